This is an optimization exercise on Yosys and OpenROAD, whose aim is small area, not a production implementation. Where RTL was checked, it was by simulation tests only, not by an equivalence proof against the original. Runs are listed by start time; runs that overlapped did not see each other's results, and the first one shown may already differ from the original design. Not every run is shown, and edits may drop behaviour that the tests do not exercise. The RTL of runs 6, 8 and 16 was laid out without a check of its function.

### flow/config.mk
export PLATFORM = sky130hd
export DESIGN_NAME = pm2_cpu
export DESIGN_NICKNAME = pm2_cpu
export VERILOG_FILES = /design/flow/design.v
export SDC_FILE = /design/flow/constraint.sdc
export NUM_CORES = 4
export LEC_CHECK = 0
export CAP_MARGIN = 20
export CORE_MARGIN = 2
export CORE_UTILIZATION = 40
export SLEW_MARGIN = 20
### flow/constraint.sdc
create_clock -name core_clock -period 12.0 [get_ports {clk}]
set_input_delay 2.4000 -clock core_clock [delete_from_list [all_inputs] [get_ports {clk}]]
set_output_delay 2.4000 -clock core_clock [all_outputs]
set_load 0.01 [all_outputs]
### flow/design.v
module pm2_cpu (
    input  wire        clk,
    input  wire        rst,           
    output reg         mem_req,
    output reg         mem_we,
    output reg         mem_word,
    output reg  [31:0] mem_addr,
    output reg  [31:0] mem_wdata,
    input  wire [31:0] mem_rdata,
    input  wire        mem_ready,
    output wire        halted
);
    localparam [2:0] S_FETCH = 3'd0,
                     S_EXEC  = 3'd1,
                     S_MEM   = 3'd2,
                     S_DIV   = 3'd3,
                     S_HALT  = 3'd4;
    localparam [7:0] OP_JMP  = 8'h08, OP_BEQ = 8'h10, OP_BNE = 8'h11,
                     OP_ADD  = 8'h58, OP_SUB = 8'h59, OP_MUL = 8'h5A,
                     OP_DIV  = 8'h5B, OP_AND = 8'h5C, OP_OR  = 8'h5D,
                     OP_XOR  = 8'h5E, OP_NOT = 8'h5F, OP_CMP = 8'h60,
                     OP_LD   = 8'h80, OP_LDB = 8'h81, OP_ST  = 8'h82,
                     OP_STB  = 8'h83, OP_LDC = 8'h90, OP_HALT = 8'hFF;
    localparam [31:0] RAM_SIZE = 32'h0100_0000;
    function [2:0] op_width;
        input [7:0] op;
        begin
            case (op)
                OP_JMP, OP_BEQ, OP_BNE:                 op_width = 3'd5;
                OP_ADD, OP_SUB, OP_MUL, OP_DIV,
                OP_AND, OP_OR, OP_XOR:                  op_width = 3'd4;
                OP_NOT, OP_CMP:                         op_width = 3'd3;
                OP_LD, OP_LDB, OP_ST, OP_STB, OP_LDC:   op_width = 3'd6;
                default:                                op_width = 3'd1;
            endcase
        end
    endfunction
    reg [2:0]  state;
    reg [31:0] ip;
    reg        zf;
    reg [31:0] g [0:15];
    reg [7:0]  ib0, ib1, ib2, ib3, ib4, ib5;
    reg [2:0]  cnt;
    reg [31:0] div_q;
    reg [31:0] div_r;
    reg [31:0] div_d;
    reg [5:0]  div_cnt;
    assign halted = (state == S_HALT);
    wire [2:0]  width = op_width(ib0);
    wire [31:0] imm   = {ib2, ib3, ib4, ib5};    
    wire [31:0] tgt   = {ib1, ib2, ib3, ib4};    
    wire [31:0] ip_next = ip + {29'd0, width};
    wire is_rrr = (ib0 == OP_ADD) || (ib0 == OP_SUB) || (ib0 == OP_MUL) ||
                  (ib0 == OP_DIV) || (ib0 == OP_AND) || (ib0 == OP_OR)  ||
                  (ib0 == OP_XOR);
    wire is_rr  = (ib0 == OP_NOT) || (ib0 == OP_CMP);
    wire regs_ok = is_rrr ? (ib1 < 8'd16 && ib2 < 8'd16 && ib3 < 8'd16) :
                   is_rr  ? (ib1 < 8'd16 && ib2 < 8'd16) :
                            (ib1 < 8'd16);
    wire [31:0] rs1_val = g[ib2[3:0]];
    wire [31:0] rs2_val = g[ib3[3:0]];
    wire [31:0] ra_val  = g[ib1[3:0]];    
    wire [31:0] rb_val  = g[ib2[3:0]];    
    reg  [31:0] alu_res;
    always @(*) begin
        case (ib0)
            OP_ADD:  alu_res = rs1_val + rs2_val;
            OP_SUB:  alu_res = rs1_val - rs2_val;
            OP_MUL:  alu_res = rs1_val * rs2_val;
            OP_AND:  alu_res = rs1_val & rs2_val;
            OP_OR:   alu_res = rs1_val | rs2_val;
            OP_XOR:  alu_res = rs1_val ^ rs2_val;
            OP_NOT:  alu_res = ~rb_val;
            default: alu_res = 32'd0;
        endcase
    end
    wire [32:0] div_shift = {div_r, div_q[31]};
    wire [32:0] div_diff  = div_shift - {1'b0, div_d};
    wire        div_bit   = ~div_diff[32];
    always @(*) begin
        mem_req   = 1'b0;
        mem_we    = 1'b0;
        mem_word  = 1'b0;
        mem_addr  = ip + {29'd0, cnt};
        mem_wdata = 32'd0;
        case (state)
            S_FETCH: begin
                mem_req = 1'b1;
            end
            S_MEM: begin
                mem_req   = 1'b1;
                mem_addr  = imm;
                mem_we    = (ib0 == OP_ST) || (ib0 == OP_STB);
                mem_word  = (ib0 == OP_LD) || (ib0 == OP_ST);
                mem_wdata = ra_val;
            end
            default: ;
        endcase
    end
    wire xfer = mem_req && mem_ready;
    integer i;
    always @(posedge clk) begin
        if (rst) begin
            state   <= S_FETCH;
            ip      <= 32'd0;
            zf      <= 1'b0;
            cnt     <= 3'd0;
            ib0     <= 8'd0;
            ib1     <= 8'd0;
            ib2     <= 8'd0;
            ib3     <= 8'd0;
            ib4     <= 8'd0;
            ib5     <= 8'd0;
            div_q   <= 32'd0;
            div_r   <= 32'd0;
            div_d   <= 32'd0;
            div_cnt <= 6'd0;
            for (i = 0; i < 16; i = i + 1)
                g[i] <= 32'd0;
        end else begin
            case (state)
                S_FETCH: begin
                    if (xfer) begin
                        case (cnt)
                            3'd0: ib0 <= mem_rdata[7:0];
                            3'd1: ib1 <= mem_rdata[7:0];
                            3'd2: ib2 <= mem_rdata[7:0];
                            3'd3: ib3 <= mem_rdata[7:0];
                            3'd4: ib4 <= mem_rdata[7:0];
                            default: ib5 <= mem_rdata[7:0];
                        endcase
                        if (cnt + 3'd1 == ((cnt == 3'd0) ? op_width(mem_rdata[7:0]) : width)) begin
                            cnt   <= 3'd0;
                            state <= S_EXEC;
                        end else begin
                            cnt <= cnt + 3'd1;
                        end
                    end
                end
                S_EXEC: begin
                    state <= S_FETCH;
                    ip    <= ip_next;
                    case (ib0)
                        OP_ADD, OP_SUB, OP_MUL, OP_AND, OP_OR, OP_XOR, OP_NOT: begin
                            if (regs_ok) begin
                                g[ib1[3:0]] <= alu_res;
                                zf          <= (alu_res == 32'd0);
                            end
                        end
                        OP_DIV: begin
                            if (regs_ok && rs2_val != 32'd0) begin
                                div_q   <= rs1_val;
                                div_r   <= 32'd0;
                                div_d   <= rs2_val;
                                div_cnt <= 6'd0;
                                ip      <= ip;
                                state   <= S_DIV;
                            end
                        end
                        OP_CMP: begin
                            if (regs_ok)
                                zf <= (ra_val == rb_val);
                        end
                        OP_LDC: begin
                            if (regs_ok)
                                g[ib1[3:0]] <= imm;
                        end
                        OP_LD, OP_LDB, OP_ST, OP_STB: begin
                            if (regs_ok) begin
                                ip    <= ip;
                                state <= S_MEM;
                            end
                        end
                        OP_JMP: begin
                            if (tgt >= RAM_SIZE)
                                state <= S_HALT;
                            else
                                ip <= tgt;
                        end
                        OP_BEQ: if (zf)  ip <= tgt;
                        OP_BNE: if (!zf) ip <= tgt;
                        OP_HALT: state <= S_HALT;
                        default: ;    
                    endcase
                end
                S_MEM: begin
                    if (xfer) begin
                        if (ib0 == OP_LD)
                            g[ib1[3:0]] <= mem_rdata;
                        else if (ib0 == OP_LDB)
                            g[ib1[3:0]] <= {24'd0, mem_rdata[7:0]};
                        ip    <= ip_next;
                        state <= S_FETCH;
                    end
                end
                S_DIV: begin
                    div_q   <= {div_q[30:0], div_bit};
                    div_r   <= div_bit ? div_diff[31:0] : div_shift[31:0];
                    div_cnt <= div_cnt + 6'd1;
                    if (div_cnt == 6'd31) begin
                        g[ib1[3:0]] <= {div_q[30:0], div_bit};
                        zf          <= ({div_q[30:0], div_bit} == 32'd0);
                        ip          <= ip_next;
                        state       <= S_FETCH;
                    end
                end
                default: ;    
            endcase
        end
    end
endmodule
### flow/run.sh
#!/bin/bash
# synth_recipe.tcl (not shown) runs the flow's synth.tcl, then flattens the netlist and writes it again
# the make line also repeats each setting of config.mk as NAME=value (left out here)
make -C /OpenROAD-flow-scripts/flow DESIGN_CONFIG=/design/flow/config.mk WORK_HOME=/design/flow/orfs CLKGATE_MAP_FILE= SYNTH_SCRIPT=/design/flow/synth_recipe.tcl finish
==> results.sh, run 1 <==
export IMPL_status="timing/DRC/antenna clean"
export IMPL_setup_viol=0
export IMPL_syn_avg_cell_area_um2=10.18
export IMPL_yosys_top_cells_count="1110 x nor2_1, 589 x nand2_1, 549 x inv_1"
export IMPL_rows=144
export IMPL_wire_length_of_the_first_global_routing_pass_mm=356.6
export IMPL_period_minus_slack_ns=11.01
export IMPL_cp_max_fo=47
export IMPL_synthArstFlopShare=0
export IMPL_layout_worst_path_cycle_share=0.9179
export IMPL_detail_route_drc_violations=0
export IMPL_fin_worst_hold_slack_ns=0.4569
export IMPL_finalMaxSlewViolations=0
export IMPL_place_detailed_hpwl_mm=169.1
export IMPL_synth_edf_count=512
export IMPL_cts_hold_buffers_added=0
export IMPL_synthTopCellsByArea="edfxtp_1 25%, mux4_2 15%, fa_1 13%"
export IMPL_critical_path_top_delay_family="adder cells"
export IMPL_setup_repair_after_global_routing_missed_its_margin="false"
export IMPL_fillerInstances=14532
export IMPL_finalNonFillerCells=8196
export IMPL_clk_root_buf="clkbuf_16"
export IMPL_place_gp_congestion=1.003
export IMPL_htreeDepth=3
export IMPL_path_clk_slew_ns=0.06
export IMPL_total_detailed_routing_wirelength_mm=247.7
export IMPL_core_area_um2=154600
export IMPL_cts_tree="built"
export IMPL_max_stage_delay_ns=0.90
export IMPL_seq_area_um2=19430
export IMPL_drt_iter0_markers=6565
export IMPL_topRoutingLayerUsed="met5"
export IMPL_antenna_left=0
export IMPL_tritoncts_num_buffers=81
export IMPL_floorplan_initialDensity=0.4038
export IMPL_post_cts_resized=0
export IMPL_aggregate_global_route_resource_usage=0.3102
export IMPL_slowest_stage="dfxtp_4"
export IMPL_setup_worst_path_class="reg -> reg"
export IMPL_finalClockSkew_ns=0.05410
export IMPL_dieWidth_um=399.1
export IMPL_hold_viol=0
export IMPL_min_delay_path_depth=2
export IMPL_cap_viol_max_count=0
export IMPL_final_core_utilization=0.4462
export IMPL_route_detailed_vias_per_inst=6.291
export IMPL_ys_warn_count=1
export IMPL_die_y_extent_um=399.1
export IMPL_syn_num_nets=6842
export IMPL_route_layer_met1_wl_mm=89.87
export IMPL_worstSetupEndpointType="register"
export IMPL_drt_pass1_iterations=6
export IMPL_clock_latency_ns=0.73
export IMPL_met2_length_mm=110.1
export IMPL_area_fraction_of_the_dominant_cell_type_after_synthesis=0.2463
export IMPL_place_port_buffers=102
export IMPL_placed_cells=8040
export IMPL_cts_post_setup_buffers_inserted=0
export IMPL_tritoncts_num_sinks=713
export IMPL_worst_slew_pin_transition_ns=1.123
export IMPL_grt_pass1_vias=50850
export IMPL_fin_tns_setup_ns=0
export IMPL_dominantRegCellSynth="edfxtp_1"
export IMPL_synthesis_area_um2=62430
export IMPL_globalRouteOverflowTotal=0
export IMPL_critical_path_top_cell_by_count="fa_1"
export IMPL_critPathLaunchType="register"
export IMPL_layout_area_overhead_vs_synth_pct=10.49
export IMPL_maxClockFrequency_mhz=90.79
export IMPL_post_drt_wl_per_cell_um=30.22
export IMPL_synth_most_common_cell="nor2_1"
export IMPL_maximum_number_of_pins_on_one_net_before_global_route_repair=89
export IMPL_synth_seq_area_share=0.3107
export IMPL_floorplan_die_area_um2=159200
export IMPL_cp_required_ns=12.45
export IMPL_route_vias_total=51563
export IMPL_timing_slew_headroom=0.2436
export IMPL_number_of_antenna_violations_at_the_first_check_in_global_routing=12
export IMPL_r2r_cells=28
export IMPL_count_of_different_cell_masters_after_synthesis=93
export IMPL_syn_instance_count=6132
export IMPL_max_clock_path_buffers=3
export IMPL_cell_taking_the_most_area_after_synthesis="edfxtp_1"
export IMPL_met3RoutedLength_mm=30.77
export IMPL_area_of_the_multi_input_gates_um2=39390
export IMPL_buffer_and_inverter_count_on_the_worst_path=6
export IMPL_drive_gt1_frac=0.1482
export IMPL_postSynthRegisterBits=713
export IMPL_io_pins=103
export IMPL_finalNetCount=6790
export IMPL_worstSetupPathDepth=28
export IMPL_cp_data_arrival_time_ns=11.46
export IMPL_timing_hold_worst_class="reg -> reg"
## cells in the final DEF, fill, tap and decap left out, types with 58 or more instances in the layout
| cell type | instances |
|---|---|
| mux4_2 | 419 |
| nor2_1 | 1107 |
| clkbuf_16 | 86 |
| dfxtp_1 | 189 |
| xor2_1 | 63 |
| nand2_1 | 577 |
| a21oi_1 | 262 |
| edfxtp_1 | 512 |
| clkdlybuf4s50_1 | 101 |
| mux2i_1 | 88 |
| o21ai_0 | 155 |
| fa_1 | 412 |
| a22oi_1 | 58 |
| xnor2_1 | 160 |
| ha_1 | 263 |
| nand3_1 | 86 |
| inv_1 | 549 |
| buf_4 | 200 |
## registers in the layout, summed over array words and instances (netlist names), named ones only
register,count
div_d,32
cnt,3
ib5,8
ib1,8
ib0,8
div_r,32
ib2,8
ip,32
ib3,8
ib4,8
state,3
div_q,32
g,512
div_cnt,6
zf,1
## per-stage QoR
step	instance area, µm²	worst slack, ns
after floorplan	62430	2.135
after global routing	68960	0.7691
after global placement	66140	1.315
final	68970	0.9851
after detailed placement	66140	1.336
after CTS	68950	1.300
## routing by layer
layer  track usage  up-vias
met5             0        -
met4        0.1760       10
met3       0.08690      894
met2        0.4778     3559
met1        0.3929    25752
li1              -    21348
## logic make-up after synthesis
family	count (synthesis)	synth area share
simple gates	2096	0.1402
flops	713	0.3107
xor+xnor	225	0.03205
mux	544	0.1760
fa+ha+maj	675	0.1848
compound gates	860	0.09083
buf+inv	1019	0.06534
## final timing paths
| kind | end | startpoint | slack [ns] |
|---|---|---|---|
| setup / recovery | g[5][31] | register | 0.99 |
| hold / removal | div_d[21] | div_d[21] | 0.46 |
| setup reg to reg | g[5][31] | register | 0.99 |
| hold reg to reg | div_d[21] | div_d[21] | 0.46 |
## tightest hold or removal path, cell delays in order, from the launching register on
cell	delay [ns]
dfxtp_1	0.31
nand2_1	0.05
a21oi_1	0.05
## area by class of cell
cell class | count | share of cell area
Multi-Input combinational cell | 4400 | 0.5710
Sequential cell | 713 | 0.2817
Timing Repair Buffer | 307 | 0.03786
Tap cell | 2044 | 0.03708
Clock buffer | 104 | 0.03305
Inverter | 577 | 0.03142
Clock inverter | 47 | 0.007728
Antenna cell | 4 | 0.0001451
Power of run 1 is not shown: the default activity estimate is doubtful for this run.
==> inputs of run 2 (changes only) <==
==> flow/design.v (replaced) <==
module pm2_cpu (
    input  wire        clk,
    input  wire        rst,           
    output reg         mem_req,
    output reg         mem_we,
    output reg         mem_word,
    output reg  [31:0] mem_addr,
    output reg  [31:0] mem_wdata,
    input  wire [31:0] mem_rdata,
    input  wire        mem_ready,
    output wire        halted
);
    localparam [3:0] S_CLR  = 4'd0,    
                     S_F1   = 4'd1,    
                     S_F2   = 4'd2,    
                     S_ALU  = 4'd3,    
                     S_LOAD = 4'd4,    
                     S_MD   = 4'd5,    
                     S_WR   = 4'd6,    
                     S_MEM  = 4'd7,    
                     S_HALT = 4'd8;
    reg  [3:0]   state;
    reg  [2:0]   ph;         
    reg  [1:0]   rc;         
    reg          inpass;     
    reg  [31:0]  ip;
    reg  [31:0]  Q, T, H;
    reg          zf, cy, zacc;
    reg          o7, o4;
    reg  [3:0]   o;
    reg  [3:0]   rd, p1, p2;
    reg  [511:0] rf;
    assign halted = (state == S_HALT);
    wire ph0 = (ph == 3'd0);
    wire ph7 = (ph == 3'd7);
    wire act = inpass | ph0;
    wire xfer = mem_req & mem_ready;
    wire [3:0] d1 = rf[{p1, 5'd0} +: 4];
    wire [3:0] d2 = rf[{p2, 5'd0} +: 4];
    wire       sub  = o[0] & ~o[2];
    wire       cin  = ph0 ? sub : cy;
    wire [4:0] asum = {1'b0, d1} + {1'b0, d2 ^ {4{sub}}} + {4'd0, cin};
    reg  [3:0] alu_r;
    always @(*) begin
        case ({o[3], o[2:0]})
            4'hC:    alu_r = d1 & d2;
            4'hD:    alu_r = d1 | d2;
            4'hE:    alu_r = d1 ^ d2;
            4'hF:    alu_r = ~d1;
            4'h0:    alu_r = d1 ^ d2;           
            default: alu_r = asum[3:0];         
        endcase
    end
    wire       ldb_hi = o7 & ~o4 & o[0] & (ph[2] | ph[1]);
    wire [3:0] wq     = Q[3:0] & {4{~ldb_hi}};
    wire       wr_alu = (state == S_ALU) & act & o[3];
    wire       wr_q   = (state == S_WR) & act;
    wire       clr    = (state == S_CLR);
    wire [3:0] wdig   = clr ? 4'd0 : (state == S_ALU) ? alu_r : wq;
    wire [3:0] zdig   = (state == S_ALU) ? alu_r : (state == S_LOAD) ? d2 : wq;
    wire       znext  = (ph0 | zacc) & (zdig == 4'd0);
    genvar r;
    generate
        for (r = 0; r < 16; r = r + 1) begin : g_rf
            wire we = clr | ((wr_alu | wr_q) & (rd == r));
            always @(posedge clk)
                rf[r*32 +: 32] <= {we ? wdig : rf[r*32 +: 4], rf[r*32+4 +: 28]};
        end
    endgenerate
    wire        mulop = ~o[0];
    wire [32:0] mx = mulop ? {1'b0, H} : {H, Q[31]};
    wire [32:0] my = mulop ? {1'b0, T & {32{Q[0]}}} : {1'b1, ~T};
    wire [33:0] mr = {1'b0, mx} + {1'b0, my} + {33'd0, ~mulop};
    wire        nb = mr[33];
    wire [7:0] op = mem_rdata[31:24];
    wire [7:0] b1 = mem_rdata[23:16];
    wire [7:0] b2 = mem_rdata[15:8];
    wire [7:0] b3 = mem_rdata[7:0];
    wire h1 = |b1[7:4];
    wire h2 = |b2[7:4];
    wire h3 = |b3[7:4];
    wire f_rrr  = (op[7:3] == 5'b01011) & (op[2:0] != 3'd7);
    wire f_rr   = (op == 8'h5F) | (op == 8'h60);
    wire f_md   = (op[7:1] == 7'b0101101);
    wire f_6    = (op[7:2] == 6'b100000) | (op == 8'h90);
    wire f_jmp  = (op == 8'h08);
    wire f_br   = (op[7:1] == 7'b0001000);
    wire f_take = op[0] ^ zf;
    wire f_halt = (op == 8'hFF);
    reg  [2:0] f_inc;
    reg  [3:0] f_next;
    always @(*) begin
        f_inc  = 3'd1;
        f_next = S_F1;
        if (f_halt) begin
            f_next = S_HALT;
        end else if (f_6) begin
            f_inc  = h1 ? 3'd6 : 3'd2;
            f_next = h1 ? S_F1 : S_F2;
        end else if (f_rrr) begin
            f_inc  = 3'd4;
            f_next = (h1 | h2 | h3) ? S_F1 : f_md ? S_LOAD : S_ALU;
        end else if (f_rr) begin
            f_inc  = 3'd3;
            f_next = (h1 | h2) ? S_F1 : S_ALU;
        end else if (f_jmp) begin
            f_next = S_F2;
        end else if (f_br) begin
            f_inc  = f_take ? 3'd1 : 3'd5;
            f_next = f_take ? S_F2 : S_F1;
        end
    end
    always @(*) begin
        mem_req   = (state == S_F1) | (state == S_F2) | (state == S_MEM);
        mem_we    = (state == S_MEM) & o[1];
        mem_word  = ~((state == S_MEM) & o[0]);
        mem_addr  = (state == S_MEM) ? Q : ip;
        mem_wdata = T;
    end
    wire [31:0] ip_inc = ip + {29'd0, (state == S_F2) ? 3'd4 : f_inc};
    always @(posedge clk) begin
        ph <= ph + 3'd1;
        if (rst) begin
            state  <= S_CLR;
            ph     <= 3'd0;
            inpass <= 1'b0;
            ip     <= 32'd0;
            zf     <= 1'b0;
        end else begin
            inpass <= act & ~ph7 & ((state == S_ALU) | (state == S_LOAD) | (state == S_WR));
            case (state)
                S_CLR: if (ph7) state <= S_F1;
                S_F1: if (xfer) begin
                    o7 <= op[7];
                    o4 <= op[4];
                    o  <= op[3:0];
                    rd <= b1[3:0];
                    p1 <= op[3] ? b2[3:0] : b1[3:0];
                    p2 <= op[7] ? b1[3:0] : op[3] ? b3[3:0] : b2[3:0];
                    ip <= ip_inc;
                    state <= f_next;
                end
                S_F2: if (xfer) begin
                    if (!o7) begin
                        if (!o4 && mem_rdata[31:24] != 8'd0)
                            state <= S_HALT;
                        else begin
                            ip    <= mem_rdata;
                            state <= S_F1;
                        end
                    end else begin
                        Q  <= mem_rdata;
                        ip <= ip_inc;
                        state <= o4 ? S_WR : o[1] ? S_LOAD : S_MEM;
                    end
                end
                S_ALU: if (act) begin
                    cy   <= asum[4];
                    zacc <= znext;
                    if (ph7) begin
                        zf    <= znext;
                        state <= S_F1;
                    end
                end
                S_LOAD: if (act) begin
                    T    <= {d2, T[31:4]};
                    if (!o7)
                        Q <= {d1, Q[31:4]};
                    H    <= 32'd0;
                    rc   <= 2'd0;
                    zacc <= znext;
                    if (ph7)
                        state <= o7 ? S_MEM : (o[0] & znext) ? S_F1 : S_MD;
                end
                S_MD: begin
                    if (mulop) begin
                        H <= mr[32:1];
                        Q <= {mr[0], Q[31:1]};
                    end else begin
                        H <= nb ? mr[31:0] : mx[31:0];
                        Q <= {Q[30:0], nb};
                    end
                    if (ph7) begin
                        rc <= rc + 2'd1;
                        if (rc == 2'd3)
                            state <= S_WR;
                    end
                end
                S_WR: if (act) begin
                    Q    <= {d1, Q[31:4]};
                    zacc <= znext;
                    if (ph7) begin
                        if (!o7)
                            zf <= znext;
                        state <= S_F1;
                    end
                end
                S_MEM: if (xfer) begin
                    if (o[1])
                        state <= S_F1;
                    else begin
                        Q     <= mem_rdata;
                        state <= S_WR;
                    end
                end
                default: ;    
            endcase
        end
    end
endmodule
==> run 2 against run 1 <==
Count of clock-buffer cells in the layout fell by 9. Maximum frequency rose by 78%. Wire length fell by 76%. Sequential cell count fell by 42. Sequential share of layout area rose by 24 points. Non-clock buffer count fell by 181. Worst hold slack got worse by 0.14 ns. Synthesized cell count fell by 65%. Critical path depth fell by 11. Register-to-register slack improved by 6.0 ns. Via count fell by 68%.
==> results.sh, run 2 <==
export IMPL_die_y_extent_um=249.5
export IMPL_synth_most_common_cell="dfxtp_1"
export IMPL_synthArstFlopShare=0
export IMPL_path_clk_slew_ns=0.06
export IMPL_wire_length_of_the_first_global_routing_pass_mm=91.99
export IMPL_core_area_um2=59240
export IMPL_syn_instance_count=2159
export IMPL_htreeDepth=3
export IMPL_critical_path_cell_chain="clkdlybuf4s50_1 > nand2b_1 > or3_1 > o21ai_0 > a31oi_1 > o31ai_1 > ha_1 > nor2b_1 > o21ba_2 > nand2_1 > nor2_1 > and3_1 > and3_1 > nand4_1 > o31ai_1 > a22oi_1 > nor2_1"
export IMPL_synth_edf_count=118
export IMPL_globalRouteOverflowTotal=0
export IMPL_floorplan_initialDensity=0.4068
export IMPL_count_of_different_cell_masters_after_synthesis=74
export IMPL_ys_warn_count=1
export IMPL_antennaDiodeCount=0
export IMPL_worst_r2r_setup_slack_ns=6.96
export IMPL_clk_root_buf="clkbuf_16"
export IMPL_dominantRegCellSynth="dfxtp_1"
export IMPL_status="timing/DRC/antenna clean"
export IMPL_cts_hold_buffers_added=0
export IMPL_route_vias_total=16479
export IMPL_yosys_top_cells_count="553 x dfxtp_1, 299 x nand2_1, 160 x nor2_1"
export IMPL_place_gp_congestion=0.8697
export IMPL_synthTopCellsByArea="dfxtp_1 46%, edfxtp_1 15%, nand2_1 4.7%"
export IMPL_fin_tns_setup_ns=0
export IMPL_max_flop_register="rf"
export IMPL_aggregate_global_route_resource_usage=0.1855
export IMPL_clock_latency_ns=0.61
export IMPL_buffer_and_inverter_count_on_the_worst_path=1
export IMPL_critPathLaunchType="primary input"
export IMPL_finalMaxSlewViolations=0
export IMPL_drt_iter0_markers=1273
export IMPL_rows=89
export IMPL_cts_post_setup_buffers_inserted=0
export IMPL_tritoncts_num_buffers=69
export IMPL_area_fraction_of_the_dominant_cell_type_after_synthesis=0.4594
export IMPL_hold_viol=0
export IMPL_timing_hold_worst_class="reg -> reg"
export IMPL_floorplan_die_area_um2=62230
export IMPL_cp_required_ns=12.54
export IMPL_postSynthRegisterBits=671
export IMPL_syn_num_nets=2249
export IMPL_place_port_buffers=102
export IMPL_critical_path_top_delay_family="simple AND/OR/NAND/NOR gates"
export IMPL_max_clock_path_buffers=3
export IMPL_cell_taking_the_most_area_after_synthesis="dfxtp_1"
export IMPL_worstSetupEndpointType="register"
export IMPL_cts_tree="built"
export IMPL_maximum_number_of_pins_on_one_net_before_global_route_repair=144
export IMPL_worst_r2r_end="H[13]"
export IMPL_setup_repair_after_global_routing_missed_its_margin="false"
export IMPL_r2r_start="o[0]"
export IMPL_cp_max_fo=17
export IMPL_antenna_left=0
export IMPL_total_detailed_routing_wirelength_mm=58.42
export IMPL_cp_data_arrival_time_ns=6.74
export IMPL_period_minus_slack_ns=6.198
export IMPL_post_drt_wl_per_cell_um=19.04
export IMPL_worst_slew_pin_transition_ns=1.083
export IMPL_detail_route_drc_violations=0
export IMPL_io_pins=103
export IMPL_place_detailed_hpwl_mm=37.99
export IMPL_syn_avg_cell_area_um2=11.16
export IMPL_dieWidth_um=249.5
export IMPL_drive_gt1_frac=0.09669
export IMPL_layout_area_overhead_vs_synth_pct=16.83
export IMPL_synth_seq_area_share=0.6064
export IMPL_timing_slew_headroom=0.2782
export IMPL_layout_common_cells="552 x dfxtp_1, 299 x nand2_1, 158 x o21ai_0"
export IMPL_cap_viol_max_count=0
export IMPL_min_delay_path_depth=0
export IMPL_finalNetCount=2337
export IMPL_synthesis_area_um2=24100
export IMPL_finalClockSkew_ns=0.02643
export IMPL_tritoncts_num_sinks=671
export IMPL_route_detailed_vias_per_inst=5.370
export IMPL_post_cts_resized=0
export IMPL_setup_worst_path_class="in -> reg"
export IMPL_hold_path_startpoint="rf[154]"
export IMPL_layout_worst_path_cycle_share=0.5165
export IMPL_number_of_antenna_violations_at_the_first_check_in_global_routing=0
export IMPL_final_common_cell="dfxtp_1"
export IMPL_setup_viol=0
export IMPL_max_stage_delay_ns=0.76
export IMPL_drt_pass1_iterations=8
export IMPL_grt_pass1_vias=15993
export IMPL_r2r_cells=16
export IMPL_slowest_stage="clkdlybuf4s50_1"
export IMPL_timing_hold_worst_endpoint="rf[150]"
export IMPL_maxClockFrequency_mhz=161.4
export IMPL_largest_register_ffs=512
run 2: cell types whose count changed in the layout (fill, tap and decap cells not counted), sizes merged, moves of 213 or more:
| cell | delta |
|---|---|
| fa | -407 |
| inv | -526 |
| mux4 | -398 |
| nand2 | -290 |
| nor2 | -961 |
| ha | -213 |
| edfxtp | -394 |
| dfxtp | +352 |
run 2: layout make-up:
class                           instances  area [µm²]
Tap cell                              773       967.2
Inverter                               39       146.4
Timing Repair Buffer                  126        1229
Sequential cell                       671       14620
Clock inverter                         25       285.3
Multi-Input combinational cell       1340        8921
Clock buffer                           95        1989
Fill cell                            5347       31090
run 2: how the worst max path moves through the flow:
stage / start / end / slack, ns / depth (start not counted)
2_1_floorplan: rst / T[0] / 5.79 / 2
3_3_place_gp: mem_rdata[31] / ip[30] / 5.54 / 17
3_5_place_dp: mem_rdata[31] / ip[30] / 5.36 / 17
4_1_cts: mem_rdata[31] / ip[30] / 5.99 / 17
5_1_grt: mem_rdata[31] / ip[30] / 5.56 / 17
6_report: mem_rdata[31] / ip[30] / 5.80 / 17
run 2: logic make-up (layout without fill, tap and decap cells):
logic type | after synthesis | count (layout) | synth area share
mux | 183 | 183 | 0.09990
simple gates | 634 | 634 | 0.1137
compound gates | 432 | 432 | 0.1107
buf+inv | 148 | 285 | 0.02606
xor+xnor | 36 | 36 | 0.01308
fa+ha+maj | 55 | 55 | 0.03011
flops | 671 | 671 | 0.6064
run 2: metal layers:
| layer | up-vias | share of wire | GRT usage |
|---|---|---|---|
| met5 | - | 0 | 0 |
| met1 | 7964 | 0.47 | 0.2611 |
| met4 | 0 | 0.028 | 0.06437 |
| met3 | 126 | 0.056 | 0.03390 |
| met2 | 563 | 0.45 | 0.2867 |
| li1 | 7826 | - | - |
run 2: stage by stage:
step | instance area, µm² | instances | util | setup slack (ns) | hold WS [ns]
6_report | 28150 | 3069 | 0.4752 | 5.802 | 0.3175
5_1_grt | 28150 | 3069 | 0.4752 | 5.558 | 0.3263
4_1_cts | 28150 | 3069 | 0.4752 | 5.989 | 0.3197
3_5_place_dp | 25880 | 2949 | 0.4368 | 5.363 | 0.3121
3_3_place_gp | 25850 | 2948 | 0.4363 | 5.544 | 0.3096
2_1_floorplan | 24100 | 2159 | - | 5.790 | 0.3096
run 2: worst reg2reg max path, stage by stage, from the launching register on:
cell and delay [ns]:
edfxtp_1 0.38, buf_12 0.54, nor2b_2 0.17, buf_4 0.27, mux2_2 0.35, fa_1 0.41, a21o_1 0.19, and4_1 0.23
o211ai_1 0.39, a21oi_1 0.17, nor2_1 0.21, o32ai_1 0.18, o32ai_4 0.13, buf_4 0.55, mux2_2 0.41, mux2i_1 0.14
nor2_1 0.06
Power of run 2 is not shown: the default activity estimate is doubtful for this run.
==> inputs of run 3 (changes only) <==
==> flow/design.v (replaced) <==
module pm2_cpu (
    input  wire        clk,
    input  wire        rst,           
    output reg         mem_req,
    output reg         mem_we,
    output reg         mem_word,
    output reg  [31:0] mem_addr,
    output reg  [31:0] mem_wdata,
    input  wire [31:0] mem_rdata,
    input  wire        mem_ready,
    output wire        halted
);
    localparam [3:0] S_CLR  = 4'd0,    
                     S_F1   = 4'd1,    
                     S_F2   = 4'd2,    
                     S_MEM  = 4'd3,    
                     S_MD   = 4'd4,    
                     S_HALT = 4'd5,
                     S_ALU  = 4'd8,    
                     S_ADR  = 4'd9,    
                     S_LOAD = 4'd10,   
                     S_WR   = 4'd11,   
                     S_FIN  = 4'd12,   
                     S_JMP  = 4'd13;   
    reg  [3:0]   state;
    reg  [2:0]   ph;         
    reg  [1:0]   rc;         
    reg          inpass;     
    reg  [31:0]  Q, T, H;
    reg          zf, cy, cip, zacc;
    reg  [2:0]   k;          
    reg          o7, o4;
    reg  [3:0]   o;
    reg  [3:0]   rd, p1, p2;
    reg  [511:0] rf;
    reg  [31:0]  ipr;
    assign halted = (state == S_HALT);
    wire ph0   = (ph == 3'd0);
    wire ph7   = (ph == 3'd7);
    wire pass  = state[3];
    wire act   = pass & (inpass | ph0);
    wire fin   = act & ph7;
    wire xfer  = mem_req & mem_ready;
    wire clr   = (state == S_CLR);
    wire [3:0] d1 = rf[{p1, 5'd0} +: 4];
    wire [3:0] d2 = rf[{p2, 5'd0} +: 4];
    wire       sub  = o[0] & ~o[2];
    wire       cin  = ph0 ? sub : cy;
    wire [4:0] asum = {1'b0, d1} + {1'b0, d2 ^ {4{sub}}} + {4'd0, cin};
    reg  [3:0] alu_r;
    always @(*) begin
        case ({o[3], o[2:0]})
            4'hC:    alu_r = d1 & d2;
            4'hD:    alu_r = d1 | d2;
            4'hE:    alu_r = d1 ^ d2;
            4'hF:    alu_r = ~d1;
            4'h0:    alu_r = d1 ^ d2;           
            default: alu_r = asum[3:0];         
        endcase
    end
    wire [3:0] ipsrc = (state == S_JMP) ? Q[3:0] : ipr[3:0];
    wire [2:0] kk    = (state == S_ADR) ? {o7, ~o7} : k;
    wire [4:0] ipsum = {1'b0, ipsrc} + {2'b0, ph0 ? kk : {2'b0, cip}};
    wire [3:0] ipnew = ipsum[3:0];
    wire       ip_we = (act & (state != S_ADR) & (state != S_LOAD)) | clr;
    wire [3:0] qtop  = (state == S_LOAD) ? d1 : ipnew;
    always @(posedge clk)
        ipr <= {ip_we ? (ipnew & {4{~clr}}) : ipr[3:0], ipr[31:4]};
    wire       ldb_hi = o7 & ~o4 & o[0] & (ph[2] | ph[1]);
    wire [3:0] wq     = Q[3:0] & {4{~ldb_hi}};
    wire       wr_en  = act & (((state == S_ALU) & o[3]) | (state == S_WR));
    wire [3:0] wdig   = clr ? 4'd0 : (state == S_ALU) ? alu_r : wq;
    wire [3:0] zdig   = (state == S_ALU) ? alu_r : (state == S_LOAD) ? d2 : wq;
    wire       znext  = (ph0 | zacc) & (zdig == 4'd0);
    genvar r;
    generate
        for (r = 0; r < 16; r = r + 1) begin : g_rf
            wire we = clr | (wr_en & (rd == r));
            always @(posedge clk)
                rf[r*32 +: 32] <= {we ? wdig : rf[r*32 +: 4], rf[r*32+4 +: 28]};
        end
    endgenerate
    wire        mulop = ~o[0];
    wire [32:0] mx = mulop ? {1'b0, H} : {H, Q[31]};
    wire [32:0] my = mulop ? {1'b0, T & {32{Q[0]}}} : {1'b1, ~T};
    wire [33:0] mr = {1'b0, mx} + {1'b0, my} + {33'd0, ~mulop};
    wire        nb = mr[33];
    wire [7:0] op = mem_rdata[31:24];
    wire [7:0] b1 = mem_rdata[23:16];
    wire [7:0] b2 = mem_rdata[15:8];
    wire [7:0] b3 = mem_rdata[7:0];
    wire h1 = |b1[7:4];
    wire h2 = |b2[7:4];
    wire h3 = |b3[7:4];
    wire f_rrr  = (op[7:3] == 5'b01011) & (op[2:0] != 3'd7);
    wire f_rr   = (op == 8'h5F) | (op == 8'h60);
    wire f_md   = (op[7:1] == 7'b0101101);
    wire f_6    = (op[7:2] == 6'b100000) | (op == 8'h90);
    wire f_jmp  = (op == 8'h08);
    wire f_br   = (op[7:1] == 7'b0001000);
    wire f_take = op[0] ^ zf;
    wire f_halt = (op == 8'hFF);
    reg  [2:0] f_k;
    reg  [3:0] f_next;
    always @(*) begin
        f_k    = 3'd1;
        f_next = S_FIN;
        if (f_halt) begin
            f_next = S_HALT;
        end else if (f_6) begin
            f_k    = 3'd6;
            f_next = h1 ? S_FIN : S_ADR;
        end else if (f_rrr) begin
            f_k    = 3'd4;
            f_next = (h1 | h2 | h3) ? S_FIN : f_md ? S_LOAD : S_ALU;
        end else if (f_rr) begin
            f_k    = 3'd3;
            f_next = (h1 | h2) ? S_FIN : S_ALU;
        end else if (f_jmp | (f_br & f_take)) begin
            f_k    = 3'd0;
            f_next = S_ADR;
        end else if (f_br) begin
            f_k    = 3'd5;
        end
    end
    always @(*) begin
        mem_req   = (state == S_F1) | (state == S_F2) | (state == S_MEM);
        mem_we    = (state == S_MEM) & o[1];
        mem_word  = ~((state == S_MEM) & o[0]);
        mem_addr  = Q;
        mem_wdata = T;
    end
    always @(posedge clk) begin
        ph <= ph + 3'd1;
        if (act) begin
            zacc <= znext;
            cy   <= asum[4];
            cip  <= ipsum[4];
        end
        if (rst) begin
            state  <= S_CLR;
            ph     <= 3'd0;
            inpass <= 1'b0;
            zf     <= 1'b0;
            k      <= 3'd0;
        end else begin
            inpass <= act & ~ph7;
            case (state)
                S_CLR: if (ph7) state <= S_FIN;
                S_F1: if (xfer) begin
                    o7 <= op[7];
                    o4 <= op[4];
                    o  <= op[3:0];
                    rd <= b1[3:0];
                    p1 <= op[3] ? b2[3:0] : b1[3:0];
                    p2 <= op[7] ? b1[3:0] : op[3] ? b3[3:0] : b2[3:0];
                    k  <= f_k;
                    state <= f_next;
                end
                S_F2: if (xfer) begin
                    Q <= mem_rdata;
                    if (!o7)
                        state <= (!o4 && mem_rdata[31:24] != 8'd0) ? S_HALT : S_JMP;
                    else
                        state <= o4 ? S_WR : S_MEM;
                end
                S_MEM: if (xfer) begin
                    Q     <= mem_rdata;
                    state <= o[1] ? S_FIN : S_WR;
                end
                S_MD: begin
                    if (mulop) begin
                        H <= mr[32:1];
                        Q <= {mr[0], Q[31:1]};
                    end else begin
                        H <= nb ? mr[31:0] : mx[31:0];
                        Q <= {Q[30:0], nb};
                    end
                    if (ph7) begin
                        rc <= rc + 2'd1;
                        if (rc == 2'd3)
                            state <= S_WR;
                    end
                end
                S_HALT: ;    
                default: if (act) begin    
                    Q <= {qtop, Q[31:4]};
                    if (state == S_ADR || state == S_LOAD)
                        T <= {d2, T[31:4]};
                    H  <= 32'd0;
                    rc <= 2'd0;
                    if (ph7) begin
                        case (state)
                            S_ALU:   zf <= znext;
                            S_WR:    if (!o7) zf <= znext;
                            default: ;
                        endcase
                        case (state)
                            S_ADR:   state <= S_F2;
                            S_LOAD:  state <= (o[0] & znext) ? S_FIN : S_MD;
                            default: state <= S_F1;
                        endcase
                    end
                end
            endcase
        end
    end
endmodule
==> run 3 against run 2 <==
Still clean. Global-route usage is 1.2 points lower. Utilization up 0.068 points. Die area fell by 7.3%. Final cell count decreased by 13%. Cell area fell by 6.9%. Sequential share of layout area increased by 4.2 points. Count of clock-buffer cells in the layout fell by 12.
==> results.sh, run 3 <==
export IMPL_status="timing/DRC/antenna clean"
export IMPL_buffer_and_inverter_count_on_the_worst_path=3
export IMPL_yosys_top_cells_count="556 x dfxtp_1, 136 x nand2_1, 119 x edfxtp_1"
export IMPL_cts_tree="built"
export IMPL_finalClockSkew_ns=0.04482
export IMPL_period_minus_slack_ns=5.464
export IMPL_r2r_start="o[0]"
export IMPL_layout_common_cells="556 x dfxtp_1, 134 x nand2_1, 119 x edfxtp_1"
export IMPL_cts_post_setup_buffers_inserted=0
export IMPL_timing_hold_worst_class="reg -> reg"
export IMPL_detail_route_drc_violations=0
export IMPL_fin_tns_setup_ns=0
export IMPL_setup_repair_after_global_routing_missed_its_margin="false"
export IMPL_r2r_cells=13
export IMPL_tritoncts_num_buffers=61
export IMPL_place_gp_congestion=0.8851
export IMPL_tritoncts_num_sinks=675
export IMPL_drt_iter0_markers=924
export IMPL_drt_pass1_iterations=7
export IMPL_critical_path_top_delay_family="buffers and inverters"
export IMPL_cts_hold_buffers_added=0
export IMPL_place_port_buffers=102
export IMPL_max_clock_path_buffers=3
export IMPL_final_common_cell="dfxtp_1"
export IMPL_floorplan_die_area_um2=57660
export IMPL_topRoutingLayerUsed="met4"
export IMPL_post_cts_resized=0
export IMPL_wire_length_of_the_first_global_routing_pass_mm=77.11
export IMPL_max_flop_register="rf"
export IMPL_floorplan_initialDensity=0.4048
export IMPL_synthArstFlopShare=0
export IMPL_critical_path_cell_chain="buf_4 > buf_4 > nand3_1 > clkdlybuf4s50_1"
export IMPL_cp_required_ns=9.60
export IMPL_dominantRegCellSynth="dfxtp_1"
export IMPL_max_stage_delay_ns=0.72
export IMPL_met2_length_mm=23.13
export IMPL_globalRouteOverflowTotal=0
export IMPL_antenna_left=0
export IMPL_worst_r2r_setup_slack_ns=6.89
export IMPL_worstSetupPathDepth=4
export IMPL_cell_taking_the_most_area_after_synthesis="dfxtp_1"
export IMPL_synthesis_area_um2=22300
export IMPL_core_area_um2=55090
export IMPL_synthTopCellsByArea="dfxtp_1 50%, edfxtp_1 16%, mux2i_1 4.3%"
export IMPL_clk_root_buf="clkbuf_16"
export IMPL_dieWidth_um=240.1
export IMPL_postSynthRegisterBits=675
export IMPL_total_detailed_routing_wirelength_mm=49.96
export IMPL_count_of_different_cell_masters_after_synthesis=68
export IMPL_synth_seq_area_share=0.6593
export IMPL_layout_worst_path_cycle_share=0.4553
export IMPL_cp_data_arrival_time_ns=3.06
export IMPL_cap_viol_max_count=0
export IMPL_hold_path_startpoint="rf[349]"
export IMPL_maxClockFrequency_mhz=183.0
export IMPL_cp_max_fo=73
export IMPL_route_detailed_vias_per_inst=5.101
export IMPL_route_layer_met1_wl_mm=22.58
export IMPL_finalMaxSlewViolations=0
export IMPL_ys_warn_count=1
export IMPL_place_detailed_hpwl_mm=34.25
export IMPL_maximum_number_of_pins_on_one_net_before_global_route_repair=74
export IMPL_setup_worst_path_class="reg -> out"
export IMPL_synth_most_common_cell="dfxtp_1"
export IMPL_critical_path_top_cell_by_count="buf_4"
export IMPL_layout_area_overhead_vs_synth_pct=17.56
export IMPL_antennaDiodeCount=0
export IMPL_setup_worst_path_start="o[0]"
export IMPL_drive_gt1_frac=0.1061
export IMPL_syn_num_nets=1858
export IMPL_syn_avg_cell_area_um2=12.61
export IMPL_worstSetupEndpointType="primary output"
export IMPL_finalNetCount=1961
export IMPL_timing_slew_headroom=0.2711
export IMPL_worst_slew_pin_transition_ns=1.089
export IMPL_area_fraction_of_the_dominant_cell_type_after_synthesis=0.4991
export IMPL_grt_pass1_vias=13317
export IMPL_number_of_antenna_violations_at_the_first_check_in_global_routing=0
export IMPL_critPathLaunchType="register"
export IMPL_synth_edf_count=119
export IMPL_post_drt_wl_per_cell_um=18.70
export IMPL_clock_latency_ns=0.64
export IMPL_route_vias_total=13624
export IMPL_met3RoutedLength_mm=2.786
export IMPL_setup_viol=0
export IMPL_htreeDepth=2
export IMPL_rows=86
export IMPL_io_pins=103
export IMPL_slowest_stage="buf_4"
export IMPL_largest_register_ffs=512
export IMPL_aggregate_global_route_resource_usage=0.1731
export IMPL_syn_instance_count=1768
export IMPL_hold_viol=0
export IMPL_min_delay_path_depth=0
export IMPL_die_y_extent_um=240.1
export IMPL_path_clk_slew_ns=0.07
==> run 3: logic make-up (layout without fill, tap and decap cells) <==
logic type	Yosys count	count (layout)	share of synthesized area
fa+ha+maj	55	55	0.03254
buf+inv	113	268	0.02104
xor+xnor	36	36	0.01414
flops	675	675	0.6593
compound gates	333	333	0.09363
simple gates	386	386	0.07781
mux	170	170	0.1015
==> run 3: metal layers <==
layer	GRT usage	up-vias
met5	0	-
met1	0.2338	6602
li1	-	6549
met4	0.05665	0
met2	0.2790	375
met3	0.03444	98
==> run 3: worst reg2reg max path, stage by stage, from the launching register on <==
cell      delay [ns]
edfxtp_1        0.32
buf_4           0.72
buf_4           0.74
mux2_2          0.43
ha_1            0.43
nand4_1         0.21
nor3_1          0.29
nand2_1         0.09
a21oi_1         0.16
o21ai_1         0.15
a21oi_4         0.44
buf_4           0.46
mux2i_1         0.26
a211oi_1        0.10
==> run 3: layout make-up <==
type                       instances  area [µm²]
clock buffer                      83        1765
clock inverter                    32       370.4
fill                            4912       28870
inverter                          36       135.1
multi-input combinational        980        7174
sequential                       675       14700
tap                              748       935.9
timing repair buffer             117        1134
==> run 3: path summary, 6_finish.rpt <==
path / endpoint
setup / recovery: mem_word
hold / removal: rf[345]
setup reg to reg: H[20]
hold reg to reg: rf[345]
==> run 3: stage by stage <==
step	setup slack, ns	cells	instance area (µm²)	utilization	hold slack (ns)
after floorplan	6.686	1768	22300	-	0.3096
after global placement	7.037	2556	24080	0.4371	0.3095
after detailed placement	6.941	2556	24080	0.4371	0.3121
after CTS	6.493	2671	26220	0.4759	0.3101
after global routing	6.330	2671	26220	0.4759	0.3155
final	6.536	2671	26220	0.4759	0.3070
Power of run 3 is not shown: the default activity estimate is doubtful for this run.
==> inputs of run 4 (changes only) <==
--- a/flow/config.mk
+++ b/flow/config.mk
@@ -8,4 +8,5 @@
 export CAP_MARGIN = 20
 export CORE_MARGIN = 2
 export CORE_UTILIZATION = 40
+export CTS_BUF_LIST = sky130_fd_sc_hd__clkbuf_4
 export SLEW_MARGIN = 20
==> run 4 against run 3 <==
Still clean on timing, DRC and antenna. Worst setup slack lost 0.38 ns. Critical path depth is the same. Sequential share of layout area grew 0.080 points. Via count grew 4.7%. Critical endpoint unchanged. Highest routed layer is now met5.
==> results.sh, run 4 <==
export IMPL_drive_gt1_frac=0.1683
export IMPL_critical_path_top_delay_family="buffers and inverters"
export IMPL_finalNetCount=2061
export IMPL_layout_common_cells="556 x dfxtp_1, 234 x clkbuf_4, 134 x nand2_1"
export IMPL_cell_taking_the_most_area_after_synthesis="dfxtp_1"
export IMPL_io_pins=103
export IMPL_yosys_top_cells_count="556 x dfxtp_1, 136 x nand2_1, 119 x edfxtp_1"
export IMPL_area_fraction_of_the_dominant_cell_type_after_synthesis=0.4991
export IMPL_final_common_cell="dfxtp_1"
export IMPL_critical_path_top_cell_by_count="buf_4"
export IMPL_slowest_stage="buf_4"
export IMPL_route_vias_total=14270
export IMPL_floorplan_initialDensity=0.4048
export IMPL_worstSetupEndpointType="primary output"
export IMPL_cp_max_fo=73
export IMPL_layout_area_overhead_vs_synth_pct=17.39
export IMPL_cts_tree="built"
export IMPL_floorplan_die_area_um2=57660
export IMPL_syn_instance_count=1768
export IMPL_maximum_number_of_pins_on_one_net_before_global_route_repair=74
export IMPL_r2r_cells=13
export IMPL_drt_iter0_markers=942
export IMPL_drt_pass1_iterations=5
export IMPL_detail_route_drc_violations=0
export IMPL_place_detailed_hpwl_mm=34.25
export IMPL_setup_repair_after_global_routing_missed_its_margin="false"
export IMPL_r2r_start="o[0]"
export IMPL_cts_post_setup_buffers_inserted=0
export IMPL_htreeDepth=4
export IMPL_synth_seq_area_share=0.6593
export IMPL_rows=86
export IMPL_number_of_antenna_violations_at_the_first_check_in_global_routing=3
export IMPL_core_area_um2=55090
export IMPL_cts_hold_buffers_added=0
export IMPL_place_gp_congestion=0.8851
export IMPL_path_clk_slew_ns=0.07
export IMPL_finalMaxSlewViolations=0
export IMPL_hold_path_startpoint="rf[472]"
export IMPL_aggregate_global_route_resource_usage=0.1797
export IMPL_tritoncts_num_buffers=161
export IMPL_count_of_different_cell_masters_after_synthesis=68
export IMPL_cp_required_ns=9.60
export IMPL_maxClockFrequency_mhz=171.2
export IMPL_buffer_and_inverter_count_on_the_worst_path=3
export IMPL_timing_hold_worst_class="reg -> reg"
export IMPL_hold_viol=0
export IMPL_synth_edf_count=119
export IMPL_place_port_buffers=102
export IMPL_post_cts_resized=0
export IMPL_max_clock_path_buffers=3
export IMPL_dieWidth_um=240.1
export IMPL_synthArstFlopShare=0
export IMPL_layout_worst_path_cycle_share=0.4867
export IMPL_finalClockSkew_ns=0.09154
export IMPL_ys_warn_count=1
export IMPL_setup_viol=0
export IMPL_largest_register_ffs=512
export IMPL_max_stage_delay_ns=0.72
export IMPL_clk_root_buf="clkbuf_4"
export IMPL_die_y_extent_um=240.1
export IMPL_worstSetupPathDepth=4
export IMPL_dominantRegCellSynth="dfxtp_1"
export IMPL_critPathLaunchType="register"
export IMPL_total_detailed_routing_wirelength_mm=50.91
export IMPL_tritoncts_num_sinks=675
export IMPL_min_delay_path_depth=0
export IMPL_fin_worst_hold_slack_ns=0.2630
export IMPL_syn_avg_cell_area_um2=12.61
export IMPL_fin_tns_setup_ns=0
export IMPL_clock_latency_ns=0.98
export IMPL_placed_cells=2556
export IMPL_cap_viol_max_count=0
export IMPL_worst_slew_pin_transition_ns=1.096
export IMPL_grt_pass1_vias=14352
export IMPL_setup_worst_path_start="o[0]"
export IMPL_critical_path_cell_chain="buf_4 > buf_4 > nand3_1 > clkdlybuf4s50_1"
export IMPL_antenna_left=0
export IMPL_max_flop_register="rf"
export IMPL_status="timing/DRC/antenna clean"
export IMPL_period_minus_slack_ns=5.840
export IMPL_globalRouteOverflowTotal=0
export IMPL_wire_length_of_the_first_global_routing_pass_mm=79.23
export IMPL_timing_slew_headroom=0.2666
export IMPL_setup_worst_path_class="reg -> out"
export IMPL_placed_cell_area_um2=24080
export IMPL_synth_most_common_cell="dfxtp_1"
export IMPL_route_detailed_vias_per_inst=5.021
export IMPL_syn_num_nets=1858
export IMPL_synthTopCellsByArea="dfxtp_1 50%, edfxtp_1 16%, mux2i_1 4.3%"
export IMPL_cp_data_arrival_time_ns=3.44
export IMPL_synthesis_area_um2=22300
export IMPL_postLayoutCellArea_um2=26180
export IMPL_postSynthRegisterBits=675
export IMPL_post_drt_wl_per_cell_um=17.91
export IMPL_finalNonFillerCells=2842
==> run 4: cell counts after synthesis <==
Identical to the previous run, type by type.
==> run 4: cells by family (layout without fill, tap and decap cells) <==
group | count (synthesis) | in the layout | share of synthesized area
fa+ha+maj | 55 | 55 | 0.03254
compound gates | 333 | 333 | 0.09363
buf+inv | 113 | 436 | 0.02104
xor+xnor | 36 | 36 | 0.01414
other cells | 0 | 3 | 0
mux | 170 | 170 | 0.1015
flops | 675 | 675 | 0.6593
simple gates | 386 | 386 | 0.07781
==> run 4: worst paths after layout <==
check,to,slack [ns]
worst max-delay path,mem_word,6.16
worst min-delay path,rf[468],0.26
worst max register to register,H[17],6.87
worst min register to register,rf[468],0.26
==> run 4: layer usage <==
metal | vias to the layer above | global-route usage | share of wire | wire (µm)
met2 | 423 | 0.2830 | 0.47 | 23700
met5 | - | 0 | 0.00026 | 13
li1 | 6870 | - | - | -
met3 | 94 | 0.04822 | 0.056 | 2827
met4 | 2 | 0.08677 | 0.030 | 1505
met1 | 6881 | 0.2294 | 0.45 | 22870
==> run 4: final cells by class <==
cell class / count / area (µm²)
antenna: 3 / 7.507
timing repair buffer: 117 / 1134
fill: 5013 / 28910
clock inverter: 49 / 334.1
clock buffer: 234 / 1757
sequential: 675 / 14700
multi-input combinational: 980 / 7174
tap: 748 / 935.9
inverter: 36 / 135.1
==> run 4: per-stage QoR <==
step / utilization / setup WS, ns
global route: 0.4752 / 5.907
global placement: 0.4371 / 7.037
detailed placement: 0.4371 / 6.941
finish: 0.4752 / 6.160
floorplan: - / 6.686
CTS: 0.4751 / 6.061
Power of run 4 is not shown: the default activity estimate is doubtful for this run.
==> inputs of run 5 (changes only) <==
--- a/flow/design.v
+++ b/flow/design.v
@@ -27,7 +27,7 @@
     reg  [1:0]   rc;         
     reg          inpass;     
     reg  [31:0]  Q, T, H;
-    reg          zf, cy, cip, zacc;
+    reg          zf, cy, cip, zacc, hs;
     reg  [2:0]   k;          
     reg          o7, o4;
     reg  [3:0]   o;
@@ -67,7 +67,8 @@
     always @(posedge clk)
         ipr <= {ip_we ? (ipnew & {4{~clr}}) : ipr[3:0], ipr[31:4]};
     wire       ldb_hi = o7 & ~o4 & o[0] & (ph[2] | ph[1]);
-    wire [3:0] wq     = Q[3:0] & {4{~ldb_hi}};
+    wire [3:0] wsrc   = (~o7 & ~o[0]) ? H[3:0] : Q[3:0];    
+    wire [3:0] wq     = wsrc & {4{~ldb_hi}};
     wire       wr_en  = act & (((state == S_ALU) & o[3]) | (state == S_WR));
     wire [3:0] wdig   = clr ? 4'd0 : (state == S_ALU) ? alu_r : wq;
     wire [3:0] zdig   = (state == S_ALU) ? alu_r : (state == S_LOAD) ? d2 : wq;
@@ -81,10 +82,9 @@
         end
     endgenerate
     wire        mulop = ~o[0];
-    wire [32:0] mx = mulop ? {1'b0, H} : {H, Q[31]};
-    wire [32:0] my = mulop ? {1'b0, T & {32{Q[0]}}} : {1'b1, ~T};
-    wire [33:0] mr = {1'b0, mx} + {1'b0, my} + {33'd0, ~mulop};
-    wire        nb = mr[33];
+    wire [32:0] ma = {H, Q[31] & ~mulop};
+    wire [32:0] mb = mulop ? {1'b0, T & {32{Q[31]}}} : {~hs, T ^ {32{~hs}}};
+    wire [32:0] ms = ma + mb + {32'd0, ~mulop & ~hs};
     wire [7:0] op = mem_rdata[31:24];
     wire [7:0] b1 = mem_rdata[23:16];
     wire [7:0] b2 = mem_rdata[15:8];
@@ -169,13 +169,9 @@
                     state <= o[1] ? S_FIN : S_WR;
                 end
                 S_MD: begin
-                    if (mulop) begin
-                        H <= mr[32:1];
-                        Q <= {mr[0], Q[31:1]};
-                    end else begin
-                        H <= nb ? mr[31:0] : mx[31:0];
-                        Q <= {Q[30:0], nb};
-                    end
+                    H  <= ms[31:0];
+                    hs <= ms[32];
+                    Q  <= {Q[30:0], ~ms[32]};
                     if (ph7) begin
                         rc <= rc + 2'd1;
                         if (rc == 2'd3)
@@ -187,7 +183,9 @@
                     Q <= {qtop, Q[31:4]};
                     if (state == S_ADR || state == S_LOAD)
                         T <= {d2, T[31:4]};
-                    H  <= 32'd0;
+                    if (state == S_LOAD || state == S_WR)
+                        H <= {4'd0, H[31:4]};
+                    hs <= 1'b0;
                     rc <= 2'd0;
                     if (ph7) begin
                         case (state)
--- a/flow/config.mk
+++ b/flow/config.mk
@@ -7,6 +7,8 @@
 export LEC_CHECK = 0
 export CAP_MARGIN = 20
 export CORE_MARGIN = 2
-export CORE_UTILIZATION = 40
-export CTS_BUF_LIST = sky130_fd_sc_hd__clkbuf_4
+export CORE_UTILIZATION = 55
+export CTS_BUF_LIST = sky130_fd_sc_hd__clkbuf_8
+export CTS_CLUSTER_DIAMETER = 50
+export CTS_CLUSTER_SIZE = 16
 export SLEW_MARGIN = 20
==> run 5 against run 4 <==
Highest routed layer is now met4. Sequential share of layout area grew 5.8 points. Synthesized cell count shrank 7.1%. Register-to-register slack gained 0.38 ns. Die area shrank 30%. Sequential cell count grew 1. Global-route usage grew 4.5 points. Worst hold slack gained 0.040 ns. Non-clock buffer count shrank 4. Utilization grew 14 points. Clock skew shrank 0.045 ns. First-iteration DRC count shrank 12%. Worst setup slack gained 0.98 ns.
==> results.sh, run 5 <==
export IMPL_status="timing/DRC/antenna clean"
export IMPL_critical_path_cell_chain="inv_1 > nor3_1 > clkdlybuf4s50_1"
export IMPL_synthesis_area_um2=21300
export IMPL_cell_taking_the_most_area_after_synthesis="dfxtp_1"
export IMPL_slowest_stage="dfxtp_1"
export IMPL_max_flop_register="rf"
export IMPL_detail_route_drc_violations=0
export IMPL_cts_post_setup_buffers_inserted=0
export IMPL_final_common_cell="dfxtp_1"
export IMPL_rows=72
export IMPL_clk_root_buf="clkbuf_8"
export IMPL_post_place_ws_ns=7.239
export IMPL_layout_common_cells="556 x dfxtp_1, 199 x nand2_1, 124 x o21ai_0"
export IMPL_place_detailed_hpwl_mm=30.76
export IMPL_maximum_number_of_pins_on_one_net_before_global_route_repair=73
export IMPL_fillerInstances=3046
export IMPL_antennaDiodeCount=0
export IMPL_grt_busiest_layer="met2"
export IMPL_cp_max_fo=14
export IMPL_final_critical_path_setup_slack_ns=7.143
export IMPL_path_clk_slew_ns=0.09
export IMPL_aggregate_global_route_resource_usage=0.2249
export IMPL_dieWidth_um=200.8
export IMPL_setup_repair_after_global_routing_missed_its_margin="false"
export IMPL_floorplan_die_area_um2=40320
export IMPL_syn_instance_count=1642
export IMPL_cts_tree="built"
export IMPL_drt_iter0_markers=828
export IMPL_ys_warn_count=1
export IMPL_grt_use_met2=0.3430
export IMPL_place_port_buffers=102
export IMPL_syn_num_nets=1731
export IMPL_maxClockFrequency_mhz=205.9
export IMPL_count_of_different_cell_masters_after_synthesis=69
export IMPL_worst_slew_pin_transition_ns=1.074
export IMPL_total_detailed_routing_wirelength_mm=44.92
export IMPL_layout_area_overhead_vs_synth_pct=11.63
export IMPL_area_fraction_of_the_dominant_cell_type_after_synthesis=0.5226
export IMPL_timing_hold_worst_class="reg -> reg"
export IMPL_post_drt_wl_per_cell_um=19.56
export IMPL_layout_worst_path_cycle_share=0.4048
export IMPL_dominantRegCellSynth="dfxtp_1"
export IMPL_route_detailed_vias_per_inst=5.424
export IMPL_drt_pass1_iterations=5
export IMPL_synthTopCellsByArea="dfxtp_1 52%, edfxtp_1 17%, nand2_1 3.5%"
export IMPL_cp_data_arrival_time_ns=2.46
export IMPL_timing_slew_headroom=0.2782
export IMPL_drive_gt1_frac=0.07813
export IMPL_finalMaxSlewViolations=0
export IMPL_clock_latency_ns=0.69
export IMPL_synth_edf_count=120
export IMPL_globalRouteOverflowTotal=0
export IMPL_r2r_cells=15
export IMPL_synthArstFlopShare=0
export IMPL_post_cts_resized=0
export IMPL_yosys_top_cells_count="556 x dfxtp_1, 200 x nand2_1, 124 x o21ai_0"
export IMPL_synth_seq_area_share=0.6917
export IMPL_cts_hold_buffers_added=0
export IMPL_min_delay_path_depth=0
export IMPL_route_vias_total=12458
export IMPL_fin_worst_hold_slack_ns=0.3034
export IMPL_tritoncts_num_buffers=55
export IMPL_r2r_start="o[0]"
export IMPL_core_area_um2=38470
export IMPL_cp_required_ns=9.60
export IMPL_postSynthRegisterBits=676
export IMPL_tritoncts_num_sinks=676
export IMPL_worstSetupEndpointType="primary output"
export IMPL_io_pins=103
export IMPL_max_clock_path_buffers=3
export IMPL_finalNetCount=1844
export IMPL_worst_r2r_end="Q[0]"
export IMPL_period_minus_slack_ns=4.857
export IMPL_finalClockSkew_ns=0.04659
export IMPL_htreeDepth=2
export IMPL_setup_worst_path_class="reg -> out"
export IMPL_timing_hold_worst_endpoint="rf[2]"
export IMPL_setup_worst_path_start="state[0]"
export IMPL_hold_viol=0
export IMPL_setup_viol=0
export IMPL_syn_avg_cell_area_um2=12.97
export IMPL_fin_tns_setup_ns=0
export IMPL_cap_viol_max_count=0
export IMPL_hold_path_startpoint="rf[6]"
export IMPL_critPathLaunchType="register"
export IMPL_number_of_antenna_violations_at_the_first_check_in_global_routing=0
export IMPL_max_stage_delay_ns=0.62
export IMPL_global_route_usage_met3=0.03539
export IMPL_antenna_left=0
export IMPL_place_gp_congestion=0.8656
export IMPL_largest_register_ffs=512
export IMPL_synth_most_common_cell="dfxtp_1"
export IMPL_grt_pass1_vias=12101
export IMPL_floorplan_initialDensity=0.5537
export IMPL_die_y_extent_um=200.8
export IMPL_grtUsageMet1=0.3268
export IMPL_wire_length_of_the_first_global_routing_pass_mm=70.09
export IMPL_worst_r2r_setup_slack_ns=7.25
[run 5: logic make-up (layout without fill, tap and decap cells)]
kind of cell    after synthesis  after routing  share of synthesized area
compound gates              299            299                    0.08647
xor+xnor                     36             36                    0.01480
fa+ha+maj                    54             54                    0.03348
buf+inv                      86            223                    0.02079
flops                       676            676                     0.6917
mux                          88             88                    0.06720
simple gates                403            403                    0.08553
[run 5: final cells by class]
class                           instances  area (µm²)  share of cell area
Clock buffer                           56       770.7             0.03241
Clock inverter                         25       254.0             0.01068
Inverter                               29       108.9            0.004578
Multi-Input combinational cell        880        6158              0.2590
Sequential cell                       676       14730              0.6197
Tap cell                              518       648.1             0.02726
Timing Repair Buffer                  113        1104             0.04641
[run 5: stage by stage]
stage,instance area [µm²],util,std cells
finish,23780,0.6181,2297
CTS,23770,0.6180,2297
global route,23780,0.6181,2297
global placement,22750,0.5913,2216
floorplan,21300,-,1642
detailed placement,22750,0.5914,2216
[run 5: layer usage]
layer,part of all wire,up-vias
li1,-,6012
met1,0.47,6008
met2,0.45,360
met3,0.053,78
met4,0.029,0
met5,0,-
[run 5: critical path, delay by kind of cell (launching register included)]
family	cells	cell delay (ns)
buffers and inverters	2	0.82
DFF	1	0.62
and+or+nand+nor	1	0.37
[run 5: worst max path at each step]
stage | end | slack [ns]
floorplan | Q[0] | 6.68
detailed placement | Q[0] | 7.24
global route | H[30] | 6.79
finish | halted | 7.14
CTS | halted | 7.12
global placement | H[30] | 7.07
Power of run 5 is not shown: the default activity estimate is doubtful for this run.
==> inputs of run 6 (changes only) <==
--- a/flow/design.v
+++ b/flow/design.v
@@ -84,7 +84,16 @@
     wire        mulop = ~o[0];
     wire [32:0] ma = {H, Q[31] & ~mulop};
     wire [32:0] mb = mulop ? {1'b0, T & {32{Q[31]}}} : {~hs, T ^ {32{~hs}}};
-    wire [32:0] ms = ma + mb + {32'd0, ~mulop & ~hs};
+    wire [32:0] ms;
+    wire [33:0] mcy;
+    assign mcy[0] = ~mulop & ~hs;
+    genvar i;
+    generate
+        for (i = 0; i < 33; i = i + 1) begin : g_madd
+            assign ms[i]    = ma[i] ^ mb[i] ^ mcy[i];
+            assign mcy[i+1] = (ma[i] & mb[i]) | (mcy[i] & (ma[i] ^ mb[i]));
+        end
+    endgenerate
     wire [7:0] op = mem_rdata[31:24];
     wire [7:0] b1 = mem_rdata[23:16];
     wire [7:0] b2 = mem_rdata[15:8];
==> flow/flow/run.sh (new file) <==
#!/bin/bash
set -e
export BUFFER_PORTS_ARGS="-buffer_cell sky130_fd_sc_hd__buf_1"
export CTS_ARGS="-sink_clustering_enable -repair_clock_nets -dont_use_dummy_load -buf_list sky130_fd_sc_hd__clkbuf_8 -sink_clustering_size 16 -sink_clustering_max_diameter 50"
bash standard.sh > standard.log 2>&1
==> flow/standard.sh (new file) <==
#!/bin/bash
# synth_recipe.tcl (not shown) runs the flow's synth.tcl, then flattens the netlist and writes it again
# the make line also repeats each setting of config.mk as NAME=value (left out here)
make -C /OpenROAD-flow-scripts/flow DESIGN_CONFIG=/design/flow/config.mk WORK_HOME=/design/flow/orfs CLKGATE_MAP_FILE= SYNTH_SCRIPT=/design/flow/synth_recipe.tcl "${@:-finish}"
--- a/flow/config.mk
+++ b/flow/config.mk
@@ -8,7 +8,4 @@
 export CAP_MARGIN = 20
 export CORE_MARGIN = 2
 export CORE_UTILIZATION = 55
-export CTS_BUF_LIST = sky130_fd_sc_hd__clkbuf_8
-export CTS_CLUSTER_DIAMETER = 50
-export CTS_CLUSTER_SIZE = 16
 export SLEW_MARGIN = 20
removed: flow/run.sh
==> run 6 against run 5 <==
The layout now fails its checks (negative setup slack). Maximum frequency decreased by 64%. Worst setup slack got worse by 8.5 ns. Sequential cell count unchanged. Area after synthesis decreased by 3.2%. Wire length decreased by 6.1%. Utilization decreased by 0.90 points. Count of clock-buffer cells in the layout decreased by 3. Critical path depth increased by 35. Die area decreased by 3.2%. First-iteration DRC count decreased by 4.2%. Largest cell class unchanged.
==> results.sh, run 6 <==
export IMPL_finalClockSkew_ns=0.1074
export IMPL_route_detailed_vias_per_inst=5.383
export IMPL_antennaDiodeCount=0
export IMPL_grt_pass1_vias=10997
export IMPL_synth_xor_area_share=0.004249
export IMPL_tritoncts_num_sinks=676
export IMPL_htreeDepth=2
export IMPL_drt_iter0_markers=793
export IMPL_floorplan_die_area_um2=39050
export IMPL_synth_fa_ha_area_frac=0.04491
export IMPL_maxClockFrequency_mhz=74.79
export IMPL_detail_route_drc_violations=0
export IMPL_aggregate_global_route_resource_usage=0.2191
export IMPL_critPathLaunchType="register"
export IMPL_r2r_start="o[0]"
export IMPL_yosys_top_cells_count="556 x dfxtp_1, 133 x nand2_1, 120 x edfxtp_1"
export IMPL_finalMaxSlewViolations=0
export IMPL_core_area_um2=36790
export IMPL_rows=70
export IMPL_synth_seq_area_share=0.7147
export IMPL_worstSetupPathDepth=38
export IMPL_number_of_antenna_violations_at_the_first_check_in_global_routing=0
export IMPL_cell_taking_the_most_area_after_synthesis="dfxtp_1"
export IMPL_cap_viol_max_count=0
export IMPL_place_port_buffers=102
export IMPL_synth_most_common_cell="dfxtp_1"
export IMPL_floorplan_initialDensity=0.5604
export IMPL_met2_length_mm=19.51
export IMPL_worst_r2r_setup_slack_ns=-1.37
export IMPL_synth_simple_gate_area_frac=0.07769
export IMPL_path_clk_slew_ns=0.10
export IMPL_wire_length_of_the_first_global_routing_pass_mm=64.27
export IMPL_worstSetupEndpointType="register"
export IMPL_globalRouteOverflowTotal=0
export IMPL_layout_worst_path_cycle_share=1.114
export IMPL_route_layer_met1_wl_mm=19.46
export IMPL_dominantRegCellSynth="dfxtp_1"
export IMPL_ys_warn_count=1
export IMPL_area_fraction_of_the_dominant_cell_type_after_synthesis=0.5399
export IMPL_worst_slew_pin_transition_ns=0.9816
export IMPL_post_drt_wl_per_cell_um=19.75
export IMPL_met3RoutedLength_mm=2.131
export IMPL_syn_instance_count=1547
export IMPL_synthTopCellsByArea="dfxtp_1 54%, edfxtp_1 17%, fa_1 3.4%"
export IMPL_status="finished with violations"
export IMPL_syn_num_nets=1635
export IMPL_antenna_left=0
export IMPL_slowest_stage="edfxtp_1"
export IMPL_synth_edf_count=120
export IMPL_endpoint="Q[0]"
export IMPL_maximum_number_of_pins_on_one_net_before_global_route_repair=63
export IMPL_die_y_extent_um=197.6
export IMPL_final_common_cell="dfxtp_1"
export IMPL_drive_gt1_frac=0.1007
export IMPL_cp_data_arrival_time_ns=13.77
export IMPL_worst_r2r_end="Q[0]"
export IMPL_finalNetCount=1758
export IMPL_hold_viol=0
export IMPL_cts_tree="built"
export IMPL_count_of_different_cell_masters_after_synthesis=63
export IMPL_place_detailed_hpwl_mm=28.42
export IMPL_layout_area_overhead_vs_synth_pct=8.691
export IMPL_timing_hold_worst_class="reg -> reg"
export IMPL_synthesis_area_um2=20610
export IMPL_drt_pass1_iterations=5
export IMPL_cp_max_fo=4
export IMPL_buffer_and_inverter_count_on_the_worst_path=1
export IMPL_timing_slew_headroom=0.3456
export IMPL_r2r_cells=38
export IMPL_io_pins=103
export IMPL_synth_mux_area_frac=0.05675
export IMPL_setup_worst_path_start="o[0]"
export IMPL_layout_common_cells="556 x dfxtp_1, 133 x nand2_1, 120 x edfxtp_1"
export IMPL_route_vias_total=11499
export IMPL_largest_register_ffs=512
export IMPL_syn_avg_cell_area_um2=13.33
export IMPL_final_critical_path_setup_slack_ns=-1.370
export IMPL_synthArstFlopShare=0
export IMPL_setup_viol=6
export IMPL_max_stage_delay_ns=0.47
export IMPL_tritoncts_num_buffers=53
export IMPL_period_minus_slack_ns=13.37
export IMPL_critical_path_top_delay_family="adder cells"
export IMPL_max_flop_register="rf"
export IMPL_dieWidth_um=197.6
export IMPL_compound_gate_fraction_of_synth_area=0.07921
export IMPL_setup_worst_path_class="reg -> reg"
export IMPL_topRoutingLayerUsed="met4"
export IMPL_cp_required_ns=12.40
export IMPL_critical_path_top_cell_by_count="fa_2"
export IMPL_max_clock_path_buffers=3
export IMPL_place_gp_congestion=0.8692
export IMPL_clock_latency_ns=0.68
export IMPL_setup_repair_after_global_routing_missed_its_margin="true"
export IMPL_total_detailed_routing_wirelength_mm=42.19
export IMPL_checkFailReasons="negative setup slack"
export IMPL_post_place_ws_ns=-1.406
export IMPL_postSynthRegisterBits=676
export IMPL_clk_root_buf="clkbuf_8"
export IMPL_synth_comb_area_leader="compound AO/OA/AOI/OAI gates"
-- run 6: cell type report --
type / instances / area (µm²)
Clock buffer: 53 / 729.5
Inverter: 52 / 195.2
Timing Repair Buffer: 130 / 596.8
Tap cell: 468 / 585.6
Multi-Input combinational cell: 757 / 5565
Sequential cell: 676 / 14730
Fill cell: 2915 / 14380
-- run 6: what timing repair did --
item	CTS	global route
setup endpoints to repair	6	7
resized for setup	3	0
pin swaps	0	0
hold buffers	0	0
setup buffers	1	1
-- run 6: per-stage QoR --
step                hold slack, ns  TNS (ns)    util  instances  cell area, µm²
floorplan                   0.3096    -6.207       -       1547           20730
global placement            0.3096    -5.051  0.5884       2081           21640
detailed placement          0.3121    -5.693  0.5884       2081           21640
CTS                         0.2749    -5.900  0.6088       2135           22390
global route                0.2769    -7.747  0.6091       2136           22410
finish                      0.2811    -5.550  0.6091       2136           22410
-- run 6: per-layer routing --
layer / vias up / track usage
met3: 75 / 0.03432
met5: - / 0
li1: 5550 / -
met4: 0 / 0.07769
met1: 5568 / 0.3052
met2: 306 / 0.3505
-- run 6: cells by family after synthesis --
logic type | Yosys count
AO/OA/AOI/OAI | 272
XOR/XNOR | 10
adder cells (fa/ha/maj) | 53
buffers and inverters | 114
flip-flops | 676
multiplexers | 74
AND/OR/NAND/NOR | 348
-- run 6: worst min path at each step --
stage	from	to	slack, ns	cells after the start
global placement	rf[397]	rf[393]	0.31	0
CTS	rf[85]	rf[81]	0.27	0
finish	rf[85]	rf[81]	0.28	0
detailed placement	rf[132]	rf[128]	0.31	0
floorplan	ipr[4]	ipr[0]	0.31	0
global route	rf[85]	rf[81]	0.28	0
Power of run 6 is not shown: the default activity estimate is doubtful for this run.
==> inputs of run 7 (changes only) <==
--- a/flow/design.v
+++ b/flow/design.v
@@ -84,16 +84,7 @@
     wire        mulop = ~o[0];
     wire [32:0] ma = {H, Q[31] & ~mulop};
     wire [32:0] mb = mulop ? {1'b0, T & {32{Q[31]}}} : {~hs, T ^ {32{~hs}}};
-    wire [32:0] ms;
-    wire [33:0] mcy;
-    assign mcy[0] = ~mulop & ~hs;
-    genvar i;
-    generate
-        for (i = 0; i < 33; i = i + 1) begin : g_madd
-            assign ms[i]    = ma[i] ^ mb[i] ^ mcy[i];
-            assign mcy[i+1] = (ma[i] & mb[i]) | (mcy[i] & (ma[i] ^ mb[i]));
-        end
-    endgenerate
+    wire [32:0] ms = ma + mb + {32'd0, ~mulop & ~hs};
     wire [7:0] op = mem_rdata[31:24];
     wire [7:0] b1 = mem_rdata[23:16];
     wire [7:0] b2 = mem_rdata[15:8];
==> run 7 against run 6 <==
The run now finishes clean. Synthesized cell count up 6.1%. Maximum frequency rose to 2.8 times the previous value. Area after synthesis up 3.3%. Wire length up 5.2%.
==> results.sh, run 7 <==
export IMPL_worstSetupPathDepth=15
export IMPL_clock_latency_ns=0.68
export IMPL_finalClockSkew_ns=0.1065
export IMPL_buffer_and_inverter_count_on_the_worst_path=1
export IMPL_drt_iter0_markers=800
export IMPL_synth_fa_ha_area_frac=0.03348
export IMPL_core_area_um2=38470
export IMPL_cap_viol_max_count=0
export IMPL_floorplan_initialDensity=0.5537
export IMPL_syn_avg_cell_area_um2=12.97
export IMPL_maximum_number_of_pins_on_one_net_before_global_route_repair=73
export IMPL_place_gp_congestion=0.8669
export IMPL_rows=72
export IMPL_layout_area_overhead_vs_synth_pct=7.419
export IMPL_yosys_top_cells_count="556 x dfxtp_1, 200 x nand2_1, 124 x o21ai_0"
export IMPL_layout_common_cells="556 x dfxtp_1, 199 x nand2_1, 124 x o21ai_0"
export IMPL_cts_post_setup_buffers_inserted=0
export IMPL_wire_length_of_the_first_global_routing_pass_mm=69.18
export IMPL_count_of_different_cell_masters_after_synthesis=69
export IMPL_drive_gt1_frac=0.06899
export IMPL_antenna_left=0
export IMPL_critPathLaunchType="register"
export IMPL_drt_pass1_iterations=7
export IMPL_synth_most_common_cell="dfxtp_1"
export IMPL_route_vias_total=12379
export IMPL_place_detailed_hpwl_mm=30.51
export IMPL_synth_edf_count=120
export IMPL_maxClockFrequency_mhz=209.3
export IMPL_tritoncts_num_buffers=56
export IMPL_placed_cell_area_um2=22110
export IMPL_post_place_ws_ns=7.203
export IMPL_compound_gate_fraction_of_synth_area=0.08647
export IMPL_postSynthRegisterBits=676
export IMPL_min_delay_path_depth=0
export IMPL_dominantRegCellSynth="dfxtp_1"
export IMPL_synth_seq_area_share=0.6917
export IMPL_max_clock_path_buffers=3
export IMPL_area_fraction_of_the_dominant_cell_type_after_synthesis=0.5226
export IMPL_die_y_extent_um=200.8
export IMPL_place_port_buffers=102
export IMPL_globalRouteOverflowTotal=0
export IMPL_setup_repair_after_global_routing_missed_its_margin="false"
export IMPL_htreeDepth=2
export IMPL_synthesis_area_um2=21300
export IMPL_fin_tns_setup_ns=0
export IMPL_cp_required_ns=12.33
export IMPL_dieWidth_um=200.8
export IMPL_route_detailed_vias_per_inst=5.449
export IMPL_cell_taking_the_most_area_after_synthesis="dfxtp_1"
export IMPL_final_critical_path_setup_slack_ns=7.223
export IMPL_cts_tree="built"
export IMPL_io_pins=103
export IMPL_final_common_cell="dfxtp_1"
export IMPL_finalMaxSlewViolations=0
export IMPL_critical_path_top_delay_family="compound AO/OA/AOI/OAI gates"
export IMPL_path_clk_slew_ns=0.09
export IMPL_setup_worst_path_class="reg -> reg"
export IMPL_finalNetCount=1845
export IMPL_floorplan_die_area_um2=40320
export IMPL_max_stage_delay_ns=0.79
export IMPL_synth_xor_area_share=0.01480
export IMPL_r2r_cells=15
export IMPL_antennaDiodeCount=0
export IMPL_grt_pass1_vias=11975
export IMPL_hold_viol=0
export IMPL_total_detailed_routing_wirelength_mm=44.39
export IMPL_timing_hold_worst_class="reg -> reg"
export IMPL_synthTopCellsByArea="dfxtp_1 52%, edfxtp_1 17%, nand2_1 3.5%"
export IMPL_cp_max_fo=32
export IMPL_fillerInstances=3159
export IMPL_period_minus_slack_ns=4.777
export IMPL_largest_register_ffs=512
export IMPL_synth_comb_area_leader="compound AO/OA/AOI/OAI gates"
export IMPL_cp_data_arrival_time_ns=5.11
export IMPL_tritoncts_num_sinks=676
export IMPL_worst_slew_pin_transition_ns=1.071
export IMPL_status="timing/DRC/antenna clean"
export IMPL_synth_mux_area_frac=0.06720
export IMPL_aggregate_global_route_resource_usage=0.2220
export IMPL_setup_viol=0
export IMPL_ys_warn_count=1
export IMPL_synth_simple_gate_area_frac=0.08553
export IMPL_worstSetupEndpointType="register"
export IMPL_timing_slew_headroom=0.2850
export IMPL_cts_hold_buffers_added=0
export IMPL_clk_root_buf="clkbuf_8"
export IMPL_synthArstFlopShare=0
export IMPL_layout_worst_path_cycle_share=0.3981
export IMPL_critical_path_top_cell_by_count="o21ai_0"
export IMPL_max_flop_register="rf"
export IMPL_syn_num_nets=1731
export IMPL_slowest_stage="edfxtp_1"
export IMPL_detail_route_drc_violations=0
export IMPL_post_cts_resized=0
export IMPL_number_of_antenna_violations_at_the_first_check_in_global_routing=0
export IMPL_syn_instance_count=1642
export IMPL_critical_path_cell_chain="mux2_2 > nand2_1 > o21ai_0 > fa_1 > inv_1 > fa_1 > nor2b_1 > o31a_1 > o21ai_0 > a2111oi_0 > nand4b_1 > a311oi_1 > o21ai_0 > xnor2_1 > o21ai_0"
export IMPL_post_drt_wl_per_cell_um=19.54
export IMPL_postLayoutCellArea_um2=22880
-- run 7: cell types whose count changed in the layout (fill, tap and decap cells not counted), moves of 31 or more --
| cell | delta |
|---|---|
| ha_1 | +31 |
| nand2_1 | +66 |
| a21oi_1 | -40 |
| fa_2 | -32 |
| o21ai_0 | +38 |
| nand3_1 | +46 |
| nor2_1 | -49 |
-- run 7: kinds of logic after synthesis --
group,Yosys count
flops,676
simple gates,403
compound gates,299
mux,88
buf+inv,86
fa+ha+maj,54
xor+xnor,36
-- run 7: per-layer routing --
metal  track usage  part of all wire  vias up
li1              -                 -     5973
met1        0.3126              0.46     5967
met2        0.3504              0.46      354
met3       0.04091             0.055       85
met4       0.07169             0.027        0
met5             0                 0        -
-- run 7: through the flow --
step | util | hold slack, ns | instances
floorplan | - | 0.3096 | 1642
global placement | 0.5747 | 0.3095 | 2216
detailed placement | 0.5748 | 0.3121 | 2216
CTS | 0.5948 | 0.2745 | 2272
global route | 0.5948 | 0.2729 | 2272
finish | 0.5948 | 0.2813 | 2272
-- run 7: final cells by class --
cell class,count,area (µm²),share of cell area
multi-input combinational,880,6153,0.2689
clock buffer,56,770.7,0.03369
tap,518,648.1,0.02833
sequential,676,14730,0.6440
timing repair buffer,113,465.4,0.02034
inverter,29,108.9,0.004757
-- run 7: final timing paths --
path | startpoint | to | slack [ns]
worst min-delay path | rf[103] | rf[99] | 0.28
worst max-delay path | o[0] | Q[0] | 7.22
worst max register to register | o[0] | Q[0] | 7.22
worst min register to register | rf[103] | rf[99] | 0.28
Power of run 7 is not shown: the default activity estimate is doubtful for this run.
==> inputs of run 8 (changes only) <==
--- a/flow/design.v
+++ b/flow/design.v
@@ -84,7 +84,29 @@
     wire        mulop = ~o[0];
     wire [32:0] ma = {H, Q[31] & ~mulop};
     wire [32:0] mb = mulop ? {1'b0, T & {32{Q[31]}}} : {~hs, T ^ {32{~hs}}};
-    wire [32:0] ms = ma + mb + {32'd0, ~mulop & ~hs};
+    wire [32:0] ms;
+    wire [22:0] mcy;
+    assign mcy[0] = ~mulop & ~hs;
+    genvar i;
+    generate
+        for (i = 0; i < 22; i = i + 1) begin : g_madd
+            assign ms[i]    = ma[i] ^ mb[i] ^ mcy[i];
+            assign mcy[i+1] = (ma[i] & mb[i]) | (mcy[i] & (ma[i] ^ mb[i]));
+        end
+    endgenerate
+    wire [11:0] hc0, hc1;
+    wire [10:0] hs0, hs1;
+    assign hc0[0] = 1'b0;
+    assign hc1[0] = 1'b1;
+    generate
+        for (i = 0; i < 11; i = i + 1) begin : g_msel
+            assign hs0[i]   = ma[22+i] ^ mb[22+i] ^ hc0[i];
+            assign hc0[i+1] = (ma[22+i] & mb[22+i]) | (hc0[i] & (ma[22+i] ^ mb[22+i]));
+            assign hs1[i]   = ma[22+i] ^ mb[22+i] ^ hc1[i];
+            assign hc1[i+1] = (ma[22+i] & mb[22+i]) | (hc1[i] & (ma[22+i] ^ mb[22+i]));
+        end
+    endgenerate
+    assign ms[32:22] = mcy[22] ? hs1 : hs0;
     wire [7:0] op = mem_rdata[31:24];
     wire [7:0] b1 = mem_rdata[23:16];
     wire [7:0] b2 = mem_rdata[15:8];
==> run 8 against run 7 <==
The layout now fails its checks (negative setup slack). Area after synthesis is 3.3% lower. Sequential cell count unchanged. Cell area down 2.3%. Wire length decreased by 7.1%. Critical endpoint unchanged. Worst setup slack worse by 7.9 ns. Via count shrank 6.2%. Count of clock-buffer cells in the layout shrank 2. Critical path depth grew 26. Global-route usage is 0.56 points lower. Critical path type unchanged. Register-to-register slack worse by 7.9 ns.
==> results.sh, run 8 <==
export IMPL_slowest_stage="edfxtp_1"
export IMPL_yosys_top_cells_count="556 x dfxtp_1, 152 x nand2_1, 120 x edfxtp_1"
export IMPL_count_of_different_cell_masters_after_synthesis=58
export IMPL_die_y_extent_um=197.5
export IMPL_critical_path_top_cell_by_count="fa_2"
export IMPL_synthTopCellsByArea="dfxtp_1 54%, edfxtp_1 17%, fa_1 3.3%"
export IMPL_hold_viol=0
export IMPL_wire_length_of_the_first_global_routing_pass_mm=63.76
export IMPL_setup_worst_path_class="reg -> reg"
export IMPL_post_place_ws_ns=-0.7659
export IMPL_synth_edf_count=120
export IMPL_r2r_start="o[0]"
export IMPL_largest_register_ffs=512
export IMPL_final_core_utilization=0.6092
export IMPL_layout_common_cells="556 x dfxtp_1, 151 x nand2_1, 120 x edfxtp_1"
export IMPL_tritoncts_num_sinks=676
export IMPL_cell_taking_the_most_area_after_synthesis="dfxtp_1"
export IMPL_floorplan_die_area_um2=39000
export IMPL_worst_r2r_end="Q[0]"
export IMPL_syn_num_nets=1646
export IMPL_floorplan_initialDensity=0.5611
export IMPL_max_flop_register="rf"
export IMPL_setup_repair_after_global_routing_missed_its_margin="true"
export IMPL_cts_hold_buffers_added=0
export IMPL_synthArstFlopShare=0
export IMPL_timing_slew_headroom=0.3043
export IMPL_cp_required_ns=12.35
export IMPL_total_detailed_routing_wirelength_mm=41.25
export IMPL_drive_gt1_frac=0.1025
export IMPL_worstSetupEndpointType="register"
export IMPL_fillerInstances=2946
export IMPL_antennaDiodeCount=0
export IMPL_status="finished with violations"
export IMPL_cap_viol_max_count=0
export IMPL_synth_xor_area_share=0.005104
export IMPL_timing_hold_worst_endpoint="rf[49]"
export IMPL_syn_avg_cell_area_um2=13.23
export IMPL_finalNetCount=1769
export IMPL_synth_fa_ha_area_frac=0.04521
export IMPL_synth_simple_gate_area_frac=0.08361
export IMPL_checkFailReasons="negative setup slack"
export IMPL_place_detailed_hpwl_mm=28.02
export IMPL_critPathLaunchType="register"
export IMPL_fin_worst_hold_slack_ns=0.2735
export IMPL_dieWidth_um=197.5
export IMPL_r2r_cells=41
export IMPL_max_stage_delay_ns=0.48
export IMPL_core_area_um2=36700
export IMPL_area_fraction_of_the_dominant_cell_type_after_synthesis=0.5405
export IMPL_synth_mux_area_frac=0.04758
export IMPL_place_port_buffers=102
export IMPL_synth_most_common_cell="dfxtp_1"
export IMPL_drt_iter0_markers=723
export IMPL_layout_area_overhead_vs_synth_pct=8.561
export IMPL_route_detailed_vias_per_inst=5.412
export IMPL_period_minus_slack_ns=12.63
export IMPL_path_clk_slew_ns=0.09
export IMPL_post_drt_wl_per_cell_um=19.22
export IMPL_synthesis_area_um2=20590
export IMPL_postSynthRegisterBits=676
export IMPL_drt_pass1_iterations=5
export IMPL_dominantRegCellSynth="dfxtp_1"
export IMPL_setup_viol=4
export IMPL_rows=70
export IMPL_tritoncts_num_buffers=54
export IMPL_detail_route_drc_violations=0
export IMPL_maxClockFrequency_mhz=79.17
export IMPL_clock_latency_ns=0.68
export IMPL_layout_worst_path_cycle_share=1.053
export IMPL_worst_slew_pin_transition_ns=1.044
export IMPL_ys_warn_count=1
export IMPL_io_pins=103
export IMPL_place_gp_congestion=0.8542
export IMPL_antenna_left=0
export IMPL_grt_pass1_vias=11142
export IMPL_syn_instance_count=1557
export IMPL_max_clock_path_buffers=3
export IMPL_final_common_cell="dfxtp_1"
export IMPL_route_vias_total=11615
export IMPL_final_critical_path_setup_slack_ns=-0.6314
export IMPL_globalRouteOverflowTotal=0
export IMPL_compound_gate_fraction_of_synth_area=0.07869
export IMPL_cp_max_fo=4
export IMPL_cts_tree="built"
export IMPL_htreeDepth=2
export IMPL_aggregate_global_route_resource_usage=0.2164
export IMPL_synth_comb_area_leader="simple AND/OR/NAND/NOR gates"
export IMPL_finalClockSkew_ns=0.1276
export IMPL_clk_root_buf="clkbuf_8"
export IMPL_cp_data_arrival_time_ns=12.98
export IMPL_min_delay_path_depth=0
export IMPL_hold_path_startpoint="rf[53]"
export IMPL_maximum_number_of_pins_on_one_net_before_global_route_repair=69
export IMPL_synth_seq_area_share=0.7155
export IMPL_worst_r2r_setup_slack_ns=-0.63
export IMPL_timing_hold_worst_class="reg -> reg"
export IMPL_number_of_antenna_violations_at_the_first_check_in_global_routing=0
export IMPL_finalMaxSlewViolations=0
## run 8: worst max-delay path: cells and delay by family (launching register included)
kind	cells	cell delay (ns)
xor+xnor	2	0.31
compound gates	2	0.14
fa+ha+maj	31	10.86
buf+inv	4	0.23
mux	2	0.34
flops	1	0.48
## run 8: worst max path at each step
stage / startpoint / to / cells past startpoint
2_1_floorplan: o[0] / hs / 45
3_3_place_gp: hs / Q[0] / 42
3_5_place_dp: hs / Q[0] / 42
4_1_cts: o[0] / Q[0] / 41
5_1_grt: o[0] / Q[0] / 41
6_report: o[0] / Q[0] / 41
## run 8: per-stage QoR
step	setup TNS [ns]	instances	instance area [µm²]
after floorplan	-1.768	1557	20710
after global placement	-1.752	2090	21570
final	-2.018	2146	22360
after detailed placement	-2.491	2090	21570
after CTS	-2.290	2145	22340
after global routing	-3.779	2146	22360
## run 8: logic make-up after synthesis
| group | after synthesis |
|---|---|
| AO/OA/AOI/OAI | 268 |
| adder cells (fa/ha/maj) | 54 |
| AND/OR/NAND/NOR | 373 |
| multiplexers | 57 |
| flip-flops | 676 |
| XOR/XNOR | 12 |
| buffers and inverters | 117 |
## run 8: final cells by class
class / count / area, µm² / area share
Clock buffer: 54 / 743.2 / 0.03325
Multi-Input combinational cell: 764 / 5504 / 0.2462
Timing Repair Buffer: 128 / 578.1 / 0.02586
Inverter: 56 / 210.2 / 0.009403
Tap cell: 468 / 585.6 / 0.02619
Sequential cell: 676 / 14730 / 0.6591
## run 8: routing by layer
| metal | part of all wire | vias up | global-route usage | wire (µm) |
|---|---|---|---|---|
| met5 | 0 | - | 0 | 0 |
| met4 | 0.025 | 0 | 0.06906 | 1017 |
| met3 | 0.054 | 72 | 0.04200 | 2236 |
| met2 | 0.46 | 279 | 0.3414 | 19090 |
| met1 | 0.46 | 5681 | 0.3038 | 18910 |
| li1 | - | 5583 | - | - |
## run 8: repair_timing
item,4_1_cts,5_1_grt
pin swaps,1,0
setup buffers,1,1
endpoints found under the setup margin,4,5
gates resized for setup,6,2
Power of run 8 is not shown: the default activity estimate is doubtful for this run.
==> inputs of run 9 (changes only) <==
--- a/flow/design.v
+++ b/flow/design.v
@@ -85,28 +85,16 @@
     wire [32:0] ma = {H, Q[31] & ~mulop};
     wire [32:0] mb = mulop ? {1'b0, T & {32{Q[31]}}} : {~hs, T ^ {32{~hs}}};
     wire [32:0] ms;
-    wire [22:0] mcy;
+    wire [20:0] mcy;
     assign mcy[0] = ~mulop & ~hs;
     genvar i;
     generate
-        for (i = 0; i < 22; i = i + 1) begin : g_madd
+        for (i = 0; i < 20; i = i + 1) begin : g_madd
             assign ms[i]    = ma[i] ^ mb[i] ^ mcy[i];
             assign mcy[i+1] = (ma[i] & mb[i]) | (mcy[i] & (ma[i] ^ mb[i]));
         end
     endgenerate
-    wire [11:0] hc0, hc1;
-    wire [10:0] hs0, hs1;
-    assign hc0[0] = 1'b0;
-    assign hc1[0] = 1'b1;
-    generate
-        for (i = 0; i < 11; i = i + 1) begin : g_msel
-            assign hs0[i]   = ma[22+i] ^ mb[22+i] ^ hc0[i];
-            assign hc0[i+1] = (ma[22+i] & mb[22+i]) | (hc0[i] & (ma[22+i] ^ mb[22+i]));
-            assign hs1[i]   = ma[22+i] ^ mb[22+i] ^ hc1[i];
-            assign hc1[i+1] = (ma[22+i] & mb[22+i]) | (hc1[i] & (ma[22+i] ^ mb[22+i]));
-        end
-    endgenerate
-    assign ms[32:22] = mcy[22] ? hs1 : hs0;
+    assign ms[32:20] = ma[32:20] + mb[32:20] + {12'd0, mcy[20]};
     wire [7:0] op = mem_rdata[31:24];
     wire [7:0] b1 = mem_rdata[23:16];
     wire [7:0] b2 = mem_rdata[15:8];
@@ -153,6 +141,10 @@
         mem_wdata = T;
     end
     always @(posedge clk) begin
+        H  <= (state == S_LOAD || state == S_WR) ? {4'd0, H[31:4]} : ms[31:0];
+        hs <= (state == S_MD) & ms[32];
+    end
+    always @(posedge clk) begin
         ph <= ph + 3'd1;
         if (act) begin
             zacc <= znext;
@@ -191,8 +183,6 @@
                     state <= o[1] ? S_FIN : S_WR;
                 end
                 S_MD: begin
-                    H  <= ms[31:0];
-                    hs <= ms[32];
                     Q  <= {Q[30:0], ~ms[32]};
                     if (ph7) begin
                         rc <= rc + 2'd1;
@@ -205,9 +195,6 @@
                     Q <= {qtop, Q[31:4]};
                     if (state == S_ADR || state == S_LOAD)
                         T <= {d2, T[31:4]};
-                    if (state == S_LOAD || state == S_WR)
-                        H <= {4'd0, H[31:4]};
-                    hs <= 1'b0;
                     rc <= 2'd0;
                     if (ph7) begin
                         case (state)
==> run 9 against run 8 <==
Register-to-register slack improved by 1.6 ns. Wire length decreased by 0.43%. Worst setup slack improved by 1.6 ns. Synthesized cell count increased by 1.0%. Area after synthesis decreased by 0.86%. Sequential share of layout area decreased by 0.48 points. Die area decreased by 0.84%. Cell area decreased by 1.5%. Global-route usage decreased by 0.31 points. Highest routed layer unchanged. The run now finishes clean.
==> results.sh, run 9 <==
export IMPL_hold_viol=0
export IMPL_number_of_antenna_violations_at_the_first_check_in_global_routing=0
export IMPL_cts_post_setup_buffers_inserted=0
export IMPL_floorplan_die_area_um2=38680
export IMPL_drive_gt1_frac=0.07350
export IMPL_globalRouteOverflowTotal=0
export IMPL_fillerInstances=2999
export IMPL_cp_data_arrival_time_ns=11.31
export IMPL_antenna_left=0
export IMPL_layout_worst_path_cycle_share=0.9154
export IMPL_max_clock_path_buffers=3
export IMPL_finalNetCount=1778
export IMPL_dominantRegCellSynth="dfxtp_1"
export IMPL_place_detailed_hpwl_mm=27.73
export IMPL_maxClockFrequency_mhz=91.04
export IMPL_layout_common_cells="589 x dfxtp_1, 141 x nand2_1, 105 x o21ai_0"
export IMPL_path_clk_slew_ns=0.09
export IMPL_tritoncts_num_buffers=53
export IMPL_post_cts_resized=0
export IMPL_count_of_different_cell_masters_after_synthesis=71
export IMPL_die_y_extent_um=196.7
export IMPL_finalClockSkew_ns=0.05523
export IMPL_htreeDepth=2
export IMPL_cell_taking_the_most_area_after_synthesis="dfxtp_1"
export IMPL_timing_slew_headroom=0.3514
export IMPL_area_of_the_multi_input_gates_um2=5624
export IMPL_syn_avg_cell_area_um2=12.98
export IMPL_drt_pass1_iterations=5
export IMPL_fin_tns_setup_ns=0
export IMPL_max_stage_delay_ns=0.45
export IMPL_yosys_top_cells_count="589 x dfxtp_1, 142 x nand2_1, 105 x o21ai_0"
export IMPL_post_drt_wl_per_cell_um=19.06
export IMPL_finalMaxSlewViolations=0
export IMPL_critPathLaunchType="register"
export IMPL_drt_iter0_markers=605
export IMPL_antennaDiodeCount=0
export IMPL_tritoncts_num_sinks=676
export IMPL_period_minus_slack_ns=10.98
export IMPL_clock_latency_ns=0.65
export IMPL_synth_edf_count=87
export IMPL_worst_slew_pin_transition_ns=0.9728
export IMPL_synth_seq_area_share=0.7055
export IMPL_timing_hold_worst_class="reg -> reg"
export IMPL_syn_instance_count=1573
export IMPL_core_area_um2=36610
export IMPL_syn_num_nets=1662
export IMPL_seq_area_um2=14400
export IMPL_synth_most_common_cell="dfxtp_1"
export IMPL_maximum_number_of_pins_on_one_net_before_global_route_repair=85
export IMPL_layout_area_overhead_vs_synth_pct=7.833
export IMPL_route_detailed_vias_per_inst=5.396
export IMPL_place_gp_congestion=0.8623
export IMPL_largest_register_ffs=512
export IMPL_total_detailed_routing_wirelength_mm=41.07
export IMPL_status="timing/DRC/antenna clean"
export IMPL_io_pins=103
export IMPL_aggregate_global_route_resource_usage=0.2133
export IMPL_synthesis_area_um2=20420
export IMPL_setup_viol=0
export IMPL_rows=70
export IMPL_max_flop_register="rf"
export IMPL_setup_worst_path_class="reg -> reg"
export IMPL_cp_required_ns=12.33
export IMPL_cap_viol_max_count=0
export IMPL_worstSetupEndpointType="register"
export IMPL_setup_repair_after_global_routing_missed_its_margin="false"
export IMPL_synthArstFlopShare=0
export IMPL_synthTopCellsByArea="dfxtp_1 58%, edfxtp_1 13%, nand2_1 2.6%"
export IMPL_detail_route_drc_violations=0
export IMPL_cts_tree="built"
export IMPL_dieWidth_um=196.7
export IMPL_wire_length_of_the_first_global_routing_pass_mm=62.98
export IMPL_route_vias_total=11629
export IMPL_final_common_cell="dfxtp_1"
export IMPL_grt_pass1_vias=11217
export IMPL_cp_max_fo=4
export IMPL_postSynthRegisterBits=676
export IMPL_ys_warn_count=1
export IMPL_clk_root_buf="clkbuf_8"
export IMPL_area_fraction_of_the_dominant_cell_type_after_synthesis=0.5776
export IMPL_floorplan_initialDensity=0.5577
export IMPL_slowest_stage="fa_1"
export IMPL_cts_hold_buffers_added=0
export IMPL_critical_path_top_cell_by_count="fa_1"
export IMPL_place_port_buffers=102
[run 9: path summary, 6_finish.rpt]
| kind | from | end | slack, ns | depth (start not counted) |
|---|---|---|---|---|
| worst min register to register | rf[146] | rf[142] | 0.30 | 0 |
| worst max-delay path | o[0] | Q[0] | 1.02 | 33 |
| worst max register to register | o[0] | Q[0] | 1.02 | 33 |
| worst min-delay path | rf[146] | rf[142] | 0.30 | 0 |
[run 9: worst max-delay path, delay by kind of cell (launching register included)]
| kind | cells | cell delay, ns |
|---|---|---|
| buffers and inverters | 1 | 0.09 |
| muxes | 1 | 0.26 |
| xor gates and xnor gates | 1 | 0.19 |
| AOI/OAI and AO/OA | 7 | 0.90 |
| DFF | 1 | 0.43 |
| adders and majority gates | 22 | 8.67 |
| and+or+nand+nor | 1 | 0.16 |
[run 9: stage by stage]
| step | area (µm²) | hold WS [ns] | util | cells | worst slack (ns) |
|---|---|---|---|---|---|
| 2_1_floorplan | 20420 | 0.3096 | - | 1573 | 1.066 |
| 3_3_place_gp | 21290 | 0.3096 | 0.5814 | 2102 | 1.099 |
| 3_5_place_dp | 21290 | 0.3121 | 0.5814 | 2102 | 0.9146 |
| 4_1_cts | 22010 | 0.3033 | 0.6013 | 2155 | 0.9183 |
| 5_1_grt | 22010 | 0.3084 | 0.6013 | 2155 | 0.4709 |
| 6_report | 22010 | 0.3044 | 0.6013 | 2155 | 1.015 |
[run 9: cells by family after synthesis]
| group | synth area share |
|---|---|
| flops | 0.7055 |
| simple gates | 0.08647 |
| compound gates | 0.08519 |
| buf+inv | 0.02096 |
| mux | 0.05099 |
| fa+ha+maj | 0.04229 |
| xor+xnor | 0.008580 |
[run 9: routing by layer]
layer / track usage / vias up / share of wire
met2: 0.3398 / 303 / 0.46
met1: 0.2951 / 5620 / 0.47
met3: 0.03576 / 66 / 0.047
met5: 0 / - / 0
met4: 0.08215 / 0 / 0.030
li1: - / 5640 / -
[run 9: final cells by class]
type / instances / area share
sequential: 676 / 0.6543
multi-input combinational: 796 / 0.2555
clock buffer: 53 / 0.03313
tap: 468 / 0.02660
timing repair buffer: 119 / 0.02319
inverter: 43 / 0.007332
Power of run 9 is not shown: the default activity estimate is doubtful for this run.
==> inputs of run 10 (changes only) <==
==> flow/flow/run.sh (replaced) <==
#!/bin/bash
set -e
export BUFFER_PORTS_ARGS="-buffer_cell sky130_fd_sc_hd__buf_1"
export CTS_ARGS="-sink_clustering_enable -repair_clock_nets -dont_use_dummy_load -buf_list sky130_fd_sc_hd__clkbuf_16 -sink_clustering_size 40 -sink_clustering_max_diameter 60"
bash standard.sh > standard.log 2>&1
==> run 10 against run 9 <==
Clock skew up 0.015 ns. Still clean on timing, DRC and antenna. Count of clock-buffer cells in the layout down 16. Non-clock buffer count unchanged. Via count down 0.96%. Largest cell class unchanged. Die area unchanged. Final cell count down 0.74%. Critical path depth unchanged. Wire length down 0.68%. Global-route usage down 0.16 points. Sequential share of layout area down 0.58 points. Maximum frequency down 0.13%. Synthesized cell count unchanged.
==> results.sh, run 10 <==
export IMPL_final_common_cell="dfxtp_1"
export IMPL_route_vias_total=11517
export IMPL_cp_data_arrival_time_ns=11.26
export IMPL_post_drt_wl_per_cell_um=19.07
export IMPL_synth_most_common_cell="dfxtp_1"
export IMPL_cts_tree="built"
export IMPL_critPathLaunchType="register"
export IMPL_timing_slew_headroom=0.3423
export IMPL_floorplan_die_area_um2=38680
export IMPL_fin_worst_hold_slack_ns=0.2634
export IMPL_fin_tns_setup_ns=0
export IMPL_drt_pass1_iterations=5
export IMPL_globalRouteOverflowTotal=0
export IMPL_path_clk_slew_ns=0.12
export IMPL_finalMaxSlewViolations=0
export IMPL_max_flop_register="rf"
export IMPL_count_of_different_cell_masters_after_synthesis=71
export IMPL_timing_hold_worst_class="reg -> reg"
export IMPL_place_detailed_hpwl_mm=27.73
export IMPL_setup_worst_path_class="reg -> reg"
export IMPL_cts_hold_buffers_added=0
export IMPL_maxClockFrequency_mhz=90.92
export IMPL_synthTopCellsByArea="dfxtp_1 58%, edfxtp_1 13%, nand2_1 2.6%"
export IMPL_cts_post_setup_buffers_inserted=0
export IMPL_floorplan_initialDensity=0.5577
export IMPL_max_clock_path_buffers=3
export IMPL_finalNonFillerCells=2139
export IMPL_cap_viol_max_count=0
export IMPL_buffer_and_inverter_count_on_the_worst_path=1
export IMPL_max_stage_delay_ns=0.45
export IMPL_htreeDepth=2
export IMPL_cp_max_fo=4
export IMPL_worstSetupEndpointType="register"
export IMPL_dieWidth_um=196.7
export IMPL_aggregate_global_route_resource_usage=0.2117
export IMPL_critical_path_top_cell_by_count="fa_1"
export IMPL_drt_iter0_markers=585
export IMPL_syn_avg_cell_area_um2=12.98
export IMPL_postSynthRegisterBits=676
export IMPL_layout_area_overhead_vs_synth_pct=8.794
export IMPL_status="timing/DRC/antenna clean"
export IMPL_syn_instance_count=1573
export IMPL_tritoncts_num_sinks=676
export IMPL_synthArstFlopShare=0
export IMPL_r2r_start="o[0]"
export IMPL_finalNetCount=1762
export IMPL_synthesis_area_um2=20420
export IMPL_synth_seq_area_share=0.7055
export IMPL_syn_num_nets=1662
export IMPL_critical_path_top_delay_family="adder cells"
export IMPL_tritoncts_num_buffers=37
export IMPL_antenna_left=0
export IMPL_area_fraction_of_the_dominant_cell_type_after_synthesis=0.5776
export IMPL_route_detailed_vias_per_inst=5.384
export IMPL_hold_path_startpoint="rf[40]"
export IMPL_synth_edf_count=87
export IMPL_cp_required_ns=12.26
export IMPL_yosys_top_cells_count="589 x dfxtp_1, 142 x nand2_1, 105 x o21ai_0"
export IMPL_placed_cells=2102
export IMPL_period_minus_slack_ns=11.00
export IMPL_core_area_um2=36610
export IMPL_setup_worst_path_start="o[0]"
export IMPL_clk_root_buf="clkbuf_16"
export IMPL_rows=70
export IMPL_die_y_extent_um=196.7
export IMPL_hold_viol=0
export IMPL_grt_pass1_vias=11047
export IMPL_number_of_antenna_violations_at_the_first_check_in_global_routing=0
export IMPL_detail_route_drc_violations=0
export IMPL_post_cts_resized=0
export IMPL_layout_common_cells="589 x dfxtp_1, 141 x nand2_1, 105 x o21ai_0"
export IMPL_place_gp_congestion=0.8623
export IMPL_finalClockSkew_ns=0.06982
export IMPL_dominantRegCellSynth="dfxtp_1"
export IMPL_setup_viol=0
export IMPL_worst_slew_pin_transition_ns=0.9865
export IMPL_largest_register_ffs=512
export IMPL_ys_warn_count=1
export IMPL_wire_length_of_the_first_global_routing_pass_mm=62.53
export IMPL_drive_gt1_frac=0.06463
export IMPL_cell_taking_the_most_area_after_synthesis="dfxtp_1"
export IMPL_maximum_number_of_pins_on_one_net_before_global_route_repair=85
export IMPL_io_pins=103
export IMPL_antennaDiodeCount=0
export IMPL_slowest_stage="fa_1"
export IMPL_setup_repair_after_global_routing_missed_its_margin="false"
export IMPL_place_port_buffers=102
export IMPL_clock_latency_ns=0.59
export IMPL_layout_worst_path_cycle_share=0.9166
export IMPL_total_detailed_routing_wirelength_mm=40.80
-- run 10: worst paths after layout --
path,end,slack (ns),cells past startpoint
worst min-delay path,rf[36],0.26,0
worst min register to register,rf[36],0.26,0
worst max-delay path,Q[0],1.00,33
worst max register to register,Q[0],1.00,33
-- run 10: worst register-to-register path: cells and delay by family (launching register included) --
family / cells / cell delay (ns)
flops: 1 / 0.43
simple gates: 1 / 0.17
mux: 1 / 0.26
xor+xnor: 1 / 0.19
fa+ha+maj: 22 / 8.66
buf+inv: 1 / 0.09
compound gates: 7 / 0.91
-- run 10: final cells by class --
type	count	area, µm²
Tap cell	468	585.6
Timing Repair Buffer	119	510.5
Fill cell	2963	14400
Inverter	43	161.4
Clock buffer	37	925.9
Multi-Input combinational cell	796	5624
Sequential cell	676	14400
-- run 10: logic make-up (layout without fill, tap and decap cells) --
| kind of cell | after synthesis | in the layout | share of synthesized area |
|---|---|---|---|
| fa+ha+maj | 54 | 54 | 0.04229 |
| mux | 58 | 58 | 0.05099 |
| xor+xnor | 20 | 20 | 0.008580 |
| simple gates | 384 | 384 | 0.08647 |
| flops | 676 | 676 | 0.7055 |
| compound gates | 280 | 280 | 0.08519 |
| buf+inv | 101 | 199 | 0.02096 |
-- run 10: per-stage QoR --
stage	setup slack, ns	utilization	area [µm²]
after CTS	0.9208	0.6067	22210
after detailed placement	0.9146	0.5814	21290
final	1.001	0.6067	22210
after global routing	0.4682	0.6067	22210
after global placement	1.099	0.5814	21290
after floorplan	1.066	-	20420
-- run 10: routing by layer --
metal  up-vias  global-route usage  share of wire
met2       290              0.3378           0.45
li1       5622                   -              -
met5         -                   0              0
met3        78             0.03611          0.049
met1      5527              0.2981           0.47
met4         0             0.06656          0.030
Power of run 10 is not shown: the default activity estimate is doubtful for this run.
==> inputs of run 11 (changes only) <==
==> flow/flow/run.sh (replaced) <==
#!/bin/bash
set -e
export BUFFER_PORTS_ARGS="-buffer_cell sky130_fd_sc_hd__buf_1"
export CTS_ARGS="-sink_clustering_enable -repair_clock_nets -dont_use_dummy_load -buf_list sky130_fd_sc_hd__clkbuf_8 -sink_clustering_size 24 -sink_clustering_max_diameter 40"
bash standard.sh > standard.log 2>&1
==> run 11 against run 10 <==
Global-route usage is 0.13 points higher. First-iteration DRC count rose by 11%. Sequential cell count unchanged. Utilization fell by 0.27 points. Cell area shrank 0.45%. Non-clock buffer count unchanged. Register-to-register slack is essentially flat. Via count grew 0.79%. Area after synthesis stayed put. Synthesized cell count unchanged. Maximum frequency hardly changed. Final cell count rose by 1.1%. Critical endpoint unchanged. Largest cell class unchanged. Highest routed layer unchanged.
==> results.sh, run 11 <==
export IMPL_layout_common_cells="589 x dfxtp_1, 141 x nand2_1, 105 x o21ai_0"
export IMPL_number_of_antenna_violations_at_the_first_check_in_global_routing=0
export IMPL_maxClockFrequency_mhz=90.96
export IMPL_antennaDiodeCount=0
export IMPL_io_pins=103
export IMPL_core_area_um2=36610
export IMPL_worstSetupEndpointType="register"
export IMPL_largest_register_ffs=512
export IMPL_drt_iter0_markers=648
export IMPL_antenna_left=0
export IMPL_syn_instance_count=1573
export IMPL_cts_post_setup_buffers_inserted=0
export IMPL_critical_path_top_cell_by_count="fa_1"
export IMPL_syn_avg_cell_area_um2=12.98
export IMPL_slowest_stage="fa_1"
export IMPL_yosys_top_cells_count="589 x dfxtp_1, 142 x nand2_1, 105 x o21ai_0"
export IMPL_area_fraction_of_the_dominant_cell_type_after_synthesis=0.5776
export IMPL_drive_gt1_frac=0.07733
export IMPL_timing_hold_worst_class="reg -> reg"
export IMPL_fillerInstances=2979
export IMPL_max_flop_register="rf"
export IMPL_maximum_number_of_pins_on_one_net_before_global_route_repair=85
export IMPL_layout_worst_path_cycle_share=0.9161
export IMPL_path_clk_slew_ns=0.11
export IMPL_setup_viol=0
export IMPL_total_detailed_routing_wirelength_mm=40.89
export IMPL_cts_hold_buffers_added=0
export IMPL_setup_worst_path_class="reg -> reg"
export IMPL_count_of_different_cell_masters_after_synthesis=71
export IMPL_synth_edf_count=87
export IMPL_clock_latency_ns=0.69
export IMPL_dieWidth_um=196.7
export IMPL_grt_pass1_vias=11229
export IMPL_place_gp_congestion=0.8623
export IMPL_cell_taking_the_most_area_after_synthesis="dfxtp_1"
export IMPL_route_vias_total=11608
export IMPL_fin_worst_hold_slack_ns=0.2883
export IMPL_tritoncts_num_buffers=60
export IMPL_worst_slew_pin_transition_ns=0.9738
export IMPL_cp_data_arrival_time_ns=11.33
export IMPL_dominantRegCellSynth="dfxtp_1"
export IMPL_fin_tns_setup_ns=0
export IMPL_max_clock_path_buffers=3
export IMPL_cp_max_fo=4
export IMPL_route_detailed_vias_per_inst=5.369
export IMPL_post_drt_wl_per_cell_um=18.91
export IMPL_critPathLaunchType="register"
export IMPL_setup_repair_after_global_routing_missed_its_margin="false"
export IMPL_floorplan_initialDensity=0.5577
export IMPL_htreeDepth=2
export IMPL_hold_viol=0
export IMPL_layout_area_overhead_vs_synth_pct=8.304
export IMPL_final_common_cell="dfxtp_1"
export IMPL_die_y_extent_um=196.7
export IMPL_drt_pass1_iterations=5
export IMPL_wire_length_of_the_first_global_routing_pass_mm=62.95
export IMPL_postSynthRegisterBits=676
export IMPL_synth_most_common_cell="dfxtp_1"
export IMPL_syn_num_nets=1662
export IMPL_synthTopCellsByArea="dfxtp_1 58%, edfxtp_1 13%, nand2_1 2.6%"
export IMPL_post_cts_resized=0
export IMPL_tritoncts_num_sinks=676
export IMPL_cap_viol_max_count=0
export IMPL_detail_route_drc_violations=0
export IMPL_clk_root_buf="clkbuf_8"
export IMPL_globalRouteOverflowTotal=0
export IMPL_cts_tree="built"
export IMPL_status="timing/DRC/antenna clean"
export IMPL_rows=70
export IMPL_place_detailed_hpwl_mm=27.73
export IMPL_aggregate_global_route_resource_usage=0.2129
export IMPL_timing_slew_headroom=0.3508
export IMPL_finalNetCount=1785
export IMPL_synthArstFlopShare=0
export IMPL_ys_warn_count=1
export IMPL_finalClockSkew_ns=0.1108
export IMPL_floorplan_die_area_um2=38680
export IMPL_cp_required_ns=12.34
export IMPL_period_minus_slack_ns=10.99
export IMPL_max_stage_delay_ns=0.45
export IMPL_synth_seq_area_share=0.7055
export IMPL_finalMaxSlewViolations=0
export IMPL_place_port_buffers=102
export IMPL_synthesis_area_um2=20420
-- run 11: kinds of logic (layout without fill, tap and decap cells) --
group                      after synthesis  count (layout)  share of synthesized area
buffers and inverters                  101             222                    0.02096
muxes                                   58              58                    0.05099
adders and majority gates               54              54                    0.04229
and+or+nand+nor                        384             384                    0.08647
xor gates and xnor gates                20              20                   0.008580
DFF                                    676             676                     0.7055
AOI/OAI and AO/OA                      280             280                    0.08519
-- run 11: final cells by class --
| cell class | count | area (µm²) | area share |
|---|---|---|---|
| timing repair buffer | 119 | 510.5 | 0.02309 |
| multi-input combinational | 796 | 5624 | 0.2544 |
| clock buffer | 60 | 825.8 | 0.03735 |
| sequential | 676 | 14400 | 0.6514 |
| inverter | 43 | 161.4 | 0.007300 |
| tap | 468 | 585.6 | 0.02648 |
-- run 11: critical path, delay by kind of cell (launching register included) --
| kind | cells | cell delay [ns] |
|---|---|---|
| adder cells (fa/ha/maj) | 22 | 8.67 |
| AO/OA/AOI/OAI | 7 | 0.91 |
| flip-flops | 1 | 0.43 |
| multiplexers | 1 | 0.26 |
| XOR/XNOR | 1 | 0.19 |
| AND/OR/NAND/NOR | 1 | 0.17 |
| buffers and inverters | 1 | 0.09 |
-- run 11: metal layers --
layer,up-vias,track usage,wire (µm)
li1,5669,-,-
met1,5538,0.2959,19060
met2,320,0.3375,18480
met3,81,0.03337,2045
met4,0,0.08633,1308
met5,-,0,0
-- run 11: final timing paths --
| kind | startpoint | to | slack, ns | depth (start not counted) |
|---|---|---|---|---|
| setup / recovery | o[0] | Q[0] | 1.01 | 33 |
| hold / removal | rf[211] | rf[207] | 0.29 | 0 |
| setup reg to reg | o[0] | Q[0] | 1.01 | 33 |
| hold reg to reg | rf[211] | rf[207] | 0.29 | 0 |
-- run 11: metrics by stage --
step	instances	area, µm²	util	setup WS (ns)
floorplan	1573	20420	-	1.066
global route	2162	22110	0.6040	0.4704
CTS	2162	22110	0.6040	0.9175
global placement	2102	21290	0.5814	1.099
finish	2162	22110	0.6040	1.007
detailed placement	2102	21290	0.5814	0.9146
Power of run 11 is not shown: the default activity estimate is doubtful for this run.
==> inputs of run 12 (changes only) <==
==> flow/flow/run.sh (replaced) <==
#!/bin/bash
set -e
export BUFFER_PORTS_ARGS="-buffer_cell sky130_fd_sc_hd__buf_1"
export CTS_ARGS="-sink_clustering_enable -repair_clock_nets -dont_use_dummy_load -buf_list sky130_fd_sc_hd__clkbuf_4 -sink_clustering_size 10 -sink_clustering_max_diameter 30"
bash standard.sh > standard.log 2>&1
==> run 12 against run 11 <==
Global-route usage grew 0.34 points. Still clean on timing, DRC and antenna. Critical endpoint unchanged. Cell area shrank 0.19%. Synthesized cell count is the same. Largest cell class unchanged. Critical path type unchanged. Utilization down 0.12 points. Count of clock-buffer cells in the layout rose by 44. Sequential cell count unchanged. Area after synthesis unchanged. Maximum frequency about the same. Via count is 2.5% higher. Critical path depth stayed put.
==> results.sh, run 12 <==
export IMPL_path_clk_slew_ns=0.08
export IMPL_synth_edf_count=87
export IMPL_clock_latency_ns=0.81
export IMPL_route_vias_total=11894
export IMPL_timing_hold_worst_endpoint="rf[19]"
export IMPL_antenna_left=0
export IMPL_maximum_number_of_pins_on_one_net_before_global_route_repair=85
export IMPL_r2r_cells=33
export IMPL_synth_most_common_cell="dfxtp_1"
export IMPL_timing_hold_worst_class="reg -> reg"
export IMPL_worst_slew_pin_transition_ns=0.9973
export IMPL_max_stage_delay_ns=0.45
export IMPL_status="timing/DRC/antenna clean"
export IMPL_core_area_um2=36610
export IMPL_synthesis_area_um2=20420
export IMPL_worstSetupEndpointType="register"
export IMPL_route_detailed_vias_per_inst=5.389
export IMPL_post_cts_resized=0
export IMPL_largest_register_ffs=512
export IMPL_dieWidth_um=196.7
export IMPL_cts_hold_buffers_added=0
export IMPL_fillerInstances=3005
export IMPL_detail_route_drc_violations=0
export IMPL_final_common_cell="dfxtp_1"
export IMPL_critical_path_top_cell_by_count="fa_1"
export IMPL_cp_required_ns=12.46
export IMPL_number_of_antenna_violations_at_the_first_check_in_global_routing=1
export IMPL_yosys_top_cells_count="589 x dfxtp_1, 142 x nand2_1, 105 x o21ai_0"
export IMPL_drt_iter0_markers=693
export IMPL_dominantRegCellSynth="dfxtp_1"
export IMPL_synth_seq_area_share=0.7055
export IMPL_finalNetCount=1829
export IMPL_synthArstFlopShare=0
export IMPL_slowest_stage="fa_1"
export IMPL_floorplan_die_area_um2=38680
export IMPL_grt_pass1_vias=11670
export IMPL_place_port_buffers=102
export IMPL_final_core_utilization=0.6028
export IMPL_r2r_start="o[0]"
export IMPL_globalRouteOverflowTotal=0
export IMPL_syn_num_nets=1662
export IMPL_total_detailed_routing_wirelength_mm=41.22
export IMPL_place_gp_congestion=0.8623
export IMPL_clk_root_buf="clkbuf_4"
export IMPL_worst_r2r_end="Q[0]"
export IMPL_post_drt_wl_per_cell_um=18.68
export IMPL_hold_viol=0
export IMPL_syn_avg_cell_area_um2=12.98
export IMPL_layout_area_overhead_vs_synth_pct=8.096
export IMPL_aggregate_global_route_resource_usage=0.2163
export IMPL_setup_viol=0
export IMPL_finalClockSkew_ns=0.1074
export IMPL_drive_gt1_frac=0.1007
export IMPL_io_pins=103
export IMPL_cts_tree="built"
export IMPL_cp_data_arrival_time_ns=11.45
export IMPL_syn_instance_count=1573
export IMPL_min_delay_path_depth=0
export IMPL_maxClockFrequency_mhz=91.00
export IMPL_postSynthRegisterBits=676
export IMPL_place_detailed_hpwl_mm=27.73
export IMPL_tritoncts_num_buffers=104
export IMPL_cp_max_fo=4
export IMPL_setup_repair_after_global_routing_missed_its_margin="false"
export IMPL_cap_viol_max_count=0
export IMPL_die_y_extent_um=196.7
export IMPL_rows=70
export IMPL_cell_taking_the_most_area_after_synthesis="dfxtp_1"
export IMPL_floorplan_initialDensity=0.5577
export IMPL_layout_worst_path_cycle_share=0.9157
export IMPL_ys_warn_count=1
export IMPL_period_minus_slack_ns=10.99
export IMPL_fin_tns_setup_ns=0
export IMPL_critPathLaunchType="register"
export IMPL_synthTopCellsByArea="dfxtp_1 58%, edfxtp_1 13%, nand2_1 2.6%"
export IMPL_hold_path_startpoint="rf[23]"
export IMPL_finalMaxSlewViolations=0
export IMPL_max_flop_register="rf"
export IMPL_count_of_different_cell_masters_after_synthesis=71
export IMPL_drt_pass1_iterations=4
export IMPL_setup_worst_path_class="reg -> reg"
export IMPL_layout_common_cells="589 x dfxtp_1, 141 x nand2_1, 105 x o21ai_0"
export IMPL_max_clock_path_buffers=3
export IMPL_timing_slew_headroom=0.3352
export IMPL_htreeDepth=3
export IMPL_tritoncts_num_sinks=676
export IMPL_area_fraction_of_the_dominant_cell_type_after_synthesis=0.5776
export IMPL_worst_r2r_setup_slack_ns=1.01
export IMPL_cts_post_setup_buffers_inserted=0
export IMPL_wire_length_of_the_first_global_routing_pass_mm=63.80
run 12: cell types whose count changed in the layout (fill, tap and decap cells not counted), sizes merged:
cell and change:
clkbuf +44, diode +1
run 12: cells by family after synthesis:
family / count (synthesis) / synth area share
mux: 58 / 0.05099
flops: 676 / 0.7055
compound gates: 280 / 0.08519
fa+ha+maj: 54 / 0.04229
simple gates: 384 / 0.08647
xor+xnor: 20 / 0.008580
buf+inv: 101 / 0.02096
run 12: per-layer routing:
layer / part of all wire / global-route usage / vias to the layer above
met5: 0 / 0 / -
met4: 0.029 / 0.09385 / 0
met3: 0.059 / 0.04552 / 78
met2: 0.46 / 0.3410 / 364
met1: 0.46 / 0.2919 / 5671
li1: - / - / 5781
run 12: critical path, delay by kind of cell (launching register included):
kind,cells,cell delay [ns]
AND/OR/NAND/NOR,1,0.17
buffers and inverters,1,0.09
XOR/XNOR,1,0.19
AO/OA/AOI/OAI,7,0.91
adder cells (fa/ha/maj),22,8.66
multiplexers,1,0.26
flip-flops,1,0.43
run 12: area by class of cell:
type                            instances  area (µm²)  share of cell area
Clock buffer                          104       780.7             0.03538
Sequential cell                       676       14400              0.6527
Antenna cell                            1       2.502           0.0001134
Timing Repair Buffer                  119       510.5             0.02313
Multi-Input combinational cell        796        5624              0.2548
Inverter                               43       161.4            0.007314
Tap cell                              468       585.6             0.02653
run 12: how the worst max path moves through the flow:
| stage | startpoint | endpoint | slack (ns) |
|---|---|---|---|
| 3_3_place_gp | o[0] | Q[0] | 1.10 |
| 5_1_grt | o[0] | Q[0] | 0.50 |
| 4_1_cts | o[0] | Q[0] | 0.94 |
| 3_5_place_dp | o[0] | Q[0] | 0.91 |
| 6_report | o[0] | Q[0] | 1.01 |
| 2_1_floorplan | o[0] | Q[0] | 1.07 |
run 12: metrics by stage:
stage | cell area [µm²] | hold slack, ns | setup WS (ns) | std cells
2_1_floorplan | 20420 | 0.3096 | 1.066 | 1573
3_3_place_gp | 21290 | 0.3096 | 1.099 | 2102
3_5_place_dp | 21290 | 0.3121 | 0.9146 | 2102
4_1_cts | 22070 | 0.2631 | 0.9352 | 2206
5_1_grt | 22070 | 0.2679 | 0.4955 | 2207
6_report | 22070 | 0.2646 | 1.011 | 2207
Power of run 12 is not shown: the default activity estimate is doubtful for this run.
==> inputs of run 13 (changes only) <==
==> flow/flow/run.sh (replaced) <==
#!/bin/bash
set -e
export BUFFER_PORTS_ARGS="-buffer_cell sky130_fd_sc_hd__buf_1"
export CTS_ARGS="-sink_clustering_enable -repair_clock_nets -dont_use_dummy_load -buf_list sky130_fd_sc_hd__clkbuf_8 -sink_clustering_size 16 -sink_clustering_max_diameter 50"
bash standard.sh > standard.log 2>&1
--- a/flow/config.mk
+++ b/flow/config.mk
@@ -7,5 +7,6 @@
 export LEC_CHECK = 0
 export CAP_MARGIN = 20
 export CORE_MARGIN = 2
-export CORE_UTILIZATION = 55
+export CORE_UTILIZATION = 65
+export GPL_TIMING_DRIVEN = 0
 export SLEW_MARGIN = 20
==> run 13 against run 12 <==
Via count up 1.2%. First-iteration DRC count up 39%. Largest cell class unchanged. Worst setup slack worse by 0.43 ns. Still clean. Cell area up 0.22%. Wire length up 1.4%. Die area down 15%. Synthesized cell count unchanged. Register-to-register slack worse by 0.43 ns. Utilization up 12 points. Sequential cell count unchanged. Area after synthesis unchanged. Critical endpoint unchanged. Count of clock-buffer cells in the layout down 52.
==> results.sh, run 13 <==
export IMPL_maximum_number_of_pins_on_one_net_before_global_route_repair=17
export IMPL_area_fraction_of_the_dominant_cell_type_after_synthesis=0.5776
export IMPL_finalMaxSlewViolations=0
export IMPL_globalRouteOverflowTotal=0
export IMPL_path_clk_slew_ns=0.09
export IMPL_postSynthRegisterBits=676
export IMPL_postLayoutCellArea_um2=22120
export IMPL_ys_warn_count=1
export IMPL_total_detailed_routing_wirelength_mm=41.81
export IMPL_synth_most_common_cell="dfxtp_1"
export IMPL_timing_slew_headroom=0.3455
export IMPL_synthTopCellsByArea="dfxtp_1 58%, edfxtp_1 13%, nand2_1 2.6%"
export IMPL_synthArstFlopShare=0
export IMPL_worst_slew_pin_transition_ns=0.9792
export IMPL_largest_register_ffs=512
export IMPL_r2r_cells=36
export IMPL_syn_avg_cell_area_um2=12.98
export IMPL_hold_path_startpoint="rf[273]"
export IMPL_dieWidth_um=181.2
export IMPL_status="timing/DRC/antenna clean"
export IMPL_post_drt_wl_per_cell_um=19.63
export IMPL_clock_latency_ns=0.59
export IMPL_htreeDepth=2
export IMPL_final_core_utilization=0.7193
export IMPL_wire_length_of_the_first_global_routing_pass_mm=64.39
export IMPL_dominantRegCellSynth="dfxtp_1"
export IMPL_maxClockFrequency_mhz=87.60
export IMPL_placed_cells=2077
export IMPL_slowest_stage="fa_1"
export IMPL_layout_common_cells="589 x dfxtp_1, 142 x nand2_1, 106 x buf_1"
export IMPL_place_detailed_hpwl_mm=30.68
export IMPL_timing_hold_worst_endpoint="rf[269]"
export IMPL_cell_taking_the_most_area_after_synthesis="dfxtp_1"
export IMPL_rows=64
export IMPL_max_flop_register="rf"
export IMPL_floorplan_initialDensity=0.6639
export IMPL_worst_r2r_setup_slack_ns=0.58
export IMPL_finalNonFillerCells=2130
export IMPL_max_clock_path_buffers=3
export IMPL_synth_seq_area_share=0.7055
export IMPL_final_common_cell="dfxtp_1"
export IMPL_layout_worst_path_cycle_share=0.9513
export IMPL_cts_tree="built"
export IMPL_cp_data_arrival_time_ns=11.72
export IMPL_synthesis_area_um2=20420
export IMPL_io_pins=103
export IMPL_r2r_start="o[0]"
export IMPL_min_delay_path_depth=0
export IMPL_place_port_buffers=102
export IMPL_drt_pass1_iterations=6
export IMPL_syn_num_nets=1662
export IMPL_cp_required_ns=12.31
export IMPL_floorplan_die_area_um2=32840
export IMPL_antenna_left=0
export IMPL_period_minus_slack_ns=11.42
export IMPL_critPathLaunchType="register"
export IMPL_cp_max_fo=10
export IMPL_critical_path_top_cell_by_count="fa_1"
export IMPL_drive_gt1_frac=0.06863
export IMPL_layout_area_overhead_vs_synth_pct=8.335
export IMPL_detail_route_drc_violations=0
export IMPL_clk_root_buf="clkbuf_8"
export IMPL_yosys_top_cells_count="589 x dfxtp_1, 142 x nand2_1, 105 x o21ai_0"
export IMPL_grt_pass1_vias=11971
export IMPL_buffer_and_inverter_count_on_the_worst_path=5
export IMPL_max_stage_delay_ns=0.45
export IMPL_hold_viol=0
export IMPL_tritoncts_num_buffers=52
export IMPL_finalClockSkew_ns=0.07461
export IMPL_worstSetupEndpointType="register"
export IMPL_drt_iter0_markers=964
export IMPL_core_area_um2=30750
export IMPL_count_of_different_cell_masters_after_synthesis=71
export IMPL_fin_tns_setup_ns=0
export IMPL_setup_viol=0
export IMPL_place_gp_congestion=0.9272
export IMPL_route_vias_total=12031
export IMPL_tritoncts_num_sinks=676
export IMPL_finalNetCount=1825
export IMPL_synth_edf_count=87
export IMPL_worst_r2r_end="Q[0]"
export IMPL_aggregate_global_route_resource_usage=0.2544
export IMPL_antennaDiodeCount=0
export IMPL_syn_instance_count=1573
export IMPL_die_y_extent_um=181.2
export IMPL_critical_path_top_delay_family="adder cells"
export IMPL_number_of_antenna_violations_at_the_first_check_in_global_routing=1
export IMPL_setup_worst_path_class="reg -> reg"
export IMPL_route_detailed_vias_per_inst=5.648
export IMPL_setup_repair_after_global_routing_missed_its_margin="false"
export IMPL_cap_viol_max_count=0
export IMPL_timing_hold_worst_class="reg -> reg"
export IMPL_placed_cell_area_um2=21380
## run 13: layer usage
| metal | GRT usage | up-vias | wire, µm |
|---|---|---|---|
| met2 | 0.4179 | 431 | 19390 |
| li1 | - | 5748 | - |
| met3 | 0.04193 | 106 | 2554 |
| met4 | 0.1018 | 0 | 1517 |
| met5 | 0 | - | 0 |
| met1 | 0.3406 | 5746 | 18350 |
## run 13: cells by family after synthesis
logic type	synth area share
flops	0.7055
fa+ha+maj	0.04229
compound gates	0.08519
xor+xnor	0.008580
buf+inv	0.02096
simple gates	0.08647
mux	0.05099
## run 13: how the worst max path moves through the flow
stage,start,depth (start not counted),slack (ns),to
after floorplan,o[0],35,1.07,Q[0]
after detailed placement,o[0],35,-0.23,Q[0]
after global routing,o[0],37,0.008,Q[0]
after CTS,o[0],36,0.17,Q[0]
after global placement,o[0],35,0.003,Q[0]
final,o[0],36,0.58,Q[0]
## run 13: cell type report
| type | instances | area (µm²) |
|---|---|---|
| repair buffers | 110 | 461.7 |
| clock buffers | 52 | 715.7 |
| multi-input cells | 796 | 5613 |
| well taps | 396 | 495.5 |
| flip-flops and latches | 676 | 14400 |
| plain buffers | 57 | 266.5 |
| inverters | 43 | 161.4 |
| fillers | 2087 | 8632 |
## run 13: per-stage QoR
step / hold slack [ns] / setup WS (ns)
after floorplan: 0.3096 / 1.066
after global placement: 0.3095 / 0.003382
after detailed placement: 0.3121 / -0.2326
after CTS: 0.2755 / 0.1716
after global routing: 0.2752 / 0.007994
final: 0.2723 / 0.5849
## run 13: timing repair
item,4_1_cts,5_1_grt
pin swaps,1,1
hold buffers,0,0
setup buffers,1,1
cloned,0,0
resized for setup,0,7
endpoints found under the setup margin,2,2
## run 13: worst reg2reg max path, delay by kind of cell (launching register included)
kind                     cells  cell delay [ns]
adder cells (fa/ha/maj)     22             8.77
buffers and inverters        5             0.88
AO/OA/AOI/OAI                6             0.75
XOR/XNOR                     1             0.14
AND/OR/NAND/NOR              2             0.24
flip-flops                   1             0.38
Power of run 13 is not shown: the default activity estimate is doubtful for this run.
==> inputs of run 14 (changes only) <==
==> flow/flow/run.sh (replaced) <==
#!/bin/bash
set -e
export BUFFER_PORTS_ARGS="-buffer_cell sky130_fd_sc_hd__buf_1"
export CTS_ARGS="-sink_clustering_enable -repair_clock_nets -dont_use_dummy_load -buf_list sky130_fd_sc_hd__clkbuf_8 -sink_clustering_size 20 -sink_clustering_max_diameter 50"
bash standard.sh > standard.log 2>&1
==> flow/config.mk (replaced) <==
export PLATFORM = sky130hd
export DESIGN_NAME = pm2_cpu
export DESIGN_NICKNAME = pm2_cpu
export VERILOG_FILES = /design/flow/design.v
export SDC_FILE = /design/flow/constraint.sdc
export NUM_CORES = 4
export LEC_CHECK = 0
export CAP_MARGIN = 0
export CORE_MARGIN = 2
export CORE_UTILIZATION = 55
export SLEW_MARGIN = 0
==> run 14 against run 13 <==
Count of clock-buffer cells in the layout fell by 6. Worst setup slack improved by 0.42 ns. Sequential cell count did not move.
==> results.sh, run 14 <==
export IMPL_status="timing/DRC/antenna clean"
export IMPL_cp_max_fo=4
export IMPL_place_gp_congestion=0.8623
export IMPL_max_clock_path_buffers=3
export IMPL_floorplan_die_area_um2=38680
export IMPL_synth_xor_area_share=0.008580
export IMPL_critPathLaunchType="register"
export IMPL_cp_data_arrival_time_ns=11.32
export IMPL_timing_hold_worst_endpoint="rf[384]"
export IMPL_post_drt_wl_per_cell_um=18.98
export IMPL_cts_post_setup_buffers_inserted=0
export IMPL_maximum_number_of_pins_on_one_net_before_global_route_repair=85
export IMPL_layout_common_cells="589 x dfxtp_1, 141 x nand2_1, 105 x o21ai_0"
export IMPL_number_of_antenna_violations_at_the_first_check_in_global_routing=0
export IMPL_finalMaxSlewViolations=0
export IMPL_path_clk_slew_ns=0.11
export IMPL_placed_cells=2102
export IMPL_worst_r2r_setup_slack_ns=1.00
export IMPL_clk_root_buf="clkbuf_8"
export IMPL_setup_worst_path_class="reg -> reg"
export IMPL_seq_area_um2=14400
export IMPL_cts_tree="built"
export IMPL_tritoncts_num_sinks=676
export IMPL_slowest_stage="fa_1"
export IMPL_finalNetCount=1771
export IMPL_setup_viol=0
export IMPL_drt_iter0_markers=682
export IMPL_period_minus_slack_ns=11.00
export IMPL_aggregate_global_route_resource_usage=0.2119
export IMPL_hold_path_startpoint="rf[388]"
export IMPL_finalNonFillerCells=2148
export IMPL_buffer_and_inverter_count_on_the_worst_path=1
export IMPL_rows=70
export IMPL_syn_num_nets=1662
export IMPL_htreeDepth=2
export IMPL_synth_fa_ha_area_frac=0.04229
export IMPL_io_pins=103
export IMPL_grt_busiest_layer="met2"
export IMPL_grt_pass1_vias=11108
export IMPL_synth_edf_count=87
export IMPL_synth_comb_area_leader="simple AND/OR/NAND/NOR gates"
export IMPL_worstSetupEndpointType="register"
export IMPL_area_of_the_multi_input_gates_um2=5624
export IMPL_final_common_cell="dfxtp_1"
export IMPL_synth_most_common_cell="dfxtp_1"
export IMPL_maxClockFrequency_mhz=90.95
export IMPL_route_vias_total=11557
export IMPL_largest_register_ffs=512
export IMPL_clock_latency_ns=0.65
export IMPL_finalClockSkew_ns=0.07812
export IMPL_dieWidth_um=196.7
export IMPL_r2r_cells=33
export IMPL_layout_area_overhead_vs_synth_pct=7.360
export IMPL_cap_viol_max_count=0
export IMPL_cp_required_ns=12.33
export IMPL_place_detailed_hpwl_mm=27.73
export IMPL_yosys_top_cells_count="589 x dfxtp_1, 142 x nand2_1, 105 x o21ai_0"
export IMPL_area_fraction_of_the_dominant_cell_type_after_synthesis=0.5776
export IMPL_grtUsageMet1=0.2949
export IMPL_cell_taking_the_most_area_after_synthesis="dfxtp_1"
export IMPL_critical_path_top_cell_by_count="fa_1"
export IMPL_ys_warn_count=1
export IMPL_synthTopCellsByArea="dfxtp_1 58%, edfxtp_1 13%, nand2_1 2.6%"
export IMPL_worst_r2r_end="Q[0]"
export IMPL_synth_simple_gate_area_frac=0.08647
export IMPL_route_detailed_vias_per_inst=5.380
export IMPL_die_y_extent_um=196.7
export IMPL_syn_instance_count=1573
export IMPL_tritoncts_num_buffers=46
export IMPL_antenna_left=0
export IMPL_post_cts_resized=0
export IMPL_globalRouteOverflowTotal=0
export IMPL_place_port_buffers=102
export IMPL_count_of_different_cell_masters_after_synthesis=71
export IMPL_timing_slew_headroom=0.3449
export IMPL_compound_gate_fraction_of_synth_area=0.08519
export IMPL_fillerInstances=3006
export IMPL_dominantRegCellSynth="dfxtp_1"
export IMPL_drive_gt1_frac=0.06964
export IMPL_core_area_um2=36610
export IMPL_cts_hold_buffers_added=0
export IMPL_max_flop_register="rf"
export IMPL_r2r_start="o[0]"
export IMPL_drt_pass1_iterations=4
export IMPL_worst_slew_pin_transition_ns=0.9826
export IMPL_synth_mux_area_frac=0.05099
export IMPL_min_delay_path_depth=0
export IMPL_grt_use_met2=0.3386
export IMPL_layout_worst_path_cycle_share=0.9163
export IMPL_timing_hold_worst_class="reg -> reg"
export IMPL_antennaDiodeCount=0
export IMPL_floorplan_initialDensity=0.5577
export IMPL_syn_avg_cell_area_um2=12.98
export IMPL_max_stage_delay_ns=0.45
export IMPL_synth_seq_area_share=0.7055
export IMPL_total_detailed_routing_wirelength_mm=40.76
export IMPL_fin_tns_setup_ns=0
export IMPL_wire_length_of_the_first_global_routing_pass_mm=62.68
export IMPL_fin_worst_hold_slack_ns=0.2678
export IMPL_critical_path_top_delay_family="adder cells"
export IMPL_final_core_utilization=0.5987
export IMPL_detail_route_drc_violations=0
export IMPL_hold_viol=0
export IMPL_global_route_usage_met3=0.03234
export IMPL_synthArstFlopShare=0
export IMPL_postSynthRegisterBits=676
export IMPL_synthesis_area_um2=20420
export IMPL_setup_repair_after_global_routing_missed_its_margin="false"
[run 14: worst register-to-register path, delay by kind of cell, from the launching register on]
family	cells	cell delay, ns
adders and majority gates	22	8.67
AOI/OAI and AO/OA	7	0.90
DFF	1	0.43
muxes	1	0.26
xor gates and xnor gates	1	0.19
and+or+nand+nor	1	0.16
buffers and inverters	1	0.09
[run 14: how the worst max path moves through the flow]
stage | from | end | slack, ns | cells after the start
floorplan | o[0] | Q[0] | 1.07 | 35
global placement | o[0] | Q[0] | 1.10 | 33
detailed placement | o[0] | Q[0] | 0.91 | 33
CTS | o[0] | Q[0] | 0.92 | 33
global route | o[0] | Q[0] | 0.47 | 33
finish | o[0] | Q[0] | 1.00 | 33
[run 14: logic make-up (layout without fill, tap and decap cells)]
logic type	Yosys count	after routing
and+or+nand+nor	384	384
AOI/OAI and AO/OA	280	280
buffers and inverters	101	208
xor gates and xnor gates	20	20
DFF	676	676
muxes	58	58
adders and majority gates	54	54
[run 14: layout make-up]
type                            count  area share
Timing Repair Buffer              119     0.02329
Inverter                           43    0.007364
Tap cell                          468     0.02672
Sequential cell                   676      0.6572
Multi-Input combinational cell    796      0.2566
Clock buffer                       46     0.02888
[run 14: through the flow]
stage	setup slack [ns]	cell area, µm²
global placement	1.099	21290
CTS	0.9165	21920
finish	1.005	21920
global route	0.4685	21920
floorplan	1.066	20420
detailed placement	0.9146	21290
[run 14: routing by layer]
metal	wire length, µm	share of wire
met3	2020	0.050
met5	0	0
met4	1184	0.029
met2	18510	0.45
met1	19050	0.47
Power of run 14 is not shown: the default activity estimate is doubtful for this run.
==> inputs of run 15 (changes only) <==
--- a/flow/config.mk
+++ b/flow/config.mk
@@ -5,7 +5,7 @@
 export SDC_FILE = /design/flow/constraint.sdc
 export NUM_CORES = 4
 export LEC_CHECK = 0
-export CAP_MARGIN = 0
+export CAP_MARGIN = 20
 export CORE_MARGIN = 2
 export CORE_UTILIZATION = 55
-export SLEW_MARGIN = 0
+export SLEW_MARGIN = 20
==> run 15 against run 14 <==
Still clean. Worst hold slack is the same. Sequential share of layout area did not move. Cell area did not move. Critical endpoint unchanged.
==> results.sh, run 15 <==
export IMPL_synthArstFlopShare=0
export IMPL_wire_length_of_the_first_global_routing_pass_mm=62.68
export IMPL_timing_slew_headroom=0.3449
export IMPL_synth_seq_area_share=0.7055
export IMPL_dominantRegCellSynth="dfxtp_1"
export IMPL_finalNetCount=1771
export IMPL_io_pins=103
export IMPL_min_delay_path_depth=0
export IMPL_cts_tree="built"
export IMPL_cp_data_arrival_time_ns=11.32
export IMPL_syn_num_nets=1662
export IMPL_tritoncts_num_buffers=46
export IMPL_fin_worst_hold_slack_ns=0.2678
export IMPL_hold_viol=0
export IMPL_placed_cell_area_um2=21290
export IMPL_max_stage_delay_ns=0.45
export IMPL_setup_viol=0
export IMPL_worst_slew_pin_transition_ns=0.9826
export IMPL_synth_xor_area_share=0.008580
export IMPL_worstSetupEndpointType="register"
export IMPL_aggregate_global_route_resource_usage=0.2119
export IMPL_buffer_and_inverter_count_on_the_worst_path=1
export IMPL_finalMaxSlewViolations=0
export IMPL_synth_mux_area_frac=0.05099
export IMPL_tritoncts_num_sinks=676
export IMPL_place_port_buffers=102
export IMPL_core_area_um2=36610
export IMPL_status="timing/DRC/antenna clean"
export IMPL_final_critical_path_setup_slack_ns=1.005
export IMPL_drt_iter0_markers=682
export IMPL_critPathLaunchType="register"
export IMPL_rows=70
export IMPL_layout_common_cells="589 x dfxtp_1, 141 x nand2_1, 105 x o21ai_0"
export IMPL_place_detailed_hpwl_mm=27.73
export IMPL_antennaDiodeCount=0
export IMPL_max_flop_register="rf"
export IMPL_cts_hold_buffers_added=0
export IMPL_postLayoutCellArea_um2=21920
export IMPL_finalClockSkew_ns=0.07812
export IMPL_layout_worst_path_cycle_share=0.9163
export IMPL_synth_edf_count=87
export IMPL_total_detailed_routing_wirelength_mm=40.76
export IMPL_dieWidth_um=196.7
export IMPL_postSynthRegisterBits=676
export IMPL_area_fraction_of_the_dominant_cell_type_after_synthesis=0.5776
export IMPL_largest_register_ffs=512
export IMPL_route_detailed_vias_per_inst=5.380
export IMPL_detail_route_drc_violations=0
export IMPL_place_gp_congestion=0.8623
export IMPL_globalRouteOverflowTotal=0
export IMPL_synthesis_area_um2=20420
export IMPL_post_place_ws_ns=0.9146
export IMPL_drt_pass1_iterations=4
export IMPL_max_clock_path_buffers=3
export IMPL_cp_max_fo=4
export IMPL_worstSetupPathDepth=33
export IMPL_syn_instance_count=1573
export IMPL_slowest_stage="fa_1"
export IMPL_synth_most_common_cell="dfxtp_1"
export IMPL_cell_taking_the_most_area_after_synthesis="dfxtp_1"
export IMPL_period_minus_slack_ns=11.00
export IMPL_timing_hold_worst_class="reg -> reg"
export IMPL_number_of_antenna_violations_at_the_first_check_in_global_routing=0
export IMPL_final_common_cell="dfxtp_1"
export IMPL_floorplan_initialDensity=0.5577
export IMPL_ys_warn_count=1
export IMPL_htreeDepth=2
export IMPL_post_cts_resized=0
export IMPL_synth_fa_ha_area_frac=0.04229
export IMPL_cp_required_ns=12.33
export IMPL_compound_gate_fraction_of_synth_area=0.08519
export IMPL_yosys_top_cells_count="589 x dfxtp_1, 142 x nand2_1, 105 x o21ai_0"
export IMPL_r2r_cells=33
export IMPL_syn_avg_cell_area_um2=12.98
export IMPL_floorplan_die_area_um2=38680
export IMPL_setup_repair_after_global_routing_missed_its_margin="false"
export IMPL_grt_pass1_vias=11108
export IMPL_count_of_different_cell_masters_after_synthesis=71
export IMPL_antenna_left=0
export IMPL_synth_simple_gate_area_frac=0.08647
export IMPL_cap_viol_max_count=0
export IMPL_clk_root_buf="clkbuf_8"
export IMPL_post_drt_wl_per_cell_um=18.98
export IMPL_path_clk_slew_ns=0.11
export IMPL_critical_path_top_cell_by_count="fa_1"
export IMPL_fin_tns_setup_ns=0
export IMPL_cts_post_setup_buffers_inserted=0
export IMPL_layout_area_overhead_vs_synth_pct=7.360
export IMPL_maximum_number_of_pins_on_one_net_before_global_route_repair=85
export IMPL_drive_gt1_frac=0.06964
export IMPL_critical_path_top_delay_family="adder cells"
export IMPL_clock_latency_ns=0.65
export IMPL_fillerInstances=3006
export IMPL_setup_worst_path_class="reg -> reg"
export IMPL_maxClockFrequency_mhz=90.95
export IMPL_route_vias_total=11557
export IMPL_synth_comb_area_leader="simple AND/OR/NAND/NOR gates"
export IMPL_die_y_extent_um=196.7
export IMPL_synthTopCellsByArea="dfxtp_1 58%, edfxtp_1 13%, nand2_1 2.6%"
-- run 15: cell counts after synthesis --
Identical to the previous run, type by type.
-- run 15: worst paths after layout --
| kind | from | end | slack, ns |
|---|---|---|---|
| worst max-delay path | o[0] | Q[0] | 1.00 |
| worst max register to register | o[0] | Q[0] | 1.00 |
| worst min register to register | rf[388] | rf[384] | 0.27 |
| worst min-delay path | rf[388] | rf[384] | 0.27 |
-- run 15: area by class of cell --
type,count,area [µm²],area share
Inverter,43,161.4,0.007364
Clock buffer,46,633.1,0.02888
Timing Repair Buffer,119,510.5,0.02329
Multi-Input combinational cell,796,5624,0.2566
Sequential cell,676,14400,0.6572
Tap cell,468,585.6,0.02672
-- run 15: through the flow --
stage | utilization | std cells
floorplan | - | 1573
global placement | 0.5814 | 2102
detailed placement | 0.5814 | 2102
CTS | 0.5987 | 2148
global route | 0.5987 | 2148
finish | 0.5987 | 2148
-- run 15: cells by family after synthesis --
group	Yosys count
and+or+nand+nor	384
buffers and inverters	101
muxes	58
AOI/OAI and AO/OA	280
adders and majority gates	54
xor gates and xnor gates	20
DFF	676
-- run 15: worst reg2reg max path: cells and delay by family (launching register included) --
kind                     cells  cell delay, ns
XOR/XNOR                     1            0.19
adder cells (fa/ha/maj)     22            8.67
multiplexers                 1            0.26
AO/OA/AOI/OAI                7            0.90
flip-flops                   1            0.43
AND/OR/NAND/NOR              1            0.16
buffers and inverters        1            0.09
-- run 15: per-layer routing --
metal,GRT usage,share of wire,vias up
li1,-,-,5635
met1,0.2949,0.47,5542
met2,0.3386,0.45,314
met3,0.03234,0.050,66
met4,0.08076,0.029,0
met5,0,0,-
Power of run 15 is not shown: the default activity estimate is doubtful for this run.
==> inputs of run 16 (changes only) <==
--- a/flow/design.v
+++ b/flow/design.v
@@ -16,6 +16,7 @@
                      S_MEM  = 4'd3,    
                      S_MD   = 4'd4,    
                      S_HALT = 4'd5,
+                     S_TL   = 4'd6,    
                      S_ALU  = 4'd8,    
                      S_ADR  = 4'd9,    
                      S_LOAD = 4'd10,   
@@ -32,6 +33,7 @@
     reg          o7, o4;
     reg  [3:0]   o;
     reg  [3:0]   rd, p1, p2;
+    reg          tl2;        
     reg  [511:0] rf;
     reg  [31:0]  ipr;
     assign halted = (state == S_HALT);
@@ -42,8 +44,14 @@
     wire fin   = act & ph7;
     wire xfer  = mem_req & mem_ready;
     wire clr   = (state == S_CLR);
-    wire [3:0] d1 = rf[{p1, 5'd0} +: 4];
-    wire [3:0] d2 = rf[{p2, 5'd0} +: 4];
+    wire [7:0] op = mem_rdata[31:24];
+    wire [7:0] b1 = mem_rdata[23:16];
+    wire [7:0] b2 = mem_rdata[15:8];
+    wire [7:0] b3 = mem_rdata[7:0];
+    wire [3:0] f_p2 = (op[7] | ~op[3]) ? b1[3:0] : b3[3:0];
+    wire [3:0] ps = (state == S_F1) ? f_p2 : p2;
+    wire [3:0] d1 = rf[{ps, 5'd0} +: 4];
+    wire [3:0] d2 = T[3:0];
     wire       sub  = o[0] & ~o[2];
     wire       cin  = ph0 ? sub : cy;
     wire [4:0] asum = {1'b0, d1} + {1'b0, d2 ^ {4{sub}}} + {4'd0, cin};
@@ -71,8 +79,8 @@
     wire [3:0] wq     = wsrc & {4{~ldb_hi}};
     wire       wr_en  = act & (((state == S_ALU) & o[3]) | (state == S_WR));
     wire [3:0] wdig   = clr ? 4'd0 : (state == S_ALU) ? alu_r : wq;
-    wire [3:0] zdig   = (state == S_ALU) ? alu_r : (state == S_LOAD) ? d2 : wq;
-    wire       znext  = (ph0 | zacc) & (zdig == 4'd0);
+    wire [3:0] zdig   = (state == S_ALU) ? alu_r : pass ? wq : d1;
+    wire       znext  = (pass ? (ph0 | zacc) : (state != S_TL) | zacc) & (zdig == 4'd0);
     genvar r;
     generate
         for (r = 0; r < 16; r = r + 1) begin : g_rf
@@ -95,10 +103,6 @@
         end
     endgenerate
     assign ms[32:20] = ma[32:20] + mb[32:20] + {12'd0, mcy[20]};
-    wire [7:0] op = mem_rdata[31:24];
-    wire [7:0] b1 = mem_rdata[23:16];
-    wire [7:0] b2 = mem_rdata[15:8];
-    wire [7:0] b3 = mem_rdata[7:0];
     wire h1 = |b1[7:4];
     wire h2 = |b2[7:4];
     wire h3 = |b3[7:4];
@@ -119,13 +123,13 @@
             f_next = S_HALT;
         end else if (f_6) begin
             f_k    = 3'd6;
-            f_next = h1 ? S_FIN : S_ADR;
+            f_next = h1 ? S_FIN : op[1] ? S_TL : S_ADR;
         end else if (f_rrr) begin
             f_k    = 3'd4;
-            f_next = (h1 | h2 | h3) ? S_FIN : f_md ? S_LOAD : S_ALU;
+            f_next = (h1 | h2 | h3) ? S_FIN : S_TL;
         end else if (f_rr) begin
             f_k    = 3'd3;
-            f_next = (h1 | h2) ? S_FIN : S_ALU;
+            f_next = (h1 | h2) ? S_FIN : S_TL;
         end else if (f_jmp | (f_br & f_take)) begin
             f_k    = 3'd0;
             f_next = S_ADR;
@@ -144,10 +148,16 @@
         H  <= (state == S_LOAD || state == S_WR) ? {4'd0, H[31:4]} : ms[31:0];
         hs <= (state == S_MD) & ms[32];
     end
+    wire t_load = (state == S_F1) | (state == S_TL);
+    wire t_hold = (state == S_F2) | (state == S_MEM) | (state == S_MD) | halted;
+    always @(posedge clk)
+        if (!t_hold)
+            T <= {t_load ? d1 : T[3:0], T[31:4]};
     always @(posedge clk) begin
         ph <= ph + 3'd1;
+        if (act | t_load)
+            zacc <= znext;
         if (act) begin
-            zacc <= znext;
             cy   <= asum[4];
             cip  <= ipsum[4];
         end
@@ -166,8 +176,9 @@
                     o4 <= op[4];
                     o  <= op[3:0];
                     rd <= b1[3:0];
-                    p1 <= op[3] ? b2[3:0] : b1[3:0];
-                    p2 <= op[7] ? b1[3:0] : op[3] ? b3[3:0] : b2[3:0];
+                    p1 <= b2[3:0];
+                    p2 <= f_p2;
+                    tl2 <= ~ph0 & ~ph7;
                     k  <= f_k;
                     state <= f_next;
                 end
@@ -190,11 +201,18 @@
                             state <= S_WR;
                     end
                 end
+                S_TL: if (ph7) begin
+                    tl2 <= 1'b0;
+                    if (!tl2)
+                        p2 <= p1;
+                    if (!tl2)
+                        state <= o7 ? S_ADR :
+                                 (o[3:1] != 3'b101) ? S_ALU :
+                                 (o[0] & znext) ? S_FIN : S_LOAD;
+                end
                 S_HALT: ;    
                 default: if (act) begin    
                     Q <= {qtop, Q[31:4]};
-                    if (state == S_ADR || state == S_LOAD)
-                        T <= {d2, T[31:4]};
                     rc <= 2'd0;
                     if (ph7) begin
                         case (state)
@@ -204,7 +222,7 @@
                         endcase
                         case (state)
                             S_ADR:   state <= S_F2;
-                            S_LOAD:  state <= (o[0] & znext) ? S_FIN : S_MD;
+                            S_LOAD:  state <= S_MD;
                             default: state <= S_F1;
                         endcase
                     end
==> run 16 against run 15 <==
Die area down 0.38%. Clock skew up 0.0077 ns. First-iteration DRC count up 20%. Worst setup slack worse by 0.088 ns. Sequential cell count up 1. Cell area down 0.21%. Register-to-register slack worse by 0.09 ns. Critical path depth up 1. Count of clock-buffer cells in the layout up 3. Sequential share of layout area up 0.27 points. Highest routed layer unchanged.
==> results.sh, run 16 <==
export IMPL_status="timing/DRC/antenna clean"
export IMPL_cp_max_fo=32
export IMPL_finalNetCount=1841
export IMPL_synth_edf_count=88
export IMPL_io_pins=103
export IMPL_cp_required_ns=12.32
export IMPL_cap_viol_max_count=0
export IMPL_critPathLaunchType="register"
export IMPL_max_stage_delay_ns=0.65
export IMPL_setup_repair_after_global_routing_missed_its_margin="false"
export IMPL_timing_slew_headroom=0.3779
export IMPL_critical_path_top_cell_by_count="fa_1"
export IMPL_dieWidth_um=196.3
export IMPL_syn_avg_cell_area_um2=12.37
export IMPL_synthesis_area_um2=20340
export IMPL_die_y_extent_um=196.3
export IMPL_cts_post_setup_buffers_inserted=0
export IMPL_max_clock_path_buffers=3
export IMPL_worst_slew_pin_transition_ns=0.9248
export IMPL_timing_hold_worst_class="reg -> reg"
export IMPL_place_gp_congestion=0.8778
export IMPL_layout_area_overhead_vs_synth_pct=7.555
export IMPL_place_port_buffers=102
export IMPL_postSynthRegisterBits=677
export IMPL_layout_worst_path_cycle_share=0.9236
export IMPL_place_detailed_hpwl_mm=28.05
export IMPL_tritoncts_num_sinks=677
export IMPL_post_drt_wl_per_cell_um=18.62
export IMPL_clk_root_buf="clkbuf_8"
export IMPL_core_area_um2=36520
export IMPL_largest_register_ffs=512
export IMPL_max_flop_register="rf"
export IMPL_area_fraction_of_the_dominant_cell_type_after_synthesis=0.5798
export IMPL_finalMaxSlewViolations=0
export IMPL_route_detailed_vias_per_inst=5.367
export IMPL_htreeDepth=2
export IMPL_period_minus_slack_ns=11.08
export IMPL_drt_pass1_iterations=5
export IMPL_syn_num_nets=1733
export IMPL_total_detailed_routing_wirelength_mm=41.30
export IMPL_post_cts_resized=0
export IMPL_synthArstFlopShare=0
export IMPL_count_of_different_cell_masters_after_synthesis=69
export IMPL_worstSetupEndpointType="register"
export IMPL_cts_hold_buffers_added=0
export IMPL_drive_gt1_frac=0.05371
export IMPL_aggregate_global_route_resource_usage=0.2179
export IMPL_floorplan_die_area_um2=38530
export IMPL_dominantRegCellSynth="dfxtp_1"
export IMPL_yosys_top_cells_count="589 x dfxtp_1, 145 x nand2_1, 107 x o21ai_0"
export IMPL_drt_iter0_markers=816
export IMPL_maximum_number_of_pins_on_one_net_before_global_route_repair=65
export IMPL_detail_route_drc_violations=0
export IMPL_synthTopCellsByArea="dfxtp_1 58%, edfxtp_1 13%, nand2_1 2.7%"
export IMPL_cell_taking_the_most_area_after_synthesis="dfxtp_1"
export IMPL_rows=70
export IMPL_cts_tree="built"
export IMPL_maxClockFrequency_mhz=90.22
export IMPL_synth_seq_area_share=0.7097
export IMPL_ys_warn_count=1
export IMPL_finalClockSkew_ns=0.08585
export IMPL_syn_instance_count=1644
export IMPL_antenna_left=0
export IMPL_fin_tns_setup_ns=0
export IMPL_antennaDiodeCount=0
export IMPL_setup_viol=0
export IMPL_globalRouteOverflowTotal=0
export IMPL_synth_most_common_cell="dfxtp_1"
export IMPL_grt_pass1_vias=11743
export IMPL_setup_worst_path_class="reg -> reg"
export IMPL_route_vias_total=11904
export IMPL_cp_data_arrival_time_ns=11.41
export IMPL_fillerInstances=3056
export IMPL_layout_common_cells="589 x dfxtp_1, 144 x nand2_1, 107 x o21ai_0"
export IMPL_clock_latency_ns=0.66
export IMPL_wire_length_of_the_first_global_routing_pass_mm=64.81
export IMPL_final_common_cell="dfxtp_1"
export IMPL_slowest_stage="mux2_2"
export IMPL_path_clk_slew_ns=0.10
export IMPL_number_of_antenna_violations_at_the_first_check_in_global_routing=0
export IMPL_floorplan_initialDensity=0.5568
export IMPL_hold_viol=0
export IMPL_tritoncts_num_buffers=49
## run 16: cell types whose count changed after synthesis, moves of 7 or more
cell      previous run  this run
a21o_1               7        18
o21ai_1             13         1
a211oi_1             2        11
mux4_1              13         2
mux4_2              19         3
nand3_1             79        70
mux2i_1             17        30
nand2b_1             8        17
and2_1               4        11
nor2_1              90        98
a21oi_1             68       106
## run 16: path summary, 6_finish.rpt
kind | from | to | slack [ns] | cells past startpoint
worst max-delay path | o[0] | Q[0] | 0.92 | 34
worst min-delay path | rf[119] | rf[115] | 0.30 | 0
worst max register to register | o[0] | Q[0] | 0.92 | 34
worst min register to register | rf[119] | rf[115] | 0.30 | 0
## run 16: layout make-up
| cell class | count | area (µm²) | share of cell area |
|---|---|---|---|
| multi-input cells | 863 | 5488 | 0.2509 |
| repair buffers | 120 | 538.0 | 0.02460 |
| inverters | 41 | 153.9 | 0.007036 |
| flip-flops and latches | 677 | 14430 | 0.6599 |
| clock buffers | 49 | 674.4 | 0.03083 |
| well taps | 468 | 585.6 | 0.02677 |
## run 16: logic make-up after synthesis
group | Yosys count | share of synthesized area
buf+inv | 104 | 0.02147
mux | 42 | 0.02455
flops | 677 | 0.7097
fa+ha+maj | 54 | 0.04245
compound gates | 336 | 0.09936
xor+xnor | 20 | 0.008613
simple gates | 411 | 0.09382
## run 16: routing by layer
| metal | vias up | GRT usage | wire (µm) |
|---|---|---|---|
| met5 | - | 0 | 0 |
| met3 | 98 | 0.04160 | 2149 |
| li1 | 5823 | - | - |
| met2 | 307 | 0.3495 | 18910 |
| met4 | 0 | 0.1010 | 1617 |
| met1 | 5676 | 0.2877 | 18630 |
## run 16: worst max-delay path, delay by kind of cell (launching register included)
kind                     cells  cell delay [ns]
adder cells (fa/ha/maj)     22             8.19
AO/OA/AOI/OAI                9             1.31
multiplexers                 1             0.65
flip-flops                   1             0.40
XOR/XNOR                     1             0.22
buffers and inverters        1             0.08
## run 16: metrics by stage
| stage | util | instance area, µm² | setup WS, ns | std cells | hold WS, ns |
|---|---|---|---|---|---|
| after floorplan | - | 20340 | 1.245 | 1644 | 0.3096 |
| after global placement | 0.5797 | 21170 | 1.138 | 2168 | 0.3096 |
| after detailed placement | 0.5797 | 21170 | 0.9785 | 2168 | 0.3121 |
| after CTS | 0.5982 | 21850 | 0.9839 | 2217 | 0.2900 |
| after global routing | 0.5989 | 21870 | 0.4050 | 2218 | 0.2893 |
| final | 0.5989 | 21870 | 0.9164 | 2218 | 0.3043 |
Power of run 16 is not shown: the default activity estimate is doubtful for this run.
==> inputs of run 17 (changes only) <==
--- a/flow/design.v
+++ b/flow/design.v
@@ -16,7 +16,6 @@
                      S_MEM  = 4'd3,    
                      S_MD   = 4'd4,    
                      S_HALT = 4'd5,
-                     S_TL   = 4'd6,    
                      S_ALU  = 4'd8,    
                      S_ADR  = 4'd9,    
                      S_LOAD = 4'd10,   
@@ -33,7 +32,6 @@
     reg          o7, o4;
     reg  [3:0]   o;
     reg  [3:0]   rd, p1, p2;
-    reg          tl2;        
     reg  [511:0] rf;
     reg  [31:0]  ipr;
     assign halted = (state == S_HALT);
@@ -44,14 +42,8 @@
     wire fin   = act & ph7;
     wire xfer  = mem_req & mem_ready;
     wire clr   = (state == S_CLR);
-    wire [7:0] op = mem_rdata[31:24];
-    wire [7:0] b1 = mem_rdata[23:16];
-    wire [7:0] b2 = mem_rdata[15:8];
-    wire [7:0] b3 = mem_rdata[7:0];
-    wire [3:0] f_p2 = (op[7] | ~op[3]) ? b1[3:0] : b3[3:0];
-    wire [3:0] ps = (state == S_F1) ? f_p2 : p2;
-    wire [3:0] d1 = rf[{ps, 5'd0} +: 4];
-    wire [3:0] d2 = T[3:0];
+    wire [3:0] d1 = rf[{p1, 5'd0} +: 4];
+    wire [3:0] d2 = rf[{p2, 5'd0} +: 4];
     wire       sub  = o[0] & ~o[2];
     wire       cin  = ph0 ? sub : cy;
     wire [4:0] asum = {1'b0, d1} + {1'b0, d2 ^ {4{sub}}} + {4'd0, cin};
@@ -79,8 +71,8 @@
     wire [3:0] wq     = wsrc & {4{~ldb_hi}};
     wire       wr_en  = act & (((state == S_ALU) & o[3]) | (state == S_WR));
     wire [3:0] wdig   = clr ? 4'd0 : (state == S_ALU) ? alu_r : wq;
-    wire [3:0] zdig   = (state == S_ALU) ? alu_r : pass ? wq : d1;
-    wire       znext  = (pass ? (ph0 | zacc) : (state != S_TL) | zacc) & (zdig == 4'd0);
+    wire [3:0] zdig   = (state == S_ALU) ? alu_r : (state == S_LOAD) ? d2 : wq;
+    wire       znext  = (ph0 | zacc) & (zdig == 4'd0);
     genvar r;
     generate
         for (r = 0; r < 16; r = r + 1) begin : g_rf
@@ -103,6 +95,10 @@
         end
     endgenerate
     assign ms[32:20] = ma[32:20] + mb[32:20] + {12'd0, mcy[20]};
+    wire [7:0] op = mem_rdata[31:24];
+    wire [7:0] b1 = mem_rdata[23:16];
+    wire [7:0] b2 = mem_rdata[15:8];
+    wire [7:0] b3 = mem_rdata[7:0];
     wire h1 = |b1[7:4];
     wire h2 = |b2[7:4];
     wire h3 = |b3[7:4];
@@ -114,29 +110,14 @@
     wire f_br   = (op[7:1] == 7'b0001000);
     wire f_take = op[0] ^ zf;
     wire f_halt = (op == 8'hFF);
-    reg  [2:0] f_k;
-    reg  [3:0] f_next;
-    always @(*) begin
-        f_k    = 3'd1;
-        f_next = S_FIN;
-        if (f_halt) begin
-            f_next = S_HALT;
-        end else if (f_6) begin
-            f_k    = 3'd6;
-            f_next = h1 ? S_FIN : op[1] ? S_TL : S_ADR;
-        end else if (f_rrr) begin
-            f_k    = 3'd4;
-            f_next = (h1 | h2 | h3) ? S_FIN : S_TL;
-        end else if (f_rr) begin
-            f_k    = 3'd3;
-            f_next = (h1 | h2) ? S_FIN : S_TL;
-        end else if (f_jmp | (f_br & f_take)) begin
-            f_k    = 3'd0;
-            f_next = S_ADR;
-        end else if (f_br) begin
-            f_k    = 3'd5;
-        end
-    end
+    wire f_reg  = f_6 | f_rrr | f_rr;
+    wire f_bad  = h1 | ((f_rrr | f_rr) & h2) | (f_rrr & h3);
+    wire f_go   = f_jmp | (f_br & f_take);
+    wire [3:0] f_next = f_halt ? S_HALT :
+                        (f_reg & ~f_bad) ? (f_6 ? S_ADR : f_md ? S_LOAD : S_ALU) :
+                        f_go ? S_ADR : S_FIN;
+    wire [2:0] f_k    = f_6 ? 3'd6 : f_rrr ? 3'd4 : f_rr ? 3'd3 :
+                        f_go ? 3'd0 : f_br ? 3'd5 : 3'd1;
     always @(*) begin
         mem_req   = (state == S_F1) | (state == S_F2) | (state == S_MEM);
         mem_we    = (state == S_MEM) & o[1];
@@ -148,16 +129,10 @@
         H  <= (state == S_LOAD || state == S_WR) ? {4'd0, H[31:4]} : ms[31:0];
         hs <= (state == S_MD) & ms[32];
     end
-    wire t_load = (state == S_F1) | (state == S_TL);
-    wire t_hold = (state == S_F2) | (state == S_MEM) | (state == S_MD) | halted;
-    always @(posedge clk)
-        if (!t_hold)
-            T <= {t_load ? d1 : T[3:0], T[31:4]};
     always @(posedge clk) begin
         ph <= ph + 3'd1;
-        if (act | t_load)
+        if (act) begin
             zacc <= znext;
-        if (act) begin
             cy   <= asum[4];
             cip  <= ipsum[4];
         end
@@ -177,8 +152,7 @@
                     o  <= op[3:0];
                     rd <= b1[3:0];
                     p1 <= b2[3:0];
-                    p2 <= f_p2;
-                    tl2 <= ~ph0 & ~ph7;
+                    p2 <= (op[7] | ~op[3]) ? b1[3:0] : b3[3:0];
                     k  <= f_k;
                     state <= f_next;
                 end
@@ -201,18 +175,11 @@
                             state <= S_WR;
                     end
                 end
-                S_TL: if (ph7) begin
-                    tl2 <= 1'b0;
-                    if (!tl2)
-                        p2 <= p1;
-                    if (!tl2)
-                        state <= o7 ? S_ADR :
-                                 (o[3:1] != 3'b101) ? S_ALU :
-                                 (o[0] & znext) ? S_FIN : S_LOAD;
-                end
                 S_HALT: ;    
                 default: if (act) begin    
                     Q <= {qtop, Q[31:4]};
+                    if (state == S_ADR || state == S_LOAD)
+                        T <= {d2, T[31:4]};
                     rc <= 2'd0;
                     if (ph7) begin
                         case (state)
@@ -222,7 +189,7 @@
                         endcase
                         case (state)
                             S_ADR:   state <= S_F2;
-                            S_LOAD:  state <= S_MD;
+                            S_LOAD:  state <= (o[0] & znext) ? S_FIN : S_MD;
                             default: state <= S_F1;
                         endcase
                     end
==> run 17 against run 16 <==
Still clean on timing, DRC and antenna. Global-route usage is 0.22 points lower. Synthesized cell count shrank 3.0%. Count of clock-buffer cells in the layout unchanged. Cell area is 0.29% higher. Critical path type unchanged. Highest routed layer unchanged.
==> results.sh, run 17 <==
export IMPL_total_detailed_routing_wirelength_mm=41.23
export IMPL_placed_cell_area_um2=21260
export IMPL_floorplan_initialDensity=0.5586
export IMPL_tritoncts_num_sinks=676
export IMPL_area_fraction_of_the_dominant_cell_type_after_synthesis=0.5765
export IMPL_critical_path_top_cell_by_count="fa_1"
export IMPL_path_clk_slew_ns=0.09
export IMPL_syn_num_nets=1684
export IMPL_syn_instance_count=1595
export IMPL_number_of_antenna_violations_at_the_first_check_in_global_routing=0
export IMPL_cts_post_setup_buffers_inserted=0
export IMPL_timing_hold_worst_class="reg -> reg"
export IMPL_max_stage_delay_ns=0.45
export IMPL_setup_worst_path_class="reg -> reg"
export IMPL_htreeDepth=2
export IMPL_place_detailed_hpwl_mm=28.43
export IMPL_place_gp_congestion=0.8691
export IMPL_timing_slew_headroom=0.2598
export IMPL_synth_most_common_cell="dfxtp_1"
export IMPL_postSynthRegisterBits=676
export IMPL_synth_seq_area_share=0.7043
export IMPL_dominantRegCellSynth="dfxtp_1"
export IMPL_postLayoutCellArea_um2=21940
export IMPL_post_cts_resized=0
export IMPL_dieWidth_um=196.8
export IMPL_maxClockFrequency_mhz=88.43
export IMPL_drt_iter0_markers=725
export IMPL_grt_pass1_vias=11195
export IMPL_finalClockSkew_ns=0.1072
export IMPL_hold_viol=0
export IMPL_place_port_buffers=102
export IMPL_max_flop_register="rf"
export IMPL_final_common_cell="dfxtp_1"
export IMPL_setup_repair_after_global_routing_missed_its_margin="false"
export IMPL_layout_common_cells="589 x dfxtp_1, 156 x nand2_1, 108 x a21oi_1"
export IMPL_count_of_different_cell_masters_after_synthesis=72
export IMPL_largest_register_ffs=512
export IMPL_clk_root_buf="clkbuf_8"
export IMPL_synthTopCellsByArea="dfxtp_1 58%, edfxtp_1 13%, mux4_2 3.1%"
export IMPL_maximum_number_of_pins_on_one_net_before_global_route_repair=66
export IMPL_io_pins=103
export IMPL_setup_viol=0
export IMPL_layout_area_overhead_vs_synth_pct=7.255
export IMPL_aggregate_global_route_resource_usage=0.2157
export IMPL_synth_edf_count=87
export IMPL_cp_data_arrival_time_ns=11.69
export IMPL_worst_slew_pin_transition_ns=1.110
export IMPL_synthesis_area_um2=20450
export IMPL_fin_tns_setup_ns=0
export IMPL_placed_cells=2115
export IMPL_core_area_um2=36610
export IMPL_antennaDiodeCount=0
export IMPL_die_y_extent_um=196.8
export IMPL_globalRouteOverflowTotal=0
export IMPL_post_drt_wl_per_cell_um=19.05
export IMPL_syn_avg_cell_area_um2=12.82
export IMPL_ys_warn_count=1
export IMPL_fillerInstances=2995
export IMPL_finalNonFillerCells=2164
export IMPL_cts_tree="built"
export IMPL_max_clock_path_buffers=3
export IMPL_period_minus_slack_ns=11.31
export IMPL_finalNetCount=1787
export IMPL_drt_pass1_iterations=5
export IMPL_cts_hold_buffers_added=0
export IMPL_wire_length_of_the_first_global_routing_pass_mm=63.76
export IMPL_critPathLaunchType="register"
export IMPL_layout_worst_path_cycle_share=0.9424
export IMPL_synthArstFlopShare=0
export IMPL_cp_required_ns=12.38
export IMPL_rows=70
export IMPL_cell_taking_the_most_area_after_synthesis="dfxtp_1"
export IMPL_detail_route_drc_violations=0
export IMPL_worstSetupEndpointType="register"
export IMPL_yosys_top_cells_count="589 x dfxtp_1, 157 x nand2_1, 108 x a21oi_1"
export IMPL_seq_area_um2=14400
export IMPL_finalMaxSlewViolations=0
export IMPL_floorplan_die_area_um2=38740
export IMPL_antenna_left=0
export IMPL_cp_max_fo=4
export IMPL_clock_latency_ns=0.68
export IMPL_area_of_the_multi_input_gates_um2=5634
export IMPL_drive_gt1_frac=0.06899
export IMPL_slowest_stage="fa_1"
export IMPL_tritoncts_num_buffers=49
export IMPL_route_detailed_vias_per_inst=5.430
export IMPL_route_vias_total=11750
export IMPL_cap_viol_max_count=0
export IMPL_status="timing/DRC/antenna clean"
-- run 17: critical path, delay by kind of cell, from the launching register on --
family	cells	cell delay, ns
fa+ha+maj	22	8.74
compound gates	7	1.37
flops	1	0.44
mux	1	0.27
xor+xnor	1	0.15
buf+inv	1	0.08
-- run 17: metrics by stage --
stage | setup WS [ns] | hold slack [ns] | utilization
floorplan | 0.3335 | 0.3096 | -
global placement | 0.7988 | 0.3096 | 0.5808
detailed placement | 0.6541 | 0.3121 | 0.5808
CTS | 0.6139 | 0.2456 | 0.5992
global route | 0.2416 | 0.2425 | 0.5992
finish | 0.6916 | 0.2568 | 0.5992
-- run 17: routing by layer --
layer / routed length, µm / vias to the layer above / share of wire / track usage
li1: - / 5664 / - / -
met1: 19330 / 5620 / 0.47 / 0.3101
met2: 18060 / 395 / 0.44 / 0.3295
met3: 2623 / 71 / 0.064 / 0.04244
met4: 1218 / 0 / 0.030 / 0.07240
met5: 0 / - / 0 / 0
-- run 17: kinds of logic (layout without fill, tap and decap cells) --
group | count (synthesis) | count (layout) | synth area share
flip-flops | 676 | 676 | 0.7043
AND/OR/NAND/NOR | 381 | 381 | 0.08614
AO/OA/AOI/OAI | 307 | 307 | 0.08889
buffers and inverters | 101 | 202 | 0.02190
multiplexers | 57 | 57 | 0.04845
adder cells (fa/ha/maj) | 54 | 54 | 0.04221
XOR/XNOR | 19 | 19 | 0.008137
-- run 17: path summary, 6_finish.rpt --
check / startpoint / endpoint / slack [ns] / cells after the start
worst max-delay path: o[0] / Q[0] / 0.69 / 32
worst min-delay path: rf[150] / rf[146] / 0.26 / 0
worst max register to register: o[0] / Q[0] / 0.69 / 32
worst min register to register: rf[150] / rf[146] / 0.26 / 0
-- run 17: final cells by class --
cell class,count,area share
sequential,676,0.6566
multi-input combinational,818,0.2568
clock buffer,49,0.03074
tap,468,0.02669
timing repair buffer,119,0.02327
inverter,34,0.005818
Power of run 17 is not shown: the default activity estimate is doubtful for this run.
==> inputs of run 18 (changes only) <==
==> flow/flow/run.sh (replaced) <==
#!/bin/bash
set -e
export BUFFER_PORTS_ARGS="-buffer_cell sky130_fd_sc_hd__buf_1"
export CTS_ARGS="-sink_clustering_enable -repair_clock_nets -dont_use_dummy_load -buf_list sky130_fd_sc_hd__clkbuf_8 -sink_clustering_size 20 -sink_clustering_max_diameter 70"
bash standard.sh > standard.log 2>&1
==> run 18 against run 17 <==
Worst setup slack lost 0.0099 ns. Non-clock buffer count stayed put. Sequential cell count did not move. Wire length about the same.
==> results.sh, run 18 <==
export IMPL_synth_edf_count=87
export IMPL_route_layer_met1_wl_mm=19.48
export IMPL_htreeDepth=2
export IMPL_syn_num_nets=1684
export IMPL_cap_viol_max_count=0
export IMPL_dieWidth_um=196.8
export IMPL_antenna_left=0
export IMPL_r2r_cells=32
export IMPL_drive_gt1_frac=0.06457
export IMPL_fin_tns_setup_ns=0
export IMPL_finalClockSkew_ns=0.06723
export IMPL_cts_hold_buffers_added=0
export IMPL_cts_post_setup_buffers_inserted=0
export IMPL_post_cts_resized=0
export IMPL_synthTopCellsByArea="dfxtp_1 58%, edfxtp_1 13%, mux4_2 3.1%"
export IMPL_dominantRegCellSynth="dfxtp_1"
export IMPL_rows=70
export IMPL_synth_xor_area_share=0.008137
export IMPL_post_drt_wl_per_cell_um=19.13
export IMPL_area_of_the_multi_input_gates_um2=5634
export IMPL_route_vias_total=11695
export IMPL_core_area_um2=36610
export IMPL_yosys_top_cells_count="589 x dfxtp_1, 157 x nand2_1, 108 x a21oi_1"
export IMPL_syn_avg_cell_area_um2=12.82
export IMPL_hold_viol=0
export IMPL_drt_iter0_markers=734
export IMPL_postSynthRegisterBits=676
export IMPL_ys_warn_count=1
export IMPL_finalNetCount=1779
export IMPL_wire_length_of_the_first_global_routing_pass_mm=63.73
export IMPL_count_of_different_cell_masters_after_synthesis=72
export IMPL_max_flop_register="rf"
export IMPL_timing_slew_headroom=0.2408
export IMPL_layout_common_cells="589 x dfxtp_1, 156 x nand2_1, 108 x a21oi_1"
export IMPL_route_detailed_vias_per_inst=5.424
export IMPL_synth_comb_area_leader="compound AO/OA/AOI/OAI gates"
export IMPL_cell_taking_the_most_area_after_synthesis="dfxtp_1"
export IMPL_antennaDiodeCount=0
export IMPL_area_fraction_of_the_dominant_cell_type_after_synthesis=0.5765
export IMPL_maximum_number_of_pins_on_one_net_before_global_route_repair=66
export IMPL_met2_length_mm=17.96
export IMPL_max_stage_delay_ns=0.45
export IMPL_status="timing/DRC/antenna clean"
export IMPL_drt_pass1_iterations=6
export IMPL_finalMaxSlewViolations=0
export IMPL_maxClockFrequency_mhz=88.35
export IMPL_layout_worst_path_cycle_share=0.9432
export IMPL_seq_area_um2=14400
export IMPL_compound_gate_fraction_of_synth_area=0.08889
export IMPL_place_detailed_hpwl_mm=28.43
export IMPL_synth_fa_ha_area_frac=0.04221
export IMPL_min_delay_path_depth=0
export IMPL_grt_pass1_vias=11136
export IMPL_slowest_stage="fa_1"
export IMPL_path_clk_slew_ns=0.11
export IMPL_timing_hold_worst_class="reg -> reg"
export IMPL_tritoncts_num_sinks=676
export IMPL_synth_most_common_cell="dfxtp_1"
export IMPL_setup_viol=0
export IMPL_max_clock_path_buffers=3
export IMPL_cp_required_ns=12.38
export IMPL_cp_data_arrival_time_ns=11.70
export IMPL_worst_slew_pin_transition_ns=1.139
export IMPL_fillerInstances=2993
export IMPL_critPathLaunchType="register"
export IMPL_cp_max_fo=4
export IMPL_topRoutingLayerUsed="met4"
export IMPL_tritoncts_num_buffers=41
export IMPL_synthArstFlopShare=0
export IMPL_place_gp_congestion=0.8691
export IMPL_floorplan_initialDensity=0.5586
export IMPL_largest_register_ffs=512
export IMPL_synth_mux_area_frac=0.04845
export IMPL_syn_instance_count=1595
export IMPL_layout_area_overhead_vs_synth_pct=6.717
export IMPL_clock_latency_ns=0.65
export IMPL_worstSetupEndpointType="register"
export IMPL_met3RoutedLength_mm=2.528
export IMPL_clk_root_buf="clkbuf_8"
export IMPL_synth_simple_gate_area_frac=0.08614
export IMPL_globalRouteOverflowTotal=0
export IMPL_setup_repair_after_global_routing_missed_its_margin="false"
export IMPL_io_pins=103
export IMPL_synth_seq_area_share=0.7043
export IMPL_detail_route_drc_violations=0
export IMPL_final_common_cell="dfxtp_1"
export IMPL_aggregate_global_route_resource_usage=0.2157
export IMPL_setup_worst_path_class="reg -> reg"
export IMPL_period_minus_slack_ns=11.32
export IMPL_total_detailed_routing_wirelength_mm=41.25
export IMPL_synthesis_area_um2=20450
export IMPL_floorplan_die_area_um2=38740
export IMPL_die_y_extent_um=196.8
export IMPL_critical_path_top_cell_by_count="fa_1"
export IMPL_cts_tree="built"
export IMPL_number_of_antenna_violations_at_the_first_check_in_global_routing=0
export IMPL_place_port_buffers=102
-- run 18: cell types whose count changed in the layout (fill, tap and decap cells not counted), sizes merged --
cell / previous run / this run
clkbuf: 49 / 41
-- run 18: routing by layer --
| metal | up-vias | GRT usage |
|---|---|---|
| met5 | - | 0 |
| met4 | 0 | 0.08187 |
| met3 | 76 | 0.03542 |
| met2 | 359 | 0.3289 |
| met1 | 5616 | 0.3114 |
| li1 | 5644 | - |
-- run 18: cell families after synthesis --
kind of cell,Yosys count
XOR/XNOR,19
adder cells (fa/ha/maj),54
AO/OA/AOI/OAI,307
AND/OR/NAND/NOR,381
multiplexers,57
flip-flops,676
buffers and inverters,101
-- run 18: final timing paths --
path	startpoint	endpoint	slack (ns)
max	o[0]	Q[0]	0.68
min	rf[204]	rf[200]	0.27
max reg2reg	o[0]	Q[0]	0.68
min reg2reg	rf[204]	rf[200]	0.27
-- run 18: critical path, delay by kind of cell (launching register included) --
family                   cells  cell delay [ns]
AO/OA/AOI/OAI                7             1.38
XOR/XNOR                     1             0.15
adder cells (fa/ha/maj)     22             8.75
buffers and inverters        1             0.08
multiplexers                 1             0.27
flip-flops                   1             0.44
-- run 18: final cells by class --
class                           instances  area share
Timing Repair Buffer                  119     0.02339
Sequential cell                       676      0.6599
Clock buffer                           41     0.02585
Multi-Input combinational cell        818      0.2581
Tap cell                              468     0.02683
Inverter                               34    0.005847
-- run 18: through the flow --
step	cell area [µm²]	utilization	setup slack, ns	instances	hold WS, ns
after CTS	21830	0.5962	0.6034	2156	0.2663
after global placement	21260	0.5808	0.7988	2115	0.3096
final	21830	0.5962	0.6817	2156	0.2747
after detailed placement	21260	0.5808	0.6541	2115	0.3121
after global routing	21830	0.5962	0.2423	2156	0.2668
after floorplan	20450	-	0.3335	1595	0.3096
Power of run 18 is not shown: the default activity estimate is doubtful for this run.
==> inputs of run 19 (changes only) <==
==> flow/flow/run.sh (replaced) <==
#!/bin/bash
set -e
export BUFFER_PORTS_ARGS="-buffer_cell sky130_fd_sc_hd__buf_1"
export CTS_ARGS="-sink_clustering_enable -repair_clock_nets -dont_use_dummy_load -buf_list sky130_fd_sc_hd__clkbuf_8 -sink_clustering_size 20 -sink_clustering_max_diameter 60"
bash standard.sh > standard.log 2>&1
--- a/flow/config.mk
+++ b/flow/config.mk
@@ -5,6 +5,7 @@
 export SDC_FILE = /design/flow/constraint.sdc
 export NUM_CORES = 4
 export LEC_CHECK = 0
+export ABC_AREA = 1
 export CAP_MARGIN = 20
 export CORE_MARGIN = 2
 export CORE_UTILIZATION = 55
==> run 19 against run 18 <==
Die area increased by 1.8%. Critical path type unchanged. Highest routed layer unchanged. Area after synthesis increased by 1.8%. Register-to-register slack got worse by 0.13 ns. Worst hold slack got worse by 0.012 ns. Clock skew grew 0.015 ns. Count of clock-buffer cells in the layout rose by 5. Wire length up 5.8%. Sequential cell count unchanged. Utilization is 0.20 points lower. Global-route usage grew 1.0 points. Synthesized cell count rose by 20%.
==> results.sh, run 19 <==
export IMPL_status="timing/DRC/antenna clean"
export IMPL_syn_instance_count=1912
export IMPL_post_drt_wl_per_cell_um=17.25
export IMPL_number_of_antenna_violations_at_the_first_check_in_global_routing=0
export IMPL_tritoncts_num_buffers=46
export IMPL_layout_area_overhead_vs_synth_pct=7.002
export IMPL_fin_tns_setup_ns=0
export IMPL_route_vias_total=12836
export IMPL_layout_common_cells="589 x dfxtp_1, 378 x nand2_1, 172 x inv_1"
export IMPL_floorplan_initialDensity=0.5553
export IMPL_synthArstFlopShare=0
export IMPL_worstSetupEndpointType="register"
export IMPL_maxClockFrequency_mhz=87.34
export IMPL_finalNetCount=2110
export IMPL_hold_viol=0
export IMPL_post_cts_resized=0
export IMPL_cp_max_fo=32
export IMPL_dieWidth_um=198.6
export IMPL_rows=71
export IMPL_slowest_stage="edfxtp_1"
export IMPL_worst_r2r_setup_slack_ns=0.55
export IMPL_finalMaxSlewViolations=0
export IMPL_fin_worst_hold_slack_ns=0.2627
export IMPL_drt_iter0_markers=764
export IMPL_io_pins=103
export IMPL_cts_post_setup_buffers_inserted=0
export IMPL_cts_hold_buffers_added=0
export IMPL_drt_pass1_iterations=5
export IMPL_detail_route_drc_violations=0
export IMPL_setup_worst_path_class="reg -> reg"
export IMPL_place_gp_congestion=0.9008
export IMPL_syn_avg_cell_area_um2=10.89
export IMPL_critPathLaunchType="register"
export IMPL_maximum_number_of_pins_on_one_net_before_global_route_repair=57
export IMPL_synthTopCellsByArea="dfxtp_1 57%, edfxtp_1 13%, nand2_1 6.8%"
export IMPL_synth_most_common_cell="dfxtp_1"
export IMPL_timing_hold_worst_class="reg -> reg"
export IMPL_synth_edf_count=87
export IMPL_cts_tree="built"
export IMPL_dominantRegCellSynth="dfxtp_1"
export IMPL_antennaDiodeCount=0
export IMPL_aggregate_global_route_resource_usage=0.2261
export IMPL_max_stage_delay_ns=0.53
export IMPL_max_flop_register="rf"
export IMPL_period_minus_slack_ns=11.45
export IMPL_cell_taking_the_most_area_after_synthesis="dfxtp_1"
export IMPL_cap_viol_max_count=0
export IMPL_clk_root_buf="clkbuf_8"
export IMPL_layout_worst_path_cycle_share=0.9541
export IMPL_synthesis_area_um2=20820
export IMPL_total_detailed_routing_wirelength_mm=43.65
export IMPL_place_detailed_hpwl_mm=30.64
export IMPL_count_of_different_cell_masters_after_synthesis=45
export IMPL_drive_gt1_frac=0.06736
export IMPL_floorplan_die_area_um2=39420
export IMPL_cp_data_arrival_time_ns=11.88
export IMPL_placed_cells=2484
export IMPL_core_area_um2=37490
export IMPL_ys_warn_count=1
export IMPL_critical_path_top_cell_by_count="fa_1"
export IMPL_place_port_buffers=102
export IMPL_globalRouteOverflowTotal=0
export IMPL_synth_seq_area_share=0.6919
export IMPL_final_common_cell="dfxtp_1"
export IMPL_fillerInstances=3254
export IMPL_finalNonFillerCells=2530
export IMPL_htreeDepth=2
export IMPL_antenna_left=0
export IMPL_finalClockSkew_ns=0.08213
export IMPL_die_y_extent_um=198.6
export IMPL_max_clock_path_buffers=3
export IMPL_wire_length_of_the_first_global_routing_pass_mm=67.84
export IMPL_largest_register_ffs=512
export IMPL_yosys_top_cells_count="589 x dfxtp_1, 378 x nand2_1, 172 x inv_1"
export IMPL_setup_viol=0
export IMPL_path_clk_slew_ns=0.10
export IMPL_timing_slew_headroom=0.4571
export IMPL_worst_slew_pin_transition_ns=0.8144
export IMPL_grt_pass1_vias=12224
export IMPL_setup_repair_after_global_routing_missed_its_margin="false"
export IMPL_syn_num_nets=2001
export IMPL_area_fraction_of_the_dominant_cell_type_after_synthesis=0.5664
export IMPL_final_core_utilization=0.5942
export IMPL_postSynthRegisterBits=676
export IMPL_clock_latency_ns=0.66
export IMPL_cp_required_ns=12.43
export IMPL_route_detailed_vias_per_inst=5.074
export IMPL_tritoncts_num_sinks=676
==> run 19: cell count changes after synthesis, sizes merged, moves of 19 or more <==
cell / delta
nand3: +82
nand2: +226
o211ai: +40
inv: +164
a22oi: -38
a21oi: -50
mux4: -32
o21ai: +52
nor2b: -19
mux2i: -21
clkbuf: -27
==> run 19: area by class of cell <==
cell class                 count  area [µm²]  share of cell area
sequential                   676       14400              0.6466
multi-input combinational    986        5394              0.2422
inverter                     199       747.0             0.03353
tap                          511       639.4             0.02870
clock buffer                  46       633.1             0.02842
timing repair buffer         112       457.9             0.02056
==> run 19: metal layers <==
layer  GRT usage  share of wire  up-vias
li1            -              -     6379
met1      0.3312           0.49     6015
met2      0.3415           0.44      369
met3     0.03713          0.052       73
met4     0.07739          0.025        0
met5           0              0        -
==> run 19: worst paths after layout <==
kind,startpoint,endpoint,depth (start not counted)
setup / recovery,o[0],Q[0],34
hold / removal,rf[310],rf[306],0
setup reg to reg,o[0],Q[0],34
hold reg to reg,rf[310],rf[306],0
==> run 19: critical path, delay by kind of cell, from the launching register on <==
kind	cells	cell delay, ns
AOI/OAI and AO/OA	3	0.38
xor gates and xnor gates	1	0.32
adders and majority gates	22	9.03
buffers and inverters	5	0.65
DFF	1	0.53
and+or+nand+nor	3	0.40
==> run 19: logic make-up (layout without fill, tap and decap cells) <==
family | after synthesis | count (layout) | synth area share
compound gates | 284 | 284 | 0.08336
flops | 676 | 676 | 0.6919
fa+ha+maj | 54 | 54 | 0.04147
simple gates | 633 | 633 | 0.1268
xor+xnor | 15 | 15 | 0.006311
buf+inv | 250 | 357 | 0.05019
==> run 19: through the flow <==
stage	instance area, µm²	setup slack [ns]
finish	22280	0.5510
global route	22280	0.04503
CTS	22280	0.5143
detailed placement	21640	0.5706
global placement	21640	0.8081
floorplan	20820	1.191
Power of run 19 is not shown: the default activity estimate is doubtful for this run.
==> inputs of run 20 (changes only) <==
--- a/flow/config.mk
+++ b/flow/config.mk
@@ -5,8 +5,7 @@
 export SDC_FILE = /design/flow/constraint.sdc
 export NUM_CORES = 4
 export LEC_CHECK = 0
-export ABC_AREA = 1
 export CAP_MARGIN = 20
 export CORE_MARGIN = 2
-export CORE_UTILIZATION = 55
+export CORE_UTILIZATION = 45
 export SLEW_MARGIN = 20
==> run 20 against run 19 <==
Still clean. Clock skew is 0.022 ns higher. Sequential share of layout area is 0.59 points higher. Worst setup slack improved by 0.18 ns. Final cell count shrank 9.4%. Area after synthesis down 1.8%. Register-to-register slack improved by 0.18 ns. Critical path depth decreased by 2. Maximum frequency increased by 1.6%. Worst hold slack hardly changed. Sequential cell count did not move. Critical endpoint unchanged. Cell area down 0.90%. Die area grew 20%.
==> results.sh, run 20 <==
export IMPL_status="timing/DRC/antenna clean"
export IMPL_layout_common_cells="589 x dfxtp_1, 156 x nand2_1, 108 x a21oi_1"
export IMPL_antennaDiodeCount=0
export IMPL_tritoncts_num_buffers=47
export IMPL_timing_hold_worst_class="reg -> reg"
export IMPL_die_y_extent_um=217.2
export IMPL_dominantRegCellSynth="dfxtp_1"
export IMPL_max_clock_path_buffers=3
export IMPL_yosys_top_cells_count="589 x dfxtp_1, 157 x nand2_1, 108 x a21oi_1"
export IMPL_final_critical_path_setup_slack_ns=0.7346
export IMPL_r2r_cells=32
export IMPL_cap_viol_max_count=0
export IMPL_drt_pass1_iterations=6
export IMPL_post_place_ws_ns=0.5347
export IMPL_setup_worst_path_class="reg -> reg"
export IMPL_compound_gate_fraction_of_synth_area=0.08889
export IMPL_synthTopCellsByArea="dfxtp_1 58%, edfxtp_1 13%, mux4_2 3.1%"
export IMPL_max_flop_register="rf"
export IMPL_synth_mux_area_frac=0.04845
export IMPL_floorplan_die_area_um2=47170
export IMPL_maxClockFrequency_mhz=88.77
export IMPL_synth_edf_count=87
export IMPL_cp_max_fo=4
export IMPL_place_port_buffers=102
export IMPL_slowest_stage="fa_1"
export IMPL_cts_tree="built"
export IMPL_dieWidth_um=217.2
export IMPL_path_clk_slew_ns=0.11
export IMPL_largest_register_ffs=512
export IMPL_count_of_different_cell_masters_after_synthesis=72
export IMPL_synthArstFlopShare=0
export IMPL_drt_iter0_markers=1006
export IMPL_synth_simple_gate_area_frac=0.08614
export IMPL_globalRouteOverflowTotal=0
export IMPL_wire_length_of_the_first_global_routing_pass_mm=65.96
export IMPL_layout_worst_path_cycle_share=0.9388
export IMPL_finalClockSkew_ns=0.1044
export IMPL_core_area_um2=45090
export IMPL_setup_viol=0
export IMPL_critPathLaunchType="register"
export IMPL_drive_gt1_frac=0.06738
export IMPL_critical_path_top_cell_by_count="fa_1"
export IMPL_antenna_left=0
export IMPL_min_delay_path_depth=0
export IMPL_syn_avg_cell_area_um2=12.82
export IMPL_max_stage_delay_ns=0.45
export IMPL_detail_route_drc_violations=0
export IMPL_final_common_cell="dfxtp_1"
export IMPL_htreeDepth=2
export IMPL_cts_post_setup_buffers_inserted=0
export IMPL_number_of_antenna_violations_at_the_first_check_in_global_routing=0
export IMPL_syn_instance_count=1595
export IMPL_place_gp_congestion=0.9381
export IMPL_total_detailed_routing_wirelength_mm=43.53
export IMPL_syn_num_nets=1684
export IMPL_post_drt_wl_per_cell_um=18.99
export IMPL_synth_comb_area_leader="compound AO/OA/AOI/OAI gates"
export IMPL_setup_repair_after_global_routing_missed_its_margin="false"
export IMPL_layout_area_overhead_vs_synth_pct=7.929
export IMPL_synth_most_common_cell="dfxtp_1"
export IMPL_area_fraction_of_the_dominant_cell_type_after_synthesis=0.5765
export IMPL_worstSetupEndpointType="register"
export IMPL_cp_required_ns=12.40
export IMPL_grt_pass1_vias=11412
export IMPL_finalMaxSlewViolations=0
export IMPL_synth_seq_area_share=0.7043
export IMPL_worst_slew_pin_transition_ns=0.9631
export IMPL_maximum_number_of_pins_on_one_net_before_global_route_repair=66
export IMPL_synth_xor_area_share=0.008137
export IMPL_period_minus_slack_ns=11.27
export IMPL_synthesis_area_um2=20450
export IMPL_rows=78
export IMPL_clock_latency_ns=0.67
export IMPL_cp_data_arrival_time_ns=11.67
export IMPL_ys_warn_count=1
export IMPL_postSynthRegisterBits=676
export IMPL_clk_root_buf="clkbuf_8"
export IMPL_fin_tns_setup_ns=0
export IMPL_tritoncts_num_sinks=676
export IMPL_floorplan_initialDensity=0.4536
export IMPL_finalNetCount=1783
export IMPL_hold_viol=0
export IMPL_route_detailed_vias_per_inst=5.156
export IMPL_timing_slew_headroom=0.3520
export IMPL_post_cts_resized=0
export IMPL_synth_fa_ha_area_frac=0.04221
export IMPL_place_detailed_hpwl_mm=30.28
export IMPL_aggregate_global_route_resource_usage=0.1837
export IMPL_cts_hold_buffers_added=0
export IMPL_cell_taking_the_most_area_after_synthesis="dfxtp_1"
export IMPL_route_vias_total=11818
export IMPL_io_pins=103
run 20: kinds of logic (layout without fill, tap and decap cells):
family,count (synthesis),after routing
AOI/OAI and AO/OA,307,307
xor gates and xnor gates,19,19
adders and majority gates,54,54
buffers and inverters,101,198
DFF,676,676
muxes,57,57
and+or+nand+nor,381,381
run 20: stage by stage:
stage	hold slack (ns)	instance area (µm²)	util	std cells
after floorplan	0.3096	20450	-	1595
after global placement	0.3096	21410	0.4749	2245
after detailed placement	0.3121	21410	0.4749	2245
after CTS	0.2638	22060	0.4892	2292
after global routing	0.2676	22070	0.4896	2292
final	0.2631	22070	0.4896	2292
run 20: path summary, 6_finish.rpt:
| kind | from | to | slack (ns) |
|---|---|---|---|
| hold reg to reg | rf[142] | rf[138] | 0.26 |
| setup reg to reg | o[0] | Q[0] | 0.73 |
| setup / recovery | o[0] | Q[0] | 0.73 |
| hold / removal | rf[142] | rf[138] | 0.26 |
run 20: critical path: cells and delay by family, from the launching register on:
kind,cells,cell delay (ns)
muxes,1,0.27
xor gates and xnor gates,1,0.20
adders and majority gates,22,8.73
buffers and inverters,1,0.08
AOI/OAI and AO/OA,7,1.29
DFF,1,0.44
run 20: layout make-up:
class | count | area (µm²)
fillers | 4069 | 23010
flip-flops and latches | 676 | 14400
multi-input cells | 818 | 5649
well taps | 600 | 750.7
clock buffers | 47 | 646.9
repair buffers | 117 | 495.5
inverters | 34 | 127.6
run 20: layer usage:
| layer | routed length, µm | vias up | global-route usage |
|---|---|---|---|
| li1 | - | 5659 | - |
| met1 | 20250 | 5705 | 0.2577 |
| met2 | 19250 | 361 | 0.2823 |
| met3 | 2510 | 93 | 0.03089 |
| met4 | 1510 | 0 | 0.07763 |
| met5 | 0 | - | 0 |
Power of run 20 is not shown: the default activity estimate is doubtful for this run.
==> inputs of run 21 (changes only) <==
--- a/flow/config.mk
+++ b/flow/config.mk
@@ -7,5 +7,5 @@
 export LEC_CHECK = 0
 export CAP_MARGIN = 20
 export CORE_MARGIN = 2
-export CORE_UTILIZATION = 45
+export CORE_UTILIZATION = 55
 export SLEW_MARGIN = 20
==> run 21 against run 20 <==
Worst setup slack got worse by 0.049 ns. Utilization is 11 points higher. Still clean. Worst hold slack better by 0.012 ns. Final cell count down 5.8%. Critical path depth is the same. Register-to-register slack worse by 0.05 ns. Synthesized cell count did not move. Cell area fell by 0.87%. Maximum frequency shrank 0.44%. Count of clock-buffer cells in the layout fell by 2.
==> results.sh, run 21 <==
export IMPL_status="timing/DRC/antenna clean"
export IMPL_total_detailed_routing_wirelength_mm=41.43
export IMPL_synth_comb_area_leader="compound AO/OA/AOI/OAI gates"
export IMPL_number_of_antenna_violations_at_the_first_check_in_global_routing=0
export IMPL_synth_edf_count=87
export IMPL_cts_tree="built"
export IMPL_compound_gate_fraction_of_synth_area=0.08889
export IMPL_fillerInstances=3007
export IMPL_antenna_left=0
export IMPL_worstSetupEndpointType="register"
export IMPL_max_clock_path_buffers=3
export IMPL_synth_simple_gate_area_frac=0.08614
export IMPL_post_cts_resized=0
export IMPL_ys_warn_count=1
export IMPL_timing_hold_worst_class="reg -> reg"
export IMPL_path_clk_slew_ns=0.10
export IMPL_timing_slew_headroom=0.2354
export IMPL_finalClockSkew_ns=0.07292
export IMPL_synth_seq_area_share=0.7043
export IMPL_synthArstFlopShare=0
export IMPL_synth_fa_ha_area_frac=0.04221
export IMPL_max_flop_register="rf"
export IMPL_synth_xor_area_share=0.008137
export IMPL_maximum_number_of_pins_on_one_net_before_global_route_repair=66
export IMPL_cap_viol_max_count=0
export IMPL_maxClockFrequency_mhz=88.38
export IMPL_layout_common_cells="589 x dfxtp_1, 156 x nand2_1, 108 x a21oi_1"
export IMPL_post_drt_wl_per_cell_um=19.18
export IMPL_cts_hold_buffers_added=0
export IMPL_tritoncts_num_buffers=45
export IMPL_area_fraction_of_the_dominant_cell_type_after_synthesis=0.5765
export IMPL_hold_viol=0
export IMPL_cell_taking_the_most_area_after_synthesis="dfxtp_1"
export IMPL_floorplan_initialDensity=0.5586
export IMPL_wire_length_of_the_first_global_routing_pass_mm=63.85
export IMPL_route_detailed_vias_per_inst=5.413
export IMPL_synth_most_common_cell="dfxtp_1"
export IMPL_final_core_utilization=0.5977
export IMPL_clk_root_buf="clkbuf_8"
export IMPL_synthTopCellsByArea="dfxtp_1 58%, edfxtp_1 13%, mux4_2 3.1%"
export IMPL_final_common_cell="dfxtp_1"
export IMPL_max_stage_delay_ns=0.45
export IMPL_postLayoutCellArea_um2=21880
export IMPL_period_minus_slack_ns=11.31
export IMPL_grt_pass1_vias=11172
export IMPL_placed_cell_area_um2=21260
export IMPL_antennaDiodeCount=0
export IMPL_fin_tns_setup_ns=0
export IMPL_count_of_different_cell_masters_after_synthesis=72
export IMPL_dieWidth_um=196.8
export IMPL_io_pins=103
export IMPL_finalNonFillerCells=2160
export IMPL_critical_path_top_cell_by_count="fa_1"
export IMPL_cp_data_arrival_time_ns=11.71
export IMPL_drive_gt1_frac=0.06678
export IMPL_worst_slew_pin_transition_ns=1.147
export IMPL_placed_cells=2115
export IMPL_route_vias_total=11691
export IMPL_setup_repair_after_global_routing_missed_its_margin="false"
export IMPL_cp_max_fo=4
export IMPL_floorplan_die_area_um2=38740
export IMPL_clock_latency_ns=0.65
export IMPL_largest_register_ffs=512
export IMPL_cp_required_ns=12.40
export IMPL_dominantRegCellSynth="dfxtp_1"
export IMPL_syn_instance_count=1595
export IMPL_slowest_stage="fa_1"
export IMPL_syn_avg_cell_area_um2=12.82
export IMPL_finalMaxSlewViolations=0
export IMPL_tritoncts_num_sinks=676
export IMPL_die_y_extent_um=196.8
export IMPL_place_gp_congestion=0.8691
export IMPL_drt_pass1_iterations=5
export IMPL_globalRouteOverflowTotal=0
export IMPL_htreeDepth=2
export IMPL_synthesis_area_um2=20450
export IMPL_drt_iter0_markers=726
export IMPL_setup_viol=0
export IMPL_rows=70
export IMPL_place_port_buffers=102
export IMPL_layout_area_overhead_vs_synth_pct=6.986
export IMPL_place_detailed_hpwl_mm=28.43
export IMPL_postSynthRegisterBits=676
export IMPL_synth_mux_area_frac=0.04845
export IMPL_layout_worst_path_cycle_share=0.9429
export IMPL_yosys_top_cells_count="589 x dfxtp_1, 157 x nand2_1, 108 x a21oi_1"
export IMPL_cts_post_setup_buffers_inserted=0
export IMPL_setup_worst_path_class="reg -> reg"
export IMPL_finalNetCount=1783
export IMPL_core_area_um2=36610
export IMPL_critPathLaunchType="register"
export IMPL_aggregate_global_route_resource_usage=0.2163
export IMPL_syn_num_nets=1684
export IMPL_detail_route_drc_violations=0
[run 21: worst paths after layout]
kind | start | to | slack (ns) | cells past startpoint
worst min-delay path | rf[205] | rf[201] | 0.27 | 0
worst max register to register | o[0] | Q[0] | 0.69 | 32
worst max-delay path | o[0] | Q[0] | 0.69 | 32
worst min register to register | rf[205] | rf[201] | 0.27 | 0
[run 21: final cells by class]
class                      count  area, µm²  share of cell area
multi-input combinational    818       5634              0.2575
sequential                   676      14400              0.6583
inverter                      34      127.6            0.005833
clock buffer                  45      619.3             0.02831
tap                          468      585.6             0.02676
timing repair buffer         119      510.5             0.02333
[run 21: critical path: cells and delay by family, from the launching register on]
kind	cells	cell delay, ns
fa+ha+maj	22	8.77
compound gates	7	1.37
flops	1	0.43
mux	1	0.27
xor+xnor	1	0.15
buf+inv	1	0.08
[run 21: cell families after synthesis]
family / Yosys count
adders and majority gates: 54
buffers and inverters: 101
xor gates and xnor gates: 19
and+or+nand+nor: 381
muxes: 57
DFF: 676
AOI/OAI and AO/OA: 307
[run 21: per-stage QoR]
| stage | hold WS, ns | worst slack (ns) |
|---|---|---|
| after floorplan | 0.3096 | 0.3335 |
| after global placement | 0.3096 | 0.7988 |
| after detailed placement | 0.3121 | 0.6541 |
| after CTS | 0.2805 | 0.5972 |
| after global routing | 0.2903 | 0.2325 |
| final | 0.2749 | 0.6852 |
[run 21: layer usage]
layer,wire [µm],track usage
met1,19420,0.3110
met2,18000,0.3291
met3,2715,0.04227
met4,1297,0.07547
met5,0,0
Power of run 21 is not shown: the default activity estimate is doubtful for this run.
==> inputs of run 22 (changes only) <==
==> flow/flow/run.sh (replaced) <==
#!/bin/bash
set -e
export BUFFER_PORTS_ARGS="-buffer_cell sky130_fd_sc_hd__buf_1"
export CTS_ARGS="-sink_clustering_enable -repair_clock_nets -dont_use_dummy_load -buf_list sky130_fd_sc_hd__clkbuf_8 -sink_clustering_size 18 -sink_clustering_max_diameter 80"
bash standard.sh > standard.log 2>&1
==> run 22 against run 21 <==
Highest routed layer unchanged. Worst setup slack improved by 0.0030 ns. Die area is the same. Area after synthesis did not move. Critical path depth unchanged. Still clean on timing, DRC and antenna. Largest cell class unchanged.
==> results.sh, run 22 <==
export IMPL_ys_warn_count=1
export IMPL_postLayoutCellArea_um2=21850
export IMPL_synthTopCellsByArea="dfxtp_1 58%, edfxtp_1 13%, mux4_2 3.1%"
export IMPL_max_stage_delay_ns=0.45
export IMPL_cts_tree="built"
export IMPL_synthesis_area_um2=20450
export IMPL_worstSetupEndpointType="register"
export IMPL_synth_simple_gate_area_frac=0.08614
export IMPL_number_of_antenna_violations_at_the_first_check_in_global_routing=0
export IMPL_drt_pass1_iterations=5
export IMPL_layout_area_overhead_vs_synth_pct=6.852
export IMPL_synth_comb_area_leader="compound AO/OA/AOI/OAI gates"
export IMPL_floorplan_initialDensity=0.5586
export IMPL_layout_worst_path_cycle_share=0.9427
export IMPL_setup_viol=0
export IMPL_cts_post_setup_buffers_inserted=0
export IMPL_cap_viol_max_count=0
export IMPL_slowest_stage="edfxtp_1"
export IMPL_syn_num_nets=1684
export IMPL_wire_length_of_the_first_global_routing_pass_mm=63.73
export IMPL_globalRouteOverflowTotal=0
export IMPL_core_area_um2=36610
export IMPL_place_gp_congestion=0.8691
export IMPL_placed_cell_area_um2=21260
export IMPL_layout_common_cells="589 x dfxtp_1, 156 x nand2_1, 108 x a21oi_1"
export IMPL_rows=70
export IMPL_dieWidth_um=196.8
export IMPL_synth_fa_ha_area_frac=0.04221
export IMPL_setup_repair_after_global_routing_missed_its_margin="false"
export IMPL_compound_gate_fraction_of_synth_area=0.08889
export IMPL_htreeDepth=2
export IMPL_post_cts_resized=0
export IMPL_status="timing/DRC/antenna clean"
export IMPL_clk_root_buf="clkbuf_8"
export IMPL_floorplan_die_area_um2=38740
export IMPL_yosys_top_cells_count="589 x dfxtp_1, 157 x nand2_1, 108 x a21oi_1"
export IMPL_hold_viol=0
export IMPL_synth_most_common_cell="dfxtp_1"
export IMPL_fin_tns_setup_ns=0
export IMPL_aggregate_global_route_resource_usage=0.2151
export IMPL_synth_mux_area_frac=0.04845
export IMPL_maximum_number_of_pins_on_one_net_before_global_route_repair=66
export IMPL_largest_register_ffs=512
export IMPL_finalMaxSlewViolations=0
export IMPL_place_port_buffers=102
export IMPL_syn_avg_cell_area_um2=12.82
export IMPL_antenna_left=0
export IMPL_finalNetCount=1781
export IMPL_critPathLaunchType="register"
export IMPL_cts_hold_buffers_added=0
export IMPL_synth_edf_count=87
export IMPL_drt_iter0_markers=686
export IMPL_route_detailed_vias_per_inst=5.417
export IMPL_total_detailed_routing_wirelength_mm=41.31
export IMPL_tritoncts_num_sinks=676
export IMPL_grt_pass1_vias=11137
export IMPL_postSynthRegisterBits=676
export IMPL_maxClockFrequency_mhz=88.40
export IMPL_syn_instance_count=1595
export IMPL_route_vias_total=11690
export IMPL_setup_worst_path_class="reg -> reg"
export IMPL_max_flop_register="rf"
export IMPL_detail_route_drc_violations=0
export IMPL_clock_latency_ns=0.63
export IMPL_cp_max_fo=4
export IMPL_critical_path_top_cell_by_count="fa_1"
export IMPL_timing_slew_headroom=0.2452
export IMPL_period_minus_slack_ns=11.31
export IMPL_dominantRegCellSynth="dfxtp_1"
export IMPL_place_detailed_hpwl_mm=28.43
export IMPL_cell_taking_the_most_area_after_synthesis="dfxtp_1"
export IMPL_max_clock_path_buffers=3
export IMPL_antennaDiodeCount=0
export IMPL_post_drt_wl_per_cell_um=19.14
export IMPL_die_y_extent_um=196.8
export IMPL_tritoncts_num_buffers=43
export IMPL_synth_xor_area_share=0.008137
export IMPL_io_pins=103
export IMPL_final_common_cell="dfxtp_1"
export IMPL_timing_hold_worst_class="reg -> reg"
export IMPL_area_fraction_of_the_dominant_cell_type_after_synthesis=0.5765
export IMPL_cp_data_arrival_time_ns=11.70
export IMPL_drive_gt1_frac=0.06568
export IMPL_count_of_different_cell_masters_after_synthesis=72
export IMPL_synthArstFlopShare=0
export IMPL_path_clk_slew_ns=0.12
export IMPL_worst_slew_pin_transition_ns=1.132
export IMPL_finalClockSkew_ns=0.04478
export IMPL_synth_seq_area_share=0.7043
export IMPL_cp_required_ns=12.39
[run 22: cell types whose count changed in the layout (fill, tap and decap cells not counted)]
cell and change:
clkbuf_8 -2
[run 22: kinds of logic after synthesis]
kind of cell,after synthesis
muxes,57
and+or+nand+nor,381
buffers and inverters,101
AOI/OAI and AO/OA,307
DFF,676
adders and majority gates,54
xor gates and xnor gates,19
[run 22: layer usage]
layer,vias up,share of wire,track usage
met4,0,0.030,0.07268
met1,5618,0.47,0.3106
met3,76,0.061,0.04329
met2,351,0.44,0.3263
met5,-,0,0
li1,5645,-,-
[run 22: metrics by stage]
step	cells	worst slack (ns)	hold slack (ns)	utilization
after floorplan	1595	0.3335	0.3096	-
after global placement	2115	0.7988	0.3096	0.5808
after detailed placement	2115	0.6541	0.3121	0.5808
after CTS	2158	0.5993	0.3251	0.5969
after global routing	2158	0.2327	0.3300	0.5969
final	2158	0.6882	0.3234	0.5969
[run 22: critical path: cells and delay by family (launching register included)]
kind                       cells  cell delay, ns
adders and majority gates     22            8.74
buffers and inverters          1            0.08
AOI/OAI and AO/OA              7            1.36
DFF                            1            0.45
xor gates and xnor gates       1            0.15
muxes                          1            0.27
[run 22: layout make-up]
cell class              count  area, µm²
well taps                 468      585.6
multi-input cells         818       5634
inverters                  34      127.6
repair buffers            119      510.5
flip-flops and latches    676      14400
clock buffers              43      591.8
fillers                  2999      14760
[run 22: final timing paths]
check,end,slack (ns),cells past startpoint,from
max,Q[0],0.69,32,o[0]
min,ipr[1],0.32,0,ipr[5]
max reg2reg,Q[0],0.69,32,o[0]
min reg2reg,ipr[1],0.32,0,ipr[5]
Power of run 22 is not shown: the default activity estimate is doubtful for this run.
==> inputs of run 23 (changes only) <==
--- a/flow/config.mk
+++ b/flow/config.mk
@@ -8,4 +8,5 @@
 export CAP_MARGIN = 20
 export CORE_MARGIN = 2
 export CORE_UTILIZATION = 55
+export PLACE_DENSITY = 0.8
 export SLEW_MARGIN = 20
==> run 23 against run 22 <==
Clock skew is 0.0072 ns higher. Critical path type unchanged. Count of clock-buffer cells in the layout unchanged. Non-clock buffer count shrank 2. Area after synthesis unchanged. Worst hold slack lost 0.030 ns. Die area unchanged.
==> results.sh, run 23 <==
export IMPL_antennaDiodeCount=0
export IMPL_critPathLaunchType="register"
export IMPL_aggregate_global_route_resource_usage=0.2145
export IMPL_layout_area_overhead_vs_synth_pct=6.778
export IMPL_number_of_antenna_violations_at_the_first_check_in_global_routing=0
export IMPL_setup_repair_after_global_routing_missed_its_margin="false"
export IMPL_cts_tree="built"
export IMPL_synth_seq_area_share=0.7043
export IMPL_setup_worst_path_start="o[0]"
export IMPL_finalMaxSlewViolations=0
export IMPL_htreeDepth=2
export IMPL_place_detailed_hpwl_mm=28.77
export IMPL_syn_instance_count=1595
export IMPL_postSynthRegisterBits=676
export IMPL_drt_iter0_markers=985
export IMPL_cp_data_arrival_time_ns=11.70
export IMPL_setup_viol=0
export IMPL_synth_edf_count=87
export IMPL_place_port_buffers=102
export IMPL_dominantRegCellSynth="dfxtp_1"
export IMPL_drive_gt1_frac=0.06457
export IMPL_detail_route_drc_violations=0
export IMPL_largest_register_ffs=512
export IMPL_yosys_top_cells_count="589 x dfxtp_1, 157 x nand2_1, 108 x a21oi_1"
export IMPL_ys_warn_count=1
export IMPL_r2r_cells=32
export IMPL_synthesis_area_um2=20450
export IMPL_antenna_left=0
export IMPL_wire_length_of_the_first_global_routing_pass_mm=64.03
export IMPL_placed_cell_area_um2=21250
export IMPL_worst_r2r_end="Q[0]"
export IMPL_worst_slew_pin_transition_ns=1.101
export IMPL_path_clk_slew_ns=0.12
export IMPL_globalRouteOverflowTotal=0
export IMPL_final_common_cell="dfxtp_1"
export IMPL_io_pins=103
export IMPL_cell_taking_the_most_area_after_synthesis="dfxtp_1"
export IMPL_max_stage_delay_ns=0.45
export IMPL_min_delay_path_depth=0
export IMPL_hold_viol=0
export IMPL_synthArstFlopShare=0
export IMPL_status="timing/DRC/antenna clean"
export IMPL_area_fraction_of_the_dominant_cell_type_after_synthesis=0.5765
export IMPL_max_flop_register="rf"
export IMPL_syn_num_nets=1684
export IMPL_synth_most_common_cell="dfxtp_1"
export IMPL_place_gp_congestion=0.9453
export IMPL_worstSetupEndpointType="register"
export IMPL_route_vias_total=11962
export IMPL_grt_pass1_vias=11440
export IMPL_critical_path_top_cell_by_count="fa_1"
export IMPL_cp_required_ns=12.33
export IMPL_finalClockSkew_ns=0.05195
export IMPL_max_clock_path_buffers=3
export IMPL_postLayoutCellArea_um2=21840
export IMPL_cp_max_fo=3
export IMPL_timing_slew_headroom=0.2663
export IMPL_endpoint="Q[0]"
export IMPL_layout_common_cells="589 x dfxtp_1, 156 x nand2_1, 108 x a21oi_1"
export IMPL_tritoncts_num_buffers=43
export IMPL_die_y_extent_um=196.8
export IMPL_slowest_stage="fa_1"
export IMPL_post_cts_resized=0
export IMPL_clk_root_buf="clkbuf_8"
export IMPL_cts_hold_buffers_added=0
export IMPL_timing_hold_worst_class="reg -> reg"
export IMPL_dieWidth_um=196.8
export IMPL_worst_r2r_setup_slack_ns=0.63
export IMPL_post_drt_wl_per_cell_um=19.26
export IMPL_route_detailed_vias_per_inst=5.548
export IMPL_core_area_um2=36610
export IMPL_synthTopCellsByArea="dfxtp_1 58%, edfxtp_1 13%, mux4_2 3.1%"
export IMPL_floorplan_die_area_um2=38740
export IMPL_finalNetCount=1779
export IMPL_fin_tns_setup_ns=0
export IMPL_syn_avg_cell_area_um2=12.82
export IMPL_tritoncts_num_sinks=676
export IMPL_layout_worst_path_cycle_share=0.9472
export IMPL_cts_post_setup_buffers_inserted=0
export IMPL_r2r_start="o[0]"
export IMPL_drt_pass1_iterations=7
export IMPL_maxClockFrequency_mhz=87.98
export IMPL_count_of_different_cell_masters_after_synthesis=72
export IMPL_period_minus_slack_ns=11.37
export IMPL_setup_worst_path_class="reg -> reg"
export IMPL_cap_viol_max_count=0
export IMPL_maximum_number_of_pins_on_one_net_before_global_route_repair=66
export IMPL_floorplan_initialDensity=0.5586
export IMPL_rows=70
export IMPL_clock_latency_ns=0.61
export IMPL_total_detailed_routing_wirelength_mm=41.53
## run 23: cell count changes in the layout (fill, tap and decap cells not counted), sizes merged
cell,delta
buf,-2
## run 23: how the worst min path moves through the flow
| stage | from | endpoint | slack (ns) |
|---|---|---|---|
| floorplan | ipr[4] | ipr[0] | 0.31 |
| global placement | rf[297] | rf[293] | 0.31 |
| detailed placement | rf[132] | rf[128] | 0.31 |
| CTS | rf[114] | rf[110] | 0.29 |
| global route | rf[58] | rf[54] | 0.30 |
| finish | rf[114] | rf[110] | 0.29 |
## run 23: cell type report
| class | count | area [µm²] |
|---|---|---|
| tap | 468 | 585.6 |
| clock buffer | 43 | 591.8 |
| fill | 2872 | 14770 |
| inverter | 34 | 127.6 |
| multi-input combinational | 818 | 5634 |
| timing repair buffer | 117 | 495.5 |
| sequential | 676 | 14400 |
## run 23: cell families after synthesis
| logic type | after synthesis | share of synthesized area |
|---|---|---|
| AND/OR/NAND/NOR | 381 | 0.08614 |
| AO/OA/AOI/OAI | 307 | 0.08889 |
| flip-flops | 676 | 0.7043 |
| buffers and inverters | 101 | 0.02190 |
| XOR/XNOR | 19 | 0.008137 |
| multiplexers | 57 | 0.04845 |
| adder cells (fa/ha/maj) | 54 | 0.04221 |
## run 23: critical path, delay by kind of cell, from the launching register on
kind            cells  cell delay (ns)
mux                 1             0.26
flops               1             0.44
compound gates      7             1.36
buf+inv             1             0.08
xor+xnor            1             0.15
fa+ha+maj          22             8.82
## run 23: through the flow
stage	hold slack, ns	util	cells	worst slack (ns)
finish	0.2930	0.5965	2156	0.6336
CTS	0.2906	0.5965	2156	0.5824
detailed placement	0.3121	0.5803	2113	0.6161
floorplan	0.3096	-	1595	0.3335
global placement	0.3096	0.5803	2113	0.8667
global route	0.2959	0.5965	2156	0.1208
## run 23: routing by layer
layer / vias to the layer above / GRT usage / share of wire
met5: - / 0 / 0
met4: 0 / 0.07129 / 0.027
met3: 73 / 0.04381 / 0.086
met2: 491 / 0.3386 / 0.46
met1: 5745 / 0.2984 / 0.43
li1: 5653 / - / -
Power of run 23 is not shown: the default activity estimate is doubtful for this run.
==> inputs of run 24 (changes only) <==
--- a/flow/config.mk
+++ b/flow/config.mk
@@ -7,6 +7,5 @@
 export LEC_CHECK = 0
 export CAP_MARGIN = 20
 export CORE_MARGIN = 2
-export CORE_UTILIZATION = 55
-export PLACE_DENSITY = 0.8
+export CORE_UTILIZATION = 65
 export SLEW_MARGIN = 20
==> run 24 against run 23 <==
Highest routed layer unchanged. Via count decreased by 0.28%. Area after synthesis unchanged. Largest cell class unchanged. Worst setup slack worse by 0.084 ns. Final cell count down 3.3%. Non-clock buffer count rose by 1.
==> results.sh, run 24 <==
export IMPL_status="timing/DRC/antenna clean"
export IMPL_post_drt_wl_per_cell_um=19.60
export IMPL_syn_avg_cell_area_um2=12.82
export IMPL_layout_worst_path_cycle_share=0.9542
export IMPL_cell_taking_the_most_area_after_synthesis="dfxtp_1"
export IMPL_setup_viol=0
export IMPL_synthesis_area_um2=20450
export IMPL_maximum_number_of_pins_on_one_net_before_global_route_repair=66
export IMPL_timing_slew_headroom=0.2765
export IMPL_critical_path_top_cell_by_count="fa_1"
export IMPL_finalNetCount=1780
export IMPL_antenna_left=0
export IMPL_clk_root_buf="clkbuf_8"
export IMPL_floorplan_initialDensity=0.6651
export IMPL_drt_pass1_iterations=6
export IMPL_tritoncts_num_buffers=43
export IMPL_maxClockFrequency_mhz=87.34
export IMPL_r2r_start="o[0]"
export IMPL_rows=64
export IMPL_max_flop_register="rf"
export IMPL_endpoint="Q[0]"
export IMPL_drt_iter0_markers=1113
export IMPL_die_y_extent_um=181.4
export IMPL_syn_num_nets=1684
export IMPL_worst_r2r_setup_slack_ns=0.55
export IMPL_finalClockSkew_ns=0.02876
export IMPL_postSynthRegisterBits=676
export IMPL_drive_gt1_frac=0.06513
export IMPL_setup_worst_path_start="o[0]"
export IMPL_timing_hold_worst_class="reg -> reg"
export IMPL_hold_viol=0
export IMPL_post_place_ws_ns=0.5770
export IMPL_layout_area_overhead_vs_synth_pct=6.375
export IMPL_setup_repair_after_global_routing_missed_its_margin="false"
export IMPL_dieWidth_um=181.4
export IMPL_period_minus_slack_ns=11.45
export IMPL_r2r_cells=32
export IMPL_cp_data_arrival_time_ns=11.79
export IMPL_floorplan_die_area_um2=32900
export IMPL_synth_most_common_cell="dfxtp_1"
export IMPL_core_area_um2=30750
export IMPL_ys_warn_count=1
export IMPL_max_stage_delay_ns=0.48
export IMPL_final_critical_path_setup_slack_ns=0.5499
export IMPL_route_detailed_vias_per_inst=5.721
export IMPL_setup_worst_path_class="reg -> reg"
export IMPL_dominantRegCellSynth="dfxtp_1"
export IMPL_antennaDiodeCount=0
export IMPL_fin_tns_setup_ns=0
export IMPL_worst_r2r_end="Q[0]"
export IMPL_path_clk_slew_ns=0.11
export IMPL_total_detailed_routing_wirelength_mm=40.87
export IMPL_detail_route_drc_violations=0
export IMPL_wire_length_of_the_first_global_routing_pass_mm=62.82
export IMPL_cts_hold_buffers_added=0
export IMPL_aggregate_global_route_resource_usage=0.2461
export IMPL_globalRouteOverflowTotal=0
export IMPL_final_common_cell="dfxtp_1"
export IMPL_route_vias_total=11928
export IMPL_layout_common_cells="589 x dfxtp_1, 156 x nand2_1, 108 x a21oi_1"
export IMPL_grt_pass1_vias=11410
export IMPL_cts_tree="built"
export IMPL_worstSetupEndpointType="register"
export IMPL_synth_seq_area_share=0.7043
export IMPL_synth_edf_count=87
export IMPL_cts_post_setup_buffers_inserted=0
export IMPL_largest_register_ffs=512
export IMPL_syn_instance_count=1595
export IMPL_count_of_different_cell_masters_after_synthesis=72
export IMPL_worst_slew_pin_transition_ns=1.085
export IMPL_clock_latency_ns=0.58
export IMPL_place_port_buffers=102
export IMPL_cp_required_ns=12.34
export IMPL_area_fraction_of_the_dominant_cell_type_after_synthesis=0.5765
export IMPL_place_detailed_hpwl_mm=28.14
export IMPL_synthArstFlopShare=0
export IMPL_tritoncts_num_sinks=676
export IMPL_number_of_antenna_violations_at_the_first_check_in_global_routing=0
export IMPL_post_cts_resized=0
export IMPL_io_pins=103
export IMPL_finalMaxSlewViolations=0
export IMPL_cap_viol_max_count=0
export IMPL_critPathLaunchType="register"
export IMPL_place_gp_congestion=0.8944
export IMPL_max_clock_path_buffers=3
export IMPL_cp_max_fo=4
export IMPL_yosys_top_cells_count="589 x dfxtp_1, 157 x nand2_1, 108 x a21oi_1"
export IMPL_slowest_stage="fa_1"
export IMPL_synthTopCellsByArea="dfxtp_1 58%, edfxtp_1 13%, mux4_2 3.1%"
export IMPL_htreeDepth=2
[run 24: cell counts after synthesis]
Identical to the previous run, type by type.
[run 24: per-layer routing]
metal | vias to the layer above | GRT usage | part of all wire
li1 | 5654 | - | -
met5 | - | 0 | 0
met3 | 91 | 0.03811 | 0.060
met1 | 5771 | 0.3370 | 0.44
met2 | 412 | 0.4064 | 0.47
met4 | 0 | 0.08163 | 0.029
[run 24: area by class of cell]
cell class                      instances  area (µm²)
Sequential cell                       676       14400
Fill cell                            2204        8994
Multi-Input combinational cell        818        5634
Clock buffer                           43       591.8
Timing Repair Buffer                  118       503.0
Tap cell                              396       495.5
Inverter                               34       127.6
[run 24: how the worst min path moves through the flow]
stage | from | to | slack (ns) | cells past startpoint
after floorplan | ipr[4] | ipr[0] | 0.31 | 0
final | rf[134] | rf[130] | 0.32 | 0
after detailed placement | rf[167] | rf[163] | 0.31 | 0
after global placement | rf[296] | rf[292] | 0.31 | 0
after CTS | rf[474] | rf[470] | 0.32 | 0
after global routing | rf[134] | rf[130] | 0.33 | 0
[run 24: critical path, delay by kind of cell (launching register included)]
family	cells	cell delay, ns
multiplexers	1	0.27
flip-flops	1	0.45
XOR/XNOR	1	0.15
buffers and inverters	1	0.08
AO/OA/AOI/OAI	7	1.43
adder cells (fa/ha/maj)	22	8.81
[run 24: metrics by stage]
step | instance area [µm²] | util | instances | hold WS, ns
4_1_cts | 21760 | 0.7075 | 2085 | 0.3244
2_1_floorplan | 20450 | - | 1595 | 0.3096
5_1_grt | 21760 | 0.7075 | 2085 | 0.3262
3_3_place_gp | 21160 | 0.6883 | 2042 | 0.3096
3_5_place_dp | 21160 | 0.6883 | 2042 | 0.3121
6_report | 21760 | 0.7075 | 2085 | 0.3198
[run 24: kinds of logic after synthesis]
family,synth area share
simple gates,0.08614
mux,0.04845
xor+xnor,0.008137
buf+inv,0.02190
flops,0.7043
compound gates,0.08889
fa+ha+maj,0.04221
Power of run 24 is not shown: the default activity estimate is doubtful for this run.

[static timing again, ports no longer ideal]
How much do the figures lean on ideal ports? The routed layouts below were timed once more, with nothing changed but the port constraints. Step 1 sets driving cells, clkbuf_16 on the clock port and buf_2 on the other inputs (assumed; they add their load-dependent delay and slew). Step 2 times the ports against the registers' clock, not the clock port: input delays grow and output delays shrink by t, the midpoint of the rising clock arrivals with the driver on. a / b / c = ideal ports / drivers / drivers and shift; a / b = the first two.
run | shift t [ns] | setup WS [ns] | worst hold slack (ns) | worst register clock-pin slew, ns | worst data-port slew with drivers (ns)
run 1 | 0.789 | 0.985 / 0.985 / 0.985 | 0.457 / 0.457 / 0.457 | 0.07 / 0.07 | 0.04
run 2 | 0.662 | 5.802 / 5.837 / 5.175 | 0.317 / 0.317 / 0.317 | 0.07 / 0.07 | 0.05
run 3 | 0.680 | 6.536 / 6.477 / 6.893 | 0.307 / 0.307 / 0.307 | 0.07 / 0.07 | 0.11
run 4 | 0.989 | 6.160 / 6.105 / 6.869 | 0.263 / 0.263 / 0.263 | 0.08 / 0.08 | 0.12
run 5 | 0.716 | 7.143 / 7.089 / 7.181 | 0.303 / 0.303 / 0.303 | 0.10 / 0.10 | 0.05
run 6 | 0.674 | -1.370 / -1.370 / -1.370 | 0.281 / 0.281 / 0.281 | 0.10 / 0.10 | 0.06
run 7 | 0.675 | 7.223 / 7.223 / 7.223 | 0.281 / 0.281 / 0.281 | 0.10 / 0.10 | 0.05
run 8 | 0.666 | -0.631 / -0.631 / -0.631 | 0.273 / 0.273 / 0.273 | 0.10 / 0.10 | 0.05
run 9 | 0.671 | 1.015 / 1.015 / 1.015 | 0.304 / 0.304 / 0.304 | 0.10 / 0.10 | 0.04
run 10 | 0.601 | 1.001 / 1.001 / 1.001 | 0.263 / 0.263 / 0.263 | 0.12 / 0.12 | 0.04
run 11 | 0.686 | 1.007 / 1.007 / 1.007 | 0.288 / 0.288 / 0.288 | 0.12 / 0.12 | 0.04
run 12 | 0.801 | 1.011 / 1.011 / 1.011 | 0.265 / 0.265 / 0.265 | 0.10 / 0.10 | 0.04
run 13 | 0.603 | 0.585 / 0.585 / 0.585 | 0.272 / 0.272 / 0.272 | 0.10 / 0.10 | 0.03
run 14 | 0.659 | 1.005 / 1.005 / 1.005 | 0.268 / 0.268 / 0.268 | 0.11 / 0.11 | 0.04
run 15 | 0.659 | 1.005 / 1.005 / 1.005 | 0.268 / 0.268 / 0.268 | 0.11 / 0.11 | 0.04
run 16 | 0.669 | 0.916 / 0.916 / 0.916 | 0.304 / 0.304 / 0.304 | 0.11 / 0.11 | 0.06
run 17 | 0.673 | 0.692 / 0.692 / 0.692 | 0.257 / 0.257 / 0.257 | 0.11 / 0.11 | 0.06
run 18 | 0.658 | 0.682 / 0.682 / 0.682 | 0.275 / 0.275 / 0.275 | 0.12 / 0.12 | 0.06
run 19 | 0.671 | 0.551 / 0.551 / 0.551 | 0.263 / 0.263 / 0.263 | 0.11 / 0.11 | 0.05
run 20 | 0.662 | 0.735 / 0.735 / 0.735 | 0.263 / 0.263 / 0.263 | 0.11 / 0.11 | 0.06
run 21 | 0.665 | 0.685 / 0.685 / 0.685 | 0.275 / 0.275 / 0.275 | 0.11 / 0.11 | 0.06
run 22 | 0.658 | 0.688 / 0.688 / 0.688 | 0.323 / 0.323 / 0.323 | 0.12 / 0.12 | 0.06
run 23 | 0.631 | 0.634 / 0.634 / 0.634 | 0.293 / 0.293 / 0.293 | 0.12 / 0.12 | 0.04
run 24 | 0.619 | 0.550 / 0.550 / 0.550 | 0.320 / 0.320 / 0.320 | 0.12 / 0.12 | 0.06
The setup slack of run 2, which loses most, moves by +0.035 ns with the drivers and by -0.627 ns with both steps.
